This design comes from an exercise in tuning for small area, a short achievable clock period and few clock cycles on the open sky130 flow, not from production work. Only simulation tests tie the RTL to the original design; equivalence was not proved. The runs stand in the order in which they began. Some may have run side by side, so a run need not build on the results above it, and the first need not be the original design. Some runs may be left out. An edit can pass the tests and still lose a function that they never use.

### design/flow/config.mk
export PLATFORM = sky130hd
export DESIGN_NAME = qd_core
export DESIGN_NICKNAME = qd_core
export VERILOG_FILES = /design/flow/design.v
export SDC_FILE = /design/flow/constraint.sdc
export NUM_CORES = 4
export LEC_CHECK = 0
export CAP_MARGIN = 20
export CORE_MARGIN = 2
export CORE_UTILIZATION = 40
export SLEW_MARGIN = 20
### design/flow/run.sh
#!/bin/bash
# synth_recipe.tcl (not shown) runs the flow's synth.tcl, then flattens the netlist and writes it again
# the make line also repeats each setting of config.mk as NAME=value (left out here)
make -C /OpenROAD-flow-scripts/flow DESIGN_CONFIG=/design/flow/config.mk WORK_HOME=/design/flow/orfs CLKGATE_MAP_FILE= SYNTH_SCRIPT=/design/flow/synth_recipe.tcl finish
### design/flow/design.v
module qd_core (
    input  wire        clk,
    input  wire        rst,             
    input  wire        req_valid,
    output wire        req_ready,
    input  wire [31:0] req_value,
    input  wire [31:0] req_cursor,
    input  wire [31:0] req_capacity,
    output reg         wr_valid,
    output reg  [31:0] wr_addr,
    output reg  [15:0] wr_data,
    output reg  [1:0]  wr_be,
    output wire        rsp_valid,
    output wire [31:0] rsp_cursor,
    output wire [3:0]  rsp_len,
    output wire        rsp_status
);
    localparam [2:0] PH_IDLE    = 3'd0,
                     PH_PREDICT = 3'd1,
                     PH_SCALE   = 3'd2,
                     PH_LEAD    = 3'd3,
                     PH_PAIR    = 3'd4,
                     PH_LAST    = 3'd5,
                     PH_DONE    = 3'd6;
    localparam [63:0] TENS = 64'h1400_0000_0000_0000;    
    function [60:0] scale_rom;
        input [5:0] ord;
        begin
            case (ord)
            6'd0: scale_rom = {4'd10, 57'h55E63B88};
            6'd1: scale_rom = {4'd10, 57'h55E63B88};
            6'd2: scale_rom = {4'd10, 57'h55E63B88};
            6'd3: scale_rom = {4'd10, 57'h55E63B88};
            6'd4: scale_rom = {4'd9, 57'h35AFE5357};
            6'd5: scale_rom = {4'd9, 57'h35AFE5357};
            6'd6: scale_rom = {4'd9, 57'h35AFE5357};
            6'd7: scale_rom = {4'd8, 57'h218DEF416B};
            6'd8: scale_rom = {4'd8, 57'h218DEF416B};
            6'd9: scale_rom = {4'd8, 57'h218DEF416B};
            6'd10: scale_rom = {4'd7, 57'h14F8B588E36};
            6'd11: scale_rom = {4'd7, 57'h14F8B588E36};
            6'd12: scale_rom = {4'd7, 57'h14F8B588E36};
            6'd13: scale_rom = {4'd7, 57'h14F8B588E36};
            6'd14: scale_rom = {4'd6, 57'hD1B71758E21};
            6'd15: scale_rom = {4'd6, 57'hD1B71758E21};
            6'd16: scale_rom = {4'd6, 57'hD1B71758E21};
            6'd17: scale_rom = {4'd5, 57'h83126E978D4F};
            6'd18: scale_rom = {4'd5, 57'h83126E978D4F};
            6'd19: scale_rom = {4'd5, 57'h83126E978D4F};
            6'd20: scale_rom = {4'd4, 57'h51EB851EB851E};
            6'd21: scale_rom = {4'd4, 57'h51EB851EB851E};
            6'd22: scale_rom = {4'd4, 57'h51EB851EB851E};
            6'd23: scale_rom = {4'd4, 57'h51EB851EB851E};
            6'd24: scale_rom = {4'd3, 57'h33333333333332};
            6'd25: scale_rom = {4'd3, 57'h33333333333332};
            6'd26: scale_rom = {4'd3, 57'h33333333333332};
            6'd27: scale_rom = {4'd2, 57'h1FFFFFFFFFFFFFF};
            6'd28: scale_rom = {4'd2, 57'h1FFFFFFFFFFFFFF};
            6'd29: scale_rom = {4'd2, 57'h1FFFFFFFFFFFFFF};
            6'd30: scale_rom = {4'd1, 57'h1FFFFFFFFFFFFFF};
            6'd31: scale_rom = {4'd1, 57'h1FFFFFFFFFFFFFF};
            6'd32: scale_rom = {4'd1, 57'h1FFFFFFFFFFFFFF};
            default: scale_rom = 61'd0;
            endcase
        end
    endfunction
    function [15:0] pair_rom;
        input [6:0] k;
        begin
            case (k)
            7'd0: pair_rom = 16'h3030;
            7'd1: pair_rom = 16'h3130;
            7'd2: pair_rom = 16'h3230;
            7'd3: pair_rom = 16'h3330;
            7'd4: pair_rom = 16'h3430;
            7'd5: pair_rom = 16'h3530;
            7'd6: pair_rom = 16'h3630;
            7'd7: pair_rom = 16'h3730;
            7'd8: pair_rom = 16'h3830;
            7'd9: pair_rom = 16'h3930;
            7'd10: pair_rom = 16'h3031;
            7'd11: pair_rom = 16'h3131;
            7'd12: pair_rom = 16'h3231;
            7'd13: pair_rom = 16'h3331;
            7'd14: pair_rom = 16'h3431;
            7'd15: pair_rom = 16'h3531;
            7'd16: pair_rom = 16'h3631;
            7'd17: pair_rom = 16'h3731;
            7'd18: pair_rom = 16'h3831;
            7'd19: pair_rom = 16'h3931;
            7'd20: pair_rom = 16'h3032;
            7'd21: pair_rom = 16'h3132;
            7'd22: pair_rom = 16'h3232;
            7'd23: pair_rom = 16'h3332;
            7'd24: pair_rom = 16'h3432;
            7'd25: pair_rom = 16'h3532;
            7'd26: pair_rom = 16'h3632;
            7'd27: pair_rom = 16'h3732;
            7'd28: pair_rom = 16'h3832;
            7'd29: pair_rom = 16'h3932;
            7'd30: pair_rom = 16'h3033;
            7'd31: pair_rom = 16'h3133;
            7'd32: pair_rom = 16'h3233;
            7'd33: pair_rom = 16'h3333;
            7'd34: pair_rom = 16'h3433;
            7'd35: pair_rom = 16'h3533;
            7'd36: pair_rom = 16'h3633;
            7'd37: pair_rom = 16'h3733;
            7'd38: pair_rom = 16'h3833;
            7'd39: pair_rom = 16'h3933;
            7'd40: pair_rom = 16'h3034;
            7'd41: pair_rom = 16'h3134;
            7'd42: pair_rom = 16'h3234;
            7'd43: pair_rom = 16'h3334;
            7'd44: pair_rom = 16'h3434;
            7'd45: pair_rom = 16'h3534;
            7'd46: pair_rom = 16'h3634;
            7'd47: pair_rom = 16'h3734;
            7'd48: pair_rom = 16'h3834;
            7'd49: pair_rom = 16'h3934;
            7'd50: pair_rom = 16'h3035;
            7'd51: pair_rom = 16'h3135;
            7'd52: pair_rom = 16'h3235;
            7'd53: pair_rom = 16'h3335;
            7'd54: pair_rom = 16'h3435;
            7'd55: pair_rom = 16'h3535;
            7'd56: pair_rom = 16'h3635;
            7'd57: pair_rom = 16'h3735;
            7'd58: pair_rom = 16'h3835;
            7'd59: pair_rom = 16'h3935;
            7'd60: pair_rom = 16'h3036;
            7'd61: pair_rom = 16'h3136;
            7'd62: pair_rom = 16'h3236;
            7'd63: pair_rom = 16'h3336;
            7'd64: pair_rom = 16'h3436;
            7'd65: pair_rom = 16'h3536;
            7'd66: pair_rom = 16'h3636;
            7'd67: pair_rom = 16'h3736;
            7'd68: pair_rom = 16'h3836;
            7'd69: pair_rom = 16'h3936;
            7'd70: pair_rom = 16'h3037;
            7'd71: pair_rom = 16'h3137;
            7'd72: pair_rom = 16'h3237;
            7'd73: pair_rom = 16'h3337;
            7'd74: pair_rom = 16'h3437;
            7'd75: pair_rom = 16'h3537;
            7'd76: pair_rom = 16'h3637;
            7'd77: pair_rom = 16'h3737;
            7'd78: pair_rom = 16'h3837;
            7'd79: pair_rom = 16'h3937;
            7'd80: pair_rom = 16'h3038;
            7'd81: pair_rom = 16'h3138;
            7'd82: pair_rom = 16'h3238;
            7'd83: pair_rom = 16'h3338;
            7'd84: pair_rom = 16'h3438;
            7'd85: pair_rom = 16'h3538;
            7'd86: pair_rom = 16'h3638;
            7'd87: pair_rom = 16'h3738;
            7'd88: pair_rom = 16'h3838;
            7'd89: pair_rom = 16'h3938;
            7'd90: pair_rom = 16'h3039;
            7'd91: pair_rom = 16'h3139;
            7'd92: pair_rom = 16'h3239;
            7'd93: pair_rom = 16'h3339;
            7'd94: pair_rom = 16'h3439;
            7'd95: pair_rom = 16'h3539;
            7'd96: pair_rom = 16'h3639;
            7'd97: pair_rom = 16'h3739;
            7'd98: pair_rom = 16'h3839;
            7'd99: pair_rom = 16'h3939;
            default: pair_rom = 16'h0000;
            endcase
        end
    endfunction
    reg  [2:0]  phase;
    reg  [31:0] v;        
    reg  [31:0] cur;      
    reg  [3:0]  nd;       
    reg  [56:0] pre;      
    reg  [63:0] frac;     
    reg  [3:0]  rem;      
    reg  [3:0]  len;      
    reg         st;       
    wire [32:0] w = {1'b0, v} + 33'd1;
    reg  [5:0]  ord;
    integer     i;
    always @(*) begin
        ord = 6'd32;
        for (i = 0; i <= 32; i = i + 1)
            if (w[i]) ord = 6'd32 - i[5:0];
    end
    wire [60:0] scale_word = scale_rom(ord);
    wire [63:0] scaled   = w * pre;
    wire [63:0] scaled_c = scaled + ((scaled >= TENS) ? {33'd0, v[31:1]} : 64'd0);
    wire [63:0] frac_x100 = {7'd0, frac[56:0]} * 64'd100;
    wire [63:0] frac_x10  = {7'd0, frac[56:0]} * 64'd10;
    wire        lead_pair = (frac >= TENS);
    function [2:0] after;
        input [3:0] r;
        begin
            if (r >= 4'd2)      after = PH_PAIR;
            else if (r == 4'd1) after = PH_LAST;
            else                after = PH_DONE;
        end
    endfunction
    always @(*) begin
        wr_valid = 1'b0;
        wr_addr  = cur;
        wr_data  = 16'h0000;
        wr_be    = 2'b00;
        case (phase)
            PH_LEAD: begin
                wr_valid = 1'b1;
                if (lead_pair) begin
                    wr_data = pair_rom(frac[63:57]);
                    wr_be   = 2'b11;
                end else begin
                    wr_data = {8'h00, 8'h30 + {1'b0, frac[63:57]}};
                    wr_be   = 2'b01;
                end
            end
            PH_PAIR: begin
                wr_valid = 1'b1;
                wr_data  = pair_rom(frac_x100[63:57]);
                wr_be    = 2'b11;
            end
            PH_LAST: begin
                wr_valid = 1'b1;
                wr_data  = {8'h00, 8'h30 + {1'b0, frac_x10[63:57]}};
                wr_be    = 2'b01;
            end
            default: ;
        endcase
        if (rst) wr_valid = 1'b0;
    end
    assign req_ready  = (phase == PH_IDLE);
    assign rsp_valid  = (phase == PH_DONE) && !rst;
    assign rsp_cursor = cur;
    assign rsp_len    = len;
    assign rsp_status = st;
    always @(posedge clk) begin
        if (rst) begin
            phase <= PH_IDLE;
        end else begin
            case (phase)
                PH_IDLE: if (req_valid) begin
                    v   <= req_value;
                    cur <= req_cursor;
                    len <= 4'd0;
                    if (req_capacity < 32'd10) begin
                        st    <= 1'b1;
                        phase <= PH_DONE;
                    end else begin
                        st    <= 1'b0;
                        phase <= PH_PREDICT;
                    end
                end
                PH_PREDICT: begin
                    nd    <= scale_word[60:57];
                    pre   <= scale_word[56:0];
                    phase <= PH_SCALE;
                end
                PH_SCALE: begin
                    frac  <= scaled_c;
                    rem   <= (nd >= 4'd2) ? nd - 4'd2 : 4'd0;
                    phase <= PH_LEAD;
                end
                PH_LEAD: begin
                    if (lead_pair) begin
                        cur <= cur + 32'd2;
                        len <= len + 4'd2;
                    end else begin
                        cur <= cur + 32'd1;
                        len <= len + 4'd1;
                    end
                    frac  <= {7'd0, frac[56:0]};
                    phase <= after(rem);
                end
                PH_PAIR: begin
                    cur   <= cur + 32'd2;
                    len   <= len + 4'd2;
                    frac  <= {7'd0, frac_x100[56:0]};
                    rem   <= rem - 4'd2;
                    phase <= after(rem - 4'd2);
                end
                PH_LAST: begin
                    cur   <= cur + 32'd1;
                    len   <= len + 4'd1;
                    frac  <= {7'd0, frac_x10[56:0]};
                    rem   <= 4'd0;
                    phase <= PH_DONE;
                end
                PH_DONE: phase <= PH_IDLE;
                default: phase <= PH_IDLE;
            endcase
        end
    end
endmodule
### design/flow/constraint.sdc
create_clock -name core_clock -period 16.0 [get_ports {clk}]
set_input_delay 3.2000 -clock core_clock [delete_from_list [all_inputs] [get_ports {clk}]]
set_output_delay 3.2000 -clock core_clock [all_outputs]
set_load 0.01 [all_outputs]
==> flow_summary.yaml, run 1 <==
sta:
  clock_skew_ps: 25.0
  tns_ps: 0
  finalSetupViolations: 0
  slew_viol_final: 0
  period_needed_ps: 15190
  fin_crit_sh_pct: 94.9
  fin_hold_ws_ps: 546
  timing.fmax_mhz: 65.8
  rsz0062_at_grt: "false"
  hold_viol_final: 0
  relSlewSlack_pct: 19.9
  setup_slack_ps: 812
  worst_pin_slew_ps: 1200
yosys:
  yosysWarnings: 1
  avgSynthCellArea_um2: 8.84
  seq_area_frac_synth_pct: 8.24
  synth_ff_type: "edfxtp_1"
  synth_edf_count: 184
  syn_inst: 7915
  synth_xor_xnor_area_share_pct: 3.58
  synth_cell_types: 104
  synth-simple-area-share_pct: 15.8
  synth_top_area_cell: "fa_1"
  synth_compound_area_share_pct: 9.72
  netlist_area_mm2: 0.0700
  async_flop_share_pct: 0
  synth_top_area_share_pct: 41.1
  synth_comb_area_leader: "adder cells"
  muxShareOfSynthArea_pct: 0.288
  synth_seq_cells: 196
  ys_top_cells_by_area: "fa_1 41%, ha_1 9.6%, inv_1 9.5%"
  synthAdderAreaFrac_pct: 50.7
cells_and_area:
  area_growth_pct: 9.04
  drive_gt1_share_pct: 4.44
  final_area_mm2: 0.0763
  fin_nets: 10000
floorplanning:
  die_w_um: 422
  row_count: 153
  initial_utilization_pct: 40.2
  num_io_pins: 189
  fp.dieH_um: 422
  die-area_mm2: 0.178
  core_region_area_mm2: 0.174
clocking:
  cts_root_buf: "clkbuf_16"
  cts_tree: "built"
  ctsHtreeMaxLevel: 4
  numCtsBuffers: 17
  cts.sinks: 196
  clkTransAtPathRegs_ps: 100
  clk_latency_ps: 520
  holdBufCountCts: 0
  clockBufferDepth: 2
setup_path:
  critPathMaxStageDelay_ps: 620
  crit_family: "adder cells"
  crit_slowest_cell: "fa_1"
  cp_num_buf_inv: 11
  critPathKind: "reg -> reg"
  critPathMostFrequentCell: "fa_1"
  cp_data_arrival_time_ps: 15610
  worstPathRequired_ps: 16420
  cp_max_fo: 31
  crit_path_end_kind: "flip-flop"
  worst_setup_path_start_kind: "flip-flop"
status:
  outcome: "no timing/DRC/antenna violations"
routing:
  totalWireLength_um: 225000
  wl_per_cell_um: 21.9
  vias: 55100
  vias_per_cell: 5.35
  first_iter_violations: 4300
  drc: 0
  firstDrtPassIters: 6
  ant_nets: 0
global_routing:
  antenna_found_initial: 3
  grt_overflow: 0
  grt_max_degree: 164
  grt_usage_pct: 25.6
  grt_pass1_wl_um: 351000
  grt_pass1_vias: 58300
place:
  gp_congestion: 0.947
  io_buffers: 184
  pre_cts_slack_ps: 62.1
  dpl.hpwl_um: 183000
  post_dp_cell_area_mm2: 0.0750
min_path:
  hold_path_class: "reg -> reg"
run:
  drv_cap: 0
tightest hold or removal path: cells and delay by family (launching register included):
family          cells  cell delay, ps
flops               1             350
simple gates        1              80
compound gates      1              80
synthesized netlist by cell type (68+ instances only):
cell and count:
nor2_1 231, fa_1 1437, and2_1 527, xnor2_1 173, o21ai_0 175, nand3_1 92
a21o_1 154, edfxtp_1 184, nor3_1 70, inv_1 1765, ha_1 534, nor2b_1 68
a21oi_1 308, nand2_1 1022, xor2_1 108, clkbuf_1 334
flip-flops by register name, summed over array words and instances, names as in the netlist, named ones only:
register	flops
phase	3
st	1
nd	4
frac	64
rem	4
v	32
len	4
cur	32
pre	43
logic make-up (layout without fill, tap and decap cells):
| logic type | count (synthesis) | after routing |
|---|---|---|
| buffers and inverters | 2147 | 2194 |
| AO/OA/AOI/OAI | 1029 | 1029 |
| XOR/XNOR | 283 | 286 |
| AND/OR/NAND/NOR | 2270 | 2270 |
| multiplexers | 18 | 18 |
| other | 1 | 5 |
| flip-flops | 196 | 196 |
| adder cells (fa/ha/maj) | 1971 | 1971 |
cells in the final DEF, fill, tap and decap left out, types with 173 or more instances in the layout:
cell type        instances
fa_1                  1437
clkdlybuf4s50_1        184
nor2_1                 229
inv_1                 1765
ha_1                   532
edfxtp_1               184
o21ai_0                173
buf_4                  187
a21oi_1                305
and2_1                 526
nand2_1               1022
cell type report:
cell class              count  area, um2
inverters                1767       6630
clock buffers              17        425
diodes                      2       5.00
well taps                2325       2910
clock inverters            15        211
fillers                 17200      97500
flip-flops and latches    196       5770
repair buffers            395       3690
multi-input cells        5577      56600
stage by stage:
step | util, % | std cells
after floorplan | - | 7917
after global placement | 43.1 | 10200
after detailed placement | 43.1 | 10200
after CTS | 43.5 | 10200
after global routing | 43.9 | 10300
final | 43.9 | 10300
layer usage:
metal	wire (um)	track usage, %
met2	101000	40.1
met5	11	0
met3	21800	5.92
met4	7030	7.42
met1	95700	35.4
path summary, 6_finish.rpt:
kind	start	endpoint	slack [ps]	cells after the start
worst max-delay path	v[4]	flip-flop	810	55
worst min-delay path	rem[0]	phase[0]	550	2
worst max register to register	v[4]	flip-flop	810	55
worst min register to register	rem[0]	phase[0]	550	2
repair_timing:
| item | CTS | global route |
|---|---|---|
| setup buffers | 5 | 41 |
| gates cloned | 0 | 3 |
| setup endpoints to repair | 2 | 10 |
| gates resized for setup | 0 | 32 |
| pin swaps | 0 | 11 |
Testbench counts, summed over its fixed seeds: cycles 23,040.
Power of run 1 is left out: the tool's default activity adds up to more than one toggle a clock period on the data nets, which glitch-free logic cannot reach.
==> inputs of run 2 (changes only) <==
==> design/flow/design.v (replaced) <==
module qd_core (
    input  wire        clk,
    input  wire        rst,             
    input  wire        req_valid,
    output wire        req_ready,
    input  wire [31:0] req_value,
    input  wire [31:0] req_cursor,
    input  wire [31:0] req_capacity,
    output wire        wr_valid,
    output wire [31:0] wr_addr,
    output wire [15:0] wr_data,
    output wire [1:0]  wr_be,
    output wire        rsp_valid,
    output wire [31:0] rsp_cursor,
    output wire [3:0]  rsp_len,
    output wire        rsp_status
);
    function [9:0] bcd8;
        input [7:0] b;
        reg   [17:0] s;
        integer i;
        begin
            s = {10'd0, b};
            for (i = 0; i < 8; i = i + 1) begin
                if (s[11:8]  >= 4'd5) s[11:8]  = s[11:8]  + 4'd3;
                if (s[15:12] >= 4'd5) s[15:12] = s[15:12] + 4'd3;
                s = s << 1;
            end
            bcd8 = s[17:8];
        end
    endfunction
    function [39:0] dd8;
        input [39:0] acc;
        input [7:0]  b;
        reg   [39:0] s;
        integer i, d;
        begin
            s = acc;
            for (i = 0; i < 8; i = i + 1) begin
                for (d = 0; d < 9; d = d + 1)
                    if ((d < 7) || (d == 7 && i >= 2) || (d == 8 && i >= 5))
                        if (s[4*d +: 4] >= 4'd5) s[4*d +: 4] = s[4*d +: 4] + 4'd3;
                s = {s[38:0], b[7 - i]};
            end
            dd8 = s;
        end
    endfunction
    reg         conv;        
    reg         beat;        
    reg         rsp;         
    reg         ready;       
    reg         st;          
    reg  [1:0]  cnt;         
    reg  [23:0] vlo;         
    reg  [39:0] bcd;         
    reg  [2:0]  p;           
    reg         single;      
    reg  [3:0]  len;         
    reg  [31:0] cur;         
    wire        cap_small  = (req_capacity[31:4] == 28'd0) && (req_capacity[3:0] < 4'd10);
    wire        nz3     = |req_value[31:24];
    wire        nz2     = |req_value[23:16];
    wire        nz1     = |req_value[15:8];
    wire [1:0]  top     = nz3 ? 2'd3 : nz2 ? 2'd2 : nz1 ? 2'd1 : 2'd0;
    wire [7:0]  topbyte = nz3 ? req_value[31:24] : nz2 ? req_value[23:16] :
                          nz1 ? req_value[15:8]  : req_value[7:0];
    wire [9:0]  top_bcd = bcd8(topbyte);
    wire        small_ge10  = (req_value[7:0] >= 8'd10);
    wire        small_ge100 = (req_value[7:0] >= 8'd100);
    wire [7:0]  nxt_byte = (cnt == 2'd3) ? vlo[23:16] : (cnt == 2'd2) ? vlo[15:8] : vlo[7:0];
    wire [39:0] bcd_step = dd8(bcd, nxt_byte);
    wire        pz4 = |bcd_step[39:32];
    wire        pz3 = |bcd_step[31:24];
    wire        pz2 = |bcd_step[23:16];
    wire        pz1 = |bcd_step[15:8];
    wire [2:0]  p_step = pz4 ? 3'd4 : pz3 ? 3'd3 : pz2 ? 3'd2 : pz1 ? 3'd1 : 3'd0;
    wire        odd_step = pz4 ? ~|bcd_step[39:36] : pz3 ? ~|bcd_step[31:28] :
                           pz2 ? ~|bcd_step[23:20] : pz1 ? ~|bcd_step[15:12] :
                           ~|bcd_step[7:4];
    reg  [7:0] pair;
    always @(*) begin
        case (p)
            3'd4:    pair = bcd[39:32];
            3'd3:    pair = bcd[31:24];
            3'd2:    pair = bcd[23:16];
            3'd1:    pair = bcd[15:8];
            default: pair = bcd[7:0];
        endcase
    end
    wire [1:0] step_len = beat ? (single ? 2'd1 : 2'd2) : 2'd0;
    wire [31:0] cur_next = cur + {30'd0, step_len};
    assign req_ready  = ready;
    assign wr_valid   = beat & ~rst;
    assign wr_addr    = cur;
    assign wr_data    = {4'h3, pair[3:0], 4'h3, single ? pair[3:0] : pair[7:4]};
    assign wr_be      = {~single, 1'b1};
    assign rsp_valid  = rsp & ~rst;
    assign rsp_cursor = cur_next;
    assign rsp_len    = len;
    assign rsp_status = st;
    always @(posedge clk) begin
        if (rst) begin
            conv  <= 1'b0;
            beat  <= 1'b0;
            rsp   <= 1'b0;
            ready <= 1'b1;
        end else if (req_valid && ready) begin
            cur <= req_cursor;
            if (cap_small) begin
                st    <= 1'b1;
                len   <= 4'd0;
                conv  <= 1'b0;
                beat  <= 1'b0;
                rsp   <= 1'b1;
                ready <= 1'b1;
            end else begin
                st  <= 1'b0;
                vlo <= req_value[23:0];
                cnt <= top;
                bcd <= {30'd0, top_bcd};
                if (top == 2'd0) begin
                    conv   <= 1'b0;
                    beat   <= 1'b1;
                    p      <= {2'd0, small_ge100};
                    single <= ~small_ge10 | small_ge100;
                    len    <= small_ge100 ? 4'd3 : small_ge10 ? 4'd2 : 4'd1;
                    rsp    <= ~small_ge100;
                    ready  <= ~small_ge100;
                end else begin
                    conv  <= 1'b1;
                    beat  <= 1'b0;
                    rsp   <= 1'b0;
                    ready <= 1'b0;
                end
            end
        end else if (conv) begin
            bcd <= bcd_step;
            cnt <= cnt - 2'd1;
            if (cnt == 2'd1) begin
                conv   <= 1'b0;
                beat   <= 1'b1;
                p      <= p_step;
                single <= odd_step;
                len    <= {p_step, 1'b0} + 4'd2 - {3'd0, odd_step};
                rsp    <= (p_step == 3'd0);
                ready  <= (p_step == 3'd0);
            end
        end else if (beat) begin
            cur    <= cur_next;
            single <= 1'b0;
            p      <= p - 3'd1;
            rsp    <= (p == 3'd1);
            ready  <= (p[2:1] == 2'd0);
            if (p == 3'd0) beat <= 1'b0;
        end else begin
            rsp   <= 1'b0;
            ready <= 1'b1;
        end
    end
endmodule
==> flow_summary.yaml, run 2 <==
setup_path:
  worstPathRequired_ps: 16080
  critPathKind: "reg -> reg"
  ff2ff_path_depth: 48
  worstReg2RegEnd: "len[3]"
  cp_max_fo: 12
  critPathMaxStageDelay_ps: 640
  cp_num_buf_inv: 4
  crit_slowest_cell: "mux2i_1"
  cp_data_arrival_time_ps: 11450
  crit_start: "bcd[0]"
  crit_path_end_kind: "flip-flop"
  critPathMostFrequentCell: "ha_1"
  crit_family: "simple AND/OR/NAND/NOR gates"
  r2r_setup_slack_ps: 4630
  reg2reg_from: "bcd[0]"
  worst_setup_path_start_kind: "flip-flop"
cells_and_area:
  fillerInstances: 3859
  largestRegisters: "bcd: 40 flops, cur: 32 flops, vlo: 24 flops"
  final_common_cell: "nor2_1"
  largest_reg_flops: 40
  area_growth_pct: 15.6
  fin_nets: 2334
  final_cell_mix: "279 x nor2_1, 178 x clkdlybuf4s50_1, 159 x nand2_1, 126 x inv_1, 115 x a21oi_1"
  drive_gt1_share_pct: 8.92
  antenna_cells: 0
  largest-register: "bcd"
clocking:
  numCtsBuffers: 9
  cts_root_buf: "clkbuf_16"
  clkTransAtPathRegs_ps: 80
  cts_setup_buffers: 0
  clk_latency_ps: 370
  holdBufCountCts: 0
  cts.sinks: 111
  ctsHtreeMaxLevel: 3
  clockBufferDepth: 2
  cts_tree: "built"
  cts_resized: 0
yosys:
  ys_top_cells_by_area: "edfxtp_1 20%, ha_1 8.5%, nor2_1 6.6%"
  synth_ff_type: "edfxtp_1"
  yosysWarnings: 1
  synth_compound_area_share_pct: 28.9
  synth_most_common_cell: "nor2_1"
  synthAdderAreaFrac_pct: 8.83
  async_flop_share_pct: 0
  muxShareOfSynthArea_pct: 6.58
  synth_common_cells: "279 x nor2_1, 160 x nand2_1, 126 x inv_1"
  synth_xor_xnor_area_share_pct: 5.63
  netlist_area_mm2: 0.0159
  synth_top_area_share_pct: 20.2
  synth_top_area_cell: "edfxtp_1"
  synth_edf_count: 107
  synth-simple-area-share_pct: 23.7
  synth_seq_cells: 111
  synth_comb_area_leader: "compound AO/OA/AOI/OAI gates"
  avgSynthCellArea_um2: 7.99
  synth_cell_types: 132
  syn_inst: 1988
  seq_area_frac_synth_pct: 20.7
floorplanning:
  num_io_pins: 189
  die_w_um: 203
  die-area_mm2: 0.0413
  initial_utilization_pct: 40.8
  row_count: 72
  fp.dieH_um: 203
  core_region_area_mm2: 0.0389
routing:
  totalWireLength_um: 45200
  vias_per_cell: 5.81
  drc: 0
  ant_nets: 0
  first_iter_violations: 1027
  vias: 15400
  wl_per_cell_um: 17.1
  firstDrtPassIters: 9
sta:
  fin_crit_sh_pct: 71.0
  slew_viol_final: 0
  timing.fmax_mhz: 88.0
  tns_ps: 0
  clock_skew_ps: 13.2
  worst_pin_slew_ps: 985
  relSlewSlack_pct: 32.4
  period_needed_ps: 11370
  hold_viol_final: 0
  rsz0062_at_grt: "false"
  finalSetupViolations: 0
global_routing:
  grt_overflow: 0
  grt_pass1_wl_um: 73000
  antenna_found_initial: 0
  grt_usage_pct: 21.4
  grt_max_degree: 86
  grt_pass1_vias: 14400
status:
  outcome: "no timing/DRC/antenna violations"
min_path:
  holdCritStartpoint: "beat"
  hold_path_class: "reg -> reg"
  holdPathEnd: "ready"
  min_path_cells: 3
place:
  io_buffers: 178
  dpl.hpwl_um: 35900
  gp_congestion: 0.898
run:
  drv_cap: 0
run 2: cell count changes in the layout (fill, tap and decap cells not counted), moves of 50 or more:
cell,delta
fa_1,-1436
buf_4,-181
nor2_1,+50
inv_1,-1639
o21ai_0,-94
xnor2_1,-105
ha_1,-424
a21o_1,-132
edfxtp_1,-77
and2_1,-510
xor2_1,-77
a21oi_1,-190
nand2_1,-863
mux2i_1,+50
run 2: routing by layer:
metal	vias up	part of all wire, %	track usage, %
met3	27	7.0	4.71
li1	7682	-	-
met5	-	0	0
met4	0	1.1	4.17
met2	412	46	35.9
met1	7257	46	28.4
run 2: worst min-delay path, delay by kind of cell (launching register included):
family	cells	cell delay, ps
AO/OA/AOI/OAI	2	160
flip-flops	1	360
AND/OR/NAND/NOR	1	70
run 2: cells by family (layout without fill, tap and decap cells):
group / Yosys count / count (layout)
flops: 111 / 111
xor+xnor: 85 / 85
mux: 97 / 97
fa+ha+maj: 112 / 112
other cells: 2 / 9
compound gates: 609 / 609
buf+inv: 201 / 336
simple gates: 771 / 771
run 2: metrics by stage:
step           util (%)  instance area, um2  cells  worst slack, ps  hold slack [ps]
2_1_floorplan         -               15900   1995             6460              525
6_report           47.2               18400   2648             4630              616
3_3_place_gp       46.4               18000   2632             5170              590
4_1_cts            47.1               18300   2647             4750              627
3_5_place_dp       46.4               18000   2632             4810              596
5_1_grt            47.2               18400   2648             3430              661
run 2: area by class of cell:
cell class,instances,area [um2],area share (%)
Inverter,136,513,2.79
Timing Repair Buffer,185,1850,10.1
Sequential cell,111,3290,17.9
Tap cell,518,648,3.53
Multi-Input combinational cell,1683,11800,64.1
Clock buffer,9,225,1.23
Clock inverter,6,56.3,0.307
run 2: how the worst max path moves through the flow:
stage	end	slack [ps]	depth (start not counted)
3_3_place_gp	len[3]	5170	48
3_5_place_dp	len[3]	4810	48
4_1_cts	len[3]	4750	48
6_report	len[3]	4630	48
5_1_grt	len[3]	3430	50
2_1_floorplan	len[3]	6460	51
Testbench counts for the RTL of run 2, summed over its fixed seeds: cycles 15,321.
Power of run 2 is left out for the same reason.
==> inputs of run 3 (changes only) <==
--- a/design/flow/design.v
+++ b/design/flow/design.v
@@ -16,4 +16,13 @@
     output wire        rsp_status
 );
+    function [3:0] add3;
+        input [3:0] a;
+        begin
+            add3[3] = a[3] | (a[2] & a[1]) | (a[2] & a[0]);
+            add3[2] = (a[3] & a[0]) | (a[2] & ~a[1] & ~a[0]);
+            add3[1] = (a[1] & a[0]) | (a[3] & ~a[0]) | (~a[2] & a[1]);
+            add3[0] = (a[3] & ~a[0]) | (~a[3] & ~a[2] & a[0]) | (a[2] & a[1] & ~a[0]);
+        end
+    endfunction
     function [9:0] bcd8;
         input [7:0] b;
@@ -23,6 +32,6 @@
             s = {10'd0, b};
             for (i = 0; i < 8; i = i + 1) begin
-                if (s[11:8]  >= 4'd5) s[11:8]  = s[11:8]  + 4'd3;
-                if (s[15:12] >= 4'd5) s[15:12] = s[15:12] + 4'd3;
+                s[11:8]  = add3(s[11:8]);
+                s[15:12] = add3(s[15:12]);
                 s = s << 1;
             end
@@ -40,5 +49,5 @@
                 for (d = 0; d < 9; d = d + 1)
                     if ((d < 7) || (d == 7 && i >= 2) || (d == 8 && i >= 5))
-                        if (s[4*d +: 4] >= 4'd5) s[4*d +: 4] = s[4*d +: 4] + 4'd3;
+                        s[4*d +: 4] = add3(s[4*d +: 4]);
                 s = {s[38:0], b[7 - i]};
             end
--- a/design/flow/config.mk
+++ b/design/flow/config.mk
@@ -6,4 +6,5 @@
 export NUM_CORES = 4
 export LEC_CHECK = 0
+export ABC_AREA = 1
 export CAP_MARGIN = 20
 export CORE_MARGIN = 2
==> flow_summary.yaml, run 3 <==
clocking:
  cts_resized: 0
  cts_root_buf: "clkbuf_16"
  clockBufferDepth: 2
  holdBufCountCts: 0
  clk_latency_ps: 370
  numCtsBuffers: 9
  cts_setup_buffers: 0
  ctsHtreeMaxLevel: 3
  cts_tree: "built"
  cts.sinks: 111
  clkTransAtPathRegs_ps: 80
sta:
  timing.fmax_mhz: 122
  period_needed_ps: 8190
  worst_pin_slew_ps: 904
  clock_skew_ps: 18.5
  hold_viol_final: 0
  finalSetupViolations: 0
  fin_hold_ws_ps: 543
  tns_ps: 0
  relSlewSlack_pct: 39.7
  setup_slack_ps: 7810
  rsz0062_at_grt: "false"
  slew_viol_final: 0
  fin_crit_sh_pct: 51.2
yosys:
  synth_seq_cells: 111
  synth_cell_types: 60
  synth_ff_type: "edfxtp_1"
  netlist_area_mm2: 0.0119
  async_flop_share_pct: 0
  seq_area_frac_synth_pct: 27.6
  ys_top_cells_by_area: "nand2_1 30%, edfxtp_1 27%, nand3_1 8.9%"
  synth_edf_count: 107
  avgSynthCellArea_um2: 5.81
  synth_top_area_share_pct: 29.5
  yosysWarnings: 1
  synth_top_area_cell: "nand2_1"
  synth_most_common_cell: "nand2_1"
  syn_inst: 2053
  synth_common_cells: "938 x nand2_1, 232 x inv_1, 213 x nand3_1"
routing:
  totalWireLength_um: 34300
  vias_per_cell: 4.93
  ant_nets: 0
  drc: 0
  wl_per_cell_um: 13.1
  vias: 12900
  firstDrtPassIters: 9
  first_iter_violations: 787
cells_and_area:
  largestRegisters: "bcd: 40 flops, cur: 32 flops, vlo: 24 flops"
  regArea_mm2: 0.00329
  antenna_cells: 0
  area_growth_pct: 21.1
  largest_reg_flops: 40
  fillerInstances: 3036
  drive_gt1_share_pct: 6.49
  largest-register: "bcd"
  final_cell_count_no_fill: 2623
  final_common_cell: "nand2_1"
  final_cell_mix: "937 x nand2_1, 232 x inv_1, 213 x nand3_1, 178 x clkdlybuf4s50_1, 172 x nor2_1"
  multiInputGateArea_mm2: 0.00755
  fin_nets: 2340
setup_path:
  reg2reg_from: "cnt[0]"
  critPathCapture: "rsp_cursor[30]"
  crit_start: "single"
  ff2ff_path_depth: 34
  crit_path_end_kind: "output port"
  cp_max_fo: 7
  cp_data_arrival_time_ps: 4990
  worstPathRequired_ps: 12800
  r2r_setup_slack_ps: 11150
  critPathKind: "reg -> out"
  worstReg2RegEnd: "len[2]"
  worst_setup_path_start_kind: "flip-flop"
floorplanning:
  initial_utilization_pct: 40.5
  num_io_pins: 189
  core_region_area_mm2: 0.0295
  die_w_um: 177
  row_count: 63
  fp.dieH_um: 177
  die-area_mm2: 0.0312
global_routing:
  grt_pass1_vias: 11900
  grt_usage_pct: 22.0
  grt_pass1_wl_um: 55600
  grt_overflow: 0
  antenna_found_initial: 1
  grt_max_degree: 79
min_path:
  hold_path_class: "reg -> reg"
place:
  dpl.hpwl_um: 28100
  placedCellCount: 2607
  pre_cts_slack_ps: 8020
  io_buffers: 178
  gp_congestion: 0.853
status:
  outcome: "no timing/DRC/antenna violations"
run:
  drv_cap: 0
## run 3: changes by cell type after synthesis, moves of 28 or more
cell,change
nand2_2,+44
nand3_1,+171
mux2_2,-28
a21oi_1,-69
a211oi_1,-39
mux2i_1,-62
nor3_1,-40
nand2b_1,-35
ha_1,-96
o21ai_0,-37
xnor2_1,-39
inv_1,+106
nand2_1,+778
nor2_1,-105
## run 3: metrics by stage
step | util [%] | cell area, um2
after global placement | 47.9 | 14100
final | 49.0 | 14400
after CTS | 49.0 | 14400
after floorplan | - | 12000
after global routing | 49.0 | 14400
after detailed placement | 48.0 | 14100
## run 3: area by class of cell
| cell class | instances | area share (%) |
|---|---|---|
| multi-input cells | 1662 | 52.3 |
| flip-flops and latches | 111 | 22.8 |
| repair buffers | 185 | 12.7 |
| inverters | 259 | 6.73 |
| well taps | 390 | 3.38 |
| clock buffers | 9 | 1.56 |
| clock inverters | 7 | 0.554 |
## run 3: how the worst min path moves through the flow
stage          start  endpoint  slack, ps  depth (start not counted)
5_1_grt          rsp       rsp        580                          2
3_5_place_dp     rsp       rsp        530                          2
6_report         rsp       rsp        540                          2
2_1_floorplan    rsp       rsp        490                          2
4_1_cts          rsp       rsp        550                          2
3_3_place_gp     rsp       rsp        520                          2
## run 3: kinds of logic after synthesis
family | synth area share, %
flops | 27.6
other cells | 0.0630
compound gates | 7.90
xor+xnor | 2.06
simple gates | 51.5
buf+inv | 9.47
fa+ha+maj | 1.43
## run 3: per-layer routing
| metal | part of all wire, % | routed length [um] | track usage [%] |
|---|---|---|---|
| met5 | 0.038 | 13 | 0 |
| met4 | 1.4 | 473 | 4.58 |
| met3 | 5.3 | 1830 | 4.04 |
| met2 | 47 | 16300 | 38.7 |
| met1 | 46 | 15700 | 28.0 |
## run 3: worst max-delay path, cell delays in order, from the launching register on
cell and delay, ps:
edfxtp_1 510, nand2_1 110, inv_1 70, ha_1 150
inv_1 50, fa_1 410, nor3_1 310, nand3_1 200
nor4b_1 540, nand3_1 230, nor3b_1 360, nand4_1 200
nor2_1 200, nand3_1 130, nor2_1 230, nand4_1 140
xnor2_1 230, clkdlybuf4s50_1 580
Testbench counts for the RTL of run 3, summed over its fixed seeds: cycles 15,321.
Power of run 3 is left out for the same reason.
==> inputs of run 4 (changes only) <==
--- a/design/flow/config.mk
+++ b/design/flow/config.mk
@@ -6,5 +6,4 @@
 export NUM_CORES = 4
 export LEC_CHECK = 0
-export ABC_AREA = 1
 export CAP_MARGIN = 20
 export CORE_MARGIN = 2
==> flow_summary.yaml, run 4 <==
clocking:
  numCtsBuffers: 9
  cts_resized: 0
  cts.sinks: 111
  clk_latency_ps: 370
  cts_root_buf: "clkbuf_16"
  ctsHtreeMaxLevel: 3
  cts_setup_buffers: 0
  cts_tree: "built"
  clockBufferDepth: 2
  holdBufCountCts: 0
  clkTransAtPathRegs_ps: 80
yosys:
  synth_seq_cells: 111
  avgSynthCellArea_um2: 7.10
  seq_area_frac_synth_pct: 20.0
  synthAdderAreaFrac_pct: 1.40
  synth-simple-area-share_pct: 30.0
  yosysWarnings: 1
  muxShareOfSynthArea_pct: 3.62
  synth_edf_count: 107
  ys_top_cells_by_area: "edfxtp_1 20%, nor2_1 7.3%, nand2_1 5.2%"
  synth_xor_xnor_area_share_pct: 2.82
  synth_compound_area_share_pct: 36.3
  async_flop_share_pct: 0
  synth_comb_area_leader: "compound AO/OA/AOI/OAI gates"
  synth_top_area_cell: "edfxtp_1"
  synth_common_cells: "318 x nor2_1, 228 x nand2_1, 161 x a21oi_1"
  synth_ff_type: "edfxtp_1"
  synth_most_common_cell: "nor2_1"
  synth_top_area_share_pct: 19.5
  synth_cell_types: 120
  netlist_area_mm2: 0.0165
  syn_inst: 2317
setup_path:
  critPathKind: "reg -> reg"
  crit_path_end_kind: "flip-flop"
  r2r_setup_slack_ps: 7540
  cp_max_fo: 18
  cp_data_arrival_time_ps: 8560
  worstPathRequired_ps: 16100
  reg2reg_from: "cnt[0]"
  worst_setup_path_start_kind: "flip-flop"
  worstReg2RegEnd: "len[3]"
  ff2ff_path_depth: 23
sta:
  rsz0062_at_grt: "false"
  relSlewSlack_pct: 26.3
  clock_skew_ps: 15.4
  hold_viol_final: 0
  finalSetupViolations: 0
  period_needed_ps: 8460
  slew_viol_final: 0
  tns_ps: 0
  timing.fmax_mhz: 118
  worst_pin_slew_ps: 1110
  fin_crit_sh_pct: 52.9
global_routing:
  grt_max_degree: 70
  grt_overflow: 0
  grt_pass1_wl_um: 89800
  grt_usage_pct: 25.5
  grt_pass1_vias: 16900
  antenna_found_initial: 0
cells_and_area:
  fin_nets: 2471
  largest_reg_flops: 40
  post-route-util_pct: 46.1
  final_cell_mix: "318 x nor2_1, 227 x nand2_1, 178 x clkdlybuf4s50_1, 161 x a21oi_1, 124 x o21ai_0"
  drive_gt1_share_pct: 5.75
  antenna_cells: 0
  largest-register: "bcd"
  largestRegisters: "bcd: 40 flops, cur: 32 flops, vlo: 24 flops"
  final_common_cell: "nor2_1"
  area_growth_pct: 14.0
floorplanning:
  row_count: 74
  fp.dieH_um: 207
  core_region_area_mm2: 0.0407
  die-area_mm2: 0.0428
  initial_utilization_pct: 40.4
  num_io_pins: 189
  die_w_um: 207
routing:
  totalWireLength_um: 56700
  vias: 18900
  vias_per_cell: 6.53
  wl_per_cell_um: 19.6
  first_iter_violations: 1961
  ant_nets: 0
  drc: 0
  firstDrtPassIters: 8
min_path:
  holdPathEnd: "rsp"
  min_path_cells: 2
  hold_path_class: "reg -> reg"
  holdCritStartpoint: "beat"
place:
  gp_congestion: 0.936
  io_buffers: 178
  dpl.hpwl_um: 41500
status:
  outcome: "no timing/DRC/antenna violations"
run:
  drv_cap: 0
==> run 4: cell families after synthesis <==
group                    after synthesis
AND/OR/NAND/NOR                     1013
AO/OA/AOI/OAI                        831
buffers and inverters                232
flip-flops                           111
multiplexers                          56
XOR/XNOR                              53
adder cells (fa/ha/maj)               19
other                                  2
==> run 4: layer usage <==
| layer | vias up | routed length, um | global-route usage (%) |
|---|---|---|---|
| met5 | - | 0 | 0 |
| met4 | 0 | 826 | 5.37 |
| met2 | 780 | 26500 | 42.0 |
| li1 | 9026 | - | - |
| met1 | 9043 | 24900 | 34.7 |
| met3 | 63 | 4490 | 4.87 |
==> run 4: cell type report <==
cell class | count | area, um2
Tap cell | 532 | 666
Fill cell | 4119 | 22000
Inverter | 50 | 188
Clock buffer | 9 | 225
Timing Repair Buffer | 206 | 2010
Sequential cell | 111 | 3290
Multi-Input combinational cell | 1981 | 12300
Clock inverter | 7 | 88.8
==> run 4: how the worst max path moves through the flow <==
stage | slack [ps] | from | endpoint | cells past startpoint
detailed placement | 7620 | cnt[0] | len[3] | 23
finish | 7540 | cnt[0] | len[3] | 23
floorplan | 8630 | req_valid | bcd[0] | 4
global route | 7110 | cnt[0] | len[3] | 23
CTS | 7580 | cnt[0] | len[3] | 23
global placement | 7740 | cnt[0] | len[3] | 23
==> run 4: worst max-delay path, cell delays in order, from the launching register on <==
cell       delay, ps
edfxtp_1         440
inv_1             80
ha_1             590
mux2_2           480
o21ai_2          350
o22a_1           210
a32o_1           470
a31oi_1          230
o311a_1          470
nor4b_4          940
a2bb2oi_1        220
a2111oi_4        670
nor4b_2          340
o22ai_2          270
nor3b_1          240
or4_4            590
or4_4            540
o211ai_2         280
and2_1           170
ha_1             130
inv_1             40
ha_1             180
nor3_1           180
nor3_1            80
==> run 4: stage by stage <==
step / hold slack, ps / worst slack (ps) / cells / instance area, um2
after global routing: 668 / 7110 / 2896 / 18800
final: 623 / 7540 / 2896 / 18800
after CTS: 621 / 7580 / 2895 / 18700
after global placement: 583 / 7740 / 2879 / 18400
after detailed placement: 592 / 7620 / 2879 / 18400
after floorplan: 525 / 8630 / 2324 / 16500
Power of run 4 is left out for the same reason.
==> inputs of run 5 (changes only) <==
--- a/design/flow/design.v
+++ b/design/flow/design.v
@@ -16,25 +16,36 @@
     output wire        rsp_status
 );
-    function [3:0] add3;
-        input [3:0] a;
+    function [3:0] stp;
+        input [3:0] x;
         begin
-            add3[3] = a[3] | (a[2] & a[1]) | (a[2] & a[0]);
-            add3[2] = (a[3] & a[0]) | (a[2] & ~a[1] & ~a[0]);
-            add3[1] = (a[1] & a[0]) | (a[3] & ~a[0]) | (~a[2] & a[1]);
-            add3[0] = (a[3] & ~a[0]) | (~a[3] & ~a[2] & a[0]) | (a[2] & a[1] & ~a[0]);
+            stp[3] = (x[0] & x[2]) | (x[1] & x[2]);
+            stp[2] = (~x[0] & ~x[1] & x[2]) | (x[0] & x[3]);
+            stp[1] = (x[1] & ~x[2]) | (~x[0] & ~x[1] & x[2]) | (x[0] & x[1]) | (x[3]);
+            stp[0] = (x[0] & ~x[2]) | (~x[0] & x[2]) | (x[3]);
         end
     endfunction
-    function [9:0] bcd8;
+    function [3:0] dec;
+        input [3:0] x;
+        begin
+            dec[3] = (x[0] & x[1] & x[3]);
+            dec[2] = (x[2] & ~x[3]) | (~x[0] & x[3]) | (~x[1] & x[3]);
+            dec[1] = (~x[0] & x[1]) | (x[1] & ~x[2] & ~x[3]) | (x[0] & ~x[1] & x[3]);
+            dec[0] = (x[0] & ~x[2] & ~x[3]) | (~x[0] & x[3]) | (x[2] & x[3]);
+        end
+    endfunction
+    function [11:0] dec8;
         input [7:0] b;
-        reg   [17:0] s;
-        integer i;
+        reg   [11:0] s, t;
+        reg   [12:0] ext;
+        integer i, d;
         begin
-            s = {10'd0, b};
+            s = 12'd0;
             for (i = 0; i < 8; i = i + 1) begin
-                s[11:8]  = add3(s[11:8]);
-                s[15:12] = add3(s[15:12]);
-                s = s << 1;
+                ext = {s, b[7 - i]};
+                for (d = 0; d < 3; d = d + 1)
+                    t[4*d +: 4] = stp({s[4*d +: 3], ext[4*d]});
+                s = t;
             end
-            bcd8 = s[17:8];
+            dec8 = s;
         end
     endfunction
@@ -42,13 +53,17 @@
         input [39:0] acc;
         input [7:0]  b;
-        reg   [39:0] s;
+        reg   [39:0] s, t;
+        reg   [40:0] ext;
         integer i, d;
         begin
             s = acc;
             for (i = 0; i < 8; i = i + 1) begin
-                for (d = 0; d < 9; d = d + 1)
-                    if ((d < 7) || (d == 7 && i >= 2) || (d == 8 && i >= 5))
-                        s[4*d +: 4] = add3(s[4*d +: 4]);
-                s = {s[38:0], b[7 - i]};
+                ext = {s, b[7 - i]};
+                for (d = 0; d < 10; d = d + 1)
+                    if (d <= 7 || (d == 8 && i >= 2) || (d == 9 && i >= 5))
+                        t[4*d +: 4] = stp({s[4*d +: 3], ext[4*d]});
+                    else
+                        t[4*d +: 4] = 4'd0;
+                s = t;
             end
             dd8 = s;
@@ -74,5 +89,5 @@
     wire [7:0]  topbyte = nz3 ? req_value[31:24] : nz2 ? req_value[23:16] :
                           nz1 ? req_value[15:8]  : req_value[7:0];
-    wire [9:0]  top_bcd = bcd8(topbyte);
+    wire [11:0] top_dec = dec8(topbyte);
     wire        small_ge10  = (req_value[7:0] >= 8'd10);
     wire        small_ge100 = (req_value[7:0] >= 8'd100);
@@ -97,10 +112,25 @@
         endcase
     end
-    wire [1:0] step_len = beat ? (single ? 2'd1 : 2'd2) : 2'd0;
-    wire [31:0] cur_next = cur + {30'd0, step_len};
+    wire [1:0]  step_len = beat ? (single ? 2'd1 : 2'd2) : 2'd0;
+    wire        inc_c1   = cur[0] & step_len[0];
+    wire        inc_h1   = cur[1] ^ step_len[1];
+    wire        inc_c2   = (cur[1] & step_len[1]) | (inc_h1 & inc_c1);
+    wire [31:0] cur_next;
+    assign cur_next[0] = cur[0] ^ step_len[0];
+    assign cur_next[1] = inc_h1 ^ inc_c1;
+    genvar gi;
+    generate
+        for (gi = 2; gi < 32; gi = gi + 1) begin : g_inc
+            if (gi == 2) begin : g_first
+                assign cur_next[gi] = cur[gi] ^ inc_c2;
+            end else begin : g_rest
+                assign cur_next[gi] = cur[gi] ^ (inc_c2 & (&cur[gi-1:2]));
+            end
+        end
+    endgenerate
     assign req_ready  = ready;
     assign wr_valid   = beat & ~rst;
     assign wr_addr    = cur;
-    assign wr_data    = {4'h3, pair[3:0], 4'h3, single ? pair[3:0] : pair[7:4]};
+    assign wr_data    = {4'h3, dec(pair[3:0]), 4'h3, dec(single ? pair[3:0] : pair[7:4])};
     assign wr_be      = {~single, 1'b1};
     assign rsp_valid  = rsp & ~rst;
@@ -127,5 +157,5 @@
                 vlo <= req_value[23:0];
                 cnt <= top;
-                bcd <= {30'd0, top_bcd};
+                bcd <= {28'd0, top_dec};
                 if (top == 2'd0) begin
                     conv   <= 1'b0;
--- a/design/flow/config.mk
+++ b/design/flow/config.mk
@@ -6,4 +6,5 @@
 export NUM_CORES = 4
 export LEC_CHECK = 0
+export ABC_AREA = 1
 export CAP_MARGIN = 20
 export CORE_MARGIN = 2
==> flow_summary.yaml, run 5 <==
yosys:
  synth_ff_type: "edfxtp_1"
  synth_top_area_cell: "edfxtp_1"
  yosysWarnings: 1
  synth_cell_types: 56
  synth_seq_cells: 111
  netlist_area_mm2: 0.0106
  ys_top_cells_by_area: "edfxtp_1 30%, nand2_1 15%, ha_1 10%"
  synth_top_area_share_pct: 30.2
  avgSynthCellArea_um2: 6.81
  seq_area_frac_synth_pct: 31.0
  synth_edf_count: 107
  syn_inst: 1560
  async_flop_share_pct: 0
  synth_common_cells: "428 x nand2_1, 264 x inv_1, 155 x nor2_1"
  synth_most_common_cell: "nand2_1"
clocking:
  holdBufCountCts: 0
  clockBufferDepth: 2
  cts_root_buf: "clkbuf_16"
  cts_setup_buffers: 0
  cts.sinks: 111
  clk_latency_ps: 370
  cts_tree: "built"
  cts_resized: 0
  clkTransAtPathRegs_ps: 80
  numCtsBuffers: 9
  ctsHtreeMaxLevel: 3
cells_and_area:
  fin_nets: 1925
  post-route-util_pct: 50.3
  antenna_cells: 0
  final_common_cell: "nand2_1"
  largest-register: "bcd"
  largestRegisters: "bcd: 40 flops, cur: 32 flops, vlo: 24 flops"
  drive_gt1_share_pct: 5.05
  area_growth_pct: 23.3
  fillerInstances: 2613
  final_area_mm2: 0.0131
  largest_reg_flops: 40
  final_cell_mix: "427 x nand2_1, 263 x inv_1, 178 x clkdlybuf4s50_1, 154 x nor2_1, 127 x a21oi_1"
sta:
  fin_crit_sh_pct: 51.6
  hold_viol_final: 0
  tns_ps: 0
  period_needed_ps: 8260
  relSlewSlack_pct: 48.9
  fin_hold_ws_ps: 540
  worst_pin_slew_ps: 766
  slew_viol_final: 0
  timing.fmax_mhz: 121
  rsz0062_at_grt: "false"
  finalSetupViolations: 0
  clock_skew_ps: 17.0
global_routing:
  grt_max_degree: 65
  grt_overflow: 0
  antenna_found_initial: 0
  grt_pass1_vias: 9630
  grt_pass1_wl_um: 46100
  grt_usage_pct: 20.2
routing:
  firstDrtPassIters: 7
  vias_per_cell: 4.96
  vias: 10300
  wl_per_cell_um: 13.7
  totalWireLength_um: 28400
  drc: 0
  ant_nets: 0
  first_iter_violations: 578
run:
  drv_cap: 0
setup_path:
  critPathKind: "reg -> out"
  critPathMostFrequentCell: "nor2_4"
  cp_data_arrival_time_ps: 5060
  critPathMaxStageDelay_ps: 580
  ff2ff_path_depth: 41
  cp_max_fo: 6
  crit_slowest_cell: "clkdlybuf4s50_1"
  worst_setup_path_start_kind: "flip-flop"
  crit_path_end_kind: "output port"
  worstPathRequired_ps: 12800
floorplanning:
  die_w_um: 167
  core_region_area_mm2: 0.0261
  row_count: 59
  die-area_mm2: 0.0279
  initial_utilization_pct: 40.8
  num_io_pins: 189
  fp.dieH_um: 167
status:
  outcome: "no timing/DRC/antenna violations"
place:
  post_dp_cell_area_mm2: 0.0128
  io_buffers: 178
  dpl.hpwl_um: 22800
  gp_congestion: 0.843
min_path:
  min_path_cells: 2
  hold_path_class: "reg -> reg"
==> run 5: layer usage <==
layer / up-vias / track usage, % / routed length, um
met5: - / 0 / 0
met3: 29 / 4.25 / 1910
met2: 251 / 33.7 / 12900
li1: 5403 / - / -
met4: 0 / 5.17 / 435
met1: 4617 / 26.6 / 13100
==> run 5: path summary, 6_finish.rpt <==
check,startpoint,to,slack (ps)
max,single,rsp_cursor[30],7740
max reg2reg,cnt[0],len[3],9090
min,ready,ready,540
min reg2reg,ready,ready,540
==> run 5: logic make-up after synthesis <==
family | Yosys count | synth area share, %
flip-flops | 111 | 31.0
AO/OA/AOI/OAI | 255 | 13.4
buffers and inverters | 304 | 11.1
XOR/XNOR | 26 | 2.28
other | 2 | 0.0707
adder cells (fa/ha/maj) | 90 | 10.7
AND/OR/NAND/NOR | 772 | 31.5
==> run 5: final cells by class <==
class                           instances  area, um2  area share (%)
Clock inverter                          7       81.3           0.621
Sequential cell                       111       3290            25.1
Multi-Input combinational cell       1152       6200            47.4
Tap cell                              335        419            3.20
Clock buffer                            9        225            1.72
Inverter                              278       1050            7.99
Timing Repair Buffer                  184       1830            13.9
==> run 5: critical path, delay by kind of cell (launching register included) <==
family	cells	cell delay [ps]
AND/OR/NAND/NOR	26	2870
buffers and inverters	5	800
flip-flops	1	480
adder cells (fa/ha/maj)	2	350
XOR/XNOR	1	160
==> run 5: per-stage QoR <==
stage | setup slack (ps) | cells
floorplan | 9050 | 1567
global placement | 8120 | 2060
detailed placement | 8060 | 2060
CTS | 7640 | 2076
global route | 7260 | 2076
finish | 7740 | 2076
Testbench counts for the RTL of run 5, summed over its fixed seeds: cycles 15,321.
Power of run 5 is left out for the same reason.
==> inputs of run 6 (changes only) <==
--- a/design/flow/design.v
+++ b/design/flow/design.v
@@ -82,4 +82,5 @@
     reg  [3:0]  len;         
     reg  [31:0] cur;         
+    reg  [2:0]  blk;         
     wire        cap_small  = (req_capacity[31:4] == 28'd0) && (req_capacity[3:0] < 4'd10);
     wire        nz3     = |req_value[31:24];
@@ -122,11 +123,18 @@
     generate
         for (gi = 2; gi < 32; gi = gi + 1) begin : g_inc
-            if (gi == 2) begin : g_first
-                assign cur_next[gi] = cur[gi] ^ inc_c2;
-            end else begin : g_rest
-                assign cur_next[gi] = cur[gi] ^ (inc_c2 & (&cur[gi-1:2]));
-            end
+            localparam integer J = (gi - 2) / 8;     
+            localparam integer B = 8 * J + 2;        
+            wire blocks_below = (J == 0) ? 1'b1 : &blk[(J == 0 ? 0 : J - 1):0];
+            wire bits_below   = (gi == B) ? 1'b1 : &cur[(gi == B ? B : gi - 1):B];
+            assign cur_next[gi] = cur[gi] ^ (inc_c2 & blocks_below & bits_below);
         end
     endgenerate
+    function [2:0] blocks;
+        input [31:0] c;
+        integer j;
+        begin
+            for (j = 0; j < 3; j = j + 1) blocks[j] = &c[8*j+2 +: 8];
+        end
+    endfunction
     assign req_ready  = ready;
     assign wr_valid   = beat & ~rst;
@@ -146,4 +154,5 @@
         end else if (req_valid && ready) begin
             cur <= req_cursor;
+            blk <= blocks(req_cursor);
             if (cap_small) begin
                 st    <= 1'b1;
@@ -187,4 +196,5 @@
         end else if (beat) begin
             cur    <= cur_next;
+            blk    <= blocks(cur_next);
             single <= 1'b0;
             p      <= p - 3'd1;
==> flow_summary.yaml, run 6 <==
place:
  dpl.hpwl_um: 24100
  io_buffers: 178
  gp_congestion: 0.855
cells_and_area:
  fillerInstances: 2740
  area_growth_pct: 24.6
  antenna_cells: 0
  final_common_cell: "nand2_1"
  largestRegisters: "bcd: 40 flops, cur: 32 flops, vlo: 24 flops"
  multiInputGateArea_mm2: 0.00681
  regArea_mm2: 0.00338
  largest-register: "bcd"
  final_cell_mix: "397 x nand2_1, 253 x inv_1, 178 x clkdlybuf4s50_1, 165 x nor2_1, 110 x edfxtp_1"
  fin_nets: 1970
  drive_gt1_share_pct: 12.0
  largest_reg_flops: 40
clocking:
  cts_setup_buffers: 0
  cts.sinks: 114
  clkTransAtPathRegs_ps: 60
  holdBufCountCts: 0
  numCtsBuffers: 17
  cts_tree: "built"
  cts_root_buf: "clkbuf_16"
  ctsHtreeMaxLevel: 4
  cts_resized: 0
  clockBufferDepth: 2
  clk_latency_ps: 420
routing:
  first_iter_violations: 642
  vias: 10700
  ant_nets: 0
  drc: 0
  totalWireLength_um: 29900
  firstDrtPassIters: 5
  wl_per_cell_um: 13.8
  vias_per_cell: 4.93
yosys:
  syn_inst: 1596
  synth_cell_types: 67
  synth_top_area_share_pct: 29.0
  synth_ff_type: "edfxtp_1"
  synth_seq_cells: 114
  ys_top_cells_by_area: "edfxtp_1 29%, nand2_1 13%, ha_1 10%"
  synth_edf_count: 110
  synth_top_area_cell: "edfxtp_1"
  synth_most_common_cell: "nand2_1"
  synth_common_cells: "398 x nand2_1, 253 x inv_1, 166 x nor2_1"
  yosysWarnings: 1
  netlist_area_mm2: 0.0114
  async_flop_share_pct: 0
  seq_area_frac_synth_pct: 29.8
  avgSynthCellArea_um2: 7.13
min_path:
  holdCritStartpoint: "ready"
  hold_path_class: "reg -> reg"
floorplanning:
  initial_utilization_pct: 40.8
  die-area_mm2: 0.0298
  num_io_pins: 189
  row_count: 61
  core_region_area_mm2: 0.0279
  fp.dieH_um: 173
  die_w_um: 173
setup_path:
  reg2reg_from: "cnt[0]"
  worstPathRequired_ps: 12800
  cp_max_fo: 9
  critPathMaxStageDelay_ps: 660
  cp_data_arrival_time_ps: 4710
  critPathKind: "in -> out"
  crit_chain: "clkdlybuf4s50_1 -> nor2_1 -> clkdlybuf4s50_1"
  crit_path_end_kind: "output port"
  crit_family: "buffers and inverters"
  worst_setup_path_start_kind: "input port"
  crit_start: "rst"
  critPathMostFrequentCell: "clkdlybuf4s50_1"
  cp_num_buf_inv: 2
  crit_slowest_cell: "clkdlybuf4s50_1"
global_routing:
  antenna_found_initial: 0
  grt_pass1_wl_um: 49400
  grt_max_degree: 73
  grt_usage_pct: 20.2
  grt_overflow: 0
  grt_pass1_vias: 10300
sta:
  finalSetupViolations: 0
  slew_viol_final: 0
  relSlewSlack_pct: 47.1
  clock_skew_ps: 15.1
  worst_pin_slew_ps: 794
  fin_hold_ws_ps: 541
  timing.fmax_mhz: 126
  rsz0062_at_grt: "false"
  hold_viol_final: 0
  period_needed_ps: 7910
  tns_ps: 0
  fin_crit_sh_pct: 49.4
status:
  outcome: "no timing/DRC/antenna violations"
run:
  drv_cap: 0
[run 6: cell count changes after synthesis, moves of 6 or more]
cell      before  now
nand2_1      428  398
inv_2         13   31
a21oi_2        1   18
nand2_2        8   30
inv_1        264  253
nand4_1        7   14
xor2_1        23   16
nor2_1       155  166
a21oi_1      128   93
nand3b_1       6    0
nor2_2         4   10
nand3_2        3   28
nand3_1       91   57
[run 6: final cells by class]
class                   count  share of cell area [%]
clock inverters            15                    1.20
repair buffers            184                    12.9
well taps                 378                    3.34
clock buffers              17                    3.00
multi-input cells        1173                    48.0
inverters                 288                    7.65
flip-flops and latches    114                    23.9
[run 6: final timing paths]
| kind | end | slack, ps | cells after the start |
|---|---|---|---|
| setup / recovery | wr_valid | 8090 | 3 |
| hold / removal | ready | 540 | 2 |
| setup reg to reg | len[3] | 9300 | 41 |
| hold reg to reg | ready | 540 | 2 |
[run 6: through the flow]
step / setup WS, ps / instances / util [%] / instance area, um2
after global placement: 8100 / 2137 / 48.7 / 13600
after detailed placement: 8090 / 2137 / 48.7 / 13600
after floorplan: 9220 / 1603 / - / 11400
final: 8090 / 2169 / 50.9 / 14200
after CTS: 8070 / 2169 / 50.9 / 14200
after global routing: 8010 / 2169 / 50.9 / 14200
[run 6: cells by family after synthesis]
family                   count (synthesis)  share of synthesized area [%]
XOR/XNOR                                20                           1.54
AND/OR/NAND/NOR                        789                           32.9
flip-flops                             114                           29.8
buffers and inverters                  316                           10.9
other                                    2                         0.0660
adder cells (fa/ha/maj)                 93                           10.3
AO/OA/AOI/OAI                          262                           14.6
[run 6: worst register-to-register path: cells and delay by family (launching register included)]
family,cells,cell delay [ps]
fa+ha+maj,11,2280
compound gates,9,1770
simple gates,11,1100
buf+inv,10,880
flops,1,440
[run 6: metal layers]
layer	up-vias	global-route usage (%)	part of all wire (%)
li1	5564	-	-
met1	4862	25.9	46
met2	250	34.4	47
met3	20	5.26	6.6
met4	0	4.27	0.88
met5	-	0	0
Testbench counts for the RTL of run 6, summed over its fixed seeds: cycles 15,321.
Power of run 6 is left out for the same reason.
==> inputs of run 7 (changes only) <==
==> design/flow/flow/run.sh (new file) <==
#!/bin/bash
# Layout flow: the standard synthesis and layout (standard.sh), with two
# changes to how the layout is made:
#  - the port buffers that global placement inserts are buf_1 cells rather
#    than the delay-buffer cells buffer_ports picks on its own;
set -euo pipefail
export BUFFER_PORTS_ARGS="-buffer_cell sky130_fd_sc_hd__buf_1"
export SETUP_SLACK_MARGIN="${QD_SETUP_MARGIN:-8.5}"
bash standard.sh synth > log_synth.txt 2>&1
bash standard.sh floorplan > log_floorplan.txt 2>&1
bash standard.sh place > log_place.txt 2>&1
bash standard.sh cts > log_cts.txt 2>&1
bash standard.sh route > log_route.txt 2>&1
bash standard.sh finish > log_finish.txt 2>&1
==> design/flow/standard.sh (new file) <==
#!/bin/bash
# synth_recipe.tcl (not shown) runs the flow's synth.tcl, then flattens the netlist and writes it again
# the make line also repeats each setting of config.mk as NAME=value (left out here)
make -C /OpenROAD-flow-scripts/flow DESIGN_CONFIG=/design/flow/config.mk WORK_HOME=/design/flow/orfs CLKGATE_MAP_FILE= SYNTH_SCRIPT=/design/flow/synth_recipe.tcl "${@:-finish}"
removed: design/flow/run.sh
==> flow_summary.yaml, run 7 <==
place:
  dpl.hpwl_um: 23500
  gp_congestion: 0.904
  io_buffers: 178
routing:
  vias: 10600
  firstDrtPassIters: 5
  totalWireLength_um: 29000
  ant_nets: 0
  first_iter_violations: 607
  vias_per_cell: 4.91
  wl_per_cell_um: 13.4
  drc: 0
yosys:
  netlist_area_mm2: 0.0114
  synth_most_common_cell: "nand2_1"
  ys_top_cells_by_area: "edfxtp_1 29%, nand2_1 13%, ha_1 10%"
  synth_top_area_share_pct: 29.0
  async_flop_share_pct: 0
  synth_ff_type: "edfxtp_1"
  seq_area_frac_synth_pct: 29.8
  synth_edf_count: 110
  yosysWarnings: 1
  syn_inst: 1596
  synth_top_area_cell: "edfxtp_1"
  avgSynthCellArea_um2: 7.13
  synth_common_cells: "398 x nand2_1, 253 x inv_1, 166 x nor2_1"
  synth_cell_types: 67
  synth_seq_cells: 114
clocking:
  clkTransAtPathRegs_ps: 60
  cts_tree: "built"
  holdBufCountCts: 0
  numCtsBuffers: 17
  cts_root_buf: "clkbuf_16"
  clk_latency_ps: 420
  cts_setup_buffers: 0
  cts_resized: 0
  cts.sinks: 114
  ctsHtreeMaxLevel: 4
  clockBufferDepth: 2
sta:
  timing.fmax_mhz: 139
  clock_skew_ps: 13.5
  finalSetupViolations: 0
  worst_pin_slew_ps: 784
  period_needed_ps: 7180
  fin_crit_sh_pct: 44.9
  relSlewSlack_pct: 47.2
  hold_viol_final: 0
  slew_viol_final: 0
  rsz0062_at_grt: "false"
  tns_ps: 0
min_path:
  hold_path_class: "reg -> reg"
cells_and_area:
  fillerInstances: 2779
  final_common_cell: "nand2_1"
  fin_nets: 1969
  area_growth_pct: 14.8
  final_cell_mix: "397 x nand2_1, 253 x inv_1, 178 x buf_1, 165 x nor2_1, 110 x edfxtp_1"
  drive_gt1_share_pct: 12.0
  largest-register: "bcd"
  regArea_mm2: 0.00338
  multiInputGateArea_mm2: 0.00681
  largest_reg_flops: 40
  antenna_cells: 0
  largestRegisters: "bcd: 40 flops, cur: 32 flops, vlo: 24 flops"
setup_path:
  cp_data_arrival_time_ps: 3980
  critPathMostFrequentCell: "buf_1"
  worstPathRequired_ps: 12800
  cp.depth: 3
  crit_start: "rst"
  critPathMaxStageDelay_ps: 460
  crit_path_end_kind: "output port"
  critPathCapture: "wr_valid"
  crit_family: "buffers and inverters"
  ff2ff_path_depth: 41
  crit_slowest_cell: "buf_1"
  crit_chain: "buf_1 -> nor2_1 -> buf_1"
  worst_setup_path_start_kind: "input port"
  reg2reg_from: "cnt[0]"
  cp_max_fo: 9
  critPathKind: "in -> out"
  r2r_setup_slack_ps: 9180
  worstReg2RegEnd: "len[3]"
  cp_num_buf_inv: 2
global_routing:
  grt_overflow: 0
  grt_usage_pct: 19.6
  grt_pass1_vias: 10200
  grt_pass1_wl_um: 48300
  antenna_found_initial: 0
  grt_max_degree: 61
floorplanning:
  fp.dieH_um: 173
  row_count: 61
  die_w_um: 173
  core_region_area_mm2: 0.0279
  die-area_mm2: 0.0298
  num_io_pins: 189
  initial_utilization_pct: 40.8
run:
  drv_cap: 0
status:
  outcome: "no timing/DRC/antenna violations"
-- run 7: worst min path at each step --
stage                     startpoint  endpoint  cells past startpoint
after floorplan                  rsp       rsp                      2
after detailed placement       ready     ready                      2
after CTS                      ready     ready                      2
after global routing           ready     ready                      2
after global placement         ready     ready                      2
final                          ready     ready                      2
-- run 7: through the flow --
step / hold WS, ps / worst slack, ps / cell area, um2 / cells / util [%]
finish: 541 / 8820 / 13100 / 2168 / 46.9
global placement: 528 / 8740 / 12500 / 2136 / 44.7
floorplan: 513 / 9220 / 11400 / 1603 / -
detailed placement: 536 / 8720 / 12500 / 2136 / 44.7
CTS: 552 / 8780 / 13100 / 2168 / 46.9
global route: 564 / 8590 / 13100 / 2168 / 46.9
-- run 7: worst min-delay path, cell delays in order, from the launching register on --
cell	delay, ps
dfxtp_1	330
nand2_1	70
nand3_1	80
-- run 7: cells by family (layout without fill, tap and decap cells) --
| kind of cell | Yosys count | count (layout) | synth area share (%) |
|---|---|---|---|
| flops | 114 | 114 | 29.8 |
| compound gates | 262 | 262 | 14.6 |
| xor+xnor | 20 | 20 | 1.54 |
| fa+ha+maj | 93 | 93 | 10.3 |
| simple gates | 789 | 789 | 32.9 |
| buf+inv | 316 | 503 | 10.9 |
| other cells | 2 | 9 | 0.0660 |
-- run 7: layout make-up --
class / instances / share of cell area (%)
Inverter: 288 / 8.30
Clock inverter: 15 / 1.31
Timing Repair Buffer: 183 / 5.41
Sequential cell: 114 / 25.9
Clock buffer: 17 / 3.26
Multi-Input combinational cell: 1173 / 52.2
Tap cell: 378 / 3.62
-- run 7: per-layer routing --
| metal | track usage [%] | part of all wire, % |
|---|---|---|
| met1 | 25.9 | 47 |
| met2 | 32.8 | 46 |
| met3 | 3.85 | 5.2 |
| met4 | 5.20 | 1.5 |
| met5 | 0 | 0 |
Power of run 7 is left out for the same reason.
==> inputs of run 8 (changes only) <==
--- a/design/flow/design.v
+++ b/design/flow/design.v
@@ -82,5 +82,4 @@
     reg  [3:0]  len;         
     reg  [31:0] cur;         
-    reg  [2:0]  blk;         
     wire        cap_small  = (req_capacity[31:4] == 28'd0) && (req_capacity[3:0] < 4'd10);
     wire        nz3     = |req_value[31:24];
@@ -123,18 +122,11 @@
     generate
         for (gi = 2; gi < 32; gi = gi + 1) begin : g_inc
-            localparam integer J = (gi - 2) / 8;     
-            localparam integer B = 8 * J + 2;        
-            wire blocks_below = (J == 0) ? 1'b1 : &blk[(J == 0 ? 0 : J - 1):0];
-            wire bits_below   = (gi == B) ? 1'b1 : &cur[(gi == B ? B : gi - 1):B];
-            assign cur_next[gi] = cur[gi] ^ (inc_c2 & blocks_below & bits_below);
+            if (gi == 2) begin : g_first
+                assign cur_next[gi] = cur[gi] ^ inc_c2;
+            end else begin : g_rest
+                assign cur_next[gi] = cur[gi] ^ (inc_c2 & (&cur[gi-1:2]));
+            end
         end
     endgenerate
-    function [2:0] blocks;
-        input [31:0] c;
-        integer j;
-        begin
-            for (j = 0; j < 3; j = j + 1) blocks[j] = &c[8*j+2 +: 8];
-        end
-    endfunction
     assign req_ready  = ready;
     assign wr_valid   = beat & ~rst;
@@ -154,5 +146,4 @@
         end else if (req_valid && ready) begin
             cur <= req_cursor;
-            blk <= blocks(req_cursor);
             if (cap_small) begin
                 st    <= 1'b1;
@@ -196,5 +187,4 @@
         end else if (beat) begin
             cur    <= cur_next;
-            blk    <= blocks(cur_next);
             single <= 1'b0;
             p      <= p - 3'd1;
==> flow_summary.yaml, run 8 <==
clocking:
  cts_root_buf: "clkbuf_16"
  holdBufCountCts: 0
  numCtsBuffers: 9
  cts.sinks: 111
  cts_tree: "built"
  clkTransAtPathRegs_ps: 80
  ctsHtreeMaxLevel: 3
  clk_latency_ps: 370
  clockBufferDepth: 2
sta:
  slew_viol_final: 0
  clock_skew_ps: 14.9
  tns_ps: 0
  worst_pin_slew_ps: 730
  relSlewSlack_pct: 50.9
  fin_crit_sh_pct: 46.2
  setup_slack_ps: 8610
  rsz0062_at_grt: "true"
  hold_viol_final: 0
  period_needed_ps: 7390
  finalSetupViolations: 0
  timing.fmax_mhz: 135
yosys:
  synth_comb_area_leader: "simple AND/OR/NAND/NOR gates"
  syn_inst: 1560
  async_flop_share_pct: 0
  synth-simple-area-share_pct: 31.5
  avgSynthCellArea_um2: 6.81
  synth_most_common_cell: "nand2_1"
  synth_ff_type: "edfxtp_1"
  netlist_area_mm2: 0.0106
  synth_compound_area_share_pct: 13.4
  yosysWarnings: 1
  muxShareOfSynthArea_pct: 0
  synth_xor_xnor_area_share_pct: 2.28
  synthAdderAreaFrac_pct: 10.7
  synth_top_area_share_pct: 30.2
  ys_top_cells_by_area: "edfxtp_1 30%, nand2_1 15%, ha_1 10%"
  synth_cell_types: 56
  seq_area_frac_synth_pct: 31.0
  synth_top_area_cell: "edfxtp_1"
  synth_seq_cells: 111
  synth_common_cells: "428 x nand2_1, 264 x inv_1, 155 x nor2_1"
  synth_edf_count: 107
floorplanning:
  row_count: 59
  initial_utilization_pct: 40.8
  die-area_mm2: 0.0279
  core_region_area_mm2: 0.0261
  die_w_um: 167
  fp.dieH_um: 167
  num_io_pins: 189
routing:
  totalWireLength_um: 27200
  wl_per_cell_um: 12.9
  drc: 0
  vias_per_cell: 4.90
  firstDrtPassIters: 5
  first_iter_violations: 536
  ant_nets: 0
  vias: 10300
cells_and_area:
  final_cell_mix: "427 x nand2_1, 263 x inv_1, 172 x buf_1, 153 x nor2_1, 126 x a21oi_1"
  area_growth_pct: 15.3
  largestRegisters: "bcd: 40 flops, cur: 32 flops, vlo: 24 flops"
  post-route-util_pct: 47.0
  largest-register: "bcd"
  drive_gt1_share_pct: 7.13
  final_common_cell: "nand2_1"
  final_cell_count_no_fill: 2101
  largest_reg_flops: 40
  antenna_cells: 0
  fin_nets: 1950
setup_path:
  ff2ff_path_depth: 40
  critPathMaxStageDelay_ps: 410
  cp_data_arrival_time_ps: 4190
  crit_path_end_kind: "output port"
  r2r_setup_slack_ps: 9260
  cp_num_buf_inv: 6
  cp_max_fo: 3
  critPathMostFrequentCell: "nor2_4"
  crit_family: "simple AND/OR/NAND/NOR gates"
  worstPathRequired_ps: 12800
  critPathKind: "reg -> out"
  reg2reg_from: "cnt[0]"
  worstReg2RegEnd: "len[3]"
  crit_slowest_cell: "edfxtp_1"
  worst_setup_path_start_kind: "flip-flop"
min_path:
  hold_path_class: "reg -> reg"
  holdCritStartpoint: "ready"
  min_path_cells: 2
  holdPathEnd: "ready"
place:
  placedCellCount: 2058
  pre_cts_slack_ps: 8450
  io_buffers: 178
  gp_congestion: 0.878
  dpl.hpwl_um: 21900
global_routing:
  grt_usage_pct: 19.3
  grt_pass1_wl_um: 44500
  grt_pass1_vias: 9538
  antenna_found_initial: 0
  grt_max_degree: 65
  grt_overflow: 0
status:
  outcome: "no timing/DRC/antenna violations"
run:
  drv_cap: 0
-- run 8: worst min-delay path: stages (launching register included) --
cell	delay (ps)
dfxtp_1	340
nand2_1	70
nand3_1	70
-- run 8: timing repair --
action                                  in CTS  in global routing
resized for setup                           12                  6
setup buffers                               19                  7
endpoints found under the setup margin       7                 12
pin swaps                                   15                 15
-- run 8: area by class of cell --
| cell class | instances | area, um2 |
|---|---|---|
| multi-input cells | 1152 | 6260 |
| flip-flops and latches | 111 | 3290 |
| clock buffers | 9 | 225 |
| clock inverters | 7 | 71.3 |
| inverters | 278 | 1050 |
| fillers | 2645 | 13800 |
| repair buffers | 209 | 932 |
| well taps | 335 | 419 |
-- run 8: how the worst max path moves through the flow --
| stage | start | to | cells past startpoint |
|---|---|---|---|
| after floorplan | single | rsp_cursor[30] | 33 |
| after global placement | single | rsp_cursor[30] | 34 |
| after detailed placement | single | rsp_cursor[31] | 34 |
| after CTS | single | rsp_cursor[31] | 34 |
| after global routing | single | rsp_cursor[31] | 34 |
| final | single | rsp_cursor[29] | 34 |
-- run 8: through the flow --
| step | hold WS [ps] | cell area [um2] |
|---|---|---|
| after floorplan | 513 | 10700 |
| after global placement | 522 | 11700 |
| after detailed placement | 527 | 11700 |
| after CTS | 547 | 12100 |
| after global routing | 577 | 12200 |
| final | 532 | 12200 |
-- run 8: routing by layer --
metal / vias to the layer above / GRT usage [%] / share of wire (%)
li1: 5452 / - / -
met1: 4560 / 25.5 / 47
met2: 248 / 32.9 / 46
met3: 33 / 2.92 / 5.1
met4: 0 / 5.36 / 1.9
met5: - / 0 / 0
-- run 8: cell families (layout without fill, tap and decap cells) --
| group | count (synthesis) | after routing |
|---|---|---|
| other | 2 | 9 |
| AO/OA/AOI/OAI | 255 | 255 |
| adder cells (fa/ha/maj) | 90 | 90 |
| AND/OR/NAND/NOR | 772 | 772 |
| XOR/XNOR | 26 | 26 |
| buffers and inverters | 304 | 503 |
| flip-flops | 111 | 111 |
Testbench counts for the RTL of run 8, summed over its fixed seeds: cycles 15,321.
Power of run 8 is left out for the same reason.
==> inputs of run 9 (changes only) <==
--- a/design/flow/design.v
+++ b/design/flow/design.v
@@ -82,4 +82,5 @@
     reg  [3:0]  len;         
     reg  [31:0] cur;         
+    reg  [2:0]  blk;         
     wire        cap_small  = (req_capacity[31:4] == 28'd0) && (req_capacity[3:0] < 4'd10);
     wire        nz3     = |req_value[31:24];
@@ -122,11 +123,18 @@
     generate
         for (gi = 2; gi < 32; gi = gi + 1) begin : g_inc
-            if (gi == 2) begin : g_first
-                assign cur_next[gi] = cur[gi] ^ inc_c2;
-            end else begin : g_rest
-                assign cur_next[gi] = cur[gi] ^ (inc_c2 & (&cur[gi-1:2]));
-            end
+            localparam integer J = (gi - 2) / 8;     
+            localparam integer B = 8 * J + 2;        
+            wire blocks_below = (J == 0) ? 1'b1 : &blk[(J == 0 ? 0 : J - 1):0];
+            wire bits_below   = (gi == B) ? 1'b1 : &cur[(gi == B ? B : gi - 1):B];
+            assign cur_next[gi] = cur[gi] ^ (inc_c2 & blocks_below & bits_below);
         end
     endgenerate
+    function [2:0] blocks;
+        input [31:0] c;
+        integer j;
+        begin
+            for (j = 0; j < 3; j = j + 1) blocks[j] = &c[8*j+2 +: 8];
+        end
+    endfunction
     assign req_ready  = ready;
     assign wr_valid   = beat & ~rst;
@@ -146,4 +154,5 @@
         end else if (req_valid && ready) begin
             cur <= req_cursor;
+            blk <= blocks(req_cursor);
             if (cap_small) begin
                 st    <= 1'b1;
@@ -187,4 +196,5 @@
         end else if (beat) begin
             cur    <= cur_next;
+            blk    <= blocks(cur_next);
             single <= 1'b0;
             p      <= p - 3'd1;
--- a/design/flow/flow/run.sh
+++ b/design/flow/flow/run.sh
@@ -6,5 +6,5 @@
 set -euo pipefail
 export BUFFER_PORTS_ARGS="-buffer_cell sky130_fd_sc_hd__buf_1"
-export SETUP_SLACK_MARGIN="${QD_SETUP_MARGIN:-8.5}"
+export SETUP_SLACK_MARGIN="${QD_SETUP_MARGIN:-9.5}"
 bash standard.sh synth > log_synth.txt 2>&1
 bash standard.sh floorplan > log_floorplan.txt 2>&1
==> flow_summary.yaml, run 9 <==
status:
  outcome: "no timing/DRC/antenna violations"
place:
  gp_congestion: 0.882
  io_buffers: 178
  dpl.hpwl_um: 23200
  post_dp_cell_area_mm2: 0.0125
  pre_cts_slack_ps: 8780
sta:
  slew_viol_final: 0
  timing.fmax_mhz: 149
  tns_ps: 0
  worst_pin_slew_ps: 811
  setup_slack_ps: 9280
  rsz0062_at_grt: "true"
  fin_crit_sh_pct: 42.0
  finalSetupViolations: 0
  relSlewSlack_pct: 45.9
  hold_viol_final: 0
  period_needed_ps: 6720
  clock_skew_ps: 11.1
yosys:
  yosysWarnings: 1
  netlist_area_mm2: 0.0114
  synth_seq_cells: 114
  async_flop_share_pct: 0
  avgSynthCellArea_um2: 7.13
  synth_ff_type: "edfxtp_1"
  seq_area_frac_synth_pct: 29.8
  synth_edf_count: 110
  ys_top_cells_by_area: "edfxtp_1 29%, nand2_1 13%, ha_1 10%"
  syn_inst: 1596
  synth_top_area_share_pct: 29.0
  synth_top_area_cell: "edfxtp_1"
  synth_cell_types: 67
  synth_common_cells: "398 x nand2_1, 253 x inv_1, 166 x nor2_1"
  synth_most_common_cell: "nand2_1"
global_routing:
  antenna_found_initial: 0
  grt_overflow: 0
  grt_pass1_wl_um: 48500
  grt_usage_pct: 19.7
  grt_pass1_vias: 10300
  grt_max_degree: 72
cells_and_area:
  area_growth_pct: 23.9
  fillerInstances: 2680
  largest-register: "bcd"
  multiInputGateArea_mm2: 0.00731
  final_cell_mix: "386 x nand2_1, 244 x inv_1, 170 x buf_1, 152 x nor2_1, 110 x edfxtp_1"
  final_common_cell: "nand2_1"
  drive_gt1_share_pct: 19.2
  regArea_mm2: 0.00338
  final_area_mm2: 0.0141
  fin_nets: 2026
  largest_reg_flops: 40
  antenna_cells: 0
  largestRegisters: "bcd: 40 flops, cur: 32 flops, vlo: 24 flops"
  post-route-util_pct: 50.6
setup_path:
  critPathKind: "in -> out"
  worst_setup_path_start_kind: "input port"
  cp_data_arrival_time_ps: 3520
  crit_chain: "buf_12 -> nor2_4 -> buf_6"
  crit_path_end_kind: "output port"
  cp_num_buf_inv: 2
  crit_slowest_cell: "buf_6"
  worstPathRequired_ps: 12800
  crit_family: "buffers and inverters"
  cp_max_fo: 4
  critPathMaxStageDelay_ps: 120
routing:
  ant_nets: 0
  met1_length_um: 13700
  routed-wl-met3_um: 1780
  top_layer: "met4"
  met2_length_um: 14100
  totalWireLength_um: 30300
  wl_per_cell_um: 13.6
  firstDrtPassIters: 6
  vias: 11000
  first_iter_violations: 700
  drc: 0
  vias_per_cell: 4.96
clocking:
  clk_latency_ps: 420
  holdBufCountCts: 0
  ctsHtreeMaxLevel: 4
  cts_root_buf: "clkbuf_16"
  clkTransAtPathRegs_ps: 60
  numCtsBuffers: 17
  cts_tree: "built"
  cts.sinks: 114
  clockBufferDepth: 2
floorplanning:
  initial_utilization_pct: 40.8
  num_io_pins: 189
  core_region_area_mm2: 0.0279
  die-area_mm2: 0.0298
  row_count: 61
  die_w_um: 173
  fp.dieH_um: 173
run:
  drv_cap: 0
min_path:
  hold_path_class: "reg -> reg"
## run 9: worst reg2reg max path: cells and delay by family (launching register included)
family | cells | cell delay [ps]
buf+inv | 10 | 740
flops | 1 | 480
simple gates | 16 | 1670
compound gates | 8 | 1090
fa+ha+maj | 9 | 1840
## run 9: metal layers
layer / global-route usage (%) / up-vias
li1: - / 5662
met1: 25.6 / 5005
met2: 33.2 / 311
met3: 3.58 / 44
met4: 6.27 / 0
met5: 0 / -
## run 9: final cells by class
cell class | instances | area share (%)
Clock buffer | 17 | 3.02
Clock inverter | 13 | 1.37
Inverter | 288 | 7.79
Tap cell | 378 | 3.36
Timing Repair Buffer | 240 | 8.55
Sequential cell | 114 | 24.0
Multi-Input combinational cell | 1173 | 51.9
## run 9: worst paths after layout
check          from        to  slack [ps]  cells after the start
max             rst  wr_valid        9280                      3
min reg2reg   ready     ready         540                      2
max reg2reg  cnt[0]    len[3]        9930                     43
min           ready     ready         540                      2
## run 9: metrics by stage
stage               hold WS (ps)  instances
detailed placement           523       2136
finish                       543       2223
CTS                          540       2181
floorplan                    512       1603
global route                 587       2223
global placement             522       2136
## run 9: logic make-up after synthesis
| group | after synthesis | synth area share (%) |
|---|---|---|
| AND/OR/NAND/NOR | 789 | 32.9 |
| buffers and inverters | 316 | 10.9 |
| AO/OA/AOI/OAI | 262 | 14.6 |
| adder cells (fa/ha/maj) | 93 | 10.3 |
| XOR/XNOR | 20 | 1.54 |
| flip-flops | 114 | 29.8 |
| other | 2 | 0.0660 |
## run 9: timing repair
| item | CTS | global route |
|---|---|---|
| setup buffers | 15 | 42 |
| cloned | 0 | 0 |
| resized for setup | 36 | 98 |
| pin swaps | 13 | 42 |
| setup endpoints to repair | 19 | 21 |
Testbench counts for the RTL of run 9, summed over its fixed seeds: cycles 15,321.
Power of run 9 is left out for the same reason.
==> inputs of run 10 (changes only) <==
--- a/design/flow/design.v
+++ b/design/flow/design.v
@@ -82,5 +82,4 @@
     reg  [3:0]  len;         
     reg  [31:0] cur;         
-    reg  [2:0]  blk;         
     wire        cap_small  = (req_capacity[31:4] == 28'd0) && (req_capacity[3:0] < 4'd10);
     wire        nz3     = |req_value[31:24];
@@ -123,18 +122,11 @@
     generate
         for (gi = 2; gi < 32; gi = gi + 1) begin : g_inc
-            localparam integer J = (gi - 2) / 8;     
-            localparam integer B = 8 * J + 2;        
-            wire blocks_below = (J == 0) ? 1'b1 : &blk[(J == 0 ? 0 : J - 1):0];
-            wire bits_below   = (gi == B) ? 1'b1 : &cur[(gi == B ? B : gi - 1):B];
-            assign cur_next[gi] = cur[gi] ^ (inc_c2 & blocks_below & bits_below);
+            if (gi == 2) begin : g_first
+                assign cur_next[gi] = cur[gi] ^ inc_c2;
+            end else begin : g_rest
+                assign cur_next[gi] = cur[gi] ^ (inc_c2 & (&cur[gi-1:2]));
+            end
         end
     endgenerate
-    function [2:0] blocks;
-        input [31:0] c;
-        integer j;
-        begin
-            for (j = 0; j < 3; j = j + 1) blocks[j] = &c[8*j+2 +: 8];
-        end
-    endfunction
     assign req_ready  = ready;
     assign wr_valid   = beat & ~rst;
@@ -154,5 +146,4 @@
         end else if (req_valid && ready) begin
             cur <= req_cursor;
-            blk <= blocks(req_cursor);
             if (cap_small) begin
                 st    <= 1'b1;
@@ -196,5 +187,4 @@
         end else if (beat) begin
             cur    <= cur_next;
-            blk    <= blocks(cur_next);
             single <= 1'b0;
             p      <= p - 3'd1;
==> flow_summary.yaml, run 10 <==
min_path:
  min_path_cells: 2
  holdPathEnd: "ready"
  hold_path_class: "reg -> reg"
  holdCritStartpoint: "ready"
floorplanning:
  num_io_pins: 189
  core_region_area_mm2: 0.0261
  initial_utilization_pct: 40.8
  row_count: 59
  die-area_mm2: 0.0279
  fp.dieH_um: 167
  die_w_um: 167
cells_and_area:
  largestRegisters: "bcd: 40 flops, cur: 32 flops, vlo: 24 flops"
  final_cell_mix: "407 x nand2_1, 251 x inv_1, 155 x buf_1, 140 x nor2_1, 107 x edfxtp_1"
  multiInputGateArea_mm2: 0.00691
  antenna_cells: 0
  drive_gt1_share_pct: 16.4
  fillerInstances: 2587
  final_cell_count_no_fill: 2142
  area_growth_pct: 25.0
  regArea_mm2: 0.00329
  largest_reg_flops: 40
  fin_nets: 1991
  final_common_cell: "nand2_1"
  largest-register: "bcd"
sta:
  slew_viol_final: 0
  clock_skew_ps: 14.8
  finalSetupViolations: 0
  period_needed_ps: 7350
  rsz0062_at_grt: "true"
  timing.fmax_mhz: 136
  worst_pin_slew_ps: 769
  tns_ps: 0
  fin_crit_sh_pct: 45.9
  relSlewSlack_pct: 48.8
  hold_viol_final: 0
yosys:
  synth_common_cells: "428 x nand2_1, 264 x inv_1, 155 x nor2_1"
  yosysWarnings: 1
  synth_seq_cells: 111
  ys_top_cells_by_area: "edfxtp_1 30%, nand2_1 15%, ha_1 10%"
  synth_most_common_cell: "nand2_1"
  synth_top_area_cell: "edfxtp_1"
  netlist_area_mm2: 0.0106
  syn_inst: 1560
  synth_cell_types: 56
  avgSynthCellArea_um2: 6.81
  synth_top_area_share_pct: 30.2
  synth_ff_type: "edfxtp_1"
  async_flop_share_pct: 0
  synth_edf_count: 107
  seq_area_frac_synth_pct: 31.0
global_routing:
  antenna_found_initial: 0
  grt_max_degree: 66
  grt_usage_pct: 19.7
  grt_overflow: 0
  grt_pass1_wl_um: 45500
  grt_pass1_vias: 9923
setup_path:
  r2r_setup_slack_ps: 9880
  critPathMostFrequentCell: "nor2_4"
  worst_setup_path_start_kind: "flip-flop"
  crit_slowest_cell: "edfxtp_1"
  worstPathRequired_ps: 12800
  cp_data_arrival_time_ps: 4150
  reg2reg_from: "cnt[0]"
  critPathKind: "reg -> out"
  critPathMaxStageDelay_ps: 400
  cp.depth: 34
  crit_family: "simple AND/OR/NAND/NOR gates"
  crit_path_end_kind: "output port"
  ff2ff_path_depth: 43
  worstReg2RegEnd: "len[3]"
  cp_max_fo: 3
  cp_num_buf_inv: 7
routing:
  wl_per_cell_um: 13.4
  totalWireLength_um: 28800
  firstDrtPassIters: 5
  drc: 0
  first_iter_violations: 566
  vias_per_cell: 5.00
  vias: 10700
  ant_nets: 0
place:
  io_buffers: 178
  gp_congestion: 0.886
  dpl.hpwl_um: 21800
  placedCellCount: 2059
clocking:
  cts_root_buf: "clkbuf_16"
  numCtsBuffers: 9
  ctsHtreeMaxLevel: 3
  clockBufferDepth: 2
  cts.sinks: 111
  holdBufCountCts: 0
  cts_tree: "built"
  clkTransAtPathRegs_ps: 80
  clk_latency_ps: 370
run:
  drv_cap: 0
status:
  outcome: "no timing/DRC/antenna violations"
run 10: cell types whose count changed after synthesis, sizes merged, moves of 4 or more:
cell / before / now
o21ai: 76 / 69
nand4: 17 / 7
inv: 285 / 278
xor2: 16 / 23
o31ai: 5 / 1
nor2: 182 / 170
nand3: 90 / 94
a21o: 10 / 6
a21oi: 116 / 129
run 10: cell type report:
| type | count | share of cell area (%) |
|---|---|---|
| tap | 335 | 3.16 |
| clock buffer | 9 | 1.70 |
| multi-input combinational | 1152 | 52.0 |
| timing repair buffer | 250 | 9.80 |
| inverter | 278 | 7.93 |
| sequential | 111 | 24.8 |
| clock inverter | 7 | 0.575 |
run 10: tightest hold or removal path: cells and delay by family (launching register included):
| family | cells | cell delay (ps) |
|---|---|---|
| flops | 1 | 340 |
| simple gates | 2 | 150 |
run 10: through the flow:
| step | util [%] | hold slack, ps | setup WS [ps] | area, um2 |
|---|---|---|---|---|
| global placement | 44.9 | 518 | 8560 | 11700 |
| CTS | 47.5 | 530 | 8300 | 12400 |
| floorplan | - | 512 | 9050 | 10700 |
| global route | 51.0 | 574 | 8330 | 13300 |
| finish | 51.0 | 546 | 8650 | 13300 |
| detailed placement | 44.9 | 509 | 8490 | 11700 |
run 10: how the worst max path moves through the flow:
stage	from	to	slack, ps
5_1_grt	single	rsp_cursor[31]	8330
3_3_place_gp	single	rsp_cursor[31]	8560
6_report	single	rsp_cursor[28]	8650
2_1_floorplan	single	rsp_cursor[30]	9050
3_5_place_dp	single	rsp_cursor[31]	8490
4_1_cts	single	rsp_cursor[31]	8300
run 10: cells by family after synthesis:
family	count (synthesis)	share of synthesized area [%]
AND/OR/NAND/NOR	772	31.5
other	2	0.0707
flip-flops	111	31.0
adder cells (fa/ha/maj)	90	10.7
XOR/XNOR	26	2.28
buffers and inverters	304	11.1
AO/OA/AOI/OAI	255	13.4
run 10: repair_timing:
item                                    CTS  global route
pin swaps                                21            68
endpoints found under the setup margin   31            40
gates resized for setup                  56           153
setup buffers                            27            39
hold endpoints to repair                  0             0
gates cloned                              0             0
run 10: per-layer routing:
metal	track usage, %	share of wire, %	up-vias
met5	0	0	-
met4	5.10	2.0	0
met3	3.47	6.0	44
met1	26.0	45	4849
met2	33.3	47	281
li1	-	-	5531
Testbench counts for the RTL of run 10, summed over its fixed seeds: cycles 15,321.
Power of run 10 is left out for the same reason.
==> inputs of run 11 (changes only) <==
--- a/design/flow/flow/run.sh
+++ b/design/flow/flow/run.sh
@@ -6,5 +6,5 @@
 set -euo pipefail
 export BUFFER_PORTS_ARGS="-buffer_cell sky130_fd_sc_hd__buf_1"
-export SETUP_SLACK_MARGIN="${QD_SETUP_MARGIN:-9.5}"
+export SETUP_SLACK_MARGIN="${QD_SETUP_MARGIN:-8.5}"
 bash standard.sh synth > log_synth.txt 2>&1
 bash standard.sh floorplan > log_floorplan.txt 2>&1
--- a/design/flow/config.mk
+++ b/design/flow/config.mk
@@ -9,4 +9,4 @@
 export CAP_MARGIN = 20
 export CORE_MARGIN = 2
-export CORE_UTILIZATION = 40
+export CORE_UTILIZATION = 65
 export SLEW_MARGIN = 20
==> flow_summary.yaml, run 11 <==
setup_path:
  critPathMostFrequentCell: "nor2_4"
  worstPathRequired_ps: 12800
  worstReg2RegEnd: "len[3]"
  crit_path_end_kind: "output port"
  critPathMaxStageDelay_ps: 380
  cp_max_fo: 3
  r2r_setup_slack_ps: 9230
  crit_slowest_cell: "edfxtp_1"
  critPathKind: "reg -> out"
  worst_setup_path_start_kind: "flip-flop"
  reg2reg_from: "cnt[0]"
  ff2ff_path_depth: 39
  cp_data_arrival_time_ps: 4320
sta:
  rsz0062_at_grt: "true"
  slew_viol_final: 0
  fin_crit_sh_pct: 47.0
  period_needed_ps: 7520
  timing.fmax_mhz: 133
  tns_ps: 0
  relSlewSlack_pct: 49.3
  finalSetupViolations: 0
  clock_skew_ps: 13.3
  hold_viol_final: 0
  setup_slack_ps: 8480
  worst_pin_slew_ps: 760
clocking:
  ctsHtreeMaxLevel: 3
  cts_root_buf: "clkbuf_16"
  numCtsBuffers: 9
  clockBufferDepth: 2
  cts.sinks: 111
  cts_tree: "built"
  clkTransAtPathRegs_ps: 80
  clk_latency_ps: 370
routing:
  totalWireLength_um: 26800
  first_iter_violations: 712
  vias: 10700
  ant_nets: 0
  firstDrtPassIters: 6
  vias_per_cell: 5.36
  drc: 0
  wl_per_cell_um: 13.5
status:
  outcome: "no timing/DRC/antenna violations"
place:
  gp_congestion: 0.910
  post_dp_cell_area_mm2: 0.0115
  io_buffers: 178
  dpl.hpwl_um: 20800
  pre_cts_slack_ps: 8440
  placedCellCount: 1941
global_routing:
  grt_pass1_vias: 9412
  grt_overflow: 0
  grt_pass1_wl_um: 42400
  antenna_found_initial: 0
  grt_max_degree: 56
  grt_usage_pct: 29.6
cells_and_area:
  final_area_mm2: 0.0121
  final_cell_mix: "426 x nand2_1, 263 x inv_1, 173 x buf_1, 154 x nor2_1, 125 x a21oi_1"
  fillerInstances: 1334
  fin_nets: 1957
  largest-register: "bcd"
  final_cell_count_no_fill: 1989
  final_common_cell: "nand2_1"
  drive_gt1_share_pct: 7.50
  area_growth_pct: 14.2
  antenna_cells: 0
  largestRegisters: "bcd: 40 flops, cur: 32 flops, vlo: 24 flops"
  largest_reg_flops: 40
floorplanning:
  die-area_mm2: 0.0174
  die_w_um: 132
  core_region_area_mm2: 0.0159
  num_io_pins: 189
  row_count: 46
  fp.dieH_um: 132
  initial_utilization_pct: 66.6
min_path:
  holdPathEnd: "ready"
  hold_path_class: "reg -> reg"
  holdCritStartpoint: "ready"
  min_path_cells: 2
yosys:
  synth_seq_cells: 111
  async_flop_share_pct: 0
  synth_most_common_cell: "nand2_1"
  seq_area_frac_synth_pct: 31.0
  synth_ff_type: "edfxtp_1"
  netlist_area_mm2: 0.0106
  yosysWarnings: 1
  ys_top_cells_by_area: "edfxtp_1 30%, nand2_1 15%, ha_1 10%"
  synth_top_area_cell: "edfxtp_1"
  syn_inst: 1560
  synth_top_area_share_pct: 30.2
  avgSynthCellArea_um2: 6.81
  synth_cell_types: 56
  synth_common_cells: "428 x nand2_1, 264 x inv_1, 155 x nor2_1"
  synth_edf_count: 107
run:
  drv_cap: 0
[run 11: how the worst max path moves through the flow]
stage | from | end | slack, ps | depth (start not counted)
5_1_grt | single | rsp_cursor[31] | 8210 | 34
6_report | single | rsp_cursor[31] | 8480 | 34
3_5_place_dp | single | rsp_cursor[30] | 8440 | 34
2_1_floorplan | single | rsp_cursor[30] | 9050 | 33
3_3_place_gp | single | rsp_cursor[30] | 8580 | 34
4_1_cts | single | rsp_cursor[31] | 8320 | 34
[run 11: per-layer routing]
metal  GRT usage, %  up-vias  share of wire, %
met2           54.0      370                50
met3           3.50       53               5.3
met5              0        -                 0
li1               -     5462                 -
met4           9.78        0               2.8
met1           36.4     4779                42
[run 11: timing repair]
| item | 4_1_cts | 5_1_grt |
|---|---|---|
| setup buffers | 21 | 11 |
| pin swaps | 15 | 16 |
| cloned | 0 | 0 |
| setup endpoints to repair | 5 | 12 |
| gates resized for setup | 8 | 12 |
| hold buffers | 0 | 0 |
[run 11: logic make-up (layout without fill, tap and decap cells)]
group	after synthesis	after routing	share of synthesized area, %
other	2	9	0.0707
AOI/OAI and AO/OA	255	255	13.4
xor gates and xnor gates	26	26	2.28
DFF	111	111	31.0
buffers and inverters	304	510	11.1
and+or+nand+nor	772	772	31.5
adders and majority gates	90	90	10.7
[run 11: final cells by class]
class                   count  area, um2  share of cell area (%)
clock buffers               9        225                    1.86
flip-flops and latches    111       3290                    27.2
inverters                 278       1050                    8.62
well taps                 216        270                    2.23
repair buffers            216        963                    7.94
multi-input cells        1152       6250                    51.6
clock inverters             7       77.6                   0.639
[run 11: stage by stage]
step | hold slack [ps] | utilization, %
CTS | 581 | 75.3
global route | 605 | 76.1
floorplan | 513 | -
global placement | 542 | 72.2
finish | 575 | 76.1
detailed placement | 546 | 72.3
[run 11: critical path: cells and delay by family (launching register included)]
| kind | cells | cell delay (ps) |
|---|---|---|
| xor+xnor | 1 | 160 |
| fa+ha+maj | 2 | 400 |
| buf+inv | 5 | 380 |
| flops | 1 | 380 |
| simple gates | 26 | 2620 |
Power of run 11 is left out for the same reason.
==> inputs of run 12 (changes only) <==
--- a/design/flow/flow/run.sh
+++ b/design/flow/flow/run.sh
@@ -6,5 +6,5 @@
 set -euo pipefail
 export BUFFER_PORTS_ARGS="-buffer_cell sky130_fd_sc_hd__buf_1"
-export SETUP_SLACK_MARGIN="${QD_SETUP_MARGIN:-8.5}"
+export SETUP_SLACK_MARGIN="${QD_SETUP_MARGIN:-9.0}"
 bash standard.sh synth > log_synth.txt 2>&1
 bash standard.sh floorplan > log_floorplan.txt 2>&1
==> flow_summary.yaml, run 12 <==
setup_path:
  worstReg2RegEnd: "len[3]"
  crit_path_end_kind: "output port"
  cp.depth: 34
  crit_slowest_cell: "edfxtp_1"
  worstPathRequired_ps: 12800
  r2r_setup_slack_ps: 9630
  ff2ff_path_depth: 42
  critPathKind: "reg -> out"
  critPathMaxStageDelay_ps: 390
  crit_family: "simple AND/OR/NAND/NOR gates"
  worst_setup_path_start_kind: "flip-flop"
  cp_num_buf_inv: 5
  reg2reg_from: "cnt[0]"
  critPathMostFrequentCell: "nor2_4"
  cp_max_fo: 3
  cp_data_arrival_time_ps: 4270
floorplanning:
  row_count: 46
  die_w_um: 132
  fp.dieH_um: 132
  initial_utilization_pct: 66.6
  num_io_pins: 189
  core_region_area_mm2: 0.0159
  die-area_mm2: 0.0174
yosys:
  synth_top_area_cell: "edfxtp_1"
  muxShareOfSynthArea_pct: 0
  synthAdderAreaFrac_pct: 10.7
  yosysWarnings: 1
  synth_seq_cells: 111
  syn_inst: 1560
  seq_area_frac_synth_pct: 31.0
  ys_top_cells_by_area: "edfxtp_1 30%, nand2_1 15%, ha_1 10%"
  synth_most_common_cell: "nand2_1"
  async_flop_share_pct: 0
  synth_top_area_share_pct: 30.2
  netlist_area_mm2: 0.0106
  synth_compound_area_share_pct: 13.4
  synth_ff_type: "edfxtp_1"
  avgSynthCellArea_um2: 6.81
  synth_edf_count: 107
  synth_common_cells: "428 x nand2_1, 264 x inv_1, 155 x nor2_1"
  synth_comb_area_leader: "simple AND/OR/NAND/NOR gates"
  synth_xor_xnor_area_share_pct: 2.28
  synth-simple-area-share_pct: 31.5
  synth_cell_types: 56
cells_and_area:
  largestRegisters: "bcd: 40 flops, cur: 32 flops, vlo: 24 flops"
  drive_gt1_share_pct: 9.39
  final_common_cell: "nand2_1"
  largest_reg_flops: 40
  area_growth_pct: 15.7
  largest-register: "bcd"
  final_cell_mix: "424 x nand2_1, 262 x inv_1, 165 x buf_1, 153 x nor2_1, 116 x a21oi_1"
  fin_nets: 1962
global_routing:
  grt_usage_pct: 29.5
  grt_pass1_wl_um: 42300
  grt_max_degree: 56
  antenna_found_initial: 1
  grt_overflow: 0
  grt_pass1_vias: 9431
sta:
  relSlewSlack_pct: 49.0
  rsz0062_at_grt: "true"
  slew_viol_final: 0
  tns_ps: 0
  finalSetupViolations: 0
  worst_pin_slew_ps: 764
  timing.fmax_mhz: 134
  hold_viol_final: 0
  period_needed_ps: 7470
  clock_skew_ps: 16.9
  fin_crit_sh_pct: 46.7
clocking:
  ctsHtreeMaxLevel: 3
  holdBufCountCts: 0
  clockBufferDepth: 2
  numCtsBuffers: 9
  cts.sinks: 111
  cts_tree: "built"
  clk_latency_ps: 370
  cts_root_buf: "clkbuf_16"
  clkTransAtPathRegs_ps: 80
status:
  outcome: "no timing/DRC/antenna violations"
routing:
  routed-wl-met3_um: 1540
  vias_per_cell: 5.36
  wl_per_cell_um: 13.6
  first_iter_violations: 740
  vias: 10700
  firstDrtPassIters: 5
  drc: 0
  totalWireLength_um: 27100
  met2_length_um: 13400
  ant_nets: 0
  met1_length_um: 11400
  top_layer: "met4"
place:
  io_buffers: 178
  gp_congestion: 0.910
  dpl.hpwl_um: 20800
min_path:
  holdPathEnd: "rsp"
  holdCritStartpoint: "rsp"
  min_path_cells: 2
  hold_path_class: "reg -> reg"
run:
  drv_cap: 0
## run 12: changes by cell type in the layout (fill, tap and decap cells not counted), moves of 2 or more
| cell | change |
|---|---|
| a21oi_1 | -9 |
| nand2_1 | -2 |
| a21oi_2 | +9 |
| nor3_1 | -2 |
| buf_2 | +7 |
| ha_4 | +2 |
| nand3_2 | +3 |
| nand3_1 | -3 |
| nor3_2 | +2 |
| buf_4 | +5 |
| nand2_2 | +2 |
| buf_1 | -8 |
## run 12: cells by family (layout without fill, tap and decap cells)
logic type / after synthesis / after routing
and+or+nand+nor: 772 / 772
AOI/OAI and AO/OA: 255 / 255
adders and majority gates: 90 / 90
buffers and inverters: 304 / 515
xor gates and xnor gates: 26 / 26
other: 2 / 10
DFF: 111 / 111
## run 12: layout make-up
type,count,area [um2]
multi-input combinational,1152,6370
fill,1292,3650
sequential,111,3290
inverter,278,1050
timing repair buffer,221,1010
tap,216,270
clock buffer,9,225
clock inverter,7,77.6
antenna,1,2.50
## run 12: worst max path at each step
stage / slack, ps / endpoint / start
after global placement: 8580 / rsp_cursor[30] / single
after CTS: 8320 / rsp_cursor[31] / single
after floorplan: 9050 / rsp_cursor[30] / single
after detailed placement: 8440 / rsp_cursor[30] / single
final: 8530 / rsp_cursor[31] / single
after global routing: 8220 / rsp_cursor[31] / single
## run 12: per-layer routing
metal | up-vias | track usage [%]
met1 | 4804 | 36.0
met2 | 363 | 53.0
met5 | - | 0
li1 | 5475 | -
met4 | 0 | 11.4
met3 | 52 | 4.04
## run 12: what timing repair did
item,4_1_cts,5_1_grt
setup endpoints to repair,13,30
resized for setup,14,40
pin swaps,15,20
setup buffers,22,15
gates cloned,0,0
## run 12: metrics by stage
step / instances / util [%] / setup WS [ps] / hold WS (ps) / instance area, um2
2_1_floorplan: 1567 / - / 9050 / 513 / 10700
3_3_place_gp: 1940 / 72.2 / 8580 / 542 / 11500
3_5_place_dp: 1941 / 72.3 / 8440 / 546 / 11500
4_1_cts: 1979 / 75.4 / 8320 / 579 / 12000
5_1_grt: 1995 / 77.1 / 8220 / 584 / 12300
6_report: 1995 / 77.1 / 8530 / 553 / 12300
## run 12: worst min-delay path, cell delays in order, from the launching register on
cell and delay [ps]:
dfxtp_1 310, o21ai_0 150, a31oi_1 50
Power of run 12 is left out for the same reason.
==> inputs of run 13 (changes only) <==
--- a/design/flow/design.v
+++ b/design/flow/design.v
@@ -65,4 +65,5 @@
                     else
                         t[4*d +: 4] = 4'd0;
+                t[39] = 1'b0;        
                 s = t;
             end
@@ -76,11 +77,17 @@
     reg         st;          
     reg  [1:0]  cnt;         
-    reg  [23:0] vlo;         
-    reg  [39:0] bcd;         
+    reg  [39:0] acc;         
     reg  [2:0]  p;           
     reg         single;      
     reg  [3:0]  len;         
     reg  [31:0] cur;         
-    wire        cap_small  = (req_capacity[31:4] == 28'd0) && (req_capacity[3:0] < 4'd10);
+    function [39:0] flip;
+        input [39:0] x;
+        integer k;
+        begin
+            for (k = 0; k < 10; k = k + 1) flip[4*k +: 4] = x[36-4*k +: 4];
+        end
+    endfunction
+    wire        cap_small = (req_capacity[31:4] == 28'd0) && (req_capacity[3:0] < 4'd10);
     wire        nz3     = |req_value[31:24];
     wire        nz2     = |req_value[23:16];
@@ -90,24 +97,38 @@
                           nz1 ? req_value[15:8]  : req_value[7:0];
     wire [11:0] top_dec = dec8(topbyte);
+    wire [23:0] low_bytes = {req_value[23:16] & {8{nz3}},
+                             req_value[15:8]  & {8{nz3 | nz2}},
+                             req_value[7:0]   & {8{nz3 | nz2 | nz1}}};
     wire        small_ge10  = (req_value[7:0] >= 8'd10);
     wire        small_ge100 = (req_value[7:0] >= 8'd100);
-    wire [7:0]  nxt_byte = (cnt == 2'd3) ? vlo[23:16] : (cnt == 2'd2) ? vlo[15:8] : vlo[7:0];
-    wire [39:0] bcd_step = dd8(bcd, nxt_byte);
-    wire        pz4 = |bcd_step[39:32];
-    wire        pz3 = |bcd_step[31:24];
-    wire        pz2 = |bcd_step[23:16];
-    wire        pz1 = |bcd_step[15:8];
+    wire [7:0]  nxt_byte = (cnt == 2'd3) ? acc[23:16] : (cnt == 2'd2) ? acc[15:8] : acc[7:0];
+    wire [39:0] acc_dig  = {acc[39:24],
+                            acc[23:16] & {8{cnt != 2'd3}},
+                            acc[15:8]  & {8{cnt == 2'd1}},
+                            acc[7:0]};
+    wire [39:0] dig_step = dd8(flip(acc_dig), nxt_byte);
+    wire [39:0] acc_dd   = flip(dig_step);
+    wire [39:0] acc_step = {acc_dd[39:16],
+                            (cnt == 2'd3) ? acc[15:8] : acc_dd[15:8],
+                            (cnt != 2'd1) ? acc[7:0]  : acc_dd[7:0]};
+    wire        pz4 = |dig_step[39:32];
+    wire        pz3 = |dig_step[31:24];
+    wire        pz2 = |dig_step[23:16];
+    wire        pz1 = |dig_step[15:8];
     wire [2:0]  p_step = pz4 ? 3'd4 : pz3 ? 3'd3 : pz2 ? 3'd2 : pz1 ? 3'd1 : 3'd0;
-    wire        odd_step = pz4 ? ~|bcd_step[39:36] : pz3 ? ~|bcd_step[31:28] :
-                           pz2 ? ~|bcd_step[23:20] : pz1 ? ~|bcd_step[15:12] :
-                           ~|bcd_step[7:4];
-    reg  [7:0] pair;
+    wire        odd_step = pz4 ? ~|dig_step[39:36] : pz3 ? ~|dig_step[31:28] :
+                           pz2 ? ~|dig_step[23:20] : pz1 ? ~|dig_step[15:12] :
+                           ~|dig_step[7:4];
+    wire [3:0]  len_step = (pz4 ? 4'd10 : pz3 ? 4'd8 : pz2 ? 4'd6 : pz1 ? 4'd4 : 4'd2)
+                           - {3'd0, odd_step};
+    wire [39:0] dig = flip(acc);
+    reg  [7:0]  pair;
     always @(*) begin
         case (p)
-            3'd4:    pair = bcd[39:32];
-            3'd3:    pair = bcd[31:24];
-            3'd2:    pair = bcd[23:16];
-            3'd1:    pair = bcd[15:8];
-            default: pair = bcd[7:0];
+            3'd4:    pair = dig[39:32];
+            3'd3:    pair = dig[31:24];
+            3'd2:    pair = dig[23:16];
+            3'd1:    pair = dig[15:8];
+            default: pair = dig[7:0];
         endcase
     end
@@ -155,7 +176,6 @@
             end else begin
                 st  <= 1'b0;
-                vlo <= req_value[23:0];
                 cnt <= top;
-                bcd <= {28'd0, top_dec};
+                acc <= {top_dec[3:0], top_dec[7:4], top_dec[11:8], 4'd0, low_bytes};
                 if (top == 2'd0) begin
                     conv   <= 1'b0;
@@ -174,5 +194,5 @@
             end
         end else if (conv) begin
-            bcd <= bcd_step;
+            acc <= acc_step;
             cnt <= cnt - 2'd1;
             if (cnt == 2'd1) begin
@@ -181,5 +201,5 @@
                 p      <= p_step;
                 single <= odd_step;
-                len    <= {p_step, 1'b0} + 4'd2 - {3'd0, odd_step};
+                len    <= len_step;
                 rsp    <= (p_step == 3'd0);
                 ready  <= (p_step == 3'd0);
--- a/design/flow/flow/run.sh
+++ b/design/flow/flow/run.sh
@@ -6,5 +6,5 @@
 set -euo pipefail
 export BUFFER_PORTS_ARGS="-buffer_cell sky130_fd_sc_hd__buf_1"
-export SETUP_SLACK_MARGIN="${QD_SETUP_MARGIN:-9.0}"
+export SETUP_SLACK_MARGIN="${QD_SETUP_MARGIN:-8.5}"
 bash standard.sh synth > log_synth.txt 2>&1
 bash standard.sh floorplan > log_floorplan.txt 2>&1
--- a/design/flow/config.mk
+++ b/design/flow/config.mk
@@ -9,4 +9,4 @@
 export CAP_MARGIN = 20
 export CORE_MARGIN = 2
-export CORE_UTILIZATION = 65
+export CORE_UTILIZATION = 40
 export SLEW_MARGIN = 20
==> flow_summary.yaml, run 13 <==
yosys:
  synth_most_common_cell: "nand2_1"
  seq_area_frac_synth_pct: 24.8
  synth_seq_cells: 87
  synth_edf_count: 83
  synth_top_area_share_pct: 24.0
  ys_top_cells_by_area: "edfxtp_1 24%, nand2_1 18%, ha_1 11%"
  synth_common_cells: "498 x nand2_1, 259 x inv_1, 155 x nor2_1"
  async_flop_share_pct: 0
  yosysWarnings: 1
  synth_ff_type: "edfxtp_1"
  synth_top_area_cell: "edfxtp_1"
  synth_cell_types: 62
  syn_inst: 1612
  avgSynthCellArea_um2: 6.43
  netlist_area_mm2: 0.0104
run:
  drv_cap: 0
cells_and_area:
  fin_nets: 1983
  final_cell_mix: "496 x nand2_1, 256 x inv_1, 176 x buf_1, 153 x nor2_1, 102 x a21oi_1"
  drive_gt1_share_pct: 8.44
  final_cell_count_no_fill: 2131
  largest-register: "acc"
  final_common_cell: "nand2_1"
  largestRegisters: "acc: 40 flops, cur: 32 flops, len: 4 flops"
  area_growth_pct: 13.9
  largest_reg_flops: 40
  antenna_cells: 0
clocking:
  ctsHtreeMaxLevel: 3
  clk_latency_ps: 350
  clkTransAtPathRegs_ps: 70
  clockBufferDepth: 2
  numCtsBuffers: 9
  cts_tree: "built"
  holdBufCountCts: 0
  cts_root_buf: "clkbuf_16"
  cts.sinks: 87
sta:
  fin_crit_sh_pct: 45.1
  period_needed_ps: 7210
  worst_pin_slew_ps: 1000
  finalSetupViolations: 0
  rsz0062_at_grt: "false"
  tns_ps: 0
  clock_skew_ps: 10.5
  slew_viol_final: 0
  timing.fmax_mhz: 139
  relSlewSlack_pct: 32.7
  hold_viol_final: 0
setup_path:
  reg2reg_from: "cnt[0]"
  worst_setup_path_start_kind: "flip-flop"
  crit_start: "single"
  worstReg2RegEnd: "len[2]"
  crit_slowest_cell: "edfxtp_1"
  ff2ff_path_depth: 35
  cp_data_arrival_time_ps: 4010
  worstPathRequired_ps: 12800
  crit_path_end_kind: "output port"
  critPathCapture: "rsp_cursor[31]"
  cp_max_fo: 3
  critPathMaxStageDelay_ps: 400
  r2r_setup_slack_ps: 9350
  critPathKind: "reg -> out"
floorplanning:
  fp.dieH_um: 165
  core_region_area_mm2: 0.0253
  num_io_pins: 189
  initial_utilization_pct: 40.9
  row_count: 58
  die-area_mm2: 0.0272
  die_w_um: 165
global_routing:
  grt_overflow: 0
  grt_pass1_vias: 9513
  grt_usage_pct: 21.8
  grt_max_degree: 65
  grt_pass1_wl_um: 46700
  antenna_found_initial: 0
routing:
  ant_nets: 0
  drc: 0
  vias_per_cell: 4.99
  first_iter_violations: 766
  totalWireLength_um: 29900
  firstDrtPassIters: 5
  wl_per_cell_um: 14.0
  vias: 10600
place:
  dpl.hpwl_um: 24600
  gp_congestion: 0.914
  placedCellCount: 2102
  io_buffers: 178
status:
  outcome: "no timing/DRC/antenna violations"
min_path:
  min_path_cells: 2
  hold_path_class: "reg -> reg"
run 13: changes by cell type in the layout (fill, tap and decap cells not counted), moves of 14 or more:
cell / change
nand3_2: +15
a21oi_1: -14
nand2_1: +72
edfxtp_1: -24
or2_2: +15
buf_4: -24
nand3_1: -21
run 13: area by class of cell:
cell class                      count  area [um2]
Timing Repair Buffer              196         806
Fill cell                        2650       13500
Clock inverter                      6        46.3
Inverter                          270        1020
Multi-Input combinational cell   1232        6710
Sequential cell                    87        2570
Clock buffer                       10         229
Tap cell                          330         413
run 13: cells by family (layout without fill, tap and decap cells):
kind of cell,count (synthesis),count (layout),share of synthesized area [%]
adders and majority gates,88,88,10.7
and+or+nand+nor,855,855,36.6
other,2,9,0.0724
AOI/OAI and AO/OA,258,258,14.4
DFF,87,87,24.8
buffers and inverters,300,482,11.4
xor gates and xnor gates,22,22,1.93
run 13: worst max-delay path: cells and delay by family, from the launching register on:
kind,cells,cell delay (ps)
xor gates and xnor gates,1,160
adders and majority gates,2,360
buffers and inverters,7,520
DFF,1,400
and+or+nand+nor,22,2220
run 13: worst min path at each step:
stage,from,slack (ps),endpoint
after floorplan,rsp,500,rsp
after global placement,rsp,550,rsp
after detailed placement,rsp,550,rsp
after CTS,rsp,560,rsp
after global routing,rsp,570,rsp
final,rsp,560,rsp
run 13: layer usage:
layer / global-route usage (%) / part of all wire [%] / vias to the layer above
li1: - / - / 5577
met1: 29.4 / 47 / 4714
met2: 36.7 / 46 / 311
met3: 3.01 / 5.6 / 36
met4: 5.61 / 2.0 / 0
met5: 0 / 0 / -
run 13: timing repair:
action / CTS / global route
resized for setup: 0 / 23
setup buffers: 0 / 13
setup endpoints to repair: 0 / 8
run 13: stage by stage:
step	instance area (um2)	utilization, %	setup WS [ps]	hold WS, ps
2_1_floorplan	10400	-	9050	504
3_3_place_gp	11400	44.8	8270	548
3_5_place_dp	11400	44.8	8240	549
4_1_cts	11600	45.9	8560	563
5_1_grt	11800	46.6	8480	575
6_report	11800	46.6	8790	557
Testbench counts for the RTL of run 13, summed over its fixed seeds: cycles 15,321.
Power of run 13 is left out for the same reason.
==> inputs of run 14 (changes only) <==
--- a/design/flow/design.v
+++ b/design/flow/design.v
@@ -82,4 +82,5 @@
     reg  [3:0]  len;         
     reg  [31:0] cur;         
+    reg         half_ones;   
     function [39:0] flip;
         input [39:0] x;
@@ -145,6 +146,8 @@
             if (gi == 2) begin : g_first
                 assign cur_next[gi] = cur[gi] ^ inc_c2;
-            end else begin : g_rest
+            end else if (gi <= 18) begin : g_low
                 assign cur_next[gi] = cur[gi] ^ (inc_c2 & (&cur[gi-1:2]));
+            end else begin : g_high
+                assign cur_next[gi] = cur[gi] ^ (inc_c2 & half_ones & (&cur[gi-1:18]));
             end
         end
@@ -167,4 +170,5 @@
         end else if (req_valid && ready) begin
             cur <= req_cursor;
+            half_ones <= &req_cursor[17:2];
             if (cap_small) begin
                 st    <= 1'b1;
@@ -207,4 +211,5 @@
         end else if (beat) begin
             cur    <= cur_next;
+            half_ones <= &cur_next[17:2];
             single <= 1'b0;
             p      <= p - 3'd1;
==> flow_summary.yaml, run 14 <==
yosys:
  ys_top_cells_by_area: "edfxtp_1 24%, nand2_1 15%, ha_1 10%"
  seq_area_frac_synth_pct: 24.6
  avgSynthCellArea_um2: 6.53
  async_flop_share_pct: 0
  synth_most_common_cell: "nand2_1"
  synth_common_cells: "436 x nand2_1, 273 x inv_1, 166 x nor2_1"
  synth_seq_cells: 88
  synth_cell_types: 60
  synth_edf_count: 84
  netlist_area_mm2: 0.0106
  syn_inst: 1618
  yosysWarnings: 1
  synth_top_area_share_pct: 23.9
  synth_ff_type: "edfxtp_1"
  synth_top_area_cell: "edfxtp_1"
routing:
  drc: 0
  wl_per_cell_um: 14.2
  vias: 10700
  totalWireLength_um: 30200
  first_iter_violations: 585
  ant_nets: 0
  vias_per_cell: 5.04
  firstDrtPassIters: 5
cells_and_area:
  final_cell_mix: "435 x nand2_1, 272 x inv_1, 178 x buf_1, 163 x nor2_1, 95 x a21oi_1"
  fillerInstances: 2712
  antenna_cells: 0
  final_common_cell: "nand2_1"
  drive_gt1_share_pct: 8.75
  fin_nets: 1977
  largest-register: "acc"
  area_growth_pct: 12.7
  largest_reg_flops: 40
  largestRegisters: "acc: 40 flops, cur: 32 flops, len: 4 flops"
setup_path:
  cp_num_buf_inv: 6
  crit_chain: "nand2_1 -> inv_1 -> ha_1 -> fa_2 -> inv_1 -> nor2_1 -> inv_1 -> nor2_1 -> and2_1 -> nand2_1 -> nor2_1 -> inv_1 -> nor2_1 -> inv_1 -> nor2_1 -> and2_1 -> nand2_1 -> nor2_2 -> nand2_1 -> nor2_2 -> nand2_1 -> xnor2_1 -> buf_1"
  cp_max_fo: 3
  crit_slowest_cell: "edfxtp_1"
  crit_family: "simple AND/OR/NAND/NOR gates"
  cp_data_arrival_time_ps: 3960
  worstPathRequired_ps: 12800
  reg2reg_from: "cnt[0]"
  worstReg2RegEnd: "len[1]"
  ff2ff_path_depth: 33
  critPathKind: "reg -> out"
  r2r_setup_slack_ps: 9290
  worst_setup_path_start_kind: "flip-flop"
  crit_path_end_kind: "output port"
  critPathMaxStageDelay_ps: 390
clocking:
  cts_root_buf: "clkbuf_16"
  clk_latency_ps: 350
  ctsHtreeMaxLevel: 3
  clockBufferDepth: 2
  cts.sinks: 88
  cts_tree: "built"
  clkTransAtPathRegs_ps: 60
  numCtsBuffers: 9
  holdBufCountCts: 0
place:
  io_buffers: 178
  gp_congestion: 0.935
  dpl.hpwl_um: 25300
global_routing:
  grt_pass1_wl_um: 48900
  antenna_found_initial: 0
  grt_usage_pct: 21.6
  grt_overflow: 0
  grt_pass1_vias: 9971
  grt_max_degree: 74
floorplanning:
  num_io_pins: 189
  core_region_area_mm2: 0.0260
  row_count: 59
  die_w_um: 167
  initial_utilization_pct: 40.7
  fp.dieH_um: 167
  die-area_mm2: 0.0277
sta:
  hold_viol_final: 0
  fin_crit_sh_pct: 44.7
  worst_pin_slew_ps: 797
  relSlewSlack_pct: 46.8
  timing.fmax_mhz: 140
  finalSetupViolations: 0
  rsz0062_at_grt: "true"
  tns_ps: 0
  clock_skew_ps: 8.26
  slew_viol_final: 0
  period_needed_ps: 7160
status:
  outcome: "no timing/DRC/antenna violations"
run:
  drv_cap: 0
min_path:
  min_path_cells: 1
  holdPathEnd: "beat"
  hold_path_class: "reg -> reg"
  holdCritStartpoint: "beat"
==> run 14: cell count changes in the layout (fill, tap and decap cells not counted), moves of 10 or more <==
| cell | before | now |
|---|---|---|
| nand2_1 | 496 | 435 |
| nor2_2 | 4 | 17 |
| o21ai_0 | 60 | 73 |
| buf_4 | 18 | 4 |
| inv_1 | 256 | 272 |
| nand3_1 | 67 | 78 |
| nor2_1 | 153 | 163 |
==> run 14: timing repair <==
item	CTS	global route
gates resized for setup	0	9
setup endpoints to repair	0	9
setup buffers	0	1
==> run 14: layout make-up <==
class                           count  area, um2  area share [%]
Sequential cell                    88       2600            21.9
Inverter                          289       1090            9.13
Clock buffer                       10        229            1.92
Multi-Input combinational cell   1219       6770            56.9
Clock inverter                      6       67.6           0.568
Tap cell                          335        419            3.52
Timing Repair Buffer              183        726            6.10
==> run 14: logic make-up after synthesis <==
logic type                 synth area share (%)
adders and majority gates                  10.5
AOI/OAI and AO/OA                          15.2
and+or+nand+nor                            35.9
buffers and inverters                      11.9
xor gates and xnor gates                   1.82
other                                    0.0711
DFF                                        24.6
==> run 14: worst register-to-register path: cells and delay by family (launching register included) <==
| kind | cells | cell delay [ps] |
|---|---|---|
| AOI/OAI and AO/OA | 7 | 1570 |
| adders and majority gates | 8 | 2010 |
| buffers and inverters | 8 | 860 |
| DFF | 1 | 460 |
| and+or+nand+nor | 10 | 1540 |
==> run 14: how the worst max path moves through the flow <==
stage,from,endpoint,cells past startpoint
3_3_place_gp,req_value[15],acc[32],24
2_1_floorplan,req_value[14],acc[32],23
5_1_grt,beat,rsp_cursor[18],22
3_5_place_dp,req_value[13],acc[32],24
4_1_cts,single,rsp_cursor[18],23
6_report,single,rsp_cursor[18],23
==> run 14: per-stage QoR <==
step / worst slack, ps / hold WS (ps) / instance area [um2] / util, % / cells
final: 8840 / 584 / 11900 / 45.8 / 2130
after global routing: 8420 / 639 / 11900 / 45.8 / 2130
after CTS: 8510 / 581 / 11800 / 45.6 / 2128
after detailed placement: 8540 / 565 / 11500 / 44.4 / 2112
after global placement: 8580 / 564 / 11500 / 44.4 / 2112
after floorplan: 9310 / 521 / 10600 / - / 1625
==> run 14: layer usage <==
layer	track usage (%)	wire [um]
met1	28.5	13700
met2	37.3	14300
met3	3.18	1640
met4	4.80	559
met5	0	0
Testbench counts for the RTL of run 14, summed over its fixed seeds: cycles 15,321.
Power of run 14 is left out for the same reason.
==> inputs of run 15 (changes only) <==
--- a/design/flow/flow/run.sh
+++ b/design/flow/flow/run.sh
@@ -6,5 +6,5 @@
 set -euo pipefail
 export BUFFER_PORTS_ARGS="-buffer_cell sky130_fd_sc_hd__buf_1"
-export SETUP_SLACK_MARGIN="${QD_SETUP_MARGIN:-8.5}"
+export SETUP_SLACK_MARGIN="${QD_SETUP_MARGIN:-8.0}"
 bash standard.sh synth > log_synth.txt 2>&1
 bash standard.sh floorplan > log_floorplan.txt 2>&1
==> flow_summary.yaml, run 15 <==
min_path:
  min_path_cells: 1
  holdCritStartpoint: "beat"
  holdPathEnd: "beat"
  hold_path_class: "reg -> reg"
cells_and_area:
  multiInputGateArea_mm2: 0.00675
  fillerInstances: 2715
  largest_reg_flops: 40
  regArea_mm2: 0.00260
  fin_nets: 1976
  final_common_cell: "nand2_1"
  post-route-util_pct: 45.7
  area_growth_pct: 12.4
  antenna_cells: 0
  final_cell_mix: "435 x nand2_1, 272 x inv_1, 178 x buf_1, 165 x nor2_1, 95 x a21oi_1"
  largest-register: "acc"
  largestRegisters: "acc: 40 flops, cur: 32 flops, len: 4 flops"
  drive_gt1_share_pct: 8.31
yosys:
  synth_top_area_share_pct: 23.9
  synth_edf_count: 84
  synth_cell_types: 60
  ys_top_cells_by_area: "edfxtp_1 24%, nand2_1 15%, ha_1 10%"
  synth_seq_cells: 88
  synth_common_cells: "436 x nand2_1, 273 x inv_1, 166 x nor2_1"
  syn_inst: 1618
  avgSynthCellArea_um2: 6.53
  synth_most_common_cell: "nand2_1"
  netlist_area_mm2: 0.0106
  yosysWarnings: 1
  synth_top_area_cell: "edfxtp_1"
  synth_ff_type: "edfxtp_1"
  async_flop_share_pct: 0
  seq_area_frac_synth_pct: 24.6
clocking:
  cts_setup_buffers: 0
  cts.sinks: 88
  cts_tree: "built"
  numCtsBuffers: 9
  clkTransAtPathRegs_ps: 60
  ctsHtreeMaxLevel: 3
  clockBufferDepth: 2
  holdBufCountCts: 0
  cts_root_buf: "clkbuf_16"
  cts_resized: 0
  clk_latency_ps: 350
floorplanning:
  row_count: 59
  die_w_um: 167
  fp.dieH_um: 167
  num_io_pins: 189
  initial_utilization_pct: 40.7
  core_region_area_mm2: 0.0260
  die-area_mm2: 0.0277
setup_path:
  worstReg2RegEnd: "len[1]"
  r2r_setup_slack_ps: 9130
  worst_setup_path_start_kind: "flip-flop"
  cp_data_arrival_time_ps: 4240
  crit_path_end_kind: "output port"
  ff2ff_path_depth: 35
  critPathKind: "reg -> out"
  reg2reg_from: "cnt[0]"
  worstPathRequired_ps: 12800
  cp_max_fo: 3
sta:
  slew_viol_final: 0
  timing.fmax_mhz: 134
  finalSetupViolations: 0
  clock_skew_ps: 8.76
  rsz0062_at_grt: "false"
  period_needed_ps: 7440
  relSlewSlack_pct: 46.0
  hold_viol_final: 0
  worst_pin_slew_ps: 808
  fin_crit_sh_pct: 46.5
  tns_ps: 0
routing:
  met2_length_um: 14200
  ant_nets: 0
  routed-wl-met3_um: 1520
  totalWireLength_um: 30200
  top_layer: "met4"
  first_iter_violations: 534
  vias_per_cell: 5.03
  met1_length_um: 13900
  drc: 0
  wl_per_cell_um: 14.2
  firstDrtPassIters: 5
  vias: 10700
global_routing:
  grt_usage_pct: 21.6
  grt_max_degree: 74
  antenna_found_initial: 0
  grt_pass1_wl_um: 48900
  grt_pass1_vias: 9971
  grt_overflow: 0
run:
  drv_cap: 0
status:
  outcome: "no timing/DRC/antenna violations"
place:
  dpl.hpwl_um: 25300
  gp_congestion: 0.935
  io_buffers: 178
## run 15: stage by stage
| stage | std cells | hold slack [ps] | setup WS (ps) | cell area [um2] |
|---|---|---|---|---|
| floorplan | 1625 | 521 | 9310 | 10600 |
| global placement | 2112 | 564 | 8580 | 11500 |
| detailed placement | 2112 | 565 | 8540 | 11500 |
| CTS | 2128 | 581 | 8510 | 11800 |
| global route | 2129 | 639 | 8140 | 11900 |
| finish | 2129 | 584 | 8560 | 11900 |
## run 15: area by class of cell
type / instances / area share, %
tap: 335 / 3.53
multi-input combinational: 1219 / 56.8
clock buffer: 10 / 1.93
inverter: 289 / 9.16
sequential: 88 / 21.9
clock inverter: 6 / 0.569
timing repair buffer: 182 / 6.05
## run 15: logic make-up (layout without fill, tap and decap cells)
kind of cell | count (synthesis) | after routing | synth area share [%]
and+or+nand+nor | 829 | 829 | 35.9
xor gates and xnor gates | 22 | 22 | 1.82
other | 2 | 9 | 0.0711
AOI/OAI and AO/OA | 271 | 271 | 15.2
DFF | 88 | 88 | 24.6
buffers and inverters | 318 | 487 | 11.9
adders and majority gates | 88 | 88 | 10.5
## run 15: per-layer routing
layer | vias to the layer above | track usage (%)
met5 | - | 0
met4 | 0 | 4.80
met3 | 36 | 3.18
met2 | 272 | 37.3
met1 | 4823 | 28.5
li1 | 5588 | -
## run 15: how the worst max path moves through the flow
stage / slack [ps] / startpoint / cells past startpoint / end
after detailed placement: 8540 / req_value[13] / 24 / acc[32]
after floorplan: 9310 / req_value[14] / 23 / acc[32]
after global placement: 8580 / req_value[15] / 24 / acc[32]
final: 8560 / single / 23 / rsp_cursor[18]
after CTS: 8510 / single / 23 / rsp_cursor[18]
after global routing: 8140 / single / 23 / rsp_cursor[18]
## run 15: worst max-delay path: stages, from the launching register on
cell and delay [ps]:
edfxtp_1 490, nand2_1 90, inv_1 60, ha_1 170, fa_1 290, inv_1 110
nor2_1 190, inv_1 60, nor2_1 190, and2_1 210, nand2_1 90, nor2_1 170
inv_1 60, nor2_1 120, inv_1 50, nor2_1 170, and2_1 230, nand2_1 100
nor2_1 210, nand2_1 80, nor2_1 250, nand2_1 110, xnor2_1 200, buf_1 170
Power of run 15 is left out for the same reason.
==> inputs of run 16 (changes only) <==
--- a/design/flow/flow/run.sh
+++ b/design/flow/flow/run.sh
@@ -6,5 +6,5 @@
 set -euo pipefail
 export BUFFER_PORTS_ARGS="-buffer_cell sky130_fd_sc_hd__buf_1"
-export SETUP_SLACK_MARGIN="${QD_SETUP_MARGIN:-8.0}"
+export SETUP_SLACK_MARGIN="${QD_SETUP_MARGIN:-9.0}"
 bash standard.sh synth > log_synth.txt 2>&1
 bash standard.sh floorplan > log_floorplan.txt 2>&1
==> flow_summary.yaml, run 16 <==
sta:
  clock_skew_ps: 7.45
  hold_viol_final: 0
  finalSetupViolations: 0
  rsz0062_at_grt: "false"
  worst_pin_slew_ps: 803
  relSlewSlack_pct: 46.5
  setup_slack_ps: 9090
  timing.fmax_mhz: 145
  slew_viol_final: 0
  tns_ps: 0
  period_needed_ps: 6910
  fin_crit_sh_pct: 43.2
setup_path:
  cp_max_fo: 7
  crit_path_end_kind: "output port"
  worst_setup_path_start_kind: "input port"
  worstPathRequired_ps: 12800
  ff2ff_path_depth: 35
  cp_num_buf_inv: 2
  r2r_setup_slack_ps: 9640
  critPathKind: "in -> out"
  cp.depth: 3
  crit_slowest_cell: "buf_1"
  critPathMaxStageDelay_ps: 180
  cp_data_arrival_time_ps: 3710
  crit_chain: "buf_2 -> nor2_2 -> buf_1"
  crit_family: "buffers and inverters"
place:
  dpl.hpwl_um: 25300
  pre_cts_slack_ps: 8540
  io_buffers: 178
  post_dp_cell_area_mm2: 0.0115
  gp_congestion: 0.935
floorplanning:
  row_count: 59
  num_io_pins: 189
  initial_utilization_pct: 40.7
  die-area_mm2: 0.0277
  die_w_um: 167
  fp.dieH_um: 167
  core_region_area_mm2: 0.0260
cells_and_area:
  final_common_cell: "nand2_1"
  final_cell_mix: "434 x nand2_1, 270 x inv_1, 175 x buf_1, 146 x nor2_1, 88 x a21oi_1"
  fillerInstances: 2697
  area_growth_pct: 15.0
  largest_reg_flops: 40
  regArea_mm2: 0.00260
  largest-register: "acc"
  multiInputGateArea_mm2: 0.00694
  drive_gt1_share_pct: 11.8
  largestRegisters: "acc: 40 flops, cur: 32 flops, len: 4 flops"
  final_area_mm2: 0.0121
  fin_nets: 1986
  antenna_cells: 0
global_routing:
  grt_pass1_wl_um: 49000
  grt_max_degree: 74
  grt_overflow: 0
  antenna_found_initial: 0
  grt_pass1_vias: 9985
  grt_usage_pct: 21.6
yosys:
  yosysWarnings: 1
  synth_most_common_cell: "nand2_1"
  synthAdderAreaFrac_pct: 10.5
  synth_seq_cells: 88
  synth_cell_types: 60
  muxShareOfSynthArea_pct: 0
  synth_common_cells: "436 x nand2_1, 273 x inv_1, 166 x nor2_1"
  synth_top_area_cell: "edfxtp_1"
  synth_top_area_share_pct: 23.9
  ys_top_cells_by_area: "edfxtp_1 24%, nand2_1 15%, ha_1 10%"
  synth_compound_area_share_pct: 15.2
  synth-simple-area-share_pct: 35.9
  synth_xor_xnor_area_share_pct: 1.82
  synth_comb_area_leader: "simple AND/OR/NAND/NOR gates"
  seq_area_frac_synth_pct: 24.6
  avgSynthCellArea_um2: 6.53
  synth_ff_type: "edfxtp_1"
  synth_edf_count: 84
  netlist_area_mm2: 0.0106
  syn_inst: 1618
  async_flop_share_pct: 0
clocking:
  cts_root_buf: "clkbuf_16"
  numCtsBuffers: 9
  ctsHtreeMaxLevel: 3
  clockBufferDepth: 2
  cts_tree: "built"
  cts.sinks: 88
  clk_latency_ps: 350
  clkTransAtPathRegs_ps: 60
routing:
  vias_per_cell: 5.05
  totalWireLength_um: 30500
  drc: 0
  ant_nets: 0
  first_iter_violations: 610
  wl_per_cell_um: 14.2
  firstDrtPassIters: 5
  vias: 10800
min_path:
  min_path_cells: 1
  hold_path_class: "reg -> reg"
run:
  drv_cap: 0
status:
  outcome: "no timing/DRC/antenna violations"
run 16: cell counts after synthesis:
No cell type changed its count.
run 16: logic make-up after synthesis:
group	Yosys count
simple gates	829
buf+inv	318
compound gates	271
fa+ha+maj	88
flops	88
xor+xnor	22
other cells	2
run 16: per-layer routing:
layer | routed length (um) | track usage [%] | vias to the layer above | share of wire (%)
met3 | 1640 | 3.18 | 33 | 5.4
met5 | 0 | 0 | - | 0
met2 | 14500 | 37.3 | 284 | 48
met4 | 531 | 4.80 | 0 | 1.7
li1 | - | - | 5609 | -
met1 | 13800 | 28.6 | 4884 | 45
run 16: stage by stage:
step | util (%) | hold WS, ps | cells
6_report | 46.7 | 535 | 2139
5_1_grt | 46.7 | 573 | 2139
4_1_cts | 45.8 | 581 | 2129
3_5_place_dp | 44.4 | 565 | 2112
3_3_place_gp | 44.4 | 564 | 2112
2_1_floorplan | - | 521 | 1625
run 16: layout make-up:
class	instances	area share (%)
well taps	335	3.45
repair buffers	192	6.56
flip-flops and latches	88	21.4
multi-input cells	1219	57.1
clock inverters	6	0.556
clock buffers	10	1.89
inverters	289	8.96
run 16: worst paths after layout:
check        startpoint       end
max                 rst  wr_valid
min                beat      beat
min reg2reg        beat      beat
max reg2reg      cnt[0]    len[1]
run 16: what timing repair did:
item,in CTS,in global routing
setup endpoints to repair,10,23
pin swaps,1,12
gates resized for setup,15,50
setup buffers,1,9
hold buffers,0,0
run 16: worst register-to-register path: cells and delay by family (launching register included):
family          cells  cell delay [ps]
flops               1              490
fa+ha+maj           8             1990
buf+inv             9              780
simple gates       11             1570
compound gates      7             1270
Power of run 16 is left out for the same reason.
==> inputs of run 17 (changes only) <==
--- a/design/flow/design.v
+++ b/design/flow/design.v
@@ -19,8 +19,8 @@
         input [3:0] x;
         begin
-            stp[3] = (x[0] & x[2]) | (x[1] & x[2]);
-            stp[2] = (~x[0] & ~x[1] & x[2]) | (x[0] & x[3]);
-            stp[1] = (x[1] & ~x[2]) | (~x[0] & ~x[1] & x[2]) | (x[0] & x[1]) | (x[3]);
-            stp[0] = (x[0] & ~x[2]) | (~x[0] & x[2]) | (x[3]);
+            stp[3] = (x[1]) | (x[0] & x[3]);
+            stp[2] = (~x[0] & ~x[1] & x[2]) | (x[0] & x[1] & x[2]);
+            stp[1] = (x[0] & ~x[1] & ~x[3]) | (~x[0] & x[1]);
+            stp[0] = (x[1] & ~x[2]) | (x[0] & ~x[1] & x[2]) | (~x[0] & x[3]);
         end
     endfunction
@@ -28,8 +28,8 @@
         input [3:0] x;
         begin
-            dec[3] = (x[0] & x[1] & x[3]);
-            dec[2] = (x[2] & ~x[3]) | (~x[0] & x[3]) | (~x[1] & x[3]);
-            dec[1] = (~x[0] & x[1]) | (x[1] & ~x[2] & ~x[3]) | (x[0] & ~x[1] & x[3]);
-            dec[0] = (x[0] & ~x[2] & ~x[3]) | (~x[0] & x[3]) | (x[2] & x[3]);
+            dec[3] = (x[0] & x[3]);
+            dec[2] = (x[0] & ~x[1] & ~x[3]) | (~x[0] & x[3]);
+            dec[1] = (x[0] & x[1] & ~x[3]) | (x[2]) | (~x[0] & x[1] & x[3]);
+            dec[0] = (x[1] & ~x[3]) | (~x[1] & x[3]);
         end
     endfunction
@@ -82,5 +82,4 @@
     reg  [3:0]  len;         
     reg  [31:0] cur;         
-    reg         half_ones;   
     function [39:0] flip;
         input [39:0] x;
@@ -146,8 +145,6 @@
             if (gi == 2) begin : g_first
                 assign cur_next[gi] = cur[gi] ^ inc_c2;
-            end else if (gi <= 18) begin : g_low
+            end else begin : g_rest
                 assign cur_next[gi] = cur[gi] ^ (inc_c2 & (&cur[gi-1:2]));
-            end else begin : g_high
-                assign cur_next[gi] = cur[gi] ^ (inc_c2 & half_ones & (&cur[gi-1:18]));
             end
         end
@@ -170,5 +167,4 @@
         end else if (req_valid && ready) begin
             cur <= req_cursor;
-            half_ones <= &req_cursor[17:2];
             if (cap_small) begin
                 st    <= 1'b1;
@@ -211,5 +207,4 @@
         end else if (beat) begin
             cur    <= cur_next;
-            half_ones <= &cur_next[17:2];
             single <= 1'b0;
             p      <= p - 3'd1;
--- a/design/flow/flow/run.sh
+++ b/design/flow/flow/run.sh
@@ -6,5 +6,5 @@
 set -euo pipefail
 export BUFFER_PORTS_ARGS="-buffer_cell sky130_fd_sc_hd__buf_1"
-export SETUP_SLACK_MARGIN="${QD_SETUP_MARGIN:-9.0}"
+export SETUP_SLACK_MARGIN="${QD_SETUP_MARGIN:-8.5}"
 bash standard.sh synth > log_synth.txt 2>&1
 bash standard.sh floorplan > log_floorplan.txt 2>&1
==> flow_summary.yaml, run 17 <==
yosys:
  netlist_area_mm2: 0.0104
  yosysWarnings: 1
  synth_edf_count: 83
  synth_top_area_share_pct: 24.1
  synth_ff_type: "edfxtp_1"
  seq_area_frac_synth_pct: 24.8
  syn_inst: 1753
  avgSynthCellArea_um2: 5.91
  synth_cell_types: 65
  ys_top_cells_by_area: "edfxtp_1 24%, nand2_1 22%, inv_1 9.9%"
  async_flop_share_pct: 0
  synth_most_common_cell: "nand2_1"
  synth_top_area_cell: "edfxtp_1"
  synth_common_cells: "620 x nand2_1, 272 x inv_1, 173 x nor2_1"
  synth_seq_cells: 87
floorplanning:
  initial_utilization_pct: 40.9
  row_count: 58
  die_w_um: 165
  num_io_pins: 189
  die-area_mm2: 0.0272
  fp.dieH_um: 165
  core_region_area_mm2: 0.0253
global_routing:
  grt_usage_pct: 22.7
  grt_overflow: 0
  grt_pass1_vias: 10200
  antenna_found_initial: 0
  grt_pass1_wl_um: 49000
  grt_max_degree: 71
setup_path:
  cp_data_arrival_time_ps: 4080
  crit_family: "simple AND/OR/NAND/NOR gates"
  critPathMostFrequentCell: "nor2_4"
  crit_slowest_cell: "edfxtp_1"
  cp_max_fo: 3
  cp_num_buf_inv: 2
  critPathMaxStageDelay_ps: 370
  crit_path_end_kind: "output port"
  critPathKind: "reg -> out"
  worst_setup_path_start_kind: "flip-flop"
  worstPathRequired_ps: 12800
cells_and_area:
  regArea_mm2: 0.00257
  largest_reg_flops: 40
  largestRegisters: "acc: 40 flops, cur: 32 flops, len: 4 flops"
  area_growth_pct: 14.1
  final_cell_mix: "619 x nand2_1, 272 x inv_1, 176 x buf_1, 173 x nor2_1, 145 x nand3_1"
  multiInputGateArea_mm2: 0.00660
  drive_gt1_share_pct: 7.81
  largest-register: "acc"
  fillerInstances: 2624
  antenna_cells: 0
  fin_nets: 2052
  final_cell_count_no_fill: 2276
  final_common_cell: "nand2_1"
run:
  drv_cap: 0
sta:
  relSlewSlack_pct: 45.0
  clock_skew_ps: 6.38
  hold_viol_final: 0
  worst_pin_slew_ps: 817
  finalSetupViolations: 0
  slew_viol_final: 0
  rsz0062_at_grt: "true"
  period_needed_ps: 7280
  timing.fmax_mhz: 137
  setup_slack_ps: 8720
  fin_hold_ws_ps: 565
  fin_crit_sh_pct: 45.5
  tns_ps: 0
clocking:
  cts_tree: "built"
  cts.sinks: 87
  numCtsBuffers: 9
  holdBufCountCts: 0
  clkTransAtPathRegs_ps: 60
  clockBufferDepth: 2
  cts_root_buf: "clkbuf_16"
  ctsHtreeMaxLevel: 3
  clk_latency_ps: 350
routing:
  firstDrtPassIters: 6
  vias: 11400
  totalWireLength_um: 31000
  vias_per_cell: 5.00
  ant_nets: 0
  drc: 0
  wl_per_cell_um: 13.6
  first_iter_violations: 754
status:
  outcome: "no timing/DRC/antenna violations"
place:
  placedCellCount: 2242
  gp_congestion: 0.925
  io_buffers: 178
  dpl.hpwl_um: 25300
  pre_cts_slack_ps: 8820
min_path:
  hold_path_class: "reg -> reg"
run 17: cell types whose count changed in the layout (fill, tap and decap cells not counted), moves of 15 or more:
cell | previous run | this run
nand2_1 | 434 | 619
nand3_1 | 74 | 145
nor2_1 | 146 | 173
a21oi_1 | 88 | 61
or2_2 | 18 | 3
nand3_2 | 30 | 6
ha_1 | 84 | 10
nand4_1 | 16 | 35
run 17: through the flow:
step	cell area (um2)	utilization, %
final	11800	46.6
after global routing	11800	46.6
after CTS	11600	45.9
after detailed placement	11300	44.8
after global placement	11300	44.8
after floorplan	10400	-
run 17: routing by layer:
layer  track usage [%]  share of wire [%]
met3              3.99                6.4
met1              31.3                 47
met2              36.9                 45
met4              5.26                1.2
met5                 0                  0
run 17: what timing repair did:
item	in CTS	in global routing
endpoints found under the setup margin	2	5
pin swaps	0	0
gates cloned	0	0
setup buffers	1	15
gates resized for setup	2	6
run 17: kinds of logic after synthesis:
kind of cell / synth area share (%)
AO/OA/AOI/OAI: 14.1
XOR/XNOR: 2.68
adder cells (fa/ha/maj): 1.52
buffers and inverters: 12.0
flip-flops: 24.8
other: 0.0725
AND/OR/NAND/NOR: 44.8
run 17: cell type report:
type | count | area share, %
Clock inverter | 7 | 0.413
Inverter | 290 | 9.22
Multi-Input combinational cell | 1355 | 55.9
Clock buffer | 9 | 1.91
Timing Repair Buffer | 198 | 7.29
Sequential cell | 87 | 21.8
Tap cell | 330 | 3.50
run 17: path summary, 6_finish.rpt:
| check | to | slack [ps] | startpoint | cells past startpoint |
|---|---|---|---|---|
| worst max register to register | len[2] | 10780 | cnt[0] | 30 |
| worst min register to register | rsp | 570 | rsp | 2 |
| worst max-delay path | rsp_cursor[31] | 8720 | single | 28 |
| worst min-delay path | rsp | 570 | rsp | 2 |
run 17: worst min-delay path, delay by kind of cell (launching register included):
family / cells / cell delay [ps]
AOI/OAI and AO/OA: 2 / 210
DFF: 1 / 310
Testbench counts for the RTL of run 17, summed over its fixed seeds: cycles 15,321.
Power of run 17 is left out for the same reason.
==> inputs of run 18 (changes only) <==
--- a/design/flow/design.v
+++ b/design/flow/design.v
@@ -82,4 +82,5 @@
     reg  [3:0]  len;         
     reg  [31:0] cur;         
+    reg         half_ones;   
     function [39:0] flip;
         input [39:0] x;
@@ -145,6 +146,8 @@
             if (gi == 2) begin : g_first
                 assign cur_next[gi] = cur[gi] ^ inc_c2;
-            end else begin : g_rest
+            end else if (gi <= 18) begin : g_low
                 assign cur_next[gi] = cur[gi] ^ (inc_c2 & (&cur[gi-1:2]));
+            end else begin : g_high
+                assign cur_next[gi] = cur[gi] ^ (inc_c2 & half_ones & (&cur[gi-1:18]));
             end
         end
@@ -167,4 +170,5 @@
         end else if (req_valid && ready) begin
             cur <= req_cursor;
+            half_ones <= &req_cursor[17:2];
             if (cap_small) begin
                 st    <= 1'b1;
@@ -207,4 +211,5 @@
         end else if (beat) begin
             cur    <= cur_next;
+            half_ones <= &cur_next[17:2];
             single <= 1'b0;
             p      <= p - 3'd1;
--- a/design/flow/flow/run.sh
+++ b/design/flow/flow/run.sh
@@ -6,5 +6,5 @@
 set -euo pipefail
 export BUFFER_PORTS_ARGS="-buffer_cell sky130_fd_sc_hd__buf_1"
-export SETUP_SLACK_MARGIN="${QD_SETUP_MARGIN:-8.5}"
+export SETUP_SLACK_MARGIN="${QD_SETUP_MARGIN:-9.0}"
 bash standard.sh synth > log_synth.txt 2>&1
 bash standard.sh floorplan > log_floorplan.txt 2>&1
==> flow_summary.yaml, run 18 <==
routing:
  firstDrtPassIters: 5
  vias: 11800
  vias_per_cell: 5.10
  wl_per_cell_um: 14.1
  totalWireLength_um: 32500
  drc: 0
  first_iter_violations: 722
  ant_nets: 0
yosys:
  synth_seq_cells: 88
  netlist_area_mm2: 0.0106
  ys_top_cells_by_area: "edfxtp_1 24%, nand2_1 19%, inv_1 10%"
  async_flop_share_pct: 0
  syn_inst: 1786
  synth_most_common_cell: "nand2_1"
  synth_ff_type: "edfxtp_1"
  synth_common_cells: "551 x nand2_1, 290 x inv_1, 205 x nor2_1"
  synth_cell_types: 66
  yosysWarnings: 1
  synth_edf_count: 84
  avgSynthCellArea_um2: 5.96
  synth_top_area_share_pct: 23.7
  seq_area_frac_synth_pct: 24.5
  synth_top_area_cell: "edfxtp_1"
sta:
  tns_ps: 0
  slew_viol_final: 0
  finalSetupViolations: 0
  hold_viol_final: 0
  period_needed_ps: 6980
  relSlewSlack_pct: 43.7
  timing.fmax_mhz: 143
  clock_skew_ps: 8.43
  fin_crit_sh_pct: 43.6
  rsz0062_at_grt: "true"
  worst_pin_slew_ps: 845
floorplanning:
  num_io_pins: 189
  die-area_mm2: 0.0279
  row_count: 59
  die_w_um: 167
  core_region_area_mm2: 0.0261
  initial_utilization_pct: 40.8
  fp.dieH_um: 167
cells_and_area:
  final_common_cell: "nand2_1"
  drive_gt1_share_pct: 12.0
  largestRegisters: "acc: 40 flops, cur: 32 flops, len: 4 flops"
  largest-register: "acc"
  area_growth_pct: 15.2
  largest_reg_flops: 40
  fin_nets: 2083
  final_cell_mix: "548 x nand2_1, 281 x inv_1, 187 x nor2_1, 174 x buf_1, 154 x nand3_1"
  antenna_cells: 0
setup_path:
  cp_data_arrival_time_ps: 3780
  cp_max_fo: 8
  worst_setup_path_start_kind: "input port"
  worstPathRequired_ps: 12800
  critPathKind: "in -> out"
  crit_path_end_kind: "output port"
clocking:
  cts_tree: "built"
  clkTransAtPathRegs_ps: 70
  clockBufferDepth: 2
  cts.sinks: 88
  numCtsBuffers: 9
  cts_root_buf: "clkbuf_16"
  clk_latency_ps: 350
  ctsHtreeMaxLevel: 3
global_routing:
  grt_overflow: 0
  antenna_found_initial: 0
  grt_pass1_vias: 10500
  grt_pass1_wl_um: 51600
  grt_max_degree: 73
  grt_usage_pct: 22.6
run:
  drv_cap: 0
place:
  dpl.hpwl_um: 26400
  gp_congestion: 0.890
  io_buffers: 178
status:
  outcome: "no timing/DRC/antenna violations"
min_path:
  hold_path_class: "reg -> reg"
## run 18: metrics by stage
stage          hold WS, ps  setup WS [ps]  area, um2  utilization (%)  instances
6_report               606           9020      12300             47.0       2312
5_1_grt                637           8850      12300             47.0       2312
4_1_cts                585           8900      12000             46.1       2300
3_5_place_dp           571           8730      11600             44.6       2282
3_3_place_gp           571           8730      11600             44.6       2282
2_1_floorplan          510           9260      10700                -       1793
## run 18: kinds of logic after synthesis
group | share of synthesized area [%]
buf+inv | 12.7
flops | 24.5
fa+ha+maj | 1.48
xor+xnor | 2.14
compound gates | 14.5
simple gates | 44.7
other cells | 0.0706
## run 18: area by class of cell
| type | instances | area [um2] |
|---|---|---|
| flip-flops and latches | 88 | 2600 |
| repair buffers | 198 | 831 |
| clock inverters | 7 | 103 |
| inverters | 313 | 1180 |
| multi-input cells | 1362 | 6890 |
| clock buffers | 9 | 225 |
| well taps | 335 | 419 |
| fillers | 2782 | 13800 |
## run 18: critical path: stages
cell	delay (ps)
buf_2	180
nor2_4	220
buf_1	180
## run 18: final timing paths
check / start / end / cells after the start / slack [ps]
min: rsp / rsp / 4 / 610
min reg2reg: rsp / rsp / 4 / 610
max: rst / wr_valid / 3 / 9020
max reg2reg: cnt[0] / len[1] / 32 / 11320
## run 18: repair_timing
action                                 CTS  global route
gates cloned                             0             0
pin swaps                                1            19
endpoints found under the hold margin    0             0
setup buffers                            2            11
gates resized for setup                 16            44
setup endpoints to repair               11            15
hold buffers                             0             0
## run 18: metal layers
metal / up-vias / track usage, % / part of all wire [%] / wire length [um]
met4: 0 / 5.62 / 1.8 / 597
met2: 339 / 36.8 / 45 / 14600
met5: - / 0 / 0 / 0
met1: 5311 / 31.7 / 48 / 15600
li1: 6097 / - / - / -
met3: 38 / 2.97 / 5.4 / 1760
Testbench counts for the RTL of run 18, summed over its fixed seeds: cycles 15,321.
Power of run 18 is left out for the same reason.
==> inputs of run 19 (changes only) <==
--- a/design/flow/design.v
+++ b/design/flow/design.v
@@ -162,4 +162,30 @@
     assign rsp_len    = len;
     assign rsp_status = st;
+    wire accept = req_valid & ready;
+    always @(posedge clk) begin
+        cur       <= accept ? req_cursor : cur_next;
+        half_ones <= accept ? &req_cursor[17:2] : &cur_next[17:2];
+        cnt       <= accept ? top : cnt - 2'd1;
+        if (accept) begin
+            p      <= {2'd0, small_ge100};
+            single <= ~small_ge10 | small_ge100;
+        end else if (conv) begin
+            p      <= p_step;
+            single <= odd_step;
+        end else begin
+            p      <= p - 3'd1;
+            single <= 1'b0;
+        end
+    end
+    always @(posedge clk) begin
+        if (accept) begin
+            st  <= cap_small;
+            len <= cap_small ? 4'd0 : small_ge100 ? 4'd3 : small_ge10 ? 4'd2 : 4'd1;
+            acc <= {top_dec[3:0], top_dec[7:4], top_dec[11:8], 4'd0, low_bytes};
+        end else if (conv) begin
+            len <= len_step;
+            acc <= acc_step;
+        end
+    end
     always @(posedge clk) begin
         if (rst) begin
@@ -168,53 +194,18 @@
             rsp   <= 1'b0;
             ready <= 1'b1;
-        end else if (req_valid && ready) begin
-            cur <= req_cursor;
-            half_ones <= &req_cursor[17:2];
-            if (cap_small) begin
-                st    <= 1'b1;
-                len   <= 4'd0;
-                conv  <= 1'b0;
-                beat  <= 1'b0;
-                rsp   <= 1'b1;
-                ready <= 1'b1;
-            end else begin
-                st  <= 1'b0;
-                cnt <= top;
-                acc <= {top_dec[3:0], top_dec[7:4], top_dec[11:8], 4'd0, low_bytes};
-                if (top == 2'd0) begin
-                    conv   <= 1'b0;
-                    beat   <= 1'b1;
-                    p      <= {2'd0, small_ge100};
-                    single <= ~small_ge10 | small_ge100;
-                    len    <= small_ge100 ? 4'd3 : small_ge10 ? 4'd2 : 4'd1;
-                    rsp    <= ~small_ge100;
-                    ready  <= ~small_ge100;
-                end else begin
-                    conv  <= 1'b1;
-                    beat  <= 1'b0;
-                    rsp   <= 1'b0;
-                    ready <= 1'b0;
-                end
-            end
+        end else if (accept) begin
+            conv  <= ~cap_small & (top != 2'd0);
+            beat  <= ~cap_small & (top == 2'd0);
+            rsp   <= cap_small | ((top == 2'd0) & ~small_ge100);
+            ready <= cap_small | ((top == 2'd0) & ~small_ge100);
         end else if (conv) begin
-            acc <= acc_step;
-            cnt <= cnt - 2'd1;
-            if (cnt == 2'd1) begin
-                conv   <= 1'b0;
-                beat   <= 1'b1;
-                p      <= p_step;
-                single <= odd_step;
-                len    <= len_step;
-                rsp    <= (p_step == 3'd0);
-                ready  <= (p_step == 3'd0);
-            end
+            conv  <= (cnt != 2'd1);
+            beat  <= (cnt == 2'd1);
+            rsp   <= (cnt == 2'd1) & (p_step == 3'd0);
+            ready <= (cnt == 2'd1) & (p_step == 3'd0);
         end else if (beat) begin
-            cur    <= cur_next;
-            half_ones <= &cur_next[17:2];
-            single <= 1'b0;
-            p      <= p - 3'd1;
-            rsp    <= (p == 3'd1);
-            ready  <= (p[2:1] == 2'd0);
-            if (p == 3'd0) beat <= 1'b0;
+            beat  <= (p != 3'd0);
+            rsp   <= (p == 3'd1);
+            ready <= (p[2:1] == 2'd0);
         end else begin
             rsp   <= 1'b0;
==> flow_summary.yaml, run 19 <==
setup_path:
  critPathKind: "in -> out"
  worstPathRequired_ps: 12800
  crit_slowest_cell: "buf_1"
  crit_chain: "buf_1 -> nor2_1 -> buf_1"
  reg2reg_from: "cnt[0]"
  ff2ff_path_depth: 35
  cp_max_fo: 6
  worst_setup_path_start_kind: "input port"
  worstReg2RegEnd: "len[2]"
  critPathMostFrequentCell: "buf_1"
  r2r_setup_slack_ps: 10900
  crit_path_end_kind: "output port"
  cp_num_buf_inv: 2
  crit_family: "buffers and inverters"
  critPathMaxStageDelay_ps: 170
  cp_data_arrival_time_ps: 3670
sta:
  setup_slack_ps: 9130
  hold_viol_final: 0
  slew_viol_final: 0
  worst_pin_slew_ps: 1070
  clock_skew_ps: 7.62
  rsz0062_at_grt: "true"
  fin_crit_sh_pct: 43.0
  tns_ps: 0
  relSlewSlack_pct: 28.1
  timing.fmax_mhz: 146
  period_needed_ps: 6870
  finalSetupViolations: 0
yosys:
  ys_top_cells_by_area: "nand2_1 22%, edfxtp_1 12%, inv_1 9.8%"
  synth_most_common_cell: "nand2_1"
  synth_common_cells: "567 x nand2_1, 258 x inv_1, 172 x nor2_1"
  async_flop_share_pct: 0
  seq_area_frac_synth_pct: 22.0
  avgSynthCellArea_um2: 5.65
  syn_inst: 1742
  synth_edf_count: 40
  synth_top_area_share_pct: 21.6
  netlist_area_mm2: 0.00985
  synth_cell_types: 57
  synth_seq_cells: 88
  synth_ff_type: "dfxtp_1"
  yosysWarnings: 1
  synth_top_area_cell: "nand2_1"
routing:
  first_iter_violations: 767
  ant_nets: 0
  vias_per_cell: 5.04
  firstDrtPassIters: 5
  wl_per_cell_um: 13.7
  totalWireLength_um: 30800
  vias: 11300
  drc: 0
clocking:
  ctsHtreeMaxLevel: 3
  clkTransAtPathRegs_ps: 60
  cts_tree: "built"
  cts.sinks: 88
  numCtsBuffers: 9
  clk_latency_ps: 350
  clockBufferDepth: 2
  cts_root_buf: "clkbuf_16"
floorplanning:
  die-area_mm2: 0.0259
  num_io_pins: 189
  fp.dieH_um: 161
  core_region_area_mm2: 0.0242
  initial_utilization_pct: 40.6
  die_w_um: 161
  row_count: 57
place:
  dpl.hpwl_um: 25300
  gp_congestion: 0.896
  io_buffers: 178
  pre_cts_slack_ps: 9130
  placedCellCount: 2228
cells_and_area:
  largestRegisters: "acc: 40 flops, cur: 32 flops, len: 4 flops"
  final_cell_count_no_fill: 2247
  largest-register: "acc"
  final_cell_mix: "567 x nand2_1, 257 x inv_1, 176 x buf_1, 161 x nor2_1, 128 x nand3_1"
  final_common_cell: "nand2_1"
  area_growth_pct: 14.1
  drive_gt1_share_pct: 9.67
  largest_reg_flops: 40
  fin_nets: 2029
  antenna_cells: 0
min_path:
  holdPathEnd: "cnt[0]"
  holdCritStartpoint: "cnt[0]"
  min_path_cells: 1
  hold_path_class: "reg -> reg"
global_routing:
  grt_overflow: 0
  grt_pass1_wl_um: 49100
  grt_pass1_vias: 10100
  grt_max_degree: 55
  grt_usage_pct: 23.3
  antenna_found_initial: 0
run:
  drv_cap: 0
status:
  outcome: "no timing/DRC/antenna violations"
==> run 19: cell count changes in the layout (fill, tap and decap cells not counted), sizes merged, moves of 6 or more <==
cell,previous run,this run
a21oi,69,80
buf,197,182
dfxtp,4,48
edfxtp,84,40
inv,315,306
nand2,600,594
nand3,175,142
nor2,229,195
o21ai,104,134
o22ai,14,22
==> run 19: layout make-up <==
cell class / instances / area, um2
fillers: 2666 / 13000
clock inverters: 5 / 35.0
repair buffers: 184 / 736
clock buffers: 11 / 255
multi-input cells: 1329 / 6490
inverters: 306 / 1150
well taps: 324 / 405
flip-flops and latches: 88 / 2170
==> run 19: kinds of logic after synthesis <==
family,Yosys count,synth area share [%]
DFF,88,22.0
buffers and inverters,332,13.2
and+or+nand+nor,1003,44.0
xor gates and xnor gates,22,1.96
AOI/OAI and AO/OA,283,17.3
other,2,0.0763
adders and majority gates,12,1.60
==> run 19: worst max path at each step <==
| stage | to | start | slack (ps) | depth (start not counted) |
|---|---|---|---|---|
| 2_1_floorplan | rsp_valid | rst | 9430 | 1 |
| 3_3_place_gp | wr_valid | rst | 9130 | 3 |
| 3_5_place_dp | acc[36] | req_value[14] | 9130 | 25 |
| 4_1_cts | rsp_cursor[31] | single | 9040 | 20 |
| 5_1_grt | rsp_cursor[18] | single | 8950 | 24 |
| 6_report | wr_valid | rst | 9130 | 3 |
==> run 19: per-layer routing <==
metal	wire length [um]	share of wire, %	GRT usage (%)
met1	14000	46	31.2
met2	13900	45	38.0
met3	1880	6.1	3.41
met4	997	3.2	9.05
met5	0	0	0
==> run 19: repair_timing <==
item                       in CTS  in global routing
pin swaps                       1                  1
hold buffers                    0                  0
gates resized for setup         4                 21
setup endpoints to repair       5                 17
setup buffers                   1                  1
==> run 19: metrics by stage <==
step / util (%) / cell area (um2) / hold WS [ps]
6_report: 46.3 / 11200 / 553
5_1_grt: 46.3 / 11200 / 579
4_1_cts: 45.9 / 11100 / 549
3_5_place_dp: 44.6 / 10800 / 535
3_3_place_gp: 44.6 / 10800 / 524
2_1_floorplan: - / 9870 / 491
Testbench counts for the RTL of run 19, summed over its fixed seeds: cycles 15,321.
Power of run 19 is left out for the same reason.
==> inputs of run 20 (changes only) <==
--- a/design/flow/config.mk
+++ b/design/flow/config.mk
@@ -10,3 +10,5 @@
 export CORE_MARGIN = 2
 export CORE_UTILIZATION = 40
+export CTS_BUF_LIST = sky130_fd_sc_hd__clkbuf_8
+export CTS_CLUSTER_SIZE = 30
 export SLEW_MARGIN = 20
==> flow_summary.yaml, run 20 <==
status:
  outcome: "no timing/DRC/antenna violations"
cells_and_area:
  fin_nets: 2029
  largestRegisters: "acc: 40 flops, cur: 32 flops, len: 4 flops"
  final_cell_count_no_fill: 2247
  fillerInstances: 2689
  area_growth_pct: 13.0
  drive_gt1_share_pct: 9.52
  antenna_cells: 0
  final_area_mm2: 0.0111
  largest-register: "acc"
  largest_reg_flops: 40
  final_common_cell: "nand2_1"
  final_cell_mix: "567 x nand2_1, 258 x inv_1, 177 x buf_1, 160 x nor2_1, 129 x nand3_1"
yosys:
  async_flop_share_pct: 0
  ys_top_cells_by_area: "nand2_1 22%, edfxtp_1 12%, inv_1 9.8%"
  netlist_area_mm2: 0.00985
  synth_edf_count: 40
  seq_area_frac_synth_pct: 22.0
  yosysWarnings: 1
  syn_inst: 1742
  avgSynthCellArea_um2: 5.65
  synth_most_common_cell: "nand2_1"
  synth_ff_type: "dfxtp_1"
  synth_cell_types: 57
  synth_top_area_share_pct: 21.6
  synth_common_cells: "567 x nand2_1, 258 x inv_1, 172 x nor2_1"
  synth_top_area_cell: "nand2_1"
  synth_seq_cells: 88
place:
  pre_cts_slack_ps: 9130
  placedCellCount: 2228
  gp_congestion: 0.896
  dpl.hpwl_um: 25300
  post_dp_cell_area_mm2: 0.0108
  io_buffers: 178
sta:
  rsz0062_at_grt: "true"
  timing.fmax_mhz: 145
  worst_pin_slew_ps: 1070
  hold_viol_final: 0
  setup_slack_ps: 9120
  slew_viol_final: 0
  period_needed_ps: 6880
  tns_ps: 0
  fin_crit_sh_pct: 43.0
  relSlewSlack_pct: 28.2
  finalSetupViolations: 0
  clock_skew_ps: 15.1
routing:
  first_iter_violations: 804
  firstDrtPassIters: 8
  ant_nets: 0
  vias_per_cell: 5.03
  wl_per_cell_um: 13.7
  vias: 11300
  totalWireLength_um: 30700
  drc: 0
min_path:
  hold_path_class: "reg -> reg"
  holdCritStartpoint: "cnt[0]"
floorplanning:
  num_io_pins: 189
  initial_utilization_pct: 40.6
  die_w_um: 161
  fp.dieH_um: 161
  row_count: 57
  die-area_mm2: 0.0259
  core_region_area_mm2: 0.0242
setup_path:
  crit_path_end_kind: "output port"
  critPathCapture: "wr_valid"
  worst_setup_path_start_kind: "input port"
  worstPathRequired_ps: 12800
  reg2reg_from: "cnt[0]"
  crit_start: "rst"
  r2r_setup_slack_ps: 10900
  critPathKind: "in -> out"
  cp_data_arrival_time_ps: 3680
  worstReg2RegEnd: "len[2]"
  cp_max_fo: 6
  ff2ff_path_depth: 35
clocking:
  clockBufferDepth: 2
  ctsHtreeMaxLevel: 3
  cts.sinks: 88
  clk_latency_ps: 380
  cts_tree: "built"
  clkTransAtPathRegs_ps: 90
  holdBufCountCts: 0
  cts_root_buf: "clkbuf_8"
  numCtsBuffers: 9
global_routing:
  grt_usage_pct: 23.3
  grt_pass1_wl_um: 49100
  grt_pass1_vias: 10100
  grt_max_degree: 55
  grt_overflow: 0
  antenna_found_initial: 0
run:
  drv_cap: 0
## run 20: how the worst min path moves through the flow
stage	end	slack, ps	cells after the start
after floorplan	acc[25]	490	2
after global placement	cnt[0]	520	1
after detailed placement	cnt[0]	540	1
after CTS	cnt[0]	550	1
after global routing	cnt[0]	590	1
final	cnt[0]	560	1
## run 20: worst max-delay path, cell delays in order
cell    delay (ps)
buf_1          150
nor2_1         140
buf_1          180
## run 20: per-stage QoR
stage          utilization [%]  hold slack (ps)
3_5_place_dp              44.6              535
2_1_floorplan                -              491
6_report                  45.9              561
4_1_cts                   45.5              555
5_1_grt                   45.9              586
3_3_place_gp              44.6              524
## run 20: area by class of cell
class                           count  area [um2]  area share (%)
Clock buffer                        9         124            1.11
Clock inverter                      7        68.8           0.619
Inverter                          306        1150            10.3
Multi-Input combinational cell   1329        6480            58.2
Sequential cell                    88        2170            19.5
Tap cell                          324         405            3.64
Timing Repair Buffer              184         734            6.60
## run 20: cells by family after synthesis
family                     Yosys count  share of synthesized area, %
adders and majority gates           12                          1.60
and+or+nand+nor                   1003                          44.0
other                                2                        0.0763
buffers and inverters              332                          13.2
xor gates and xnor gates            22                          1.96
AOI/OAI and AO/OA                  283                          17.3
DFF                                 88                          22.0
## run 20: repair_timing
| item | in CTS | in global routing |
|---|---|---|
| setup endpoints to repair | 5 | 15 |
| resized for setup | 4 | 18 |
| setup buffers | 1 | 1 |
| pin swaps | 1 | 0 |
## run 20: routing by layer
layer	track usage, %	up-vias	part of all wire [%]
met5	0	-	0
met4	8.40	0	3.0
met3	3.77	54	6.1
met2	38.1	356	45
met1	31.1	4975	46
li1	-	5925	-
Power of run 20 is left out for the same reason.
==> inputs of run 21 (changes only) <==
--- a/design/flow/flow/run.sh
+++ b/design/flow/flow/run.sh
@@ -6,5 +6,5 @@
 set -euo pipefail
 export BUFFER_PORTS_ARGS="-buffer_cell sky130_fd_sc_hd__buf_1"
-export SETUP_SLACK_MARGIN="${QD_SETUP_MARGIN:-9.0}"
+export SETUP_SLACK_MARGIN="${QD_SETUP_MARGIN:-9.25}"
 bash standard.sh synth > log_synth.txt 2>&1
 bash standard.sh floorplan > log_floorplan.txt 2>&1
==> flow_summary.yaml, run 21 <==
status:
  outcome: "no timing/DRC/antenna violations"
sta:
  rsz0062_at_grt: "true"
  relSlewSlack_pct: 34.0
  period_needed_ps: 6730
  clock_skew_ps: 14.0
  tns_ps: 0
  setup_slack_ps: 9270
  timing.fmax_mhz: 149
  finalSetupViolations: 0
  worst_pin_slew_ps: 981
  slew_viol_final: 0
  hold_viol_final: 0
  fin_crit_sh_pct: 42.0
cells_and_area:
  final_common_cell: "nand2_1"
  area_growth_pct: 15.0
  fillerInstances: 2654
  largest_reg_flops: 40
  final_cell_mix: "563 x nand2_1, 254 x inv_1, 173 x buf_1, 156 x nor2_1, 128 x nand3_1"
  post-route-util_pct: 46.7
  largestRegisters: "acc: 40 flops, cur: 32 flops, len: 4 flops"
  final_area_mm2: 0.0113
  antenna_cells: 0
  largest-register: "acc"
  fin_nets: 2039
  drive_gt1_share_pct: 11.3
clocking:
  cts_root_buf: "clkbuf_8"
  cts.sinks: 88
  clkTransAtPathRegs_ps: 90
  clockBufferDepth: 2
  cts_tree: "built"
  clk_latency_ps: 380
  ctsHtreeMaxLevel: 3
  numCtsBuffers: 9
yosys:
  netlist_area_mm2: 0.00985
  synth_common_cells: "567 x nand2_1, 258 x inv_1, 172 x nor2_1"
  synth_most_common_cell: "nand2_1"
  ys_top_cells_by_area: "nand2_1 22%, edfxtp_1 12%, inv_1 9.8%"
  synth_top_area_share_pct: 21.6
  synth_ff_type: "dfxtp_1"
  avgSynthCellArea_um2: 5.65
  synth_cell_types: 57
  synth_edf_count: 40
  syn_inst: 1742
  synth_seq_cells: 88
  seq_area_frac_synth_pct: 22.0
  synth_top_area_cell: "nand2_1"
  async_flop_share_pct: 0
  yosysWarnings: 1
global_routing:
  antenna_found_initial: 0
  grt_max_degree: 55
  grt_pass1_wl_um: 49300
  grt_pass1_vias: 10100
  grt_overflow: 0
  grt_usage_pct: 23.4
routing:
  ant_nets: 0
  wl_per_cell_um: 13.7
  totalWireLength_um: 30900
  drc: 0
  vias_per_cell: 5.03
  firstDrtPassIters: 6
  first_iter_violations: 805
  vias: 11300
setup_path:
  worstPathRequired_ps: 12800
  cp_max_fo: 6
  worst_setup_path_start_kind: "input port"
  crit_path_end_kind: "output port"
  critPathKind: "in -> out"
  cp_data_arrival_time_ps: 3530
  r2r_setup_slack_ps: 10900
floorplanning:
  row_count: 57
  core_region_area_mm2: 0.0242
  num_io_pins: 189
  fp.dieH_um: 161
  die_w_um: 161
  die-area_mm2: 0.0259
  initial_utilization_pct: 40.6
place:
  dpl.hpwl_um: 25300
  io_buffers: 178
  post_dp_cell_area_mm2: 0.0108
  gp_congestion: 0.896
  pre_cts_slack_ps: 9130
run:
  drv_cap: 0
min_path:
  hold_path_class: "reg -> reg"
[run 21: cell counts after synthesis]
Identical to the previous run, type by type.
[run 21: layer usage]
layer / part of all wire (%) / routed length, um / track usage, %
met5: 0 / 0 / 0
met4: 3.2 / 977 / 8.52
met3: 6.4 / 1980 / 3.72
met2: 45 / 14000 / 38.3
met1: 45 / 14000 / 31.2
[run 21: cell families (layout without fill, tap and decap cells)]
| family | Yosys count | count (layout) | synth area share, % |
|---|---|---|---|
| DFF | 88 | 88 | 22.0 |
| and+or+nand+nor | 1003 | 1003 | 44.0 |
| AOI/OAI and AO/OA | 283 | 283 | 17.3 |
| adders and majority gates | 12 | 12 | 1.60 |
| xor gates and xnor gates | 22 | 22 | 1.96 |
| buffers and inverters | 332 | 516 | 13.2 |
| other | 2 | 9 | 0.0763 |
[run 21: worst paths after layout]
path          start   endpoint  depth (start not counted)
min          cnt[0]     cnt[0]                          1
min reg2reg  cnt[0]     cnt[0]                          1
max reg2reg  cnt[0]     len[2]                         36
max             rst  rsp_valid                          3
[run 21: final cells by class]
type                    count  area (um2)  area share [%]
multi-input cells        1329        6590            58.2
flip-flops and latches     88        2170            19.1
inverters                 306        1150            10.1
repair buffers            194         821            7.25
well taps                 324         405            3.58
clock buffers               9         124            1.09
clock inverters             7        68.8           0.608
[run 21: timing repair]
action / 4_1_cts / 5_1_grt
setup buffers: 1 / 11
setup endpoints to repair: 12 / 18
hold buffers: 0 / 0
gates resized for setup: 22 / 39
pin swaps: 3 / 10
[run 21: critical path: stages]
cell,delay (ps)
buf_6,110
nor2_1,80
buf_2,140
[run 21: metrics by stage]
step / hold slack (ps) / std cells
finish: 553 / 2257
global route: 586 / 2257
CTS: 555 / 2245
detailed placement: 535 / 2228
global placement: 524 / 2228
floorplan: 491 / 1749
Power of run 21 is left out for the same reason.
==> inputs of run 22 (changes only) <==
--- a/design/flow/design.v
+++ b/design/flow/design.v
@@ -34,20 +34,4 @@
         end
     endfunction
-    function [11:0] dec8;
-        input [7:0] b;
-        reg   [11:0] s, t;
-        reg   [12:0] ext;
-        integer i, d;
-        begin
-            s = 12'd0;
-            for (i = 0; i < 8; i = i + 1) begin
-                ext = {s, b[7 - i]};
-                for (d = 0; d < 3; d = d + 1)
-                    t[4*d +: 4] = stp({s[4*d +: 3], ext[4*d]});
-                s = t;
-            end
-            dec8 = s;
-        end
-    endfunction
     function [39:0] dd8;
         input [39:0] acc;
@@ -80,5 +64,4 @@
     reg  [2:0]  p;           
     reg         single;      
-    reg  [3:0]  len;         
     reg  [31:0] cur;         
     reg         half_ones;   
@@ -97,5 +80,4 @@
     wire [7:0]  topbyte = nz3 ? req_value[31:24] : nz2 ? req_value[23:16] :
                           nz1 ? req_value[15:8]  : req_value[7:0];
-    wire [11:0] top_dec = dec8(topbyte);
     wire [23:0] low_bytes = {req_value[23:16] & {8{nz3}},
                              req_value[15:8]  & {8{nz3 | nz2}},
@@ -103,8 +85,9 @@
     wire        small_ge10  = (req_value[7:0] >= 8'd10);
     wire        small_ge100 = (req_value[7:0] >= 8'd100);
-    wire [7:0]  nxt_byte = (cnt == 2'd3) ? acc[23:16] : (cnt == 2'd2) ? acc[15:8] : acc[7:0];
-    wire [39:0] acc_dig  = {acc[39:24],
-                            acc[23:16] & {8{cnt != 2'd3}},
-                            acc[15:8]  & {8{cnt == 2'd1}},
+    wire [7:0]  nxt_byte = ready ? topbyte :
+                           (cnt == 2'd3) ? acc[23:16] : (cnt == 2'd2) ? acc[15:8] : acc[7:0];
+    wire [39:0] acc_dig  = {acc[39:24] & {16{~ready}},
+                            acc[23:16] & {8{~ready & (cnt != 2'd3)}},
+                            acc[15:8]  & {8{~ready & (cnt == 2'd1)}},
                             acc[7:0]};
     wire [39:0] dig_step = dd8(flip(acc_dig), nxt_byte);
@@ -121,7 +104,15 @@
                            pz2 ? ~|dig_step[23:20] : pz1 ? ~|dig_step[15:12] :
                            ~|dig_step[7:4];
-    wire [3:0]  len_step = (pz4 ? 4'd10 : pz3 ? 4'd8 : pz2 ? 4'd6 : pz1 ? 4'd4 : 4'd2)
-                           - {3'd0, odd_step};
     wire [39:0] dig = flip(acc);
+    wire [9:0]  nzd;
+    genvar gk;
+    generate
+        for (gk = 0; gk < 10; gk = gk + 1) begin : g_nz
+            assign nzd[gk] = |dig[4*gk +: 4];
+        end
+    endgenerate
+    wire [3:0]  len = nzd[9] ? 4'd10 : nzd[8] ? 4'd9 : nzd[7] ? 4'd8 : nzd[6] ? 4'd7 :
+                      nzd[5] ? 4'd6  : nzd[4] ? 4'd5 : nzd[3] ? 4'd4 : nzd[2] ? 4'd3 :
+                      nzd[1] ? 4'd2  : 4'd1;
     reg  [7:0]  pair;
     always @(*) begin
@@ -160,5 +151,5 @@
     assign rsp_valid  = rsp & ~rst;
     assign rsp_cursor = cur_next;
-    assign rsp_len    = len;
+    assign rsp_len    = st ? 4'd0 : len;
     assign rsp_status = st;
     wire accept = req_valid & ready;
@@ -181,8 +172,6 @@
         if (accept) begin
             st  <= cap_small;
-            len <= cap_small ? 4'd0 : small_ge100 ? 4'd3 : small_ge10 ? 4'd2 : 4'd1;
-            acc <= {top_dec[3:0], top_dec[7:4], top_dec[11:8], 4'd0, low_bytes};
+            acc <= {acc_dd[39:24], low_bytes};
         end else if (conv) begin
-            len <= len_step;
             acc <= acc_step;
         end
--- a/design/flow/flow/run.sh
+++ b/design/flow/flow/run.sh
@@ -6,5 +6,5 @@
 set -euo pipefail
 export BUFFER_PORTS_ARGS="-buffer_cell sky130_fd_sc_hd__buf_1"
-export SETUP_SLACK_MARGIN="${QD_SETUP_MARGIN:-9.25}"
+export SETUP_SLACK_MARGIN="${QD_SETUP_MARGIN:-9.0}"
 bash standard.sh synth > log_synth.txt 2>&1
 bash standard.sh floorplan > log_floorplan.txt 2>&1
==> flow_summary.yaml, run 22 <==
clocking:
  clockBufferDepth: 2
  clkTransAtPathRegs_ps: 90
  cts_tree: "built"
  clk_latency_ps: 380
  ctsHtreeMaxLevel: 3
  cts.sinks: 84
  cts_root_buf: "clkbuf_8"
  numCtsBuffers: 9
  holdBufCountCts: 0
routing:
  first_iter_violations: 707
  wl_per_cell_um: 13.5
  totalWireLength_um: 29100
  vias_per_cell: 5.03
  vias: 10900
  drc: 0
  ant_nets: 0
  firstDrtPassIters: 5
yosys:
  synth_most_common_cell: "nand2_1"
  synth_top_area_cell: "nand2_1"
  synth_edf_count: 41
  yosysWarnings: 1
  synth_seq_cells: 84
  ys_top_cells_by_area: "nand2_1 22%, edfxtp_1 13%, inv_1 10%"
  syn_inst: 1648
  netlist_area_mm2: 0.00943
  async_flop_share_pct: 0
  seq_area_frac_synth_pct: 22.2
  synth_common_cells: "548 x nand2_1, 251 x inv_1, 167 x nor2_1"
  synth_top_area_share_pct: 21.8
  synth_ff_type: "dfxtp_1"
  avgSynthCellArea_um2: 5.72
  synth_cell_types: 63
cells_and_area:
  final_area_mm2: 0.0109
  largest_reg_flops: 40
  fin_nets: 1944
  largest-register: "acc"
  final_cell_mix: "542 x nand2_1, 250 x inv_1, 176 x buf_1, 154 x nor2_1, 114 x nand3_1"
  drive_gt1_share_pct: 10.8
  largestRegisters: "acc: 40 flops, cur: 32 flops, p: 3 flops"
  post-route-util_pct: 46.5
  final_cell_count_no_fill: 2159
  final_common_cell: "nand2_1"
  area_growth_pct: 15.1
sta:
  timing.fmax_mhz: 146
  clock_skew_ps: 12.9
  rsz0062_at_grt: "false"
  worst_pin_slew_ps: 1070
  slew_viol_final: 0
  finalSetupViolations: 0
  relSlewSlack_pct: 27.0
  period_needed_ps: 6870
  tns_ps: 0
  fin_crit_sh_pct: 42.9
  hold_viol_final: 0
run:
  drv_cap: 0
min_path:
  holdCritStartpoint: "cnt[0]"
  hold_path_class: "reg -> reg"
setup_path:
  crit_path_end_kind: "output port"
  cp_data_arrival_time_ps: 3670
  cp_max_fo: 4
  reg2reg_from: "ready"
  crit_start: "rst"
  worst_setup_path_start_kind: "input port"
  worstPathRequired_ps: 12800
  critPathKind: "in -> out"
place:
  io_buffers: 178
  placedCellCount: 2131
  gp_congestion: 0.943
  dpl.hpwl_um: 24200
  post_dp_cell_area_mm2: 0.0104
global_routing:
  grt_pass1_vias: 9761
  antenna_found_initial: 1
  grt_pass1_wl_um: 46300
  grt_overflow: 0
  grt_max_degree: 51
  grt_usage_pct: 23.5
floorplanning:
  die-area_mm2: 0.0248
  row_count: 56
  initial_utilization_pct: 40.4
  num_io_pins: 189
  fp.dieH_um: 158
  die_w_um: 158
  core_region_area_mm2: 0.0233
status:
  outcome: "no timing/DRC/antenna violations"
run 22: changes by cell type in the layout (fill, tap and decap cells not counted), sizes merged, moves of 7 or more:
cell	before	now
nand2	594	576
o221ai	0	7
o21ai	134	112
inv	307	285
o22ai	22	14
nand3	142	121
a21oi	80	62
nor4	10	18
run 22: area by class of cell:
cell class                 count  area [um2]
fill                        2544       12500
sequential                    84        2100
tap                          319         399
timing repair buffer         191         776
multi-input combinational   1260        6290
inverter                     288        1080
clock inverter                 5        57.6
clock buffer                  11         151
antenna                        1        2.50
run 22: final timing paths:
path	end	slack (ps)	cells after the start
min reg2reg	cnt[0]	570	1
max	wr_valid	9130	3
min	cnt[0]	570	1
max reg2reg	p[0]	11250	29
run 22: metal layers:
metal  wire [um]  part of all wire, %  track usage, %  vias to the layer above
li1            -                    -               -                     5645
met1       12600                   43            29.1                     4806
met4        1040                  3.6            9.39                        0
met3        1940                  6.7            4.16                       60
met5           0                    0               0                        -
met2       13500                   46            40.2                      344
run 22: timing repair:
action	4_1_cts	5_1_grt
pin swaps	0	13
gates resized for setup	7	40
setup endpoints to repair	4	19
setup buffers	0	10
endpoints found under the hold margin	0	0
run 22: through the flow:
stage | setup slack [ps] | hold WS [ps]
floorplan | 9430 | 502
global placement | 8840 | 523
detailed placement | 8800 | 542
CTS | 9010 | 557
global route | 8970 | 615
finish | 9130 | 570
run 22: critical path: stages:
cell and delay [ps]:
buf_1 110, nor2_1 180, buf_1 180
run 22: kinds of logic after synthesis:
logic type | Yosys count | synth area share (%)
simple gates | 967 | 44.2
buf+inv | 311 | 12.9
compound gates | 250 | 17.0
flops | 84 | 22.2
xor+xnor | 23 | 2.14
fa+ha+maj | 11 | 1.54
other cells | 2 | 0.0797
Testbench counts for the RTL of run 22, summed over its fixed seeds: cycles 15,321.
Power of run 22 is left out for the same reason.
==> inputs of run 23 (changes only) <==
--- a/design/flow/flow/run.sh
+++ b/design/flow/flow/run.sh
@@ -6,5 +6,5 @@
 set -euo pipefail
 export BUFFER_PORTS_ARGS="-buffer_cell sky130_fd_sc_hd__buf_1"
-export SETUP_SLACK_MARGIN="${QD_SETUP_MARGIN:-9.0}"
+export SETUP_SLACK_MARGIN="${QD_SETUP_MARGIN:-9.25}"
 bash standard.sh synth > log_synth.txt 2>&1
 bash standard.sh floorplan > log_floorplan.txt 2>&1
==> flow_summary.yaml, run 23 <==
clocking:
  cts.sinks: 84
  clkTransAtPathRegs_ps: 90
  clockBufferDepth: 2
  numCtsBuffers: 9
  ctsHtreeMaxLevel: 3
  cts_root_buf: "clkbuf_8"
  clk_latency_ps: 380
  holdBufCountCts: 0
  cts_tree: "built"
routing:
  totalWireLength_um: 29600
  firstDrtPassIters: 5
  vias_per_cell: 5.06
  vias: 11000
  wl_per_cell_um: 13.6
  ant_nets: 0
  drc: 0
  first_iter_violations: 701
cells_and_area:
  fillerInstances: 2510
  multiInputGateArea_mm2: 0.00654
  largest-register: "acc"
  final_cell_mix: "524 x nand2_1, 247 x inv_1, 171 x buf_1, 145 x nor2_1, 105 x nand3_1"
  fin_nets: 1954
  area_growth_pct: 18.8
  regArea_mm2: 0.00210
  final_common_cell: "nand2_1"
  drive_gt1_share_pct: 14.5
  largest_reg_flops: 40
  largestRegisters: "acc: 40 flops, cur: 32 flops, p: 3 flops"
sta:
  tns_ps: 0
  clock_skew_ps: 12.2
  hold_viol_final: 0
  relSlewSlack_pct: 29.6
  fin_crit_sh_pct: 42.0
  timing.fmax_mhz: 149
  finalSetupViolations: 0
  period_needed_ps: 6720
  rsz0062_at_grt: "true"
  fin_hold_ws_ps: 558
  slew_viol_final: 0
  setup_slack_ps: 9280
  worst_pin_slew_ps: 1030
global_routing:
  antenna_found_initial: 1
  grt_pass1_wl_um: 46300
  grt_usage_pct: 23.5
  grt_max_degree: 51
  grt_overflow: 0
  grt_pass1_vias: 9764
yosys:
  ys_top_cells_by_area: "nand2_1 22%, edfxtp_1 13%, inv_1 10%"
  synth_top_area_share_pct: 21.8
  synth_top_area_cell: "nand2_1"
  synth_seq_cells: 84
  synth_cell_types: 63
  synth_common_cells: "548 x nand2_1, 251 x inv_1, 167 x nor2_1"
  netlist_area_mm2: 0.00943
  async_flop_share_pct: 0
  synth_edf_count: 41
  seq_area_frac_synth_pct: 22.2
  syn_inst: 1648
  avgSynthCellArea_um2: 5.72
  synth_ff_type: "dfxtp_1"
  yosysWarnings: 1
  synth_most_common_cell: "nand2_1"
floorplanning:
  num_io_pins: 189
  fp.dieH_um: 158
  die_w_um: 158
  initial_utilization_pct: 40.4
  core_region_area_mm2: 0.0233
  row_count: 56
  die-area_mm2: 0.0248
setup_path:
  crit_slowest_cell: "buf_2"
  reg2reg_from: "ready"
  crit_path_end_kind: "output port"
  worstReg2RegEnd: "rsp"
  crit_chain: "buf_6 -> nor2_1 -> buf_2"
  worstPathRequired_ps: 12800
  ff2ff_path_depth: 30
  critPathMaxStageDelay_ps: 140
  r2r_setup_slack_ps: 11350
  crit_start: "rst"
  critPathKind: "in -> out"
  cp_data_arrival_time_ps: 3520
  worst_setup_path_start_kind: "input port"
  cp_max_fo: 4
run:
  drv_cap: 0
place:
  pre_cts_slack_ps: 8800
  gp_congestion: 0.943
  io_buffers: 178
  dpl.hpwl_um: 24200
status:
  outcome: "no timing/DRC/antenna violations"
min_path:
  holdCritStartpoint: "cnt[0]"
  min_path_cells: 1
  hold_path_class: "reg -> reg"
  holdPathEnd: "cnt[0]"
==> run 23: cell families (layout without fill, tap and decap cells) <==
group / Yosys count / in the layout / share of synthesized area [%]
buf+inv: 311 / 505 / 12.9
fa+ha+maj: 11 / 11 / 1.54
compound gates: 250 / 250 / 17.0
flops: 84 / 84 / 22.2
other cells: 2 / 10 / 0.0797
xor+xnor: 23 / 23 / 2.14
simple gates: 967 / 967 / 44.2
==> run 23: what timing repair did <==
item | 4_1_cts | 5_1_grt
setup buffers | 0 | 20
setup endpoints to repair | 15 | 34
resized for setup | 24 | 103
pin swaps | 2 | 25
==> run 23: worst max-delay path: cells and delay by family <==
kind	cells	cell delay, ps
buffers and inverters	2	250
and+or+nand+nor	1	70
==> run 23: worst max path at each step <==
stage,endpoint
2_1_floorplan,rsp_valid
3_5_place_dp,single
5_1_grt,acc[38]
3_3_place_gp,single
4_1_cts,rsp_cursor[31]
6_report,rsp_valid
==> run 23: cell type report <==
class / instances / area share (%)
Multi-Input combinational cell: 1260 / 58.3
Sequential cell: 84 / 18.7
Inverter: 288 / 9.68
Timing Repair Buffer: 201 / 7.82
Tap cell: 319 / 3.56
Clock buffer: 11 / 1.35
Clock inverter: 5 / 0.514
Antenna cell: 1 / 0.0223
==> run 23: metrics by stage <==
| stage | std cells | cell area (um2) | util (%) |
|---|---|---|---|
| 6_report | 2169 | 11200 | 48.0 |
| 5_1_grt | 2168 | 11200 | 48.0 |
| 4_1_cts | 2147 | 10700 | 45.8 |
| 3_5_place_dp | 2131 | 10400 | 44.6 |
| 3_3_place_gp | 2131 | 10400 | 44.6 |
| 2_1_floorplan | 1655 | 9450 | - |
==> run 23: per-layer routing <==
metal  GRT usage, %  vias to the layer above  part of all wire [%]
met2           40.3                      341                    47
met5              0                        -                     0
met3           4.16                       63                   6.2
met1           29.1                     4902                    43
li1               -                     5669                     -
met4           9.39                        0                   3.5
Power of run 23 is left out for the same reason.
==> inputs of run 24 (changes only) <==
--- a/design/flow/flow/run.sh
+++ b/design/flow/flow/run.sh
@@ -6,5 +6,5 @@
 set -euo pipefail
 export BUFFER_PORTS_ARGS="-buffer_cell sky130_fd_sc_hd__buf_1"
-export SETUP_SLACK_MARGIN="${QD_SETUP_MARGIN:-9.25}"
+export SETUP_SLACK_MARGIN="${QD_SETUP_MARGIN:-9.5}"
 bash standard.sh synth > log_synth.txt 2>&1
 bash standard.sh floorplan > log_floorplan.txt 2>&1
==> flow_summary.yaml, run 24 <==
status:
  outcome: "no timing/DRC/antenna violations"
clocking:
  ctsHtreeMaxLevel: 3
  clkTransAtPathRegs_ps: 90
  cts.sinks: 84
  cts_tree: "built"
  numCtsBuffers: 9
  clk_latency_ps: 390
  clockBufferDepth: 2
  cts_root_buf: "clkbuf_8"
  holdBufCountCts: 0
place:
  io_buffers: 178
  dpl.hpwl_um: 24300
  gp_congestion: 0.924
sta:
  fin_hold_ws_ps: 576
  period_needed_ps: 6710
  finalSetupViolations: 0
  rsz0062_at_grt: "true"
  hold_viol_final: 0
  clock_skew_ps: 16.6
  tns_ps: 0
  worst_pin_slew_ps: 1030
  timing.fmax_mhz: 149
  fin_crit_sh_pct: 42.0
  slew_viol_final: 0
  relSlewSlack_pct: 31.2
cells_and_area:
  largest_reg_flops: 40
  antenna_cells: 0
  area_growth_pct: 29.6
  largest-register: "acc"
  final_cell_mix: "474 x nand2_1, 234 x inv_1, 153 x buf_1, 120 x nor2_1, 92 x nand3_1"
  final_common_cell: "nand2_1"
  fillerInstances: 2404
  drive_gt1_share_pct: 23.2
  post-route-util_pct: 52.3
  fin_nets: 1992
  largestRegisters: "acc: 40 flops, cur: 32 flops, p: 3 flops"
yosys:
  ys_top_cells_by_area: "nand2_1 22%, edfxtp_1 13%, inv_1 10%"
  netlist_area_mm2: 0.00943
  synth_seq_cells: 84
  synth_top_area_share_pct: 21.8
  seq_area_frac_synth_pct: 22.2
  synth_top_area_cell: "nand2_1"
  avgSynthCellArea_um2: 5.72
  syn_inst: 1648
  async_flop_share_pct: 0
  synth_most_common_cell: "nand2_1"
  synth_ff_type: "dfxtp_1"
  synth_cell_types: 63
  synth_edf_count: 41
  synth_common_cells: "548 x nand2_1, 251 x inv_1, 167 x nor2_1"
  yosysWarnings: 1
routing:
  vias_per_cell: 5.03
  firstDrtPassIters: 5
  vias: 11100
  drc: 0
  wl_per_cell_um: 14.0
  first_iter_violations: 676
  totalWireLength_um: 30900
  ant_nets: 0
global_routing:
  grt_max_degree: 46
  grt_usage_pct: 23.8
  grt_overflow: 0
  grt_pass1_vias: 10000
  grt_pass1_wl_um: 47200
  antenna_found_initial: 0
setup_path:
  critPathMaxStageDelay_ps: 110
  worstPathRequired_ps: 12800
  crit_family: "buffers and inverters"
  cp_data_arrival_time_ps: 3510
  worst_setup_path_start_kind: "input port"
  crit_path_end_kind: "output port"
  cp_max_fo: 3
  crit_chain: "buf_8 -> nor2_4 -> buf_6"
  crit_slowest_cell: "buf_8"
  critPathKind: "in -> out"
  cp_num_buf_inv: 2
floorplanning:
  initial_utilization_pct: 40.4
  die-area_mm2: 0.0248
  fp.dieH_um: 158
  core_region_area_mm2: 0.0233
  row_count: 56
  die_w_um: 158
  num_io_pins: 189
run:
  drv_cap: 0
min_path:
  hold_path_class: "reg -> reg"
==> run 24: cell types whose count changed in the layout (fill, tap and decap cells not counted), sizes merged <==
cell	delta
buf	+31
clkbuf	+5
inv	+2
bufinv	+1
clkinv	-1
diode	-1
==> run 24: worst paths after layout <==
kind          start       end  slack, ps  cells after the start
max             rst  wr_valid       9290                      3
min          cnt[0]    cnt[0]        580                      1
max reg2reg  cnt[0]       rsp      11740                     33
min reg2reg  cnt[0]    cnt[0]        580                      1
==> run 24: final cells by class <==
type	instances	area [um2]	share of cell area, %
Clock buffer	9	124	1.01
Clock inverter	7	106	0.871
Inverter	288	1090	8.90
Multi-Input combinational cell	1260	7120	58.3
Sequential cell	84	2100	17.2
Tap cell	319	399	3.27
Timing Repair Buffer	239	1280	10.4
==> run 24: cells by family (layout without fill, tap and decap cells) <==
logic type / Yosys count / count (layout) / synth area share [%]
xor+xnor: 23 / 23 / 2.14
flops: 84 / 84 / 22.2
buf+inv: 311 / 543 / 12.9
compound gates: 250 / 250 / 17.0
simple gates: 967 / 967 / 44.2
other cells: 2 / 9 / 0.0797
fa+ha+maj: 11 / 11 / 1.54
==> run 24: metrics by stage <==
| step | worst slack, ps | area (um2) | cells |
|---|---|---|---|
| final | 9290 | 12200 | 2206 |
| after global routing | 9270 | 12200 | 2206 |
| after CTS | 9250 | 11000 | 2163 |
| after detailed placement | 8730 | 10400 | 2132 |
| after global placement | 8830 | 10400 | 2132 |
| after floorplan | 9520 | 9470 | 1655 |
==> run 24: routing by layer <==
layer	wire length [um]	track usage [%]	vias to the layer above
met2	15300	42.9	332
li1	-	-	5756
met5	0	0	-
met1	13300	29.5	4957
met4	624	6.62	0
met3	1680	3.28	43
==> run 24: repair_timing <==
item                       CTS  global route
gates resized for setup     64           277
setup buffers               15            43
setup endpoints to repair   37            41
pin swaps                   16            97
Power of run 24 is left out for the same reason.
==> inputs of run 25 (changes only) <==
--- a/design/flow/flow/run.sh
+++ b/design/flow/flow/run.sh
@@ -6,5 +6,5 @@
 set -euo pipefail
 export BUFFER_PORTS_ARGS="-buffer_cell sky130_fd_sc_hd__buf_1"
-export SETUP_SLACK_MARGIN="${QD_SETUP_MARGIN:-9.5}"
+export SETUP_SLACK_MARGIN="${QD_SETUP_MARGIN:-8.75}"
 bash standard.sh synth > log_synth.txt 2>&1
 bash standard.sh floorplan > log_floorplan.txt 2>&1
==> flow_summary.yaml, run 25 <==
sta:
  hold_viol_final: 0
  timing.fmax_mhz: 144
  finalSetupViolations: 0
  slew_viol_final: 0
  rsz0062_at_grt: "false"
  fin_crit_sh_pct: 43.3
  worst_pin_slew_ps: 1020
  tns_ps: 0
  clock_skew_ps: 12.3
  period_needed_ps: 6920
  relSlewSlack_pct: 30.2
yosys:
  netlist_area_mm2: 0.00943
  synth_compound_area_share_pct: 16.9
  synth_edf_count: 41
  syn_inst: 1648
  async_flop_share_pct: 0
  synth_ff_type: "dfxtp_1"
  synthAdderAreaFrac_pct: 1.54
  synth_cell_types: 63
  synth_xor_xnor_area_share_pct: 2.14
  ys_top_cells_by_area: "nand2_1 22%, edfxtp_1 13%, inv_1 10%"
  muxShareOfSynthArea_pct: 0
  seq_area_frac_synth_pct: 22.2
  synth_most_common_cell: "nand2_1"
  synth_top_area_share_pct: 21.8
  avgSynthCellArea_um2: 5.72
  yosysWarnings: 1
  synth_seq_cells: 84
  synth_common_cells: "548 x nand2_1, 251 x inv_1, 167 x nor2_1"
  synth_comb_area_leader: "simple AND/OR/NAND/NOR gates"
  synth-simple-area-share_pct: 44.2
  synth_top_area_cell: "nand2_1"
routing:
  totalWireLength_um: 28900
  first_iter_violations: 671
  drc: 0
  met1_length_um: 12600
  met2_length_um: 13300
  ant_nets: 0
  vias: 10800
  routed-wl-met3_um: 1870
  top_layer: "met4"
  wl_per_cell_um: 13.4
  vias_per_cell: 5.02
  firstDrtPassIters: 5
min_path:
  hold_path_class: "reg -> reg"
  min_path_cells: 1
clocking:
  clkTransAtPathRegs_ps: 90
  holdBufCountCts: 0
  cts.sinks: 84
  numCtsBuffers: 9
  clockBufferDepth: 2
  clk_latency_ps: 380
  cts_tree: "built"
  cts_root_buf: "clkbuf_8"
  ctsHtreeMaxLevel: 3
cells_and_area:
  largest_reg_flops: 40
  largestRegisters: "acc: 40 flops, cur: 32 flops, p: 3 flops"
  fillerInstances: 2554
  final_area_mm2: 0.0107
  final_common_cell: "nand2_1"
  drive_gt1_share_pct: 9.44
  final_cell_mix: "546 x nand2_1, 251 x inv_1, 176 x buf_1, 163 x nor2_1, 115 x nand3_1"
  area_growth_pct: 13.6
  largest-register: "acc"
  fin_nets: 1937
  final_cell_count_no_fill: 2152
setup_path:
  worst_setup_path_start_kind: "flip-flop"
  cp_max_fo: 11
  critPathKind: "reg -> out"
  cp_data_arrival_time_ps: 3720
  crit_path_end_kind: "output port"
  ff2ff_path_depth: 27
  worstPathRequired_ps: 12800
status:
  outcome: "no timing/DRC/antenna violations"
global_routing:
  antenna_found_initial: 1
  grt_max_degree: 51
  grt_usage_pct: 23.4
  grt_overflow: 0
  grt_pass1_wl_um: 46200
  grt_pass1_vias: 9748
floorplanning:
  core_region_area_mm2: 0.0233
  num_io_pins: 189
  die-area_mm2: 0.0248
  initial_utilization_pct: 40.4
  fp.dieH_um: 158
  die_w_um: 158
  row_count: 56
place:
  placedCellCount: 2131
  dpl.hpwl_um: 24200
  io_buffers: 178
  post_dp_cell_area_mm2: 0.0104
  gp_congestion: 0.943
run:
  drv_cap: 0
[run 25: changes by cell type in the layout (fill, tap and decap cells not counted), moves of 23 or more]
cell | before | now
nand2_2 | 85 | 28
nand3_1 | 92 | 115
nor2_1 | 120 | 163
buf_4 | 58 | 5
nor2_4 | 42 | 5
nand2_1 | 474 | 546
buf_1 | 153 | 176
[run 25: logic make-up after synthesis]
family | after synthesis
xor+xnor | 23
simple gates | 967
compound gates | 250
other cells | 2
flops | 84
fa+ha+maj | 11
buf+inv | 311
[run 25: metal layers]
| layer | vias to the layer above | track usage (%) |
|---|---|---|
| met1 | 4783 | 29.1 |
| li1 | 5629 | - |
| met2 | 338 | 40.2 |
| met5 | - | 0 |
| met4 | 0 | 9.39 |
| met3 | 63 | 4.16 |
[run 25: worst max-delay path: stages (launching register included)]
cell      delay, ps
dfxtp_1         360
inv_1           100
ha_1            190
nand2_1         180
inv_1           170
nor4_1          480
inv_1           270
o211ai_1        180
o21ai_1         270
o21ai_0         470
nand2_1         100
inv_1            90
nor2_1           50
a221o_1         310
buf_1           130
[run 25: stage by stage]
step	hold WS (ps)	worst slack (ps)	utilization (%)
detailed placement	542	8800	44.6
floorplan	502	9430	-
CTS	557	8790	45.5
global route	615	8760	45.9
global placement	523	8840	44.6
finish	569	9080	45.9
[run 25: worst paths after layout]
check	from	to	slack (ps)
max reg2reg	ready	p[0]	11270
max	p[1]	wr_data[1]	9080
min reg2reg	cnt[0]	cnt[0]	570
min	cnt[0]	cnt[0]	570
[run 25: timing repair]
item	4_1_cts	5_1_grt
setup endpoints to repair	2	6
gates resized for setup	2	15
pin swaps	0	3
setup buffers	0	3
[run 25: layout make-up]
| type | count | area [um2] | share of cell area, % |
|---|---|---|---|
| antenna | 1 | 2.50 | 0.0234 |
| clock buffer | 11 | 151 | 1.41 |
| clock inverter | 5 | 57.6 | 0.538 |
| inverter | 288 | 1080 | 10.1 |
| multi-input combinational | 1260 | 6190 | 57.8 |
| sequential | 84 | 2100 | 19.6 |
| tap | 319 | 399 | 3.73 |
| timing repair buffer | 184 | 723 | 6.76 |
Power of run 25 is left out for the same reason.
==> inputs of run 26 (changes only) <==
--- a/design/flow/design.v
+++ b/design/flow/design.v
@@ -58,5 +58,5 @@
     reg         beat;        
     reg         rsp;         
-    reg         ready;       
+    wire        ready = rsp | ~(conv | beat);
     reg         st;          
     reg  [1:0]  cnt;         
@@ -182,22 +182,17 @@
             beat  <= 1'b0;
             rsp   <= 1'b0;
-            ready <= 1'b1;
         end else if (accept) begin
             conv  <= ~cap_small & (top != 2'd0);
             beat  <= ~cap_small & (top == 2'd0);
             rsp   <= cap_small | ((top == 2'd0) & ~small_ge100);
-            ready <= cap_small | ((top == 2'd0) & ~small_ge100);
         end else if (conv) begin
             conv  <= (cnt != 2'd1);
             beat  <= (cnt == 2'd1);
             rsp   <= (cnt == 2'd1) & (p_step == 3'd0);
-            ready <= (cnt == 2'd1) & (p_step == 3'd0);
         end else if (beat) begin
             beat  <= (p != 3'd0);
             rsp   <= (p == 3'd1);
-            ready <= (p[2:1] == 2'd0);
         end else begin
             rsp   <= 1'b0;
-            ready <= 1'b1;
         end
     end
--- a/design/flow/flow/run.sh
+++ b/design/flow/flow/run.sh
@@ -6,5 +6,5 @@
 set -euo pipefail
 export BUFFER_PORTS_ARGS="-buffer_cell sky130_fd_sc_hd__buf_1"
-export SETUP_SLACK_MARGIN="${QD_SETUP_MARGIN:-8.75}"
+export SETUP_SLACK_MARGIN="${QD_SETUP_MARGIN:-9.0}"
 bash standard.sh synth > log_synth.txt 2>&1
 bash standard.sh floorplan > log_floorplan.txt 2>&1
==> flow_summary.yaml, run 26 <==
cells_and_area:
  final_cell_mix: "504 x nand2_1, 253 x inv_1, 176 x buf_1, 169 x nor2_1, 115 x nand3_1"
  antenna_cells: 0
  final_common_cell: "nand2_1"
  largest_reg_flops: 40
  fillerInstances: 2469
  drive_gt1_share_pct: 10.3
  area_growth_pct: 15.1
  largestRegisters: "acc: 40 flops, cur: 32 flops, p: 3 flops"
  largest-register: "acc"
  fin_nets: 1919
floorplanning:
  row_count: 55
  num_io_pins: 189
  fp.dieH_um: 157
  die_w_um: 157
  core_region_area_mm2: 0.0228
  initial_utilization_pct: 41.0
  die-area_mm2: 0.0246
global_routing:
  grt_pass1_wl_um: 47100
  grt_pass1_vias: 9699
  top_usage_layer: "met2"
  grt_util_met1_pct: 30.2
  grt_usage_pct: 24.0
  grt_max_degree: 45
  gr-usage-met3_pct: 3.41
  grt_use_met2_pct: 41.4
  grt_overflow: 0
  antenna_found_initial: 0
status:
  outcome: "no timing/DRC/antenna violations"
sta:
  rsz0062_at_grt: "true"
  hold_viol_final: 0
  finalSetupViolations: 0
  worst_pin_slew_ps: 980
  tns_ps: 0
  relSlewSlack_pct: 34.4
  slew_viol_final: 0
  timing.fmax_mhz: 144
  fin_crit_sh_pct: 43.4
  clock_skew_ps: 15.6
  period_needed_ps: 6940
clocking:
  clockBufferDepth: 2
  holdBufCountCts: 0
  numCtsBuffers: 9
  cts.sinks: 83
  cts_root_buf: "clkbuf_8"
  clkTransAtPathRegs_ps: 80
  clk_latency_ps: 380
  cts_tree: "built"
  ctsHtreeMaxLevel: 3
yosys:
  yosysWarnings: 1
  ys_top_cells_by_area: "nand2_1 21%, edfxtp_1 13%, inv_1 10%"
  seq_area_frac_synth_pct: 22.2
  avgSynthCellArea_um2: 5.74
  synth_cell_types: 64
  synth_top_area_cell: "nand2_1"
  synth_common_cells: "513 x nand2_1, 253 x inv_1, 189 x nor2_1"
  synth_seq_cells: 83
  netlist_area_mm2: 0.00935
  synth_ff_type: "dfxtp_1"
  synth_most_common_cell: "nand2_1"
  async_flop_share_pct: 0
  synth_top_area_share_pct: 20.6
  syn_inst: 1627
  synth_edf_count: 41
min_path:
  hold_path_class: "reg -> reg"
setup_path:
  worst_setup_path_start_kind: "input port"
  critPathKind: "in -> out"
  worstPathRequired_ps: 12800
  cp_max_fo: 5
  cp_data_arrival_time_ps: 3740
  crit_path_end_kind: "output port"
routing:
  ant_nets: 0
  drc: 0
  vias: 10700
  totalWireLength_um: 29500
  wl_per_cell_um: 13.9
  firstDrtPassIters: 5
  first_iter_violations: 652
  vias_per_cell: 5.02
place:
  dpl.hpwl_um: 24400
  gp_congestion: 0.908
  io_buffers: 178
run:
  drv_cap: 0
[run 26: cell type report]
class / instances / area [um2] / area share (%)
clock buffer: 9 / 124 / 1.15
sequential: 83 / 2080 / 19.3
clock inverter: 7 / 75.1 / 0.698
multi-input combinational: 1239 / 6260 / 58.2
inverter: 287 / 1080 / 10.0
tap: 313 / 392 / 3.64
timing repair buffer: 189 / 753 / 7.00
[run 26: critical path, cell delays in order]
cell and delay [ps]:
buf_1 150, nor2_1 210, buf_1 180
[run 26: kinds of logic after synthesis]
logic type | after synthesis | share of synthesized area (%)
AO/OA/AOI/OAI | 245 | 16.8
flip-flops | 83 | 22.2
buffers and inverters | 312 | 13.1
other | 2 | 0.0804
XOR/XNOR | 26 | 2.44
AND/OR/NAND/NOR | 948 | 43.8
adder cells (fa/ha/maj) | 11 | 1.55
[run 26: path summary, 6_finish.rpt]
path                             start        to  slack [ps]  cells after the start
worst min-delay path            cnt[0]    cnt[0]         560                      1
worst min register to register  cnt[0]    cnt[0]         560                      1
worst max register to register    conv       rsp       11210                     31
worst max-delay path               rst  wr_valid        9060                      3
[run 26: layer usage]
metal | wire length (um) | vias up
met5 | 0 | -
met4 | 999 | 0
met3 | 1870 | 64
met2 | 13800 | 341
met1 | 12800 | 4684
li1 | - | 5591
[run 26: metrics by stage]
stage / cell area [um2] / setup slack (ps) / instances / utilization, % / hold WS (ps)
floorplan: 9370 / 9430 / 1634 / - / 502
global placement: 10300 / 8450 / 2103 / 45.3 / 540
detailed placement: 10300 / 8490 / 2103 / 45.3 / 537
CTS: 10500 / 9020 / 2120 / 46.2 / 561
global route: 10800 / 8920 / 2127 / 47.2 / 610
finish: 10800 / 9060 / 2127 / 47.2 / 560
[run 26: what timing repair did]
| item | in CTS | in global routing |
|---|---|---|
| setup buffers | 1 | 7 |
| gates cloned | 0 | 0 |
| endpoints found under the setup margin | 7 | 20 |
| resized for setup | 4 | 53 |
| pin swaps | 1 | 9 |
Testbench counts for the RTL of run 26, summed over its fixed seeds: cycles 15,321.
Power of run 26 is left out for the same reason.
==> inputs of run 27 (changes only) <==
--- a/design/flow/design.v
+++ b/design/flow/design.v
@@ -58,5 +58,5 @@
     reg         beat;        
     reg         rsp;         
-    wire        ready = rsp | ~(conv | beat);
+    reg         ready;       
     reg         st;          
     reg  [1:0]  cnt;         
@@ -182,17 +182,22 @@
             beat  <= 1'b0;
             rsp   <= 1'b0;
+            ready <= 1'b1;
         end else if (accept) begin
             conv  <= ~cap_small & (top != 2'd0);
             beat  <= ~cap_small & (top == 2'd0);
             rsp   <= cap_small | ((top == 2'd0) & ~small_ge100);
+            ready <= cap_small | ((top == 2'd0) & ~small_ge100);
         end else if (conv) begin
             conv  <= (cnt != 2'd1);
             beat  <= (cnt == 2'd1);
             rsp   <= (cnt == 2'd1) & (p_step == 3'd0);
+            ready <= (cnt == 2'd1) & (p_step == 3'd0);
         end else if (beat) begin
             beat  <= (p != 3'd0);
             rsp   <= (p == 3'd1);
+            ready <= (p[2:1] == 2'd0);
         end else begin
             rsp   <= 1'b0;
+            ready <= 1'b1;
         end
     end
--- a/design/flow/config.mk
+++ b/design/flow/config.mk
@@ -13,2 +13,3 @@
 export CTS_CLUSTER_SIZE = 30
 export SLEW_MARGIN = 20
+export TNS_END_PERCENT = 5
==> flow_summary.yaml, run 27 <==
routing:
  top_layer: "met4"
  firstDrtPassIters: 5
  routed-wl-met3_um: 1830
  drc: 0
  totalWireLength_um: 29000
  met2_length_um: 13500
  vias_per_cell: 5.03
  vias: 10800
  ant_nets: 0
  wl_per_cell_um: 13.5
  first_iter_violations: 715
  met1_length_um: 12700
status:
  outcome: "no timing/DRC/antenna violations"
clocking:
  cts_tree: "built"
  ctsHtreeMaxLevel: 3
  numCtsBuffers: 9
  clockBufferDepth: 2
  cts.sinks: 84
  cts_root_buf: "clkbuf_8"
  clkTransAtPathRegs_ps: 90
  clk_latency_ps: 380
setup_path:
  cp_max_fo: 4
  critPathKind: "in -> out"
  cp_data_arrival_time_ps: 3670
  critPathMaxStageDelay_ps: 180
  crit_slowest_cell: "nor2_1"
  worstPathRequired_ps: 12800
  worst_setup_path_start_kind: "input port"
  crit_path_end_kind: "output port"
  critPathMostFrequentCell: "buf_1"
  crit_chain: "buf_1 -> nor2_1 -> buf_1"
sta:
  relSlewSlack_pct: 33.9
  worst_pin_slew_ps: 966
  finalSetupViolations: 0
  period_needed_ps: 6870
  slew_viol_final: 0
  tns_ps: 0
  clock_skew_ps: 13.0
  fin_crit_sh_pct: 42.9
  rsz0062_at_grt: "true"
  timing.fmax_mhz: 146
  hold_viol_final: 0
cells_and_area:
  fillerInstances: 2555
  area_growth_pct: 14.5
  fin_nets: 1939
  largestRegisters: "acc: 40 flops, cur: 32 flops, p: 3 flops"
  largest-register: "acc"
  final_cell_mix: "543 x nand2_1, 251 x inv_1, 176 x buf_1, 158 x nor2_1, 114 x nand3_1"
  post-route-util_pct: 46.3
  largest_reg_flops: 40
  drive_gt1_share_pct: 10.2
  final_common_cell: "nand2_1"
yosys:
  ys_top_cells_by_area: "nand2_1 22%, edfxtp_1 13%, inv_1 10%"
  synth_top_area_cell: "nand2_1"
  async_flop_share_pct: 0
  synth_common_cells: "548 x nand2_1, 251 x inv_1, 167 x nor2_1"
  synth_ff_type: "dfxtp_1"
  seq_area_frac_synth_pct: 22.2
  syn_inst: 1648
  avgSynthCellArea_um2: 5.72
  synth_seq_cells: 84
  synth_cell_types: 63
  synth_edf_count: 41
  yosysWarnings: 1
  synth_most_common_cell: "nand2_1"
  synth_top_area_share_pct: 21.8
  netlist_area_mm2: 0.00943
place:
  gp_congestion: 0.943
  io_buffers: 178
  dpl.hpwl_um: 24200
floorplanning:
  initial_utilization_pct: 40.4
  row_count: 56
  fp.dieH_um: 158
  core_region_area_mm2: 0.0233
  die_w_um: 158
  num_io_pins: 189
  die-area_mm2: 0.0248
run:
  drv_cap: 0
global_routing:
  grt_max_degree: 51
  grt_pass1_vias: 9761
  grt_overflow: 0
  grt_usage_pct: 23.5
  antenna_found_initial: 1
  grt_pass1_wl_um: 46300
min_path:
  hold_path_class: "reg -> reg"
## run 27: final timing paths
check	from	endpoint	slack (ps)	cells after the start
worst max-delay path	rst	wr_valid	9130	3
worst min-delay path	cnt[0]	cnt[0]	560	1
worst max register to register	ready	p[0]	11270	29
worst min register to register	cnt[0]	cnt[0]	560	1
## run 27: cell type report
cell class	instances	area (um2)	area share [%]
clock inverter	5	57.6	0.533
timing repair buffer	186	738	6.84
clock buffer	11	151	1.40
inverter	288	1080	10.1
antenna	1	2.50	0.0232
tap	319	399	3.70
sequential	84	2100	19.4
multi-input combinational	1260	6260	58.0
## run 27: logic make-up (layout without fill, tap and decap cells)
kind of cell	Yosys count	after routing	synth area share [%]
and+or+nand+nor	967	967	44.2
xor gates and xnor gates	23	23	2.14
adders and majority gates	11	11	1.54
DFF	84	84	22.2
AOI/OAI and AO/OA	250	250	17.0
other	2	10	0.0797
buffers and inverters	311	490	12.9
## run 27: stage by stage
stage | hold slack [ps] | instances | area, um2 | setup WS [ps]
after floorplan | 502 | 1655 | 9450 | 9430
final | 564 | 2154 | 10800 | 9130
after CTS | 557 | 2147 | 10600 | 9010
after global routing | 615 | 2153 | 10800 | 8890
after global placement | 523 | 2131 | 10400 | 8840
after detailed placement | 542 | 2131 | 10400 | 8800
## run 27: metal layers
| metal | track usage, % | up-vias |
|---|---|---|
| li1 | - | 5635 |
| met1 | 29.1 | 4818 |
| met2 | 40.2 | 321 |
| met3 | 4.16 | 61 |
| met4 | 9.39 | 0 |
| met5 | 0 | - |
## run 27: what timing repair did
item	4_1_cts	5_1_grt
pin swaps	0	5
endpoints found under the hold margin	0	0
hold buffers	0	0
resized for setup	7	31
endpoints found under the setup margin	4	19
setup buffers	0	5
## run 27: critical path: cells and delay by family
kind / cells / cell delay, ps
buffers and inverters: 2 / 290
and+or+nand+nor: 1 / 180
Testbench counts for the RTL of run 27, summed over its fixed seeds: cycles 15,321.
Power of run 27 is left out for the same reason.
==> inputs of run 28 (changes only) <==
--- a/design/flow/flow/run.sh
+++ b/design/flow/flow/run.sh
@@ -6,5 +6,5 @@
 set -euo pipefail
 export BUFFER_PORTS_ARGS="-buffer_cell sky130_fd_sc_hd__buf_1"
-export SETUP_SLACK_MARGIN="${QD_SETUP_MARGIN:-9.0}"
+export SETUP_SLACK_MARGIN="${QD_SETUP_MARGIN:-9.25}"
 bash standard.sh synth > log_synth.txt 2>&1
 bash standard.sh floorplan > log_floorplan.txt 2>&1
==> flow_summary.yaml, run 28 <==
cells_and_area:
  fillerInstances: 2513
  drive_gt1_share_pct: 14.1
  final_common_cell: "nand2_1"
  largest_reg_flops: 40
  largestRegisters: "acc: 40 flops, cur: 32 flops, p: 3 flops"
  area_growth_pct: 18.3
  largest-register: "acc"
  regArea_mm2: 0.00210
  fin_nets: 1953
  final_cell_mix: "527 x nand2_1, 247 x inv_1, 172 x buf_1, 146 x nor2_1, 105 x nand3_1"
  multiInputGateArea_mm2: 0.00650
  final_cell_count_no_fill: 2168
global_routing:
  grt_pass1_vias: 9756
  grt_pass1_wl_um: 46300
  grt_max_degree: 51
  grt_overflow: 0
  antenna_found_initial: 1
  grt_usage_pct: 23.5
routing:
  vias: 10900
  vias_per_cell: 5.05
  ant_nets: 0
  firstDrtPassIters: 5
  drc: 0
  totalWireLength_um: 29600
  wl_per_cell_um: 13.6
  first_iter_violations: 674
setup_path:
  critPathKind: "in -> out"
  cp_num_buf_inv: 2
  cp_data_arrival_time_ps: 3580
  worstPathRequired_ps: 12800
  ff2ff_path_depth: 26
  crit_start: "rst"
  reg2reg_from: "ready"
  cp_max_fo: 4
  crit_slowest_cell: "clkbuf_2"
  worstReg2RegEnd: "rsp"
  crit_path_end_kind: "output port"
  worst_setup_path_start_kind: "input port"
  crit_chain: "buf_2 -> nor2_1 -> clkbuf_2"
  cp.depth: 3
  r2r_setup_slack_ps: 11340
  crit_family: "buffers and inverters"
  critPathCapture: "rsp_valid"
  critPathMaxStageDelay_ps: 150
sta:
  setup_slack_ps: 9220
  worst_pin_slew_ps: 1030
  tns_ps: 0
  relSlewSlack_pct: 29.8
  finalSetupViolations: 0
  timing.fmax_mhz: 147
  clock_skew_ps: 13.8
  hold_viol_final: 0
  period_needed_ps: 6780
  fin_crit_sh_pct: 42.4
  rsz0062_at_grt: "true"
  slew_viol_final: 0
yosys:
  async_flop_share_pct: 0
  syn_inst: 1648
  synth_top_area_cell: "nand2_1"
  seq_area_frac_synth_pct: 22.2
  synth_common_cells: "548 x nand2_1, 251 x inv_1, 167 x nor2_1"
  synth_seq_cells: 84
  synth_most_common_cell: "nand2_1"
  ys_top_cells_by_area: "nand2_1 22%, edfxtp_1 13%, inv_1 10%"
  synth_ff_type: "dfxtp_1"
  avgSynthCellArea_um2: 5.72
  synth_top_area_share_pct: 21.8
  synth_edf_count: 41
  synth_cell_types: 63
  yosysWarnings: 1
  netlist_area_mm2: 0.00943
status:
  outcome: "no timing/DRC/antenna violations"
floorplanning:
  num_io_pins: 189
  core_region_area_mm2: 0.0233
  die-area_mm2: 0.0248
  die_w_um: 158
  row_count: 56
  fp.dieH_um: 158
  initial_utilization_pct: 40.4
min_path:
  hold_path_class: "reg -> reg"
clocking:
  ctsHtreeMaxLevel: 3
  cts.sinks: 84
  numCtsBuffers: 9
  clockBufferDepth: 2
  cts_tree: "built"
  cts_root_buf: "clkbuf_8"
  clk_latency_ps: 380
  clkTransAtPathRegs_ps: 90
place:
  gp_congestion: 0.943
  dpl.hpwl_um: 24200
  pre_cts_slack_ps: 8800
  placedCellCount: 2131
  io_buffers: 178
run:
  drv_cap: 0
-- run 28: cell type report --
cell class / instances / area share (%)
tap: 319 / 3.58
antenna: 1 / 0.0224
timing repair buffer: 200 / 7.66
sequential: 84 / 18.8
multi-input combinational: 1260 / 58.3
inverter: 288 / 9.73
clock buffer: 11 / 1.36
clock inverter: 5 / 0.516
-- run 28: worst min path at each step --
stage	end	cells past startpoint	start
2_1_floorplan	cnt[0]	1	cnt[0]
3_3_place_gp	cnt[0]	1	cnt[0]
3_5_place_dp	cnt[0]	1	cnt[0]
4_1_cts	cnt[0]	1	cnt[0]
5_1_grt	cnt[0]	1	cnt[0]
6_report	cnt[0]	1	cnt[0]
-- run 28: through the flow --
step	utilization, %	hold slack (ps)	area [um2]
2_1_floorplan	-	502	9450
3_3_place_gp	44.6	523	10400
3_5_place_dp	44.6	542	10400
4_1_cts	45.7	557	10700
5_1_grt	47.8	615	11100
6_report	47.8	560	11100
-- run 28: kinds of logic (layout without fill, tap and decap cells) --
| group | Yosys count | after routing | synth area share, % |
|---|---|---|---|
| other | 2 | 10 | 0.0797 |
| xor gates and xnor gates | 23 | 23 | 2.14 |
| buffers and inverters | 311 | 504 | 12.9 |
| adders and majority gates | 11 | 11 | 1.54 |
| DFF | 84 | 84 | 22.2 |
| AOI/OAI and AO/OA | 250 | 250 | 17.0 |
| and+or+nand+nor | 967 | 967 | 44.2 |
-- run 28: routing by layer --
| layer | global-route usage, % | up-vias | share of wire, % |
|---|---|---|---|
| met2 | 40.2 | 329 | 47 |
| met3 | 4.43 | 58 | 6.1 |
| met1 | 29.1 | 4899 | 44 |
| met5 | 0 | - | 0 |
| met4 | 8.87 | 0 | 3.4 |
| li1 | - | 5662 | - |
-- run 28: timing repair --
action | 4_1_cts | 5_1_grt
pin swaps | 1 | 24
hold buffers | 0 | 0
gates cloned | 0 | 0
setup buffers | 0 | 19
resized for setup | 15 | 98
endpoints found under the setup margin | 15 | 40
Power of run 28 is left out for the same reason.
==> inputs of run 29 (changes only) <==
--- a/design/flow/flow/run.sh
+++ b/design/flow/flow/run.sh
@@ -6,5 +6,5 @@
 set -euo pipefail
 export BUFFER_PORTS_ARGS="-buffer_cell sky130_fd_sc_hd__buf_1"
-export SETUP_SLACK_MARGIN="${QD_SETUP_MARGIN:-9.25}"
+export SETUP_SLACK_MARGIN="${QD_SETUP_MARGIN:-9.0}"
 bash standard.sh synth > log_synth.txt 2>&1
 bash standard.sh floorplan > log_floorplan.txt 2>&1
--- a/design/flow/config.mk
+++ b/design/flow/config.mk
@@ -12,4 +12,5 @@
 export CTS_BUF_LIST = sky130_fd_sc_hd__clkbuf_8
 export CTS_CLUSTER_SIZE = 30
+export PLACE_DENSITY = 0.8
 export SLEW_MARGIN = 20
 export TNS_END_PERCENT = 5
==> flow_summary.yaml, run 29 <==
floorplanning:
  die-area_mm2: 0.0248
  initial_utilization_pct: 40.4
  row_count: 56
  num_io_pins: 189
  die_w_um: 158
  core_region_area_mm2: 0.0233
  fp.dieH_um: 158
clocking:
  cts_root_buf: "clkbuf_8"
  clk_latency_ps: 390
  numCtsBuffers: 9
  ctsHtreeMaxLevel: 3
  holdBufCountCts: 0
  clkTransAtPathRegs_ps: 90
  cts.sinks: 84
  clockBufferDepth: 2
  cts_tree: "built"
yosys:
  synth_edf_count: 41
  ys_top_cells_by_area: "nand2_1 22%, edfxtp_1 13%, inv_1 10%"
  synth_seq_cells: 84
  netlist_area_mm2: 0.00943
  synth_cell_types: 63
  seq_area_frac_synth_pct: 22.2
  synth_top_area_cell: "nand2_1"
  syn_inst: 1648
  synth_top_area_share_pct: 21.8
  synth_most_common_cell: "nand2_1"
  avgSynthCellArea_um2: 5.72
  synth_common_cells: "548 x nand2_1, 251 x inv_1, 167 x nor2_1"
  synth_ff_type: "dfxtp_1"
  yosysWarnings: 1
  async_flop_share_pct: 0
cells_and_area:
  fin_nets: 1939
  largest_reg_flops: 40
  multiInputGateArea_mm2: 0.00627
  largestRegisters: "acc: 40 flops, cur: 32 flops, p: 3 flops"
  drive_gt1_share_pct: 10.5
  antenna_cells: 0
  final_common_cell: "nand2_1"
  final_cell_mix: "545 x nand2_1, 251 x inv_1, 176 x buf_1, 155 x nor2_1, 113 x nand3_1"
  largest-register: "acc"
  area_growth_pct: 14.5
  fillerInstances: 2425
  regArea_mm2: 0.00210
sta:
  clock_skew_ps: 14.0
  period_needed_ps: 6860
  fin_crit_sh_pct: 42.9
  rsz0062_at_grt: "true"
  relSlewSlack_pct: 26.8
  slew_viol_final: 0
  tns_ps: 0
  hold_viol_final: 0
  timing.fmax_mhz: 146
  worst_pin_slew_ps: 1090
  finalSetupViolations: 0
  setup_slack_ps: 9140
setup_path:
  worstPathRequired_ps: 12800
  crit_chain: "buf_1 -> nor2_1 -> buf_1"
  worstReg2RegEnd: "single"
  ff2ff_path_depth: 30
  crit_path_end_kind: "output port"
  r2r_setup_slack_ps: 11310
  critPathMaxStageDelay_ps: 160
  worst_setup_path_start_kind: "input port"
  crit_slowest_cell: "buf_1"
  reg2reg_from: "ready"
  critPathKind: "in -> out"
  cp_data_arrival_time_ps: 3660
  cp_max_fo: 4
  critPathMostFrequentCell: "buf_1"
global_routing:
  grt_pass1_wl_um: 48000
  grt_max_degree: 52
  grt_pass1_vias: 10300
  grt_overflow: 0
  antenna_found_initial: 0
  grt_usage_pct: 24.3
place:
  pre_cts_slack_ps: 8890
  gp_congestion: 0.935
  dpl.hpwl_um: 25200
  io_buffers: 178
routing:
  vias: 11200
  vias_per_cell: 5.20
  wl_per_cell_um: 14.1
  firstDrtPassIters: 6
  ant_nets: 0
  first_iter_violations: 789
  totalWireLength_um: 30400
  drc: 0
min_path:
  holdCritStartpoint: "cnt[0]"
  min_path_cells: 1
  hold_path_class: "reg -> reg"
  holdPathEnd: "cnt[0]"
run:
  drv_cap: 0
status:
  outcome: "no timing/DRC/antenna violations"
==> run 29: how the worst max path moves through the flow <==
stage                        from             end  slack [ps]  cells after the start
floorplan                     rst       rsp_valid        9430                      1
global placement    req_value[12]          single        8970                     31
detailed placement  req_value[12]          single        8890                     31
CTS                        single  rsp_cursor[31]        9000                     21
global route        req_value[31]          single        8820                     35
finish                        rst       rsp_valid        9140                      3
==> run 29: final cells by class <==
cell class,count,area share (%)
inverters,288,10.0
clock buffers,9,1.15
flip-flops and latches,84,19.4
clock inverters,7,0.823
repair buffers,186,6.77
well taps,319,3.70
multi-input cells,1260,58.1
==> run 29: logic make-up (layout without fill, tap and decap cells) <==
family	count (synthesis)	count (layout)	share of synthesized area [%]
buf+inv	311	490	12.9
other cells	2	9	0.0797
fa+ha+maj	11	11	1.54
flops	84	84	22.2
simple gates	967	967	44.2
xor+xnor	23	23	2.14
compound gates	250	250	17.0
==> run 29: repair_timing <==
item	4_1_cts	5_1_grt
setup buffers	0	6
pin swaps	0	6
gates resized for setup	4	36
setup endpoints to repair	4	19
==> run 29: critical path: cells and delay by family <==
kind	cells	cell delay, ps
buffers and inverters	2	310
AND/OR/NAND/NOR	1	140
==> run 29: per-stage QoR <==
stage / hold WS (ps) / instance area (um2) / utilization, % / std cells
detailed placement: 546 / 10400 / 44.6 / 2131
CTS: 570 / 10600 / 45.6 / 2147
finish: 581 / 10800 / 46.3 / 2153
global route: 609 / 10800 / 46.3 / 2153
global placement: 528 / 10400 / 44.6 / 2131
floorplan: 502 / 9450 / - / 1655
==> run 29: metal layers <==
layer,vias up,track usage (%),part of all wire [%]
li1,5658,-,-
met1,4994,28.6,40
met2,459,43.8,48
met3,80,3.33,7.7
met4,0,10.7,4.3
met5,-,0,0
Power of run 29 is left out for the same reason.
==> inputs of run 30 (changes only) <==
--- a/design/flow/config.mk
+++ b/design/flow/config.mk
@@ -9,8 +9,7 @@
 export CAP_MARGIN = 20
 export CORE_MARGIN = 2
-export CORE_UTILIZATION = 40
+export CORE_UTILIZATION = 55
 export CTS_BUF_LIST = sky130_fd_sc_hd__clkbuf_8
 export CTS_CLUSTER_SIZE = 30
-export PLACE_DENSITY = 0.8
 export SLEW_MARGIN = 20
 export TNS_END_PERCENT = 5
==> flow_summary.yaml, run 30 <==
setup_path:
  crit_path_end_kind: "output port"
  crit_start: "rst"
  reg2reg_from: "ready"
  worst_setup_path_start_kind: "input port"
  crit_slowest_cell: "buf_1"
  critPathKind: "in -> out"
  r2r_setup_slack_ps: 11360
  critPathMaxStageDelay_ps: 190
  worstReg2RegEnd: "p[0]"
  worstPathRequired_ps: 12800
  cp_data_arrival_time_ps: 3610
  ff2ff_path_depth: 30
  critPathMostFrequentCell: "buf_1"
  crit_chain: "buf_1 -> nor2_1 -> buf_1"
  critPathCapture: "wr_valid"
  cp_max_fo: 4
yosys:
  synth_ff_type: "dfxtp_1"
  synth_top_area_share_pct: 21.8
  synth_edf_count: 41
  syn_inst: 1648
  synth_cell_types: 63
  synth_seq_cells: 84
  synth_common_cells: "548 x nand2_1, 251 x inv_1, 167 x nor2_1"
  netlist_area_mm2: 0.00943
  synth_top_area_cell: "nand2_1"
  yosysWarnings: 1
  seq_area_frac_synth_pct: 22.2
  async_flop_share_pct: 0
  ys_top_cells_by_area: "nand2_1 22%, edfxtp_1 13%, inv_1 10%"
  avgSynthCellArea_um2: 5.72
  synth_most_common_cell: "nand2_1"
clocking:
  cts_root_buf: "clkbuf_8"
  cts.sinks: 84
  clockBufferDepth: 2
  clkTransAtPathRegs_ps: 80
  ctsHtreeMaxLevel: 3
  clk_latency_ps: 380
  holdBufCountCts: 0
  numCtsBuffers: 9
  cts_tree: "built"
cells_and_area:
  final_cell_count_no_fill: 2055
  final_common_cell: "nand2_1"
  fillerInstances: 1670
  largest_reg_flops: 40
  regArea_mm2: 0.00210
  fin_nets: 1941
  area_growth_pct: 12.8
  multiInputGateArea_mm2: 0.00623
  largest-register: "acc"
  antenna_cells: 0
  drive_gt1_share_pct: 10.2
  largestRegisters: "acc: 40 flops, cur: 32 flops, p: 3 flops"
  final_cell_mix: "546 x nand2_1, 251 x inv_1, 176 x buf_1, 158 x nor2_1, 113 x nand3_1"
min_path:
  hold_path_class: "reg -> reg"
  holdCritStartpoint: "cnt[0]"
sta:
  setup_slack_ps: 9190
  rsz0062_at_grt: "true"
  clock_skew_ps: 12.4
  hold_viol_final: 0
  fin_crit_sh_pct: 42.6
  finalSetupViolations: 0
  timing.fmax_mhz: 147
  relSlewSlack_pct: 31.7
  worst_pin_slew_ps: 1020
  slew_viol_final: 0
  fin_hold_ws_ps: 561
  period_needed_ps: 6810
  tns_ps: 0
place:
  dpl.hpwl_um: 23400
  placedCellCount: 2032
  gp_congestion: 0.982
  io_buffers: 178
  pre_cts_slack_ps: 8910
floorplanning:
  fp.dieH_um: 135
  die-area_mm2: 0.0182
  row_count: 47
  die_w_um: 135
  initial_utilization_pct: 56.6
  core_region_area_mm2: 0.0166
  num_io_pins: 189
routing:
  totalWireLength_um: 28300
  drc: 0
  wl_per_cell_um: 13.8
  first_iter_violations: 595
  vias: 10800
  vias_per_cell: 5.28
  ant_nets: 0
  firstDrtPassIters: 5
global_routing:
  grt_max_degree: 51
  grt_pass1_wl_um: 45000
  antenna_found_initial: 0
  grt_usage_pct: 30.8
  grt_overflow: 0
  grt_pass1_vias: 9743
run:
  drv_cap: 0
status:
  outcome: "no timing/DRC/antenna violations"
[run 30: cell counts after synthesis]
No cell type changed its count.
[run 30: area by class of cell]
class,instances,share of cell area [%]
Clock buffer,9,1.16
Clock inverter,6,0.694
Inverter,288,10.2
Multi-Input combinational cell,1260,58.6
Sequential cell,84,19.7
Tap cell,220,2.59
Timing Repair Buffer,188,7.01
[run 30: worst max-delay path, delay by kind of cell]
kind                   cells  cell delay [ps]
AND/OR/NAND/NOR            1              110
buffers and inverters      2              300
[run 30: how the worst min path moves through the flow]
stage	to	slack, ps	depth (start not counted)
floorplan	cnt[0]	500	1
global placement	cnt[0]	520	1
detailed placement	cnt[0]	530	1
CTS	cnt[0]	550	1
global route	cnt[0]	570	1
finish	cnt[0]	560	1
[run 30: per-layer routing]
metal / share of wire, % / vias up / track usage, %
met5: 0 / - / 0
met4: 2.5 / 0 / 9.24
met3: 5.7 / 49 / 4.24
met2: 49 / 336 / 54.7
met1: 43 / 4817 / 38.6
li1: - / 5643 / -
[run 30: per-stage QoR]
| step | cell area, um2 | utilization [%] |
|---|---|---|
| 2_1_floorplan | 9450 | - |
| 3_3_place_gp | 10300 | 61.8 |
| 3_5_place_dp | 10300 | 61.8 |
| 4_1_cts | 10500 | 63.0 |
| 5_1_grt | 10600 | 63.9 |
| 6_report | 10600 | 63.9 |
[run 30: logic make-up after synthesis]
family                     Yosys count  share of synthesized area (%)
AOI/OAI and AO/OA                  250                           17.0
DFF                                 84                           22.2
buffers and inverters              311                           12.9
xor gates and xnor gates            23                           2.14
and+or+nand+nor                    967                           44.2
adders and majority gates           11                           1.54
other                                2                         0.0797
[run 30: timing repair]
item                       CTS  global route
pin swaps                    0             6
setup buffers                0             8
setup endpoints to repair    3            19
gates resized for setup      3            28
Power of run 30 is left out for the same reason.
==> inputs of run 31 (changes only) <==
--- a/design/flow/design.v
+++ b/design/flow/design.v
@@ -59,5 +59,4 @@
     reg         rsp;         
     reg         ready;       
-    reg         st;          
     reg  [1:0]  cnt;         
     reg  [39:0] acc;         
@@ -151,6 +150,6 @@
     assign rsp_valid  = rsp & ~rst;
     assign rsp_cursor = cur_next;
-    assign rsp_len    = st ? 4'd0 : len;
-    assign rsp_status = st;
+    assign rsp_len    = beat ? len : 4'd0;
+    assign rsp_status = ~beat;
     wire accept = req_valid & ready;
     always @(posedge clk) begin
@@ -171,5 +170,4 @@
     always @(posedge clk) begin
         if (accept) begin
-            st  <= cap_small;
             acc <= {acc_dd[39:24], low_bytes};
         end else if (conv) begin
==> flow_summary.yaml, run 31 <==
status:
  outcome: "no timing/DRC/antenna violations"
yosys:
  seq_area_frac_synth_pct: 22.1
  synth_cell_types: 64
  netlist_area_mm2: 0.00934
  synth_most_common_cell: "nand2_1"
  synth_top_area_cell: "nand2_1"
  synth_edf_count: 40
  synth_ff_type: "dfxtp_1"
  synth_seq_cells: 83
  syn_inst: 1612
  avgSynthCellArea_um2: 5.79
  synth_top_area_share_pct: 20.1
  async_flop_share_pct: 0
  yosysWarnings: 1
  synth_common_cells: "500 x nand2_1, 240 x inv_1, 181 x nor2_1"
  ys_top_cells_by_area: "nand2_1 20%, edfxtp_1 13%, inv_1 9.7%"
routing:
  ant_nets: 0
  firstDrtPassIters: 7
  first_iter_violations: 581
  wl_per_cell_um: 13.7
  totalWireLength_um: 28100
  vias: 10900
  drc: 0
  vias_per_cell: 5.31
clocking:
  cts.sinks: 83
  numCtsBuffers: 9
  clockBufferDepth: 2
  clk_latency_ps: 380
  cts_root_buf: "clkbuf_8"
  clkTransAtPathRegs_ps: 90
  cts_tree: "built"
  ctsHtreeMaxLevel: 3
setup_path:
  worstPathRequired_ps: 12800
  reg2reg_from: "cnt[0]"
  r2r_setup_slack_ps: 11620
  cp_data_arrival_time_ps: 3680
  cp_num_buf_inv: 2
  crit_path_end_kind: "output port"
  critPathKind: "in -> out"
  cp.depth: 3
  crit_chain: "buf_1 -> nor2_1 -> buf_1"
  crit_start: "rst"
  worst_setup_path_start_kind: "input port"
  cp_max_fo: 6
  ff2ff_path_depth: 32
  crit_slowest_cell: "buf_1"
  critPathMostFrequentCell: "buf_1"
  crit_family: "buffers and inverters"
  critPathCapture: "rsp_valid"
  worstReg2RegEnd: "single"
  critPathMaxStageDelay_ps: 200
cells_and_area:
  largest_reg_flops: 40
  largestRegisters: "acc: 40 flops, cur: 32 flops, p: 3 flops"
  fillerInstances: 1619
  multiInputGateArea_mm2: 0.00635
  antenna_cells: 0
  regArea_mm2: 0.00207
  final_cell_mix: "492 x nand2_1, 232 x inv_1, 174 x buf_1, 153 x nor2_1, 99 x nand3_1"
  final_common_cell: "nand2_1"
  drive_gt1_share_pct: 15.1
  area_growth_pct: 17.2
  fin_nets: 1930
  largest-register: "acc"
global_routing:
  antenna_found_initial: 0
  grt_pass1_wl_um: 45000
  grt_pass1_vias: 9648
  grt_overflow: 0
  grt_max_degree: 45
  grt_usage_pct: 30.7
place:
  gp_congestion: 1.00
  io_buffers: 178
  dpl.hpwl_um: 22800
  pre_cts_slack_ps: 8260
sta:
  timing.fmax_mhz: 145
  clock_skew_ps: 14.4
  relSlewSlack_pct: 27.7
  hold_viol_final: 0
  rsz0062_at_grt: "true"
  fin_crit_sh_pct: 43.0
  setup_slack_ps: 9120
  slew_viol_final: 0
  period_needed_ps: 6880
  tns_ps: 0
  finalSetupViolations: 0
  worst_pin_slew_ps: 1070
floorplanning:
  initial_utilization_pct: 56.3
  core_region_area_mm2: 0.0166
  num_io_pins: 189
  row_count: 47
  die_w_um: 134
  fp.dieH_um: 134
  die-area_mm2: 0.0180
min_path:
  hold_path_class: "reg -> reg"
  min_path_cells: 1
run:
  drv_cap: 0
-- run 31: final cells by class --
type	count	area share (%)
clock inverter	6	0.801
inverter	287	10.0
multi-input combinational	1227	58.0
sequential	83	18.9
timing repair buffer	212	8.49
tap	220	2.52
clock buffer	10	1.26
-- run 31: worst min-delay path by stage --
stage | endpoint | slack [ps] | start
finish | cnt[0] | 500 | cnt[0]
CTS | cnt[0] | 500 | cnt[0]
detailed placement | cnt[0] | 480 | cnt[0]
global route | cnt[0] | 530 | cnt[0]
global placement | cnt[0] | 480 | cnt[0]
floorplan | cnt[0] | 450 | cnt[0]
-- run 31: repair_timing --
| action | in CTS | in global routing |
|---|---|---|
| setup buffers | 9 | 21 |
| resized for setup | 28 | 65 |
| gates cloned | 0 | 0 |
| pin swaps | 9 | 28 |
| hold buffers | 0 | 0 |
| setup endpoints to repair | 12 | 26 |
-- run 31: metal layers --
layer  share of wire [%]  track usage, %  up-vias  wire length (um)
li1                    -               -     5588                 -
met2                  47            52.4      370             13300
met3                 7.5            5.90       44              2110
met4                 2.5            10.0        0               697
met5                   0               0        -                 0
met1                  43            39.0     4849             12000
-- run 31: cell families after synthesis --
family	Yosys count	share of synthesized area (%)
AO/OA/AOI/OAI	258	17.5
XOR/XNOR	19	1.78
adder cells (fa/ha/maj)	11	1.55
buffers and inverters	309	13.1
flip-flops	83	22.1
other	2	0.0804
AND/OR/NAND/NOR	930	43.9
-- run 31: worst register-to-register path: cells and delay by family, from the launching register on --
family                     cells  cell delay (ps)
AOI/OAI and AO/OA              4              720
adders and majority gates      1              270
buffers and inverters          6              680
DFF                            1              390
and+or+nand+nor               21             2220
-- run 31: stage by stage --
step	cells	area, um2	hold slack [ps]	util (%)
final	2045	10900	499	66.0
after CTS	2024	10600	502	63.8
after detailed placement	1999	10200	483	61.5
after global routing	2045	10900	527	66.0
after global placement	1999	10200	477	61.5
after floorplan	1619	9360	454	-
Testbench counts for the RTL of run 31, summed over its fixed seeds: cycles 15,321.
Power of run 31 is left out for the same reason.

==> afterwards: timing with drivers on the ports <==
No port has a modelled driver above. Below, the same layouts with a new extraction and two added sets of constraints.
Step 1 sets driving cells, clkbuf_16 on the clock port and buf_2 on the other inputs (assumed; they add their load-dependent delay and slew).
Step 2 times the ports against the registers' clock, not the clock port: input delays grow and output delays shrink by t, the midpoint of the rising clock arrivals with the driver on.
Slacks: ideal / step 1 / step 2; pairs: ideal / step 1.
run | t, ns | setup WS [ns] | latest minus earliest clock arrival (ns)
run 1 | 0.579 | 0.812 / 0.812 / 0.812 | 0.025 / 0.025
run 2 | 0.414 | 4.632 / 4.632 / 4.632 | 0.017 / 0.018
run 3 | 0.412 | 7.808 / 7.756 / 7.977 | 0.023 / 0.023
run 4 | 0.415 | 7.536 / 7.536 / 7.536 | 0.020 / 0.019
run 5 | 0.415 | 7.743 / 7.695 / 8.102 | 0.019 / 0.018
run 6 | 0.464 | 8.089 / 8.057 / 8.057 | 0.019 / 0.018
run 7 | 0.462 | 8.818 / 8.789 / 8.644 | 0.018 / 0.018
run 8 | 0.407 | 8.607 / 8.559 / 8.760 | 0.016 / 0.016
run 9 | 0.459 | 9.277 / 9.230 / 9.022 | 0.014 / 0.014
run 10 | 0.408 | 8.651 / 8.604 / 9.013 | 0.021 / 0.021
run 11 | 0.409 | 8.477 / 8.433 / 8.674 | 0.017 / 0.016
run 12 | 0.407 | 8.527 / 8.481 / 8.888 | 0.018 / 0.018
run 13 | 0.387 | 8.788 / 8.743 / 8.428 | 0.010 / 0.010
run 14 | 0.389 | 8.843 / 8.801 / 8.594 | 0.009 / 0.009
run 15 | 0.389 | 8.561 / 8.518 / 8.437 | 0.009 / 0.009
run 16 | 0.388 | 9.085 / 9.065 / 8.869 | 0.008 / 0.008
run 17 | 0.400 | 8.722 / 8.674 / 8.926 | 0.007 / 0.006
run 18 | 0.390 | 9.019 / 8.996 / 8.996 | 0.008 / 0.008
run 19 | 0.392 | 9.127 / 9.099 / 9.099 | 0.008 / 0.009
run 20 | 0.415 | 9.122 / 9.093 / 9.093 | 0.015 / 0.015
run 21 | 0.414 | 9.274 / 9.237 / 9.237 | 0.014 / 0.014
run 22 | 0.415 | 9.133 / 9.099 / 8.976 | 0.014 / 0.014
run 23 | 0.416 | 9.281 / 9.236 / 9.154 | 0.016 / 0.017
run 24 | 0.423 | 9.285 / 9.236 / 9.088 | 0.019 / 0.018
run 25 | 0.416 | 9.077 / 9.035 / 8.851 | 0.014 / 0.013
run 26 | 0.412 | 9.059 / 9.027 / 8.918 | 0.016 / 0.016
run 27 | 0.415 | 9.130 / 9.096 / 8.946 | 0.014 / 0.014
run 28 | 0.414 | 9.215 / 9.181 / 9.098 | 0.016 / 0.016
run 29 | 0.422 | 9.142 / 9.118 / 8.829 | 0.015 / 0.015
run 30 | 0.419 | 9.187 / 9.143 / 8.923 | 0.013 / 0.014
run 31 | 0.405 | 9.119 / 9.100 / 8.991 | 0.015 / 0.015
After both steps setup and hold are still met in every run listed. For run 13, which loses most, drivers alone change the setup slack by -0.045 ns; drivers and shift together by -0.360 ns.
